Context: an optimization exercise on an open-source flow, tuned for small area, a short achievable clock period and few clock cycles per item. The choices shown serve that exercise and are no tape-out recipe.
At most, simulation tests tie the RTL to the original design; equivalence was not proved.
Runs are listed by start time; runs that overlapped did not see each other's results, and the first one shown may already differ from the original design.
The series may have gaps, and a smaller design here may also do less where the tests do not look.
For runs 1, 5 to 9 and 21, only the layout was checked, not whether the RTL still works.
No activity file was given, so power comes from the tool's default toggle rates.

==> flow/design.v <==
module txmod_shaper (
    input  wire        clk,
    input  wire        rst,           
    input  wire        in_valid,
    output wire        in_ready,
    input  wire [7:0]  in_byte,
    input  wire        in_lodev,      
    output reg         out_valid,
    input  wire        out_ready,
    output reg  [15:0] out_sample
);
    localparam integer L    = 5;      
    localparam integer P    = 6;      
    localparam integer TAPS = L * P;
    function signed [15:0] level;
        input       lodev;
        input [1:0] dibit;
        begin
            if (!lodev) begin
                case (dibit)
                    2'd0: level =  16'sd8000;
                    2'd1: level =  16'sd24000;
                    2'd2: level = -16'sd8000;
                    default: level = -16'sd24000;
                endcase
            end else begin
                case (dibit)
                    2'd0: level =  16'sd4000;
                    2'd1: level =  16'sd12000;
                    2'd2: level = -16'sd4000;
                    default: level = -16'sd12000;
                endcase
            end
        end
    endfunction
    function signed [15:0] coef;
        input integer j;
        begin
            case (j)
                0:  coef = -16'sd527;
                1:  coef =  16'sd1059;
                2:  coef =  16'sd2559;
                3:  coef =  16'sd3188;
                4:  coef =  16'sd2381;
                5:  coef =  16'sd112;
                6:  coef = -16'sd2952;
                7:  coef = -16'sd5568;
                8:  coef = -16'sd6290;
                9:  coef = -16'sd3998;
                10: coef =  16'sd1619;
                11: coef =  16'sd9816;
                12: coef =  16'sd18902;
                13: coef =  16'sd26699;
                14: coef =  16'sd31197;
                15: coef =  16'sd31197;
                16: coef =  16'sd26699;
                17: coef =  16'sd18902;
                18: coef =  16'sd9816;
                19: coef =  16'sd1619;
                20: coef = -16'sd3998;
                21: coef = -16'sd6290;
                22: coef = -16'sd5568;
                23: coef = -16'sd2952;
                24: coef =  16'sd112;
                25: coef =  16'sd2381;
                26: coef =  16'sd3188;
                27: coef =  16'sd2559;
                28: coef =  16'sd1059;
                29: coef = -16'sd527;
                default: coef = 16'sd0;
            endcase
        end
    endfunction
    reg        busy;                  
    reg [7:0]  cur_byte;
    reg        cur_lodev;
    reg [1:0]  sym_idx;               
    reg [2:0]  phase;                 
    reg signed [15:0] hist [0:P-2];   
    assign in_ready = !busy;
    reg  [1:0]         dibit;
    reg  signed [15:0] x;
    reg  signed [15:0] w [0:P-1];
    reg  signed [34:0] acc;
    reg  signed [34:0] shifted;
    reg  signed [15:0] sample;
    integer k;
    always @(*) begin
        case (sym_idx)
            2'd0: dibit = cur_byte[7:6];
            2'd1: dibit = cur_byte[5:4];
            2'd2: dibit = cur_byte[3:2];
            default: dibit = cur_byte[1:0];
        endcase
        x = level(cur_lodev, dibit);
        w[0] = x;
        for (k = 1; k < P; k = k + 1)
            w[k] = hist[k-1];
        acc = 35'sd0;
        for (k = 0; k < P; k = k + 1)
            acc = acc + coef(phase + k * L) * w[k];
        shifted = acc >>> 15;
        if (shifted > 35'sd32767)
            sample = 16'sh7fff;
        else if (shifted < -35'sd32768)
            sample = 16'sh8000;
        else
            sample = shifted[15:0];
    end
    wire advance = busy && (!out_valid || out_ready);
    always @(posedge clk) begin
        if (rst) begin
            busy      <= 1'b0;
            cur_byte  <= 8'd0;
            cur_lodev <= 1'b0;
            sym_idx   <= 2'd0;
            phase     <= 3'd0;
            out_valid <= 1'b0;
            out_sample <= 16'd0;
            for (k = 0; k < P - 1; k = k + 1)
                hist[k] <= 16'sd0;
        end else begin
            if (advance) begin
                out_valid  <= 1'b1;
                out_sample <= sample;
                if (phase == L - 1) begin
                    phase <= 3'd0;
                    for (k = P - 2; k > 0; k = k - 1)
                        hist[k] <= hist[k-1];
                    hist[0] <= x;
                    sym_idx <= sym_idx + 2'd1;
                    if (sym_idx == 2'd3)
                        busy <= 1'b0;
                end else begin
                    phase <= phase + 3'd1;
                end
            end else if (out_valid && out_ready) begin
                out_valid <= 1'b0;
            end
            if (in_valid && !busy) begin
                busy      <= 1'b1;
                cur_byte  <= in_byte;
                cur_lodev <= in_lodev;
                sym_idx   <= 2'd0;
                phase     <= 3'd0;
            end
        end
    end
endmodule
==> flow/run.sh <==
#!/bin/bash
# synth_recipe.tcl (not shown) runs the flow's synth.tcl, then flattens the netlist and writes it again
# the make line also repeats each setting of config.mk as NAME=value (left out here)
make -C /OpenROAD-flow-scripts/flow DESIGN_CONFIG=/design/flow/config.mk WORK_HOME=/design/flow/orfs CLKGATE_MAP_FILE= SYNTH_SCRIPT=/design/flow/synth_recipe.tcl finish
==> flow/config.mk <==
export PLATFORM = sky130hd
export DESIGN_NAME = txmod_shaper
export DESIGN_NICKNAME = txmod_shaper
export VERILOG_FILES = /design/flow/design.v
export SDC_FILE = /design/flow/constraint.sdc
export NUM_CORES = 4
export LEC_CHECK = 0
export CAP_MARGIN = 20
export CORE_MARGIN = 2
export CORE_UTILIZATION = 40
export PLACE_DENSITY = 0.6
export SLEW_MARGIN = 20
==> flow/constraint.sdc <==
create_clock -name core_clock -period 12.0 [get_ports {clk}]
set_input_delay 2.4000 -clock core_clock [delete_from_list [all_inputs] [get_ports {clk}]]
set_output_delay 2.4000 -clock core_clock [all_outputs]
set_load 0.01 [all_outputs]
==> results of run 1 <==
cells in the final DEF (no fill, tap or decap), types with 3 or more instances in the layout:
master              n
inv_1            1448
fa_1             1213
nand2_1           547
ha_1              483
and2_1            362
nor2_1            153
a21oi_1           127
buf_4              96
dfxtp_1            95
o21ai_0            60
nor2b_1            53
xnor2_1            43
clkdlybuf4s50_1    29
and3_1             23
nand2b_1           18
nor3_1             18
a211oi_1           16
a21o_1             15
nand3_1            13
a211oi_2           10
xor2_1              9
clkbuf_16           9
o21ai_1             8
a31oi_1             6
o21bai_1            5
o211ai_1            5
a21oi_2             4
clkinv_1            4
mux2i_1             4
or2_2               4
a21boi_1            3
o22ai_1             3
a221oi_1            3
a32oi_1             3
o21a_1              3
nand4_1             3
worst max path at each step:
stage                from             end  cells past startpoint
6_report       sym_idx[0]   out_sample[2]                     39
3_3_place_gp     phase[0]   out_sample[2]                     31
2_1_floorplan    phase[2]  out_sample[10]                     42
4_1_cts        sym_idx[0]   out_sample[2]                     38
5_1_grt        sym_idx[0]   out_sample[2]                     36
3_5_place_dp   sym_idx[0]   out_sample[2]                     38
layer usage:
layer | vias to the layer above | wire length, um | global-route usage, %
met4 | 0 | 4500 | 7.00
met1 | 16600 | 53300 | 30.6
li1 | 14300 | - | -
met5 | - | 0 | 0
met3 | 124 | 6160 | 1.74
met2 | 871 | 62100 | 37.6
final cells by class:
cell class                 count  area [sq um]  area share, %
antenna                        1          2.50        0.00509
clock buffer                   9           225          0.458
clock inverter                 7          88.8          0.181
inverter                    1452          5450           11.1
multi-input combinational   3264         38600           78.4
sequential                    96          1920           3.91
tap                         1524          1910           3.88
timing repair buffer         126          1030           2.10
worst max-delay path, delay by kind of cell (launching register included):
family	cells	cell delay, ns
adder cells (fa/ha/maj)	14	6.17
AO/OA/AOI/OAI	7	1.90
AND/OR/NAND/NOR	6	1.49
buffers and inverters	11	1.07
flip-flops	1	0.40
XOR/XNOR	1	0.17
cells by family (layout without fill, tap and decap cells):
family / after synthesis / count (layout) / synth area share (%)
AOI/OAI and AO/OA: 299 / 299 / 4.02
xor gates and xnor gates: 53 / 53 / 0.996
adders and majority gates: 1696 / 1696 / 65.1
buffers and inverters: 1629 / 1594 / 13.2
DFF: 96 / 96 / 4.13
muxes: 5 / 5 / 0.110
other: 2 / 3 / 0.0161
and+or+nand+nor: 1209 / 1209 / 12.4
metrics by stage:
step	hold slack, ns	setup slack [ns]
2_1_floorplan	0.433	0.939
3_3_place_gp	0.448	0.702
3_5_place_dp	0.453	0.435
4_1_cts	0.467	0.394
5_1_grt	0.487	0.0894
6_report	0.463	0.669
what timing repair did:
item / CTS / global route
gates resized for setup: 0 / 3
setup endpoints to repair: 0 / 15
setup buffers: 0 / 1
==> reports/qor.yml, run 1 <==
outcome:
  status: "no timing/DRC/antenna violations"
critical_path:
  worstSetupPathType: "register to register"
  crit_top_cell: "fa_1"
  reg2reg_depth: 39
  max_stage_delay_ns: 0.65
  endpoint_kind: "register"
  worst_path_max_delay_cell: "a32oi_1"
  r2r-end: "out_sample[2]"
  reg2reg_slack_ns: 0.67
  start_kind: "register"
  crit_required_ns: 12.26
  crit_fanout: 15
  rr_startpoint: "sym_idx[0]"
  crit_arrival_ns: 11.59
clock_tree:
  clkLatencyLatePin_ns: 0.41
  hold_buffers: 0
  root_buffer: "clkbuf_16"
  clk_pin_slew_ns: 0.08
  cts_max_level: 3
  cts_inserted_buffers: 9
  cts.sinks: 96
  cts_tree: "done"
  clock_path_buffers: 2
timing:
  worst_pin_slew_ns: 1.16
  fin_crit_sh_pct: 94.4
  tns_ns: 0
  fin_worst_skew_ns: 0.0281
  rsz0062_at_grt: "no"
  min_period_ns: 11.33
  hold_viol: 0
  finalSetupViolCount: 0
  slew_headroom_pct: 22.6
  max_freq_mhz: 88.3
  slew_violations: 0
logic_synthesis:
  synth_top_cell_by_area: "fa_1"
  ys_ff_latch: 96
  synth_commonest_cells: "1448 x inv_1, 1213 x fa_1, 548 x nand2_1"
  synth_area_per_cell_sq_um: 9.34
  async_flop_share_pct: 0
  yosys_warnings: 3
  ys_types: 69
  synth_flop_cell: "dfxtp_1"
  yosys-top-cells-area: "fa_1 52%, ha_1 13%, inv_1 12%"
  yosysSeqAreaShare_pct: 4.13
  synth-edff-count: 0
  syn_nets: 6698
  synth_cells: 4989
  synthesis.area_sq_mm: 0.0466
  yosysMostFrequentCell: "inv_1"
  yosys.area.top_type_share_pct: 52.1
min_path:
  holdPathEnd: "cur_byte[0]"
  worstHoldPathCells: 2
  hold_class: "register to register"
  worstHoldStart: "cur_byte[0]"
layout:
  fill_cells: 11500
  syn_to_final_growth_pct: 5.60
  final_cells: 6479
  final_util_pct: 42.4
  final_area_sq_mm: 0.0492
  finalNetCount: 6658
  drive_gt1_share_pct: 2.97
routing:
  postRouteAntennaNets: 0
  dr_total_vias: 31800
  viasPerCell: 4.91
  drc: 0
  routed_wl_um: 126000
  drtIter0Drc: 2012
  dr.pass1.iters: 6
  wl_per_cell_um: 19.5
global_route:
  grt_overflow: 0
  grt_pass1_vias: 34900
  antenna_found_initial: 1
  grt_pass1_wl_um: 204000
  track_usage_pct: 22.3
  grt_max_degree: 55
floorplan:
  start_util_pct: 40.2
  die_w_um: 345
  fp-row-count: 125
  num_io_pins: 31
  die_area_sq_mm: 0.119
  core-area_sq_mm: 0.116
  die_h_um: 345
placed_design:
  hpwl_um: 111000
  port-buffer-count: 30
  place_congestion: 0.936
  place_area_sq_mm: 0.0488
  dp.cells: 6461
flow_run:
  cap_viol_max_count: 0
Power of run 1 is not shown: default switching activity piles up to over one toggle a cycle in this logic, so the estimate is an artifact.
==> run 2: changes to the inputs <==
==> flow/design.v (replaced) <==
module txmod_shaper (
    input  wire        clk,
    input  wire        rst,           
    input  wire        in_valid,
    output wire        in_ready,
    input  wire [7:0]  in_byte,
    input  wire        in_lodev,      
    output reg         out_valid,
    input  wire        out_ready,
    output reg  [15:0] out_sample
);
    function signed [26:0] tab0;
        input [5:0] i;
        begin
            case (i)
                6'd0: tab0 = -27'sd131750;
                6'd1: tab0 =  27'sd131750;
                6'd2: tab0 = -27'sd65875;
                6'd3: tab0 =  27'sd65875;
                6'd4: tab0 = -27'sd395250;
                6'd5: tab0 =  27'sd395250;
                6'd6: tab0 = -27'sd197625;
                6'd7: tab0 =  27'sd197625;
                6'd8: tab0 =  27'sd264750;
                6'd9: tab0 = -27'sd264750;
                6'd10: tab0 =  27'sd132375;
                6'd11: tab0 = -27'sd132375;
                6'd12: tab0 =  27'sd794250;
                6'd13: tab0 = -27'sd794250;
                6'd14: tab0 =  27'sd397125;
                6'd15: tab0 = -27'sd397125;
                6'd16: tab0 =  27'sd639750;
                6'd17: tab0 = -27'sd639750;
                6'd18: tab0 =  27'sd319875;
                6'd19: tab0 = -27'sd319875;
                6'd20: tab0 =  27'sd1919250;
                6'd21: tab0 = -27'sd1919250;
                6'd22: tab0 =  27'sd959625;
                6'd23: tab0 = -27'sd959625;
                6'd24: tab0 =  27'sd797000;
                6'd25: tab0 = -27'sd797000;
                6'd26: tab0 =  27'sd398500;
                6'd27: tab0 = -27'sd398500;
                6'd28: tab0 =  27'sd2391000;
                6'd29: tab0 = -27'sd2391000;
                6'd30: tab0 =  27'sd1195500;
                6'd31: tab0 = -27'sd1195500;
                6'd32: tab0 =  27'sd595250;
                6'd33: tab0 = -27'sd595250;
                6'd34: tab0 =  27'sd297625;
                6'd35: tab0 = -27'sd297625;
                6'd36: tab0 =  27'sd1785750;
                6'd37: tab0 = -27'sd1785750;
                6'd38: tab0 =  27'sd892875;
                6'd39: tab0 = -27'sd892875;
                default: tab0 = 27'sd0;
            endcase
        end
    endfunction
    function signed [26:0] tab1;
        input [5:0] i;
        begin
            case (i)
                6'd0: tab1 =  27'sd28000;
                6'd1: tab1 = -27'sd28000;
                6'd2: tab1 =  27'sd14000;
                6'd3: tab1 = -27'sd14000;
                6'd4: tab1 =  27'sd84000;
                6'd5: tab1 = -27'sd84000;
                6'd6: tab1 =  27'sd42000;
                6'd7: tab1 = -27'sd42000;
                6'd8: tab1 = -27'sd738000;
                6'd9: tab1 =  27'sd738000;
                6'd10: tab1 = -27'sd369000;
                6'd11: tab1 =  27'sd369000;
                6'd12: tab1 = -27'sd2214000;
                6'd13: tab1 =  27'sd2214000;
                6'd14: tab1 = -27'sd1107000;
                6'd15: tab1 =  27'sd1107000;
                6'd16: tab1 = -27'sd1392000;
                6'd17: tab1 =  27'sd1392000;
                6'd18: tab1 = -27'sd696000;
                6'd19: tab1 =  27'sd696000;
                6'd20: tab1 = -27'sd4176000;
                6'd21: tab1 =  27'sd4176000;
                6'd22: tab1 = -27'sd2088000;
                6'd23: tab1 =  27'sd2088000;
                6'd24: tab1 = -27'sd1572500;
                6'd25: tab1 =  27'sd1572500;
                6'd26: tab1 = -27'sd786250;
                6'd27: tab1 =  27'sd786250;
                6'd28: tab1 = -27'sd4717500;
                6'd29: tab1 =  27'sd4717500;
                6'd30: tab1 = -27'sd2358750;
                6'd31: tab1 =  27'sd2358750;
                6'd32: tab1 = -27'sd999500;
                6'd33: tab1 =  27'sd999500;
                6'd34: tab1 = -27'sd499750;
                6'd35: tab1 =  27'sd499750;
                6'd36: tab1 = -27'sd2998500;
                6'd37: tab1 =  27'sd2998500;
                6'd38: tab1 = -27'sd1499250;
                6'd39: tab1 =  27'sd1499250;
                default: tab1 = 27'sd0;
            endcase
        end
    endfunction
    function signed [26:0] tab2;
        input [5:0] i;
        begin
            case (i)
                6'd0: tab2 =  27'sd404750;
                6'd1: tab2 = -27'sd404750;
                6'd2: tab2 =  27'sd202375;
                6'd3: tab2 = -27'sd202375;
                6'd4: tab2 =  27'sd1214250;
                6'd5: tab2 = -27'sd1214250;
                6'd6: tab2 =  27'sd607125;
                6'd7: tab2 = -27'sd607125;
                6'd8: tab2 =  27'sd2454000;
                6'd9: tab2 = -27'sd2454000;
                6'd10: tab2 =  27'sd1227000;
                6'd11: tab2 = -27'sd1227000;
                6'd12: tab2 =  27'sd7362000;
                6'd13: tab2 = -27'sd7362000;
                6'd14: tab2 =  27'sd3681000;
                6'd15: tab2 = -27'sd3681000;
                6'd16: tab2 =  27'sd4725500;
                6'd17: tab2 = -27'sd4725500;
                6'd18: tab2 =  27'sd2362750;
                6'd19: tab2 = -27'sd2362750;
                6'd20: tab2 =  27'sd14176500;
                6'd21: tab2 = -27'sd14176500;
                6'd22: tab2 =  27'sd7088250;
                6'd23: tab2 = -27'sd7088250;
                6'd24: tab2 =  27'sd6674750;
                6'd25: tab2 = -27'sd6674750;
                6'd26: tab2 =  27'sd3337375;
                6'd27: tab2 = -27'sd3337375;
                6'd28: tab2 =  27'sd20024250;
                6'd29: tab2 = -27'sd20024250;
                6'd30: tab2 =  27'sd10012125;
                6'd31: tab2 = -27'sd10012125;
                6'd32: tab2 =  27'sd7799250;
                6'd33: tab2 = -27'sd7799250;
                6'd34: tab2 =  27'sd3899625;
                6'd35: tab2 = -27'sd3899625;
                6'd36: tab2 =  27'sd23397750;
                6'd37: tab2 = -27'sd23397750;
                6'd38: tab2 =  27'sd11698875;
                6'd39: tab2 = -27'sd11698875;
                default: tab2 = 27'sd0;
            endcase
        end
    endfunction
    function signed [26:0] tab3;
        input [5:0] i;
        begin
            case (i)
                6'd0: tab3 =  27'sd7799250;
                6'd1: tab3 = -27'sd7799250;
                6'd2: tab3 =  27'sd3899625;
                6'd3: tab3 = -27'sd3899625;
                6'd4: tab3 =  27'sd23397750;
                6'd5: tab3 = -27'sd23397750;
                6'd6: tab3 =  27'sd11698875;
                6'd7: tab3 = -27'sd11698875;
                6'd8: tab3 =  27'sd6674750;
                6'd9: tab3 = -27'sd6674750;
                6'd10: tab3 =  27'sd3337375;
                6'd11: tab3 = -27'sd3337375;
                6'd12: tab3 =  27'sd20024250;
                6'd13: tab3 = -27'sd20024250;
                6'd14: tab3 =  27'sd10012125;
                6'd15: tab3 = -27'sd10012125;
                6'd16: tab3 =  27'sd4725500;
                6'd17: tab3 = -27'sd4725500;
                6'd18: tab3 =  27'sd2362750;
                6'd19: tab3 = -27'sd2362750;
                6'd20: tab3 =  27'sd14176500;
                6'd21: tab3 = -27'sd14176500;
                6'd22: tab3 =  27'sd7088250;
                6'd23: tab3 = -27'sd7088250;
                6'd24: tab3 =  27'sd2454000;
                6'd25: tab3 = -27'sd2454000;
                6'd26: tab3 =  27'sd1227000;
                6'd27: tab3 = -27'sd1227000;
                6'd28: tab3 =  27'sd7362000;
                6'd29: tab3 = -27'sd7362000;
                6'd30: tab3 =  27'sd3681000;
                6'd31: tab3 = -27'sd3681000;
                6'd32: tab3 =  27'sd404750;
                6'd33: tab3 = -27'sd404750;
                6'd34: tab3 =  27'sd202375;
                6'd35: tab3 = -27'sd202375;
                6'd36: tab3 =  27'sd1214250;
                6'd37: tab3 = -27'sd1214250;
                6'd38: tab3 =  27'sd607125;
                6'd39: tab3 = -27'sd607125;
                default: tab3 = 27'sd0;
            endcase
        end
    endfunction
    function signed [26:0] tab4;
        input [5:0] i;
        begin
            case (i)
                6'd0: tab4 = -27'sd999500;
                6'd1: tab4 =  27'sd999500;
                6'd2: tab4 = -27'sd499750;
                6'd3: tab4 =  27'sd499750;
                6'd4: tab4 = -27'sd2998500;
                6'd5: tab4 =  27'sd2998500;
                6'd6: tab4 = -27'sd1499250;
                6'd7: tab4 =  27'sd1499250;
                6'd8: tab4 = -27'sd1572500;
                6'd9: tab4 =  27'sd1572500;
                6'd10: tab4 = -27'sd786250;
                6'd11: tab4 =  27'sd786250;
                6'd12: tab4 = -27'sd4717500;
                6'd13: tab4 =  27'sd4717500;
                6'd14: tab4 = -27'sd2358750;
                6'd15: tab4 =  27'sd2358750;
                6'd16: tab4 = -27'sd1392000;
                6'd17: tab4 =  27'sd1392000;
                6'd18: tab4 = -27'sd696000;
                6'd19: tab4 =  27'sd696000;
                6'd20: tab4 = -27'sd4176000;
                6'd21: tab4 =  27'sd4176000;
                6'd22: tab4 = -27'sd2088000;
                6'd23: tab4 =  27'sd2088000;
                6'd24: tab4 = -27'sd738000;
                6'd25: tab4 =  27'sd738000;
                6'd26: tab4 = -27'sd369000;
                6'd27: tab4 =  27'sd369000;
                6'd28: tab4 = -27'sd2214000;
                6'd29: tab4 =  27'sd2214000;
                6'd30: tab4 = -27'sd1107000;
                6'd31: tab4 =  27'sd1107000;
                6'd32: tab4 =  27'sd28000;
                6'd33: tab4 = -27'sd28000;
                6'd34: tab4 =  27'sd14000;
                6'd35: tab4 = -27'sd14000;
                6'd36: tab4 =  27'sd84000;
                6'd37: tab4 = -27'sd84000;
                6'd38: tab4 =  27'sd42000;
                6'd39: tab4 = -27'sd42000;
                default: tab4 = 27'sd0;
            endcase
        end
    endfunction
    function signed [26:0] tab5;
        input [5:0] i;
        begin
            case (i)
                6'd0: tab5 =  27'sd595250;
                6'd1: tab5 = -27'sd595250;
                6'd2: tab5 =  27'sd297625;
                6'd3: tab5 = -27'sd297625;
                6'd4: tab5 =  27'sd1785750;
                6'd5: tab5 = -27'sd1785750;
                6'd6: tab5 =  27'sd892875;
                6'd7: tab5 = -27'sd892875;
                6'd8: tab5 =  27'sd797000;
                6'd9: tab5 = -27'sd797000;
                6'd10: tab5 =  27'sd398500;
                6'd11: tab5 = -27'sd398500;
                6'd12: tab5 =  27'sd2391000;
                6'd13: tab5 = -27'sd2391000;
                6'd14: tab5 =  27'sd1195500;
                6'd15: tab5 = -27'sd1195500;
                6'd16: tab5 =  27'sd639750;
                6'd17: tab5 = -27'sd639750;
                6'd18: tab5 =  27'sd319875;
                6'd19: tab5 = -27'sd319875;
                6'd20: tab5 =  27'sd1919250;
                6'd21: tab5 = -27'sd1919250;
                6'd22: tab5 =  27'sd959625;
                6'd23: tab5 = -27'sd959625;
                6'd24: tab5 =  27'sd264750;
                6'd25: tab5 = -27'sd264750;
                6'd26: tab5 =  27'sd132375;
                6'd27: tab5 = -27'sd132375;
                6'd28: tab5 =  27'sd794250;
                6'd29: tab5 = -27'sd794250;
                6'd30: tab5 =  27'sd397125;
                6'd31: tab5 = -27'sd397125;
                6'd32: tab5 = -27'sd131750;
                6'd33: tab5 =  27'sd131750;
                6'd34: tab5 = -27'sd65875;
                6'd35: tab5 =  27'sd65875;
                6'd36: tab5 = -27'sd395250;
                6'd37: tab5 =  27'sd395250;
                6'd38: tab5 = -27'sd197625;
                6'd39: tab5 =  27'sd197625;
                default: tab5 = 27'sd0;
            endcase
        end
    endfunction
    reg  [7:0] cur_byte;              
    reg        cur_lodev;
    reg        have;                  
    reg  [1:0] sidx;                  
    reg        act;                   
    reg  [2:0] phase;                 
    reg  [2:0] x;                     
    reg  [2:0] h  [1:5];              
    reg  [5:1] hv;                    
    assign in_ready = !have;
    reg  [1:0] nd;
    always @(*) begin
        case (sidx)
            2'd0: nd = cur_byte[7:6];
            2'd1: nd = cur_byte[5:4];
            2'd2: nd = cur_byte[3:2];
            default: nd = cur_byte[1:0];
        endcase
    end
    wire [2:0] ncode = {nd[1], nd[0], cur_lodev};
    function [2*27-1:0] csa;
        input [26:0] a, b, c;
        begin
            csa[26:0]   = a ^ b ^ c;
            csa[2*27-1:27] = {(a[25:0] & b[25:0]) | (a[25:0] & c[25:0]) | (b[25:0] & c[25:0]), 1'b0};
        end
    endfunction
    reg [26:0] s1, c1, s2, c2, s3, c3, s4, c4;
    reg signed [26:0] t [0:5];
    reg signed [26:0] acc;
    reg signed [16:0] sh;
    reg        [15:0] sample;
    always @(*) begin
        t[0] = 1'b1 ? tab0({phase, x[1:0], x[2]}) : 27'sd0;
        t[1] = hv[1] ? tab1({phase, h[1][1:0], h[1][2]}) : 27'sd0;
        t[2] = hv[2] ? tab2({phase, h[2][1:0], h[2][2]}) : 27'sd0;
        t[3] = hv[3] ? tab3({phase, h[3][1:0], h[3][2]}) : 27'sd0;
        t[4] = hv[4] ? tab4({phase, h[4][1:0], h[4][2]}) : 27'sd0;
        t[5] = hv[5] ? tab5({phase, h[5][1:0], h[5][2]}) : 27'sd0;
        {c1, s1} = csa(t[0], t[1], t[2]);
        {c2, s2} = csa(t[3], t[4], t[5]);
        {c3, s3} = csa(s1, c1, s2);
        {c4, s4} = csa(s3, c3, c2);
        acc = s4 + c4;
        sh = acc[26:10];
        if (sh[16] != sh[15])
            sample = {sh[16], {15{!sh[16]}}};
        else
            sample = sh[15:0];
    end
    wire advance = act && (!out_valid || out_ready);
    wire last    = (phase == 3'd4);
    wire take    = have && (!act || (advance && last));
    always @(posedge clk) begin
        if (rst) begin
            have      <= 1'b0;
            act       <= 1'b0;
            sidx      <= 2'd0;
            phase     <= 3'd0;
            hv        <= 5'd0;
            out_valid <= 1'b0;
        end else begin
            if (advance) begin
                out_valid <= 1'b1;
                if (last) begin
                    phase <= 3'd0;
                    hv    <= {hv[4:1], 1'b1};
                    if (!have)
                        act <= 1'b0;
                end else begin
                    phase <= phase + 3'd1;
                end
            end else if (out_valid && out_ready) begin
                out_valid <= 1'b0;
            end
            if (take) begin
                act  <= 1'b1;
                sidx <= sidx + 2'd1;
                if (sidx == 2'd3)
                    have <= 1'b0;
            end
            if (in_valid && !have) begin
                have <= 1'b1;
                sidx <= 2'd0;
            end
        end
    end
    always @(posedge clk) begin
        if (in_valid && !have) begin
            cur_byte  <= in_byte;
            cur_lodev <= in_lodev;
        end
        if (advance)
            out_sample <= sample;
        if (advance && last) begin
            h[5] <= h[4];
            h[4] <= h[3];
            h[3] <= h[2];
            h[2] <= h[1];
            h[1] <= x;
        end
        if (take)
            x <= ncode;
    end
endmodule
==> run 2 against run 1 <==
Effect of this change: worst hold slack worse by 0.026 ns; utilization hardly changed; cell count decreased by 72%; routed wire length fell by 67%; sequential share of layout area rose by 9.4 points; fmax rose by 45%; still clean; area after synthesis shrank 76%; non-clock buffer count decreased by 81; clock skew is 0.013 ns lower; die area shrank 76%; cell area down 76%.
==> reports/qor.yml, run 2 <==
layout:
  multi_input_area_sq_mm: 0.00867  # -78%
  top_register: "out_sample"
  layout_common_cells: "191 x nand2_1, 177 x a21oi_1, 144 x o21ai_0, 141 x nor2_1, 104 x inv_1"
  syn_to_final_growth_pct: 5.24
  layout_commonest_cell: "nand2_1"
  top_regs: "out_sample x16, h x15, cur_byte x8"
  drive_gt1_share_pct: 3.88  # +0.91 points
  fill_cells: 2959  # -74%
  largest_register_ff_count: 16
  regArea_sq_mm: 0.00156  # -19%
  final_util_pct: 42.4  # about the same
  antenna_cells: 0  # -1
  finalNetCount: 1608  # -76%
  final_cells: 1821  # -72%
critical_path:
  critical_path_cell_count: 20  # -49%
  crit_required_ns: 12.19  # -0.07 ns
  crit_chain: "inv_1 > ha_1 > nor2b_1 > nor2_1 > nor2_1 > a22oi_1 > o22ai_1 > nand2_1 > fa_1 > fa_1 > inv_1 > fa_1 > ha_1 > nand4_1 > o31ai_1 > a221oi_4 > o211ai_2 > a31oi_4 > xnor2_2 > maj3_2"
  rr_startpoint: "h[5][2]"
  reg2reg_slack_ns: 4.21  # +3.54 ns
  worst_path_max_delay_cell: "edfxtp_1"
  worstSetupPathType: "register to register"
  start_kind: "register"
  endpoint_kind: "register"
  reg2reg_depth: 20  # -49%
  crit_end: "out_sample[14]"
  cp.buffers_inverters: 2  # -9
  crit_top_cell: "fa_1"
  crit_arrival_ns: 7.98  # -3.61 ns
  r2r-end: "out_sample[14]"
  cpLargestDelayFamily: "adder cells"
  max_stage_delay_ns: 0.86  # +0.21 ns
  critPathLaunch: "h[5][2]"
  crit_fanout: 24  # +9
global_route:
  track_usage_pct: 28.2  # +5.9 points
  antenna_found_initial: 0  # -1
  grt_overflow: 0  # unchanged
  grt_pass1_vias: 10500  # -70%
  grt_max_degree: 186  # +240%
  grt_pass1_wl_um: 62800  # -69%
clock_tree:
  clkLatencyLatePin_ns: 0.33  # -0.08 ns
  clock_path_buffers: 2  # unchanged
  cts.repair.resized: 0  # unchanged
  clk_pin_slew_ns: 0.09  # about the same
  cts_max_level: 2  # -1
  hold_buffers: 0  # unchanged
  cts_setup_buffers: 0  # unchanged
  root_buffer: "clkbuf_16"
  cts_tree: "done"
  cts_inserted_buffers: 5  # -4
  cts.sinks: 56  # -42%
flow_run:
  cap_viol_max_count: 0  # unchanged
floorplan:
  start_util_pct: 40.3  # +0.11 points
  core-area_sq_mm: 0.0276  # -76%
  fp-row-count: 61  # -51%
  die_w_um: 171  # -51%
  die_area_sq_mm: 0.0292  # -76%
  die_h_um: 171  # -51%
  num_io_pins: 31  # unchanged
timing:
  max_freq_mhz: 128  # +45%
  worst_pin_slew_ns: 1.17  # +0.00966 ns
  slew_headroom_pct: 21.9  # -0.67 points
  slew_violations: 0  # unchanged
  fin_worst_skew_ns: 0.0155  # -0.0126 ns
  finalSetupViolCount: 0  # unchanged
  min_period_ns: 7.79  # -3.54 ns
  tns_ns: 0  # unchanged
  hold_viol: 0  # unchanged
  rsz0062_at_grt: "no"
  fin_crit_sh_pct: 64.9  # -30 points
routing:
  wl_per_cell_um: 22.7  # +17%
  viasPerCell: 6.27  # +28%
  routed_wl_um: 41400  # -67%
  dr_total_vias: 11400  # -64%
  postRouteAntennaNets: 0  # unchanged
  drc: 0  # unchanged
  drtIter0Drc: 1751  # -13%
  dr.pass1.iters: 9  # +3
placed_design:
  place_congestion: 1.03  # +9.8%
  port-buffer-count: 30  # unchanged
  hpwl_um: 30300  # -73%
  dp.cells: 1812  # -72%
logic_synthesis:
  synth_area_per_cell_sq_um: 7.32  # -22%
  async_flop_share_pct: 0  # unchanged
  synth_flop_cell: "edfxtp_1"
  synth_top_cell_by_area: "fa_1"
  yosys-top-cells-area: "fa_1 18%, edfxtp_1 12%, a21oi_1 8.0%"
  synth_commonest_cells: "191 x nand2_1, 177 x a21oi_1, 144 x o21ai_0"
  yosysSeqAreaShare_pct: 13.9  # +9.8 points
  ys_ff_latch: 56  # -42%
  yosys_warnings: 3  # unchanged
  yosys.area.top_type_share_pct: 17.8  # -34 points
  synthesis.area_sq_mm: 0.0111  # -76%
  synth-edff-count: 43  # +43
  ys_types: 73  # +5.8%
  synth_cells: 1521  # -70%
  syn_nets: 1687  # -75%
  yosysMostFrequentCell: "nand2_1"
min_path:
  hold_class: "register to register"
  worstHoldPathCells: 0  # -2
pwr:
  power_density_mw_per_mm2: 65.1
  leakagePower_uw: 0.00446
  irDropWorstVdd_uv: 54.4
  finalPower_uw: 763
outcome:
  status: "no timing/DRC/antenna violations"
[run 2: through the flow]
step / cell area [sq um] / setup WS [ns] / hold WS, ns
2_1_floorplan: 11100 / 5.84 / 0.400
3_3_place_gp: 11600 / 4.35 / 0.409
3_5_place_dp: 11600 / 4.36 / 0.424
4_1_cts: 11700 / 4.31 / 0.443
5_1_grt: 11700 / 3.63 / 0.456
6_report: 11700 / 4.21 / 0.437
[run 2: worst reg2reg max path, delay by kind of cell (launching register included)]
kind / cells / cell delay (ns)
DFF: 1 / 0.86
buffers and inverters: 2 / 0.37
AOI/OAI and AO/OA: 6 / 1.48
adders and majority gates: 6 / 3.04
and+or+nand+nor: 5 / 1.22
xor gates and xnor gates: 1 / 0.67
[run 2: worst min path at each step]
stage | from | slack (ns) | end
4_1_cts | cur_lodev | 0.44 | x[0]
6_report | cur_lodev | 0.44 | x[0]
3_5_place_dp | cur_lodev | 0.42 | x[0]
5_1_grt | cur_lodev | 0.46 | x[0]
3_3_place_gp | cur_lodev | 0.41 | x[0]
2_1_floorplan | cur_lodev | 0.40 | x[0]
[run 2: cell type report]
cell class                 count  area share (%)
clock buffer                   5            1.07
clock inverter                 3           0.235
inverter                     110            3.52
multi-input combinational   1224            74.0
sequential                    56            13.3
tap                          378            4.04
timing repair buffer          45            3.80
[run 2: cell families (layout without fill, tap and decap cells)]
group,Yosys count,count (layout),share of synthesized area [%]
muxes,28,28,2.82
DFF,56,56,13.9
buffers and inverters,241,163,8.21
and+or+nand+nor,447,447,17.2
adders and majority gates,168,168,25.3
xor gates and xnor gates,38,38,3.06
AOI/OAI and AO/OA,543,543,29.4
[run 2: report_power, final]
group	internal [uW]	switching, uW
Sequential	224	9.51
Combinational	136	229
Clock	79.8	85.7
Total	439	324
[run 2: layer usage]
metal  part of all wire, %  global-route usage, %  up-vias  wire length (um)
met3                    10                   4.90      126              4220
met4                   5.3                   12.9        0              2170
met2                    44                   44.5      690             18100
li1                      -                      -     5202                 -
met5                     0                      0        -                 0
met1                    41                   37.8     5396             16800
Testbench counts for the RTL of run 2, summed over its fixed seeds: cycles 38,424, samples 38,400.
==> run 3: changes to the inputs <==
--- a/flow/design.v
+++ b/flow/design.v
@@ -53,7 +53,30 @@
                 6'd37: tab0 = -27'sd1785750;
                 6'd38: tab0 =  27'sd892875;
                 6'd39: tab0 = -27'sd892875;
-                default: tab0 = 27'sd0;
+                6'd40: tab0 =  27'sd595250;
+                6'd41: tab0 = -27'sd595250;
+                6'd42: tab0 =  27'sd297625;
+                6'd43: tab0 = -27'sd297625;
+                6'd44: tab0 =  27'sd1785750;
+                6'd45: tab0 = -27'sd1785750;
+                6'd46: tab0 =  27'sd892875;
+                6'd47: tab0 = -27'sd892875;
+                6'd48: tab0 =  27'sd595250;
+                6'd49: tab0 = -27'sd595250;
+                6'd50: tab0 =  27'sd297625;
+                6'd51: tab0 = -27'sd297625;
+                6'd52: tab0 =  27'sd1785750;
+                6'd53: tab0 = -27'sd1785750;
+                6'd54: tab0 =  27'sd892875;
+                6'd55: tab0 = -27'sd892875;
+                6'd56: tab0 =  27'sd595250;
+                6'd57: tab0 = -27'sd595250;
+                6'd58: tab0 =  27'sd297625;
+                6'd59: tab0 = -27'sd297625;
+                6'd60: tab0 =  27'sd1785750;
+                6'd61: tab0 = -27'sd1785750;
+                6'd62: tab0 =  27'sd892875;
+                6'd63: tab0 = -27'sd892875;
             endcase
         end
     endfunction
@@ -101,7 +124,30 @@
                 6'd37: tab1 =  27'sd2998500;
                 6'd38: tab1 = -27'sd1499250;
                 6'd39: tab1 =  27'sd1499250;
-                default: tab1 = 27'sd0;
+                6'd40: tab1 = -27'sd999500;
+                6'd41: tab1 =  27'sd999500;
+                6'd42: tab1 = -27'sd499750;
+                6'd43: tab1 =  27'sd499750;
+                6'd44: tab1 = -27'sd2998500;
+                6'd45: tab1 =  27'sd2998500;
+                6'd46: tab1 = -27'sd1499250;
+                6'd47: tab1 =  27'sd1499250;
+                6'd48: tab1 = -27'sd999500;
+                6'd49: tab1 =  27'sd999500;
+                6'd50: tab1 = -27'sd499750;
+                6'd51: tab1 =  27'sd499750;
+                6'd52: tab1 = -27'sd2998500;
+                6'd53: tab1 =  27'sd2998500;
+                6'd54: tab1 = -27'sd1499250;
+                6'd55: tab1 =  27'sd1499250;
+                6'd56: tab1 = -27'sd999500;
+                6'd57: tab1 =  27'sd999500;
+                6'd58: tab1 = -27'sd499750;
+                6'd59: tab1 =  27'sd499750;
+                6'd60: tab1 = -27'sd2998500;
+                6'd61: tab1 =  27'sd2998500;
+                6'd62: tab1 = -27'sd1499250;
+                6'd63: tab1 =  27'sd1499250;
             endcase
         end
     endfunction
@@ -149,7 +195,30 @@
                 6'd37: tab2 = -27'sd23397750;
                 6'd38: tab2 =  27'sd11698875;
                 6'd39: tab2 = -27'sd11698875;
-                default: tab2 = 27'sd0;
+                6'd40: tab2 =  27'sd7799250;
+                6'd41: tab2 = -27'sd7799250;
+                6'd42: tab2 =  27'sd3899625;
+                6'd43: tab2 = -27'sd3899625;
+                6'd44: tab2 =  27'sd23397750;
+                6'd45: tab2 = -27'sd23397750;
+                6'd46: tab2 =  27'sd11698875;
+                6'd47: tab2 = -27'sd11698875;
+                6'd48: tab2 =  27'sd7799250;
+                6'd49: tab2 = -27'sd7799250;
+                6'd50: tab2 =  27'sd3899625;
+                6'd51: tab2 = -27'sd3899625;
+                6'd52: tab2 =  27'sd23397750;
+                6'd53: tab2 = -27'sd23397750;
+                6'd54: tab2 =  27'sd11698875;
+                6'd55: tab2 = -27'sd11698875;
+                6'd56: tab2 =  27'sd7799250;
+                6'd57: tab2 = -27'sd7799250;
+                6'd58: tab2 =  27'sd3899625;
+                6'd59: tab2 = -27'sd3899625;
+                6'd60: tab2 =  27'sd23397750;
+                6'd61: tab2 = -27'sd23397750;
+                6'd62: tab2 =  27'sd11698875;
+                6'd63: tab2 = -27'sd11698875;
             endcase
         end
     endfunction
@@ -197,7 +266,30 @@
                 6'd37: tab3 = -27'sd1214250;
                 6'd38: tab3 =  27'sd607125;
                 6'd39: tab3 = -27'sd607125;
-                default: tab3 = 27'sd0;
+                6'd40: tab3 =  27'sd404750;
+                6'd41: tab3 = -27'sd404750;
+                6'd42: tab3 =  27'sd202375;
+                6'd43: tab3 = -27'sd202375;
+                6'd44: tab3 =  27'sd1214250;
+                6'd45: tab3 = -27'sd1214250;
+                6'd46: tab3 =  27'sd607125;
+                6'd47: tab3 = -27'sd607125;
+                6'd48: tab3 =  27'sd404750;
+                6'd49: tab3 = -27'sd404750;
+                6'd50: tab3 =  27'sd202375;
+                6'd51: tab3 = -27'sd202375;
+                6'd52: tab3 =  27'sd1214250;
+                6'd53: tab3 = -27'sd1214250;
+                6'd54: tab3 =  27'sd607125;
+                6'd55: tab3 = -27'sd607125;
+                6'd56: tab3 =  27'sd404750;
+                6'd57: tab3 = -27'sd404750;
+                6'd58: tab3 =  27'sd202375;
+                6'd59: tab3 = -27'sd202375;
+                6'd60: tab3 =  27'sd1214250;
+                6'd61: tab3 = -27'sd1214250;
+                6'd62: tab3 =  27'sd607125;
+                6'd63: tab3 = -27'sd607125;
             endcase
         end
     endfunction
@@ -245,7 +337,30 @@
                 6'd37: tab4 = -27'sd84000;
                 6'd38: tab4 =  27'sd42000;
                 6'd39: tab4 = -27'sd42000;
-                default: tab4 = 27'sd0;
+                6'd40: tab4 =  27'sd28000;
+                6'd41: tab4 = -27'sd28000;
+                6'd42: tab4 =  27'sd14000;
+                6'd43: tab4 = -27'sd14000;
+                6'd44: tab4 =  27'sd84000;
+                6'd45: tab4 = -27'sd84000;
+                6'd46: tab4 =  27'sd42000;
+                6'd47: tab4 = -27'sd42000;
+                6'd48: tab4 =  27'sd28000;
+                6'd49: tab4 = -27'sd28000;
+                6'd50: tab4 =  27'sd14000;
+                6'd51: tab4 = -27'sd14000;
+                6'd52: tab4 =  27'sd84000;
+                6'd53: tab4 = -27'sd84000;
+                6'd54: tab4 =  27'sd42000;
+                6'd55: tab4 = -27'sd42000;
+                6'd56: tab4 =  27'sd28000;
+                6'd57: tab4 = -27'sd28000;
+                6'd58: tab4 =  27'sd14000;
+                6'd59: tab4 = -27'sd14000;
+                6'd60: tab4 =  27'sd84000;
+                6'd61: tab4 = -27'sd84000;
+                6'd62: tab4 =  27'sd42000;
+                6'd63: tab4 = -27'sd42000;
             endcase
         end
     endfunction
@@ -293,10 +408,40 @@
                 6'd37: tab5 =  27'sd395250;
                 6'd38: tab5 = -27'sd197625;
                 6'd39: tab5 =  27'sd197625;
-                default: tab5 = 27'sd0;
+                6'd40: tab5 = -27'sd131750;
+                6'd41: tab5 =  27'sd131750;
+                6'd42: tab5 = -27'sd65875;
+                6'd43: tab5 =  27'sd65875;
+                6'd44: tab5 = -27'sd395250;
+                6'd45: tab5 =  27'sd395250;
+                6'd46: tab5 = -27'sd197625;
+                6'd47: tab5 =  27'sd197625;
+                6'd48: tab5 = -27'sd131750;
+                6'd49: tab5 =  27'sd131750;
+                6'd50: tab5 = -27'sd65875;
+                6'd51: tab5 =  27'sd65875;
+                6'd52: tab5 = -27'sd395250;
+                6'd53: tab5 =  27'sd395250;
+                6'd54: tab5 = -27'sd197625;
+                6'd55: tab5 =  27'sd197625;
+                6'd56: tab5 = -27'sd131750;
+                6'd57: tab5 =  27'sd131750;
+                6'd58: tab5 = -27'sd65875;
+                6'd59: tab5 =  27'sd65875;
+                6'd60: tab5 = -27'sd395250;
+                6'd61: tab5 =  27'sd395250;
+                6'd62: tab5 = -27'sd197625;
+                6'd63: tab5 =  27'sd197625;
             endcase
         end
     endfunction
+    function [2*27-1:0] csa;
+        input [26:0] a, b, c;
+        begin
+            csa[26:0] = a ^ b ^ c;
+            csa[2*27-1:27] = {(a[25:0] & b[25:0]) | (a[25:0] & c[25:0]) | (b[25:0] & c[25:0]), 1'b0};
+        end
+    endfunction
     reg  [7:0] cur_byte;              
     reg        cur_lodev;
     reg        have;                  
@@ -316,38 +461,28 @@
             default: nd = cur_byte[1:0];
         endcase
     end
-    wire [2:0] ncode = {nd[1], nd[0], cur_lodev};
-    function [2*27-1:0] csa;
-        input [26:0] a, b, c;
-        begin
-            csa[26:0]   = a ^ b ^ c;
-            csa[2*27-1:27] = {(a[25:0] & b[25:0]) | (a[25:0] & c[25:0]) | (b[25:0] & c[25:0]), 1'b0};
-        end
-    endfunction
+    wire [2:0] ncode = {nd[0], cur_lodev, nd[1]};
+    reg signed [26:0] t0, t1, t2, t3, t4, t5;
     reg [26:0] s1, c1, s2, c2, s3, c3, s4, c4;
-    reg signed [26:0] t [0:5];
-    reg signed [26:0] acc;
-    reg signed [16:0] sh;
-    reg        [15:0] sample;
     always @(*) begin
-        t[0] = 1'b1 ? tab0({phase, x[1:0], x[2]}) : 27'sd0;
-        t[1] = hv[1] ? tab1({phase, h[1][1:0], h[1][2]}) : 27'sd0;
-        t[2] = hv[2] ? tab2({phase, h[2][1:0], h[2][2]}) : 27'sd0;
-        t[3] = hv[3] ? tab3({phase, h[3][1:0], h[3][2]}) : 27'sd0;
-        t[4] = hv[4] ? tab4({phase, h[4][1:0], h[4][2]}) : 27'sd0;
-        t[5] = hv[5] ? tab5({phase, h[5][1:0], h[5][2]}) : 27'sd0;
-        {c1, s1} = csa(t[0], t[1], t[2]);
-        {c2, s2} = csa(t[3], t[4], t[5]);
+        t0 = tab0({phase, x});
+        t1 = hv[1] ? tab1({phase, h[1]}) : 27'sd0;
+        t2 = hv[2] ? tab2({phase, h[2]}) : 27'sd0;
+        t3 = hv[3] ? tab3({phase, h[3]}) : 27'sd0;
+        t4 = hv[4] ? tab4({phase, h[4]}) : 27'sd0;
+        t5 = hv[5] ? tab5({phase, h[5]}) : 27'sd0;
+        {c1, s1} = csa(t0, t1, t2);
+        {c2, s2} = csa(t3, t4, t5);
         {c3, s3} = csa(s1, c1, s2);
         {c4, s4} = csa(s3, c3, c2);
-        acc = s4 + c4;
-        sh = acc[26:10];
-        if (sh[16] != sh[15])
-            sample = {sh[16], {15{!sh[16]}}};
-        else
-            sample = sh[15:0];
     end
-    wire advance = act && (!out_valid || out_ready);
+    reg  [26:0] ps, pc;
+    reg         pv;
+    wire [26:0] psum = ps + pc;
+    wire [16:0] sh = psum[26:10];
+    wire [15:0] sample = (sh[16] != sh[15]) ? {sh[16], {15{!sh[16]}}} : sh[15:0];
+    wire en      = !out_valid || out_ready;    
+    wire advance = act && en;
     wire last    = (phase == 3'd4);
     wire take    = have && (!act || (advance && last));
     always @(posedge clk) begin
@@ -358,9 +493,13 @@
             phase     <= 3'd0;
             hv        <= 5'd0;
             out_valid <= 1'b0;
+            pv        <= 1'b0;
         end else begin
+            if (en) begin
+                pv        <= act;
+                out_valid <= pv;
+            end
             if (advance) begin
-                out_valid <= 1'b1;
                 if (last) begin
                     phase <= 3'd0;
                     hv    <= {hv[4:1], 1'b1};
@@ -369,8 +508,6 @@
                 end else begin
                     phase <= phase + 3'd1;
                 end
-            end else if (out_valid && out_ready) begin
-                out_valid <= 1'b0;
             end
             if (take) begin
                 act  <= 1'b1;
@@ -389,8 +526,11 @@
             cur_byte  <= in_byte;
             cur_lodev <= in_lodev;
         end
-        if (advance)
+        if (en) begin
+            ps         <= s4;
+            pc         <= c4;
             out_sample <= sample;
+        end
         if (advance && last) begin
             h[5] <= h[4];
             h[4] <= h[3];
--- a/flow/config.mk
+++ b/flow/config.mk
@@ -5,6 +5,7 @@
 export SDC_FILE = /design/flow/constraint.sdc
 export NUM_CORES = 4
 export LEC_CHECK = 0
+export ABC_AREA = 1
 export CAP_MARGIN = 20
 export CORE_MARGIN = 2
 export CORE_UTILIZATION = 40
==> run 3 against run 2 <==
Effect of this change: largest power group is now sequential cells; clock skew up 0.0048 ns; worst hold slack worse by 0.0034 ns; count of clock-buffer cells in the layout up 4; global-route usage down 0.50 points; worst setup slack better by 3.2 ns; die area up 1.1%.
==> reports/qor.yml, run 3 <==
outcome:
  status: "no timing/DRC/antenna violations"
routing:
  routed_wl_um: 39600  # -4.4%
  wl_met2_um: 18600  # +2.4%
  dr_total_vias: 10500  # -8.2%
  drtIter0Drc: 1286  # -27%
  postRouteAntennaNets: 0  # unchanged
  met1Wirelength_um: 16500  # -2.0%
  drc: 0  # unchanged
  met3_length_um: 2830  # -33%
  wl_per_cell_um: 21.2  # -6.5%
  dr.pass1.iters: 6  # -3
  viasPerCell: 5.62  # -10%
  top_layer: "met4"
clock_tree:
  cts_tree: "done"
  clock_path_buffers: 2  # unchanged
  clk_pin_slew_ns: 0.10  # about the same
  cts.repair.resized: 0  # unchanged
  clkLatencyLatePin_ns: 0.38  # +0.05 ns
  cts_inserted_buffers: 9  # +4
  hold_buffers: 0  # unchanged
  cts.sinks: 107  # +91%
  cts_setup_buffers: 0  # unchanged
  cts_max_level: 3  # +1
  root_buffer: "clkbuf_16"
layout:
  fill_cells: 2884  # -2.5%
  top_regs: "pc x25, ps x25, out_sample x16"
  final_util_pct: 43.8  # +1.4 points
  layout_common_cells: "339 x nand2_1, 240 x inv_1, 149 x nor2_1, 121 x o21ai_0"
  drive_gt1_share_pct: 3.37  # -0.51 points
  final_cells: 1863  # +2.3%
  finalNetCount: 1635  # +1.7%
  syn_to_final_growth_pct: 8.07
  final_area_sq_mm: 0.0122  # +3.9%
  antenna_cells: 0  # unchanged
  layout_commonest_cell: "nand2_1"
logic_synthesis:
  synth_cells: 1487  # -2.2%
  async_flop_share_pct: 0  # unchanged
  ys_types: 54  # -26%
  synth_top_cell_by_area: "edfxtp_1"
  yosysSeqAreaShare_pct: 27.3  # +13 points
  yosys-top-cells-area: "edfxtp_1 25%, fa_1 18%, nand2_1 11%"
  synth-edff-count: 93  # +120%
  synth_area_per_cell_sq_um: 7.57  # +3.5%
  yosys_warnings: 2  # -1
  syn_nets: 1642  # -2.7%
  yosys.area.top_type_share_pct: 24.8  # +7.0 points
  ys_ff_latch: 107  # +91%
  synth_flop_cell: "edfxtp_1"
  synth_commonest_cells: "339 x nand2_1, 241 x inv_1, 151 x nor2_1"
  yosysMostFrequentCell: "nand2_1"
  synthesis.area_sq_mm: 0.0113  # +1.1%
critical_path:
  worstSetupPathType: "register to register"
  start_kind: "register"
  crit_required_ns: 12.11  # -0.08 ns
  crit_chain: "clkinv_1 > ha_1 > inv_1 > o21ai_0 > nand2_1 > nand2_1 > nor2_1 > nor3_1 > fa_1 > inv_1 > fa_1 > inv_1 > fa_1"
  cpLargestDelayFamily: "adder cells"
  max_stage_delay_ns: 0.55  # -0.31 ns
  crit_arrival_ns: 4.75  # -3.23 ns
  crit_fanout: 9  # -63%
  endpoint_kind: "register"
  cp.buffers_inverters: 4  # +2
  worst_path_max_delay_cell: "fa_1"
floorplan:
  start_util_pct: 40.5  # +0.24 points
  num_io_pins: 31  # unchanged
  fp-row-count: 61  # unchanged
  die_w_um: 172  # +0.56%
  core-area_sq_mm: 0.0278  # +0.55%
  die_h_um: 172  # +0.56%
  die_area_sq_mm: 0.0295  # +1.1%
global_route:
  grt_overflow: 0  # unchanged
  track_usage_pct: 27.7  # -0.50 points
  grt_pass1_wl_um: 60900  # -2.9%
  grt_pass1_vias: 10100  # -4.1%
  grt_max_degree: 78  # -58%
  antenna_found_initial: 0  # unchanged
pwr:
  power_density_mw_per_mm2: 99.6  # +53%
  leakagePower_uw: 0.00555  # +24%
  irDropWorstVdd_uv: 72.8  # +34%
placed_design:
  dp_worst_setup_slack_ns: 7.39  # +3.03 ns
  place_area_sq_mm: 0.0119  # +2.7%
  place_congestion: 1.01  # -1.3%
  dp.cells: 1847  # +1.9%
  hpwl_um: 31000  # +2.4%
  port-buffer-count: 30  # unchanged
timing:
  max_freq_mhz: 216  # +68%
  slew_violations: 0  # unchanged
  hold_viol: 0  # unchanged
  min_period_ns: 4.63  # -3.16 ns
  worst_slack_ns: 7.37  # +3.16 ns
  tns_ns: 0  # unchanged
  fin_crit_sh_pct: 38.6  # -26 points
  finalSetupViolCount: 0  # unchanged
  worst_pin_slew_ns: 0.961  # -0.207 ns
  slew_headroom_pct: 35.9  # +14 points
  rsz0062_at_grt: "no"
  fin_worst_skew_ns: 0.0203  # +0.00482 ns
min_path:
  hold_class: "register to register"
flow_run:
  cap_viol_max_count: 0  # unchanged
==> run 3: cell types whose count changed after synthesis, sizes merged, moves of 46 or more <==
cell | before | now
nand2 | 191 | 342
edfxtp | 43 | 93
a21oi | 177 | 100
clkbuf | 97 | 26
o22ai | 55 | 9
inv | 107 | 243
==> run 3: cell type report <==
class                   instances  area, sq um  area share, %
multi-input cells            1077         7020           57.7
flip-flops and latches        107         3080           25.3
inverters                     245          920           7.56
well taps                     378          473           3.89
repair buffers                 40          375           3.08
clock buffers                   9          225           1.85
clock inverters                 7         83.8          0.689
==> run 3: logic make-up (layout without fill, tap and decap cells) <==
| family | after synthesis | after routing | share of synthesized area, % |
|---|---|---|---|
| DFF | 107 | 107 | 27.3 |
| buffers and inverters | 303 | 301 | 10.4 |
| xor gates and xnor gates | 15 | 15 | 1.17 |
| adders and majority gates | 142 | 142 | 22.4 |
| muxes | 1 | 1 | 0.0889 |
| AOI/OAI and AO/OA | 344 | 344 | 18.2 |
| and+or+nand+nor | 575 | 575 | 20.5 |
==> run 3: report_power, final <==
| part | switching (uW) | leakage (uW) | internal, uW |
|---|---|---|---|
| Combinational | 260 | 0.00430 | 149 |
| Sequential | 16.6 | 0.00110 | 463 |
| Clock | 172 | 0.000152 | 152 |
| Total | 448 | 0.00555 | 764 |
==> run 3: per-layer routing <==
layer,up-vias,track usage [%]
li1,4877,-
met4,0,10.7
met5,-,0
met2,495,46.3
met3,88,3.77
met1,5013,36.5
==> run 3: worst paths after layout <==
kind | startpoint | end | slack (ns) | cells after the start
hold reg to reg | cur_lodev | x[1] | 0.43 | 0
setup reg to reg | h[4][0] | ps[14] | 7.37 | 13
setup / recovery | h[4][0] | ps[14] | 7.37 | 13
hold / removal | cur_lodev | x[1] | 0.43 | 0
==> run 3: worst register-to-register path, stage by stage (launching register included) <==
cell      delay, ns
edfxtp_1       0.51
clkinv_1       0.33
ha_1           0.50
inv_1          0.12
o21ai_0        0.49
nand2_1        0.17
nand2_1        0.16
nor2_1         0.06
nor3_1         0.49
fa_1           0.55
inv_1          0.11
fa_1           0.40
inv_1          0.08
fa_1           0.40
==> run 3: stage by stage <==
stage / total power (uW) / hold slack, ns
after floorplan: 747 / 0.400
after detailed placement: 891 / 0.411
after global placement: 887 / 0.402
final: 1210 / 0.434
after CTS: 1210 / 0.430
after global routing: 1280 / 0.447
Testbench counts for the RTL of run 3, summed over its fixed seeds: cycles 38,432, samples 38,400.
==> run 4: changes to the inputs <==
==> flow/flow/run.sh (new file) <==
#!/bin/bash
# The standard layout, with timing repair aiming for extra setup slack.
set -euo pipefail
bash standard.sh SETUP_SLACK_MARGIN=8.4 finish > standard_flow.log 2>&1
==> flow/standard.sh (new file) <==
#!/bin/bash
# synth_recipe.tcl (not shown) runs the flow's synth.tcl, then flattens the netlist and writes it again
# the make line also repeats each setting of config.mk as NAME=value (left out here)
make -C /OpenROAD-flow-scripts/flow DESIGN_CONFIG=/design/flow/config.mk WORK_HOME=/design/flow/orfs CLKGATE_MAP_FILE= SYNTH_SCRIPT=/design/flow/synth_recipe.tcl "${@:-finish}"
removed: flow/run.sh
==> run 4 against run 3 <==
Effect of this change: still clean; synthesized cell count is the same; clock power decreased by 5%; routed wire length increased by 8.8%; non-clock buffer count increased by 101; worst setup slack better by 0.98 ns; combinational power increased by 16%; total power is 3.8% higher; sequential cell count did not move; critical path depth increased by 4; largest power group unchanged; highest routed layer is now met5.
==> reports/qor.yml, run 4 <==
floorplan:
  die_area_sq_mm: 0.0295  # unchanged
  start_util_pct: 40.5  # unchanged
  die_h_um: 172  # unchanged
  num_io_pins: 31  # unchanged
  die_w_um: 172  # unchanged
  core-area_sq_mm: 0.0278  # unchanged
  fp-row-count: 61  # unchanged
layout:
  multi_input_area_sq_mm: 0.00783  # +12%
  drive_gt1_share_pct: 21.0  # +18 points
  finalNetCount: 1737  # +6.2%
  fill_cells: 2719  # -5.7%
  regArea_sq_mm: 0.00308  # +0.12%
  antenna_cells: 0  # unchanged
  layout_common_cells: "319 x nand2_1, 200 x inv_1, 127 x nor2_1, 93 x edfxtp_1, 88 x fa_1"
  syn_to_final_growth_pct: 25.2
  top_regs: "pc x25, ps x25, out_sample x16"
  layout_commonest_cell: "nand2_1"
placed_design:
  place_congestion: 1.05  # +3.6%
  hpwl_um: 30000  # -3.3%
  port-buffer-count: 30  # unchanged
  dp_worst_setup_slack_ns: 7.43  # +0.0464 ns
logic_synthesis:
  syn_nets: 1642  # unchanged
  synth-edff-count: 93  # unchanged
  synth_area_per_cell_sq_um: 7.57  # unchanged
  yosys.area.top_type_share_pct: 24.8  # unchanged
  ys_ff_latch: 107  # unchanged
  yosysMostFrequentCell: "nand2_1"
  yosys-top-cells-area: "edfxtp_1 25%, fa_1 18%, nand2_1 11%"
  yosysSeqAreaShare_pct: 27.3  # unchanged
  synth_cells: 1487  # unchanged
  ys_types: 54  # unchanged
  synthesis.area_sq_mm: 0.0113  # unchanged
  yosys_warnings: 2  # unchanged
  synth_commonest_cells: "339 x nand2_1, 241 x inv_1, 151 x nor2_1"
  synth_flop_cell: "edfxtp_1"
  async_flop_share_pct: 0  # unchanged
  synth_top_cell_by_area: "edfxtp_1"
timing:
  rsz0062_at_grt: "yes"
  fin_crit_sh_pct: 30.4  # -8.2 points
  max_freq_mhz: 274  # +27%
  tns_ns: 0  # unchanged
  worst_pin_slew_ns: 0.704  # -0.257 ns
  hold_viol: 0  # unchanged
  slew_violations: 0  # unchanged
  worst_slack_ns: 8.35  # +0.982 ns
  min_period_ns: 3.65  # -0.982 ns
  fin_worst_skew_ns: 0.0232  # +0.00287 ns
  finalSetupViolCount: 0  # unchanged
  slew_headroom_pct: 52.9  # +17 points
routing:
  drc: 0  # unchanged
  viasPerCell: 5.79  # +2.9%
  postRouteAntennaNets: 0  # unchanged
  drtIter0Drc: 1724  # +34%
  routed_wl_um: 43000  # +8.8%
  dr.pass1.iters: 8  # +2
  wl_per_cell_um: 21.9  # +3.1%
  dr_total_vias: 11400  # +8.6%
critical_path:
  cpLargestDelayFamily: "adder cells"
  reg2reg_slack_ns: 8.35  # +0.98 ns
  endpoint_kind: "register"
  crit_required_ns: 12.12  # about the same
  cp.buffers_inverters: 7  # +3
  crit_fanout: 4  # -5
  max_stage_delay_ns: 0.56  # about the same
  worst_path_max_delay_cell: "fa_1"
  worstSetupPathType: "register to register"
  crit_chain: "ha_4 > inv_4 > nand2_2 > o21ai_2 > buf_6 > buf_6 > inv_2 > nor2_2 > inv_2 > nand3_2 > o211ai_1 > a21oi_2 > fa_1 > inv_2 > fa_2 > inv_2 > fa_2"
  crit_arrival_ns: 3.77  # -0.98 ns
  start_kind: "register"
  crit_top_cell: "inv_2"
clock_tree:
  clk_pin_slew_ns: 0.09  # about the same
  clock_path_buffers: 2  # unchanged
  root_buffer: "clkbuf_16"
  cts_tree: "done"
  cts_max_level: 3  # unchanged
  clkLatencyLatePin_ns: 0.38  # about the same
  cts_inserted_buffers: 9  # unchanged
  cts.sinks: 107  # unchanged
  hold_buffers: 0  # unchanged
global_route:
  grt_pass1_vias: 10800  # +7.1%
  grt_pass1_wl_um: 63700  # +4.6%
  track_usage_pct: 29.2  # +1.4 points
  antenna_found_initial: 0  # unchanged
  grt_max_degree: 78  # unchanged
  grt_overflow: 0  # unchanged
outcome:
  status: "no timing/DRC/antenna violations"
pwr:
  leakagePower_uw: 0.00628  # +13%
  irDropWorstVdd_uv: 61.3  # -16%
  power_density_mw_per_mm2: 89.2  # -10%
min_path:
  hold_class: "register to register"
flow_run:
  cap_viol_max_count: 0  # unchanged
==> run 4: changes by cell type in the layout (fill, tap and decap cells not counted), moves of 19 or more <==
cell / before / now
a21oi_1: 99 / 75
a21oi_2: 1 / 22
buf_4: 10 / 85
clkdlybuf4s50_1: 30 / 11
dlygate4sd2_1: 0 / 19
inv_1: 240 / 200
inv_2: 3 / 35
nand2_1: 339 / 319
nor2_1: 149 / 127
o21ai_0: 121 / 81
==> run 4: area by class of cell <==
cell class	instances	area share, %
Clock inverter	7	0.488
Timing Repair inverter	1	0.0532
Sequential cell	107	21.8
Tap cell	378	3.35
Multi-Input combinational cell	1077	55.5
Inverter	245	6.85
Timing Repair Buffer	141	10.3
Clock buffer	9	1.60
==> run 4: cell families (layout without fill, tap and decap cells) <==
| kind of cell | count (synthesis) | in the layout | share of synthesized area [%] |
|---|---|---|---|
| compound gates | 344 | 344 | 18.2 |
| fa+ha+maj | 142 | 142 | 22.4 |
| mux | 1 | 1 | 0.0889 |
| simple gates | 575 | 575 | 20.5 |
| buf+inv | 303 | 403 | 10.4 |
| xor+xnor | 15 | 15 | 1.17 |
| flops | 107 | 107 | 27.3 |
==> run 4: power breakdown <==
part	total, uW	switching (uW)	internal (uW)
logic	472	294	178
clock network	307	161	147
registers	479	15.3	463
==> run 4: stage by stage <==
step           cell area [sq um]  utilization (%)  power (uW)  cells  hold slack [ns]
4_1_cts                    13300             47.8        1220   1917            0.440
5_1_grt                    14100             50.8        1320   1965            0.438
3_3_place_gp               11900             42.8         885   1848            0.410
6_report                   14100             50.8        1260   1965            0.438
2_1_floorplan              11300                -         747   1487            0.400
3_5_place_dp               11900             42.8         887   1848            0.420
==> run 4: per-layer routing <==
| metal | global-route usage (%) | vias to the layer above | part of all wire, % |
|---|---|---|---|
| met4 | 17.0 | 2 | 7.2 |
| met5 | 0 | - | 0.12 |
| met2 | 47.2 | 749 | 46 |
| li1 | - | 5115 | - |
| met1 | 36.1 | 5298 | 38 |
| met3 | 5.94 | 206 | 9.4 |
==> run 4: timing repair <==
action	in CTS	in global routing
setup endpoints to repair	157	48
gates resized for setup	179	144
gates cloned	8	0
setup buffers	45	48
pin swaps	25	53
==> run 4: final timing paths <==
check                              to       from  cells past startpoint
worst max-delay path            ps[2]    h[3][1]                     17
worst min-delay path             x[1]  cur_lodev                      0
worst max register to register  ps[2]    h[3][1]                     17
worst min register to register   x[1]  cur_lodev                      0
==> run 4: worst register-to-register path, stage by stage (launching register included) <==
cell	delay [ns]
edfxtp_1	0.52
ha_4	0.36
inv_4	0.05
nand2_2	0.06
o21ai_2	0.06
buf_6	0.13
buf_6	0.12
inv_2	0.04
nor2_2	0.03
inv_2	0.11
nand3_2	0.08
o211ai_1	0.11
a21oi_2	0.11
fa_1	0.56
inv_2	0.04
fa_2	0.56
inv_2	0.04
fa_2	0.41
==> run 5: changes to the inputs <==
--- a/flow/design.v
+++ b/flow/design.v
@@ -476,10 +476,12 @@
         {c3, s3} = csa(s1, c1, s2);
         {c4, s4} = csa(s3, c3, c2);
     end
-    reg  [26:0] ps, pc;
+    reg  [16:0] ps, pc;
+    reg         pcy;
     reg         pv;
-    wire [26:0] psum = ps + pc;
-    wire [16:0] sh = psum[26:10];
+    wire [10:0] lowsum = {1'b0, s4[9:0]} + {1'b0, c4[9:0]};
+    wire [16:0] psum = ps + pc + {16'd0, pcy};
+    wire [16:0] sh = psum[16:0];
     wire [15:0] sample = (sh[16] != sh[15]) ? {sh[16], {15{!sh[16]}}} : sh[15:0];
     wire en      = !out_valid || out_ready;    
     wire advance = act && en;
@@ -527,8 +529,9 @@
             cur_lodev <= in_lodev;
         end
         if (en) begin
-            ps         <= s4;
-            pc         <= c4;
+            ps         <= s4[26:10];
+            pc         <= c4[26:10];
+            pcy        <= lowsum[10];
             out_sample <= sample;
         end
         if (advance && last) begin
==> run 5 against run 4 <==
Effect of this change: fmax is 11% lower; die area shrank 5.8%; synthesized cell count fell by 5.9%; critical path depth is 1 lower; first-iteration DRC count down 2.4%; cell area down 4.7%; combinational power increased by 5.7%; routed wire length shrank 4.3%; clock power decreased by 3%; critical path type unchanged.
==> reports/qor.yml, run 5 <==
floorplan:
  die_area_sq_mm: 0.0278  # -5.8%
  die_h_um: 167  # -2.9%
  start_util_pct: 40.7  # +0.12 points
  num_io_pins: 31  # unchanged
  die_w_um: 167  # -2.9%
  core-area_sq_mm: 0.0261  # -6.2%
  fp-row-count: 59  # -3.3%
logic_synthesis:
  yosysMostFrequentCell: "nand2_1"
  synthMuxAreaShare_pct: 0.0945  # +0.0056 points
  ys_types: 54  # unchanged
  synth_xor_area_share_pct: 1.07  # -0.092 points
  synth_commonest_cells: "336 x nand2_1, 232 x inv_1, 104 x o21ai_0"
  async_flop_share_pct: 0  # unchanged
  synth_cells: 1399  # -5.9%
  yosysSeqAreaShare_pct: 24.7  # -2.5 points
  synth_area_per_cell_sq_um: 7.57  # about the same
  syn_nets: 1555  # -5.3%
  yosys.area.top_type_share_pct: 22.1  # -2.7 points
  yosys-top-cells-area: "edfxtp_1 22%, fa_1 19%, nand2_1 12%"
  ys_ff_latch: 92  # -14%
  synth_flop_cell: "edfxtp_1"
  synth-adder-area-share_pct: 24.0  # +1.7 points
  synth_simple_gate_area_share_pct: 21.9  # +1.4 points
  synth_compound_area_share_pct: 17.2  # -0.95 points
  synthesis.area_sq_mm: 0.0106  # -5.9%
  synth_comb_area_leader: "adder cells"
  yosys_warnings: 2  # unchanged
  synth-edff-count: 78  # -16%
  synth_top_cell_by_area: "edfxtp_1"
timing:
  fin_crit_sh_pct: 34.2  # +3.7 points
  fin_worst_skew_ns: 0.0192  # -0.00397 ns
  min_period_ns: 4.10  # +0.450 ns
  whs_ns: 0.430  # -0.00886 ns
  worst_pin_slew_ns: 0.611  # -0.0929 ns
  max_freq_mhz: 244  # -11%
  hold_viol: 0  # unchanged
  slew_headroom_pct: 59.1  # +6.2 points
  tns_ns: 0  # unchanged
  rsz0062_at_grt: "yes"
  slew_violations: 0  # unchanged
  finalSetupViolCount: 0  # unchanged
placed_design:
  port-buffer-count: 30  # unchanged
  hpwl_um: 27800  # -7.5%
  dp.cells: 1716  # -7.1%
  place_congestion: 1.01  # -4.0%
critical_path:
  endpoint_kind: "register"
  crit_required_ns: 12.12  # about the same
  crit_fanout: 4  # unchanged
  crit_arrival_ns: 4.22  # +0.45 ns
  worstSetupPathType: "register to register"
  start_kind: "register"
pwr:
  combPwrFrac_pct: 41.2  # +3.7 points
  p_seq_share_pct: 34.3  # -3.8 points
  power_switching_uw: 463  # -1.5%
  power_density_mw_per_mm2: 90.2  # +1.2%
  irDropWorstVdd_uv: 68.3  # +11%
  power_report.internal_total_uw: 751  # -4.7%
  clkPwrFrac_pct: 24.5  # about the same
  p_sw_share_pct: 38.1  # +0.78 points
  leakagePower_uw: 0.00614  # -2.3%
routing:
  viasPerCell: 5.87  # +1.5%
  dr.pass1.iters: 9  # +1
  routed_wl_um: 41200  # -4.3%
  drc: 0  # unchanged
  drtIter0Drc: 1683  # -2.4%
  wl_per_cell_um: 22.4  # +2.3%
  dr_total_vias: 10800  # -5.0%
  postRouteAntennaNets: 0  # unchanged
clock_tree:
  cts_inserted_buffers: 9  # unchanged
  cts.sinks: 92  # -14%
  clock_path_buffers: 2  # unchanged
  cts_tree: "done"
  clk_pin_slew_ns: 0.08  # about the same
  clkLatencyLatePin_ns: 0.37  # about the same
  cts_max_level: 3  # unchanged
  root_buffer: "clkbuf_16"
layout:
  layout_common_cells: "297 x nand2_1, 205 x inv_1, 93 x fa_1, 91 x buf_4, 78 x edfxtp_1"
  antenna_cells: 0  # unchanged
  fill_cells: 2447  # -10%
  finalNetCount: 1654  # -4.8%
  layout_commonest_cell: "nand2_1"
  final_cells: 1838  # -6.5%
  top_regs: "pc x17, ps x17, out_sample x16"
  drive_gt1_share_pct: 24.2  # +3.2 points
  syn_to_final_growth_pct: 26.9
global_route:
  grt_overflow: 0  # unchanged
  antenna_found_initial: 0  # unchanged
  grt_pass1_vias: 10300  # -4.8%
  grt_pass1_wl_um: 60600  # -4.9%
  track_usage_pct: 28.5  # -0.65 points
  grt_max_degree: 59  # -24%
flow_run:
  cap_viol_max_count: 0  # unchanged
outcome:
  status: "no timing/DRC/antenna violations"
min_path:
  hold_class: "register to register"
-- run 5: kinds of logic (layout without fill, tap and decap cells) --
family	count (synthesis)	in the layout
AND/OR/NAND/NOR	546	548
AO/OA/AOI/OAI	307	307
buffers and inverters	297	399
adder cells (fa/ha/maj)	143	143
flip-flops	92	92
XOR/XNOR	13	13
multiplexers	1	1
-- run 5: area by class of cell --
class / count / area [sq um] / share of cell area (%)
clock buffer: 12 / 268 / 1.99
clock inverter: 4 / 28.8 / 0.214
inverter: 240 / 946 / 7.04
multi-input combinational: 1012 / 7700 / 57.3
sequential: 92 / 2630 / 19.6
tap: 335 / 419 / 3.12
timing repair buffer: 143 / 1450 / 10.7
-- run 5: power groups by stage --
stage / sequential [uW] / clock [uW] / combinational (uW)
6_report: 416 / 297 / 499
5_1_grt: 420 / 317 / 543
4_1_cts: 418 / 303 / 453
3_5_place_dp: 426 / 0 / 427
3_3_place_gp: 424 / 0 / 426
2_1_floorplan: 437 / 0 / 273
-- run 5: repair_timing --
action	4_1_cts	5_1_grt
gates resized for setup	143	121
setup endpoints to repair	132	48
hold buffers	0	0
cloned	8	3
pin swaps	46	66
setup buffers	47	48
-- run 5: worst paths after layout --
kind	startpoint	to	slack, ns	cells after the start
max	h[2][1]	pcy	7.90	16
min reg2reg	cur_lodev	x[1]	0.43	0
min	cur_lodev	x[1]	0.43	0
max reg2reg	h[2][1]	pcy	7.90	16
-- run 5: critical path, stage by stage (launching register included) --
cell and delay (ns):
edfxtp_1 0.49, buf_4 0.18, buf_4 0.15, ha_1 0.22, nand2_1 0.08, nand2_1 0.09
inv_1 0.11, a211o_1 0.13, o2111ai_1 0.20, fa_1 0.59, fa_2 0.55, inv_1 0.05
fa_1 0.43, ha_1 0.32, nand3_2 0.08, a21o_1 0.12, nand3_1 0.07
-- run 5: through the flow --
step	cell area [sq um]	setup slack, ns	util (%)	total power [uW]
2_1_floorplan	10700	7.80	-	709
3_3_place_gp	11300	7.18	43.2	850
3_5_place_dp	11300	7.12	43.2	852
4_1_cts	12500	7.94	48.1	1170
5_1_grt	13400	7.77	51.6	1280
6_report	13400	7.90	51.6	1210
-- run 5: routing by layer --
metal  GRT usage [%]  vias up  wire length [um]
li1                -     4781                 -
met1            37.6     5007             15700
met2            44.8      798             18200
met3            6.25      212              4660
met4            13.4        0              2580
met5               0        -                 0
==> run 6: changes to the inputs <==
--- a/flow/design.v
+++ b/flow/design.v
@@ -476,12 +476,101 @@
         {c3, s3} = csa(s1, c1, s2);
         {c4, s4} = csa(s3, c3, c2);
     end
-    reg  [16:0] ps, pc;
-    reg         pcy;
+    reg  [26:0] ps, pc;
     reg         pv;
-    wire [10:0] lowsum = {1'b0, s4[9:0]} + {1'b0, c4[9:0]};
-    wire [16:0] psum = ps + pc + {16'd0, pcy};
-    wire [16:0] sh = psum[16:0];
+    wire [26:0] sh_g0 = ps & pc;
+    wire [26:0] sh_p0 = ps ^ pc;
+    wire sh_G1 = sh_g0[1] | (sh_p0[1] & sh_g0[0]);
+    wire sh_P1 = sh_p0[1] & sh_p0[0];
+    wire sh_G2 = sh_g0[3] | (sh_p0[3] & sh_g0[2]);
+    wire sh_P2 = sh_p0[3] & sh_p0[2];
+    wire sh_G3 = sh_g0[5] | (sh_p0[5] & sh_g0[4]);
+    wire sh_P3 = sh_p0[5] & sh_p0[4];
+    wire sh_G4 = sh_g0[7] | (sh_p0[7] & sh_g0[6]);
+    wire sh_P4 = sh_p0[7] & sh_p0[6];
+    wire sh_G5 = sh_g0[9] | (sh_p0[9] & sh_g0[8]);
+    wire sh_P5 = sh_p0[9] & sh_p0[8];
+    wire sh_G6 = sh_g0[11] | (sh_p0[11] & sh_g0[10]);
+    wire sh_P6 = sh_p0[11] & sh_p0[10];
+    wire sh_G7 = sh_g0[13] | (sh_p0[13] & sh_g0[12]);
+    wire sh_P7 = sh_p0[13] & sh_p0[12];
+    wire sh_G8 = sh_g0[15] | (sh_p0[15] & sh_g0[14]);
+    wire sh_P8 = sh_p0[15] & sh_p0[14];
+    wire sh_G9 = sh_g0[17] | (sh_p0[17] & sh_g0[16]);
+    wire sh_P9 = sh_p0[17] & sh_p0[16];
+    wire sh_G10 = sh_g0[19] | (sh_p0[19] & sh_g0[18]);
+    wire sh_P10 = sh_p0[19] & sh_p0[18];
+    wire sh_G11 = sh_g0[21] | (sh_p0[21] & sh_g0[20]);
+    wire sh_P11 = sh_p0[21] & sh_p0[20];
+    wire sh_G12 = sh_g0[23] | (sh_p0[23] & sh_g0[22]);
+    wire sh_P12 = sh_p0[23] & sh_p0[22];
+    wire sh_G13 = sh_g0[25] | (sh_p0[25] & sh_g0[24]);
+    wire sh_P13 = sh_p0[25] & sh_p0[24];
+    wire sh_G14 = sh_G2 | (sh_P2 & sh_G1);
+    wire sh_P14 = sh_P2 & sh_P1;
+    wire sh_G15 = sh_G4 | (sh_P4 & sh_G3);
+    wire sh_P15 = sh_P4 & sh_P3;
+    wire sh_G16 = sh_G6 | (sh_P6 & sh_G5);
+    wire sh_P16 = sh_P6 & sh_P5;
+    wire sh_G17 = sh_G8 | (sh_P8 & sh_G7);
+    wire sh_P17 = sh_P8 & sh_P7;
+    wire sh_G18 = sh_G10 | (sh_P10 & sh_G9);
+    wire sh_P18 = sh_P10 & sh_P9;
+    wire sh_G19 = sh_G12 | (sh_P12 & sh_G11);
+    wire sh_P19 = sh_P12 & sh_P11;
+    wire sh_G20 = sh_G15 | (sh_P15 & sh_G14);
+    wire sh_P20 = sh_P15 & sh_P14;
+    wire sh_G21 = sh_G17 | (sh_P17 & sh_G16);
+    wire sh_P21 = sh_P17 & sh_P16;
+    wire sh_G22 = sh_G19 | (sh_P19 & sh_G18);
+    wire sh_P22 = sh_P19 & sh_P18;
+    wire sh_G23 = sh_G21 | (sh_P21 & sh_G20);
+    wire sh_P23 = sh_P21 & sh_P20;
+    wire sh_G24 = sh_G22 | (sh_P22 & sh_G23);
+    wire sh_P24 = sh_P22 & sh_P23;
+    wire sh_G25 = sh_G16 | (sh_P16 & sh_G20);
+    wire sh_P25 = sh_P16 & sh_P20;
+    wire sh_G26 = sh_G18 | (sh_P18 & sh_G23);
+    wire sh_P26 = sh_P18 & sh_P23;
+    wire sh_G27 = sh_G3 | (sh_P3 & sh_G14);
+    wire sh_P27 = sh_P3 & sh_P14;
+    wire sh_G28 = sh_G5 | (sh_P5 & sh_G20);
+    wire sh_P28 = sh_P5 & sh_P20;
+    wire sh_G29 = sh_G7 | (sh_P7 & sh_G25);
+    wire sh_P29 = sh_P7 & sh_P25;
+    wire sh_G30 = sh_G9 | (sh_P9 & sh_G23);
+    wire sh_P30 = sh_P9 & sh_P23;
+    wire sh_G31 = sh_G11 | (sh_P11 & sh_G26);
+    wire sh_P31 = sh_P11 & sh_P26;
+    wire sh_G32 = sh_G13 | (sh_P13 & sh_G24);
+    wire sh_P32 = sh_P13 & sh_P24;
+    wire sh_G33 = sh_g0[2] | (sh_p0[2] & sh_G1);
+    wire sh_P33 = sh_p0[2] & sh_P1;
+    wire sh_G34 = sh_g0[4] | (sh_p0[4] & sh_G14);
+    wire sh_P34 = sh_p0[4] & sh_P14;
+    wire sh_G35 = sh_g0[6] | (sh_p0[6] & sh_G27);
+    wire sh_P35 = sh_p0[6] & sh_P27;
+    wire sh_G36 = sh_g0[8] | (sh_p0[8] & sh_G20);
+    wire sh_P36 = sh_p0[8] & sh_P20;
+    wire sh_G37 = sh_g0[10] | (sh_p0[10] & sh_G28);
+    wire sh_P37 = sh_p0[10] & sh_P28;
+    wire sh_G38 = sh_g0[12] | (sh_p0[12] & sh_G25);
+    wire sh_P38 = sh_p0[12] & sh_P25;
+    wire sh_G39 = sh_g0[14] | (sh_p0[14] & sh_G29);
+    wire sh_P39 = sh_p0[14] & sh_P29;
+    wire sh_G40 = sh_g0[16] | (sh_p0[16] & sh_G23);
+    wire sh_P40 = sh_p0[16] & sh_P23;
+    wire sh_G41 = sh_g0[18] | (sh_p0[18] & sh_G30);
+    wire sh_P41 = sh_p0[18] & sh_P30;
+    wire sh_G42 = sh_g0[20] | (sh_p0[20] & sh_G26);
+    wire sh_P42 = sh_p0[20] & sh_P26;
+    wire sh_G43 = sh_g0[22] | (sh_p0[22] & sh_G31);
+    wire sh_P43 = sh_p0[22] & sh_P31;
+    wire sh_G44 = sh_g0[24] | (sh_p0[24] & sh_G24);
+    wire sh_P44 = sh_p0[24] & sh_P24;
+    wire sh_G45 = sh_g0[26] | (sh_p0[26] & sh_G32);
+    wire sh_P45 = sh_p0[26] & sh_P32;
+    wire [16:0] sh = {sh_p0[26] ^ sh_G32, sh_p0[25] ^ sh_G44, sh_p0[24] ^ sh_G24, sh_p0[23] ^ sh_G43, sh_p0[22] ^ sh_G31, sh_p0[21] ^ sh_G42, sh_p0[20] ^ sh_G26, sh_p0[19] ^ sh_G41, sh_p0[18] ^ sh_G30, sh_p0[17] ^ sh_G40, sh_p0[16] ^ sh_G23, sh_p0[15] ^ sh_G39, sh_p0[14] ^ sh_G29, sh_p0[13] ^ sh_G38, sh_p0[12] ^ sh_G25, sh_p0[11] ^ sh_G37, sh_p0[10] ^ sh_G28};
     wire [15:0] sample = (sh[16] != sh[15]) ? {sh[16], {15{!sh[16]}}} : sh[15:0];
     wire en      = !out_valid || out_ready;    
     wire advance = act && en;
@@ -529,9 +618,8 @@
             cur_lodev <= in_lodev;
         end
         if (en) begin
-            ps         <= s4[26:10];
-            pc         <= c4[26:10];
-            pcy        <= lowsum[10];
+            ps         <= s4;
+            pc         <= c4;
             out_sample <= sample;
         end
         if (advance && last) begin
==> run 6 against run 5 <==
Effect of this change: still clean on timing, DRC and antenna; cell area shrank 1.4%; non-clock buffer count shrank 26; worst setup slack gained 0.49 ns; via count shrank 4.8%; fmax grew 13%; first-iteration DRC count shrank 17%; utilization shrank 2.0 points; largest power group is now sequential cells.
==> reports/qor.yml, run 6 <==
clock_tree:
  cts.sinks: 107  # +16%
  clkLatencyLatePin_ns: 0.37  # about the same
  root_buffer: "clkbuf_16"
  cts_max_level: 3  # unchanged
  hold_buffers: 0  # unchanged
  cts_inserted_buffers: 9  # unchanged
  cts_tree: "done"
  clk_pin_slew_ns: 0.08  # about the same
  clock_path_buffers: 2  # unchanged
logic_synthesis:
  synth_top_cell_by_area: "edfxtp_1"
  yosysMostFrequentCell: "nand2_1"
  synthesis.area_sq_mm: 0.0108  # +1.9%
  syn_nets: 1521  # -2.2%
  synth-edff-count: 93  # +19%
  yosys-top-cells-area: "edfxtp_1 26%, fa_1 20%, nand2_1 8.8%"
  ys_types: 49  # -9.3%
  async_flop_share_pct: 0  # unchanged
  yosysSeqAreaShare_pct: 28.5  # +3.7 points
  synth_area_per_cell_sq_um: 7.95  # +5.0%
  ys_ff_latch: 107  # +16%
  synth_cells: 1358  # -2.9%
  yosys.area.top_type_share_pct: 25.9  # +3.8 points
  synth_flop_cell: "edfxtp_1"
  yosys_warnings: 2  # unchanged
  synth_commonest_cells: "254 x nand2_1, 238 x inv_1, 149 x nor2_1"
min_path:
  holdPathEnd: "x[1]"
  hold_class: "register to register"
  worstHoldStart: "cur_lodev"
  worstHoldPathCells: 0  # unchanged
timing:
  finalSetupViolCount: 0  # unchanged
  fin_crit_sh_pct: 30.1  # -4.1 points
  min_period_ns: 3.61  # -0.487 ns
  tns_ns: 0  # unchanged
  rsz0062_at_grt: "yes"
  slew_headroom_pct: 59.0  # about the same
  slew_violations: 0  # unchanged
  fin_worst_skew_ns: 0.0130  # -0.00620 ns
  max_freq_mhz: 277  # +13%
  worst_pin_slew_ns: 0.610  # -0.00154 ns
  hold_viol: 0  # unchanged
critical_path:
  cpLargestDelayFamily: "adder cells"
  worstSetupPathType: "register to register"
  reg2reg_slack_ns: 8.39  # +0.49 ns
  cp.buffers_inverters: 4  # unchanged
  endpoint_kind: "register"
  crit_chain: "clkinv_4 > ha_4 > nand2_2 > o21ai_4 > inv_1 > nor2_2 > a21oi_1 > nor2_1 > a311oi_2 > fa_1 > inv_2 > fa_1 > inv_1 > fa_1"
  crit_top_cell: "fa_1"
  start_kind: "register"
  crit_fanout: 5  # +1
  critPathLaunch: "h[5][0]"
  crit_required_ns: 12.11  # about the same
  max_stage_delay_ns: 0.65  # +0.06 ns
  reg2reg_depth: 14  # -2
  worst_path_max_delay_cell: "fa_1"
  r2r-end: "ps[6]"
  rr_startpoint: "h[5][0]"
  crit_arrival_ns: 3.72  # -0.50 ns
floorplan:
  fp-row-count: 60  # +1.7%
  start_util_pct: 40.4  # -0.25 points
  core-area_sq_mm: 0.0267  # +2.6%
  die_h_um: 168  # +0.94%
  num_io_pins: 31  # unchanged
  die_area_sq_mm: 0.0283  # +1.9%
  die_w_um: 168  # +0.94%
placed_design:
  hpwl_um: 26600  # -4.2%
  place_congestion: 0.990  # -2.0%
  port-buffer-count: 30  # unchanged
layout:
  layout_common_cells: "235 x nand2_1, 213 x inv_1, 119 x nor2_1, 98 x fa_1, 93 x edfxtp_1"
  drive_gt1_share_pct: 20.4  # -3.8 points
  finalNetCount: 1593  # -3.7%
  fill_cells: 2568  # +4.9%
  layout_commonest_cell: "nand2_1"
  antenna_cells: 0  # unchanged
  top_regs: "pc x25, ps x25, out_sample x16"
  syn_to_final_growth_pct: 22.8
routing:
  wl_per_cell_um: 21.8  # -2.7%
  postRouteAntennaNets: 0  # unchanged
  routed_wl_um: 38700  # -6.0%
  dr_total_vias: 10300  # -4.8%
  viasPerCell: 5.79  # -1.5%
  drtIter0Drc: 1400  # -17%
  dr.pass1.iters: 6  # -3
  drc: 0  # unchanged
pwr:
  power_density_mw_per_mm2: 91.5  # +1.4%
  finalPower_uw: 1210  # about the same
  irDropWorstVdd_uv: 62.6  # -8.3%
  leakagePower_uw: 0.00585  # -4.7%
global_route:
  grt_pass1_wl_um: 56600  # -6.7%
  grt_max_degree: 79  # +34%
  grt_overflow: 0  # unchanged
  track_usage_pct: 26.4  # -2.1 points
  grt_pass1_vias: 9753  # -5.2%
  antenna_found_initial: 0  # unchanged
outcome:
  status: "no timing/DRC/antenna violations"
flow_run:
  cap_viol_max_count: 0  # unchanged
## run 6: cell types whose count changed after synthesis, moves of 8 or more
cell / before / now
nand2_1: 336 / 254
nor2_1: 96 / 149
nand3_1: 51 / 33
edfxtp_1: 78 / 93
o21ai_0: 104 / 118
buf_2: 27 / 14
a221oi_1: 6 / 14
buf_1: 5 / 13
inv_2: 8 / 0
nand2_2: 17 / 9
## run 6: report_power, final
part,total (uW),switching [uW],internal [uW]
combinational,422,262,160
clock,306,160,146
sequential,485,19.2,466
## run 6: layout make-up
type	count	area [sq um]	share of cell area, %
clock buffers	10	229	1.73
well taps	341	427	3.22
flip-flops and latches	107	3080	23.2
clock inverters	6	56.3	0.425
multi-input cells	953	7360	55.5
inverters	242	946	7.13
repair buffers	117	1160	8.78
## run 6: kinds of logic (layout without fill, tap and decap cells)
group / count (synthesis) / in the layout / share of synthesized area [%]
AOI/OAI and AO/OA: 316 / 317 / 17.1
xor gates and xnor gates: 13 / 13 / 1.05
and+or+nand+nor: 470 / 471 / 17.6
buffers and inverters: 300 / 375 / 10.8
DFF: 107 / 107 / 28.5
muxes: 2 / 2 / 0.185
adders and majority gates: 150 / 150 / 24.8
## run 6: worst max-delay path by stage
stage,end,slack (ns),cells after the start
after floorplan,out_sample[0],8.13,2
after global placement,have,7.06,10
after detailed placement,sidx[1],6.90,10
after CTS,ps[23],8.35,9
after global routing,ps[6],8.32,14
final,ps[6],8.39,14
## run 6: what timing repair did
item,4_1_cts,5_1_grt
setup endpoints to repair,164,66
gates resized for setup,147,147
setup buffers,30,43
pin swaps,17,41
gates cloned,2,5
## run 6: stage by stage
stage               util [%]  std cells  hold WS (ns)  cell area (sq um)  setup slack, ns
floorplan                  -       1358         0.400              10800             8.13
global placement        42.5       1680         0.405              11400             7.06
detailed placement      42.5       1680         0.419              11400             6.90
CTS                     46.2       1728         0.437              12300             8.35
global route            49.6       1776         0.445              13300             8.32
finish                  49.6       1776         0.435              13300             8.39
## run 6: layer usage
metal	up-vias	part of all wire [%]	track usage, %
met3	169	8.9	3.95
met1	4874	39	34.4
met2	634	45	42.6
li1	4599	-	-
met4	0	6.8	14.4
met5	-	0	0
==> run 7: changes to the inputs <==
--- a/flow/design.v
+++ b/flow/design.v
@@ -444,14 +444,15 @@
     endfunction
     reg  [7:0] cur_byte;              
     reg        cur_lodev;
-    reg        have;                  
+    reg        in_rdy;                
+    wire       have = !in_rdy;
     reg  [1:0] sidx;                  
     reg        act;                   
     reg  [2:0] phase;                 
     reg  [2:0] x;                     
     reg  [2:0] h  [1:5];              
     reg  [5:1] hv;                    
-    assign in_ready = !have;
+    assign in_ready = in_rdy;
     reg  [1:0] nd;
     always @(*) begin
         case (sidx)
@@ -578,7 +579,7 @@
     wire take    = have && (!act || (advance && last));
     always @(posedge clk) begin
         if (rst) begin
-            have      <= 1'b0;
+            in_rdy    <= 1'b1;
             act       <= 1'b0;
             sidx      <= 2'd0;
             phase     <= 3'd0;
@@ -604,10 +605,10 @@
                 act  <= 1'b1;
                 sidx <= sidx + 2'd1;
                 if (sidx == 2'd3)
-                    have <= 1'b0;
+                    in_rdy <= 1'b1;
             end
             if (in_valid && !have) begin
-                have <= 1'b1;
+                in_rdy <= 1'b0;
                 sidx <= 2'd0;
             end
         end
==> flow/flow/run.sh (replaced) <==
#!/bin/bash
# The standard layout, with timing repair aiming for extra setup slack and
# plain buffers (instead of delay cells) on the ports.
set -euo pipefail
bash standard.sh SETUP_SLACK_MARGIN=8.4 "BUFFER_PORTS_ARGS=-buffer_cell sky130_fd_sc_hd__buf_2" finish > standard_flow.log 2>&1
==> run 7 against run 6 <==
Effect of this change: fmax fell by 0.28%; worst setup slack lost 0.010 ns; cell count shrank 1.2%; sequential share of layout area grew 0.78 points; synthesized cell count fell by 0.15%; routed wire length grew 1.1%; first-iteration DRC count increased by 3.8%; combinational power grew 3%; still clean on timing, DRC and antenna; worst hold slack got worse by 0.0098 ns; global-route usage is 0.70 points higher; register-to-register slack barely moved; count of clock-buffer cells in the layout did not move.
==> reports/qor.yml, run 7 <==
outcome:
  status: "no timing/DRC/antenna violations"
layout:
  top_regs: "pc x25, ps x25, out_sample x16"
  final_util_pct: 48.0  # -1.6 points
  drive_gt1_share_pct: 19.9  # -0.55 points
  syn_to_final_growth_pct: 18.7
  layout_common_cells: "238 x nand2_1, 217 x inv_1, 116 x nor2_1, 99 x fa_1, 93 x edfxtp_1"
  layout_commonest_cell: "nand2_1"
  antenna_cells: 0  # unchanged
  finalNetCount: 1572  # -1.3%
  final_cells: 1755  # -1.2%
clock_tree:
  hold_buffers: 0  # unchanged
  clock_path_buffers: 2  # unchanged
  clk_pin_slew_ns: 0.08  # about the same
  cts_max_level: 3  # unchanged
  cts_inserted_buffers: 9  # unchanged
  clkLatencyLatePin_ns: 0.37  # about the same
  cts.sinks: 107  # unchanged
  cts_tree: "done"
  root_buffer: "clkbuf_16"
pwr:
  p_sw_share_pct: 37.4  # +1.0 points
  power_report.internal_total_uw: 772  # about the same
  p_seq_share_pct: 39.7  # -0.3 points
  clkPwrFrac_pct: 24.9  # -0.3 points
  leakagePower_uw: 0.00569  # -2.8%
  power_density_mw_per_mm2: 96.1  # +5.0%
  irDropWorstVdd_uv: 59.1  # -5.5%
  power_switching_uw: 461  # +4.5%
  finalPower_uw: 1230  # +1.7%
  combPwrFrac_pct: 35.3  # +0.5 points
min_path:
  worstHoldStart: "cur_lodev"
  hold_class: "register to register"
critical_path:
  worstSetupPathType: "register to register"
  reg2reg_depth: 9  # -5
  crit_arrival_ns: 3.73  # about the same
  reg2reg_slack_ns: 8.38  # about the same
  crit_required_ns: 12.10  # about the same
  r2r-end: "ps[15]"
  crit_fanout: 54  # +49
  endpoint_kind: "register"
  crit_end: "ps[15]"
  critPathLaunch: "phase[1]"
  rr_startpoint: "phase[1]"
  start_kind: "register"
timing:
  min_period_ns: 3.62  # +0.0101 ns
  fin_crit_sh_pct: 30.2  # +0.084 points
  worst_pin_slew_ns: 0.594  # -0.0160 ns
  slew_headroom_pct: 60.4  # +1.4 points
  rsz0062_at_grt: "yes"
  fin_worst_skew_ns: 0.0154  # +0.00242 ns
  tns_ns: 0  # unchanged
  finalSetupViolCount: 0  # unchanged
  slew_violations: 0  # unchanged
  hold_viol: 0  # unchanged
  max_freq_mhz: 276  # -0.28%
  worst_slack_ns: 8.38  # -0.0101 ns
routing:
  drc: 0  # unchanged
  drtIter0Drc: 1453  # +3.8%
  routed_wl_um: 39100  # +1.1%
  postRouteAntennaNets: 0  # unchanged
  dr.pass1.iters: 8  # +2
  wl_per_cell_um: 22.3  # +2.4%
  dr_total_vias: 10200  # -0.55%
  viasPerCell: 5.82  # +0.64%
logic_synthesis:
  synth_area_per_cell_sq_um: 7.97  # +0.25%
  yosys-top-cells-area: "edfxtp_1 26%, fa_1 20%, nand2_1 8.8%"
  yosys.area.top_type_share_pct: 25.8  # -0.027 points
  synth_compound_area_share_pct: 17.4  # +0.31 points
  async_flop_share_pct: 0  # unchanged
  synth_top_cell_by_area: "edfxtp_1"
  ys_ff_latch: 107  # unchanged
  syn_nets: 1519  # -0.13%
  synthesis.area_sq_mm: 0.0108  # +0.10%
  yosys_warnings: 2  # unchanged
  synth-edff-count: 93  # unchanged
  synth_comb_area_leader: "adder cells"
  synth_flop_cell: "edfxtp_1"
  synth-adder-area-share_pct: 24.8  # -0.026 points
  yosysMostFrequentCell: "nand2_1"
  synth_xor_area_share_pct: 1.05  # -0.0011 points
  ys_types: 51  # +4.1%
  synth_cells: 1356  # -0.15%
  synth_simple_gate_area_share_pct: 17.2  # -0.37 points
  synthMuxAreaShare_pct: 0.185  # -0.00019 points
  synth_commonest_cells: "254 x nand2_1, 240 x inv_1, 144 x nor2_1"
  yosysSeqAreaShare_pct: 28.4  # -0.030 points
placed_design:
  dp.cells: 1677  # -0.18%
  hpwl_um: 27600  # +3.9%
  place_congestion: 1.00  # +1.1%
  port-buffer-count: 30  # unchanged
  dp_worst_setup_slack_ns: 7.39  # +0.491 ns
global_route:
  grt_max_degree: 67  # -15%
  grt_pass1_wl_um: 57800  # +2.2%
  antenna_found_initial: 0  # unchanged
  track_usage_pct: 27.1  # +0.70 points
  grt_overflow: 0  # unchanged
  grt_pass1_vias: 9838  # +0.87%
floorplan:
  die_h_um: 168  # about the same
  fp-row-count: 60  # unchanged
  die_area_sq_mm: 0.0284  # +0.10%
  die_w_um: 168  # about the same
  core-area_sq_mm: 0.0267  # unchanged
  num_io_pins: 31  # unchanged
  start_util_pct: 40.5  # +0.042 points
flow_run:
  cap_viol_max_count: 0  # unchanged
## run 7: final cells by class
class                      instances  area [sq um]
clock buffer                      10           229
clock inverter                     6          58.8
fill                            2577         13900
inverter                         244           966
multi-input combinational        948          7190
sequential                       107          3080
tap                              341           427
timing repair buffer              99           877
## run 7: worst min-delay path by stage
stage	to	depth (start not counted)
2_1_floorplan	x[1]	0
3_3_place_gp	x[1]	0
3_5_place_dp	x[1]	0
4_1_cts	x[1]	0
5_1_grt	x[1]	0
6_report	x[1]	0
## run 7: worst max-delay path, cell delays in order, from the launching register on
cell	delay (ns)
dfxtp_2	0.37
inv_8	0.29
nor2_4	0.13
inv_1	0.34
nor2_1	0.15
o31ai_2	0.46
fa_1	0.59
fa_1	0.51
inv_1	0.05
fa_1	0.44
## run 7: kinds of logic after synthesis
group           count (synthesis)
compound gates                321
mux                             2
xor+xnor                       13
simple gates                  461
fa+ha+maj                     150
buf+inv                       302
flops                         107
## run 7: routing by layer
| layer | up-vias | global-route usage [%] | part of all wire [%] |
|---|---|---|---|
| li1 | 4556 | - | - |
| met1 | 4835 | 36.8 | 40 |
| met2 | 649 | 44.3 | 45 |
| met3 | 179 | 2.75 | 8.7 |
| met4 | 0 | 12.0 | 6.5 |
| met5 | - | 0 | 0 |
## run 7: metrics by stage
stage	cell area [sq um]	hold WS, ns
3_3_place_gp	11200	0.408
6_report	12800	0.425
2_1_floorplan	10800	0.400
4_1_cts	12200	0.429
3_5_place_dp	11200	0.408
5_1_grt	12800	0.449
## run 7: power by group through the flow
stage | Combinational (uW) | Sequential, uW | Clock (uW)
after CTS | 402 | 490 | 314
after global routing | 479 | 496 | 324
final | 435 | 490 | 308
after global placement | 373 | 497 | 0
after detailed placement | 375 | 497 | 0
after floorplan | 248 | 509 | 0
## run 7: what timing repair did
item                       in CTS  in global routing
pin swaps                      13                 26
gates resized for setup       135                112
setup buffers                  23                 33
cloned                          3                  3
setup endpoints to repair      78                 48
==> run 8: changes to the inputs <==
==> flow/flow/run.sh (replaced) <==
#!/bin/bash
# The standard layout, with timing repair aiming for extra setup slack and
# plain buffers (instead of delay cells) on the ports.
set -euo pipefail
bash standard.sh SETUP_SLACK_MARGIN=8.7 "BUFFER_PORTS_ARGS=-buffer_cell sky130_fd_sc_hd__buf_2" finish > standard_flow.log 2>&1
==> run 8 against run 7 <==
Effect of this change: still clean; sequential power about the same; routed wire length up 9.8%; via count rose by 6.2%; sequential cell count did not move; area after synthesis did not move; worst setup slack better by 0.065 ns; total power is 6.0% higher; utilization grew 5.6 points; non-clock buffer count is 73 higher; critical endpoint is now ps[7].
==> reports/qor.yml, run 8 <==
critical_path:
  crit_fanout: 4  # -93%
  max_stage_delay_ns: 0.55  # -0.04 ns
  reg2reg_depth: 15  # +6
  start_kind: "register"
  cpLargestDelayFamily: "adder cells"
  reg2reg_slack_ns: 8.44  # +0.06 ns
  crit_chain: "ha_4 > inv_4 > o21ai_4 > inv_2 > nor2_4 > inv_4 > o21ai_4 > nand2_2 > o31ai_2 > nand2_1 > nand2_2 > fa_2 > fa_1 > inv_2 > fa_2"
  crit_required_ns: 12.10  # about the same
  r2r-end: "ps[7]"
  cp.buffers_inverters: 4  # +1
  worstSetupPathType: "register to register"
  worst_path_max_delay_cell: "fa_1"
  endpoint_kind: "register"
  critical_path_cell_count: 15  # +6
  crit_arrival_ns: 3.66  # -0.07 ns
  rr_startpoint: "h[1][1]"
floorplan:
  fp-row-count: 60  # unchanged
  die_area_sq_mm: 0.0284  # unchanged
  start_util_pct: 40.5  # unchanged
  num_io_pins: 31  # unchanged
  die_w_um: 168  # unchanged
  core-area_sq_mm: 0.0267  # unchanged
  die_h_um: 168  # unchanged
timing:
  fin_crit_sh_pct: 29.7  # -0.54 points
  finalSetupViolCount: 0  # unchanged
  slew_headroom_pct: 53.9  # -6.4 points
  slew_violations: 0  # unchanged
  fin_worst_skew_ns: 0.0155  # +0.0000753 ns
  max_freq_mhz: 281  # +1.8%
  min_period_ns: 3.56  # -0.0648 ns
  tns_ns: 0  # unchanged
  hold_viol: 0  # unchanged
  rsz0062_at_grt: "yes"
  worst_pin_slew_ns: 0.691  # +0.0975 ns
logic_synthesis:
  synth_cells: 1356  # unchanged
  yosysMostFrequentCell: "nand2_1"
  ys_ff_latch: 107  # unchanged
  synth_comb_area_leader: "adder cells"
  synth_commonest_cells: "254 x nand2_1, 240 x inv_1, 144 x nor2_1"
  synth_area_per_cell_sq_um: 7.97  # unchanged
  synth_compound_area_share_pct: 17.4  # unchanged
  async_flop_share_pct: 0  # unchanged
  synth_top_cell_by_area: "edfxtp_1"
  yosys_warnings: 2  # unchanged
  yosysSeqAreaShare_pct: 28.4  # unchanged
  yosys.area.top_type_share_pct: 25.8  # unchanged
  syn_nets: 1519  # unchanged
  synth_simple_gate_area_share_pct: 17.2  # unchanged
  synthesis.area_sq_mm: 0.0108  # unchanged
  synthMuxAreaShare_pct: 0.185  # unchanged
  yosys-top-cells-area: "edfxtp_1 26%, fa_1 20%, nand2_1 8.8%"
  synth-adder-area-share_pct: 24.8  # unchanged
  ys_types: 51  # unchanged
  synth-edff-count: 93  # unchanged
  synth_xor_area_share_pct: 1.05  # unchanged
  synth_flop_cell: "edfxtp_1"
global_route:
  grt_pass1_wl_um: 62300  # +7.7%
  grt_pass1_vias: 10300  # +5.1%
  grt_max_degree: 67  # unchanged
  antenna_found_initial: 0  # unchanged
  grt_overflow: 0  # unchanged
  track_usage_pct: 29.4  # +2.3 points
routing:
  dr.pass1.iters: 8  # unchanged
  postRouteAntennaNets: 0  # unchanged
  dr_total_vias: 10900  # +6.2%
  wl_per_cell_um: 23.5  # +5.4%
  drtIter0Drc: 1443  # -0.69%
  routed_wl_um: 43000  # +9.8%
  viasPerCell: 5.94  # +2.0%
  drc: 0  # unchanged
layout:
  top_regs: "pc x25, ps x25, out_sample x16"
  drive_gt1_share_pct: 34.9  # +15 points
  syn_to_final_growth_pct: 32.5
  layout_common_cells: "213 x nand2_1, 177 x inv_1, 109 x buf_4, 97 x nor2_1, 93 x edfxtp_1"
  finalNetCount: 1645  # +4.6%
  layout_commonest_cell: "nand2_1"
  antenna_cells: 0  # unchanged
placed_design:
  place_congestion: 1.08  # +8.0%
  port-buffer-count: 30  # unchanged
  hpwl_um: 27900  # +1.1%
clock_tree:
  cts_max_level: 3  # unchanged
  clock_path_buffers: 2  # unchanged
  clk_pin_slew_ns: 0.09  # about the same
  clkLatencyLatePin_ns: 0.37  # about the same
  cts_inserted_buffers: 9  # unchanged
  cts_tree: "done"
  cts.sinks: 107  # unchanged
  root_buffer: "clkbuf_16"
pwr:
  power_density_mw_per_mm2: 91.2  # -5.1%
  irDropWorstVdd_uv: 72.0  # +22%
  finalPower_uw: 1310  # +6.0%
  leakagePower_uw: 0.00622  # +9.4%
flow_run:
  cap_viol_max_count: 0  # unchanged
min_path:
  worstHoldStart: "cur_lodev"
  worstHoldPathCells: 0  # unchanged
  hold_class: "register to register"
  holdPathEnd: "x[1]"
outcome:
  status: "no timing/DRC/antenna violations"
run 8: cell count changes in the layout (fill, tap and decap cells not counted), moves of 19 or more:
cell and delta:
fa_2 +23, o21ai_0 -24, nand2_1 -25, inv_2 +36
inv_1 -40, buf_4 +53, nor2_1 -19, fa_1 -23
run 8: layout make-up:
class,count,area (sq um)
Sequential cell,107,3090
Clock inverter,6,62.6
Timing Repair Buffer,172,1640
Inverter,244,970
Clock buffer,10,229
Tap cell,341,427
Multi-Input combinational cell,948,7910
Fill cell,2434,12400
run 8: how the worst max path moves through the flow:
stage	startpoint	to	slack [ns]
after global routing	h[1][1]	ps[7]	8.35
after detailed placement	phase[2]	ps[25]	7.55
after CTS	h[5][0]	ps[19]	8.46
after floorplan	out_ready	out_sample[0]	8.13
after global placement	phase[2]	ps[25]	7.60
final	h[1][1]	ps[7]	8.44
run 8: where the power goes:
| part | leakage (uW) | switching [uW] | internal, uW | total [uW] |
|---|---|---|---|---|
| Sequential | 0.00110 | 18.3 | 469 | 488 |
| Clock | 0.000142 | 161 | 146 | 307 |
| Combinational | 0.00498 | 318 | 194 | 512 |
| Total | 0.00622 | 497 | 810 | 1310 |
run 8: layer usage:
layer  track usage (%)  routed length [um]
met1              38.1               16000
met2              48.3               19400
met3              4.75                4540
met4              13.9                3000
met5                 0                   0
run 8: cells by family after synthesis:
group | after synthesis
XOR/XNOR | 13
multiplexers | 2
flip-flops | 107
AO/OA/AOI/OAI | 321
AND/OR/NAND/NOR | 461
buffers and inverters | 302
adder cells (fa/ha/maj) | 150
run 8: what timing repair did:
| item | 4_1_cts | 5_1_grt |
|---|---|---|
| pin swaps | 57 | 65 |
| endpoints found under the hold margin | 0 | 0 |
| setup endpoints to repair | 118 | 66 |
| gates cloned | 7 | 5 |
| setup buffers | 73 | 48 |
| hold buffers | 0 | 0 |
| resized for setup | 245 | 189 |
run 8: through the flow:
stage          hold slack (ns)  cells  utilization (%)  setup slack (ns)  cell area, sq um
5_1_grt                  0.439   1828             53.6              8.35             14300
4_1_cts                  0.427   1775             49.4              8.46             13200
3_5_place_dp             0.407   1679             42.5              7.55             11400
6_report                 0.427   1828             53.6              8.44             14300
2_1_floorplan            0.400   1356                -              8.13             11000
3_3_place_gp             0.401   1679             42.5              7.60             11400
==> run 9: changes to the inputs <==
==> flow/flow/run.sh (replaced) <==
#!/bin/bash
# The standard layout, with timing repair aiming for extra setup slack and
# plain buffers (instead of delay cells) on the ports.
set -euo pipefail
bash standard.sh SETUP_SLACK_MARGIN=8.4 "BUFFER_PORTS_ARGS=-buffer_cell sky130_fd_sc_hd__buf_2" finish > standard_flow.log 2>&1
--- a/flow/config.mk
+++ b/flow/config.mk
@@ -8,6 +8,6 @@
 export ABC_AREA = 1
 export CAP_MARGIN = 20
 export CORE_MARGIN = 2
-export CORE_UTILIZATION = 40
-export PLACE_DENSITY = 0.6
+export CORE_UTILIZATION = 55
+export PLACE_DENSITY = 0.7
 export SLEW_MARGIN = 20
==> run 9 against run 8 <==
Effect of this change: global-route usage grew 8.1 points; clock power grew 4%; non-clock buffer count shrank 56; critical path type unchanged; via count shrank 4.0%; critical path depth shrank 4; area after synthesis is the same; count of clock-buffer cells in the layout shrank 1; clock skew grew 0.0029 ns; cell count shrank 7.3%; worst setup slack lost 0.095 ns; still clean; cell area shrank 9.8%.
==> reports/qor.yml, run 9 <==
layout:
  drive_gt1_share_pct: 20.1  # -15 points
  multi_input_area_sq_mm: 0.00718  # -9.2%
  final_util_pct: 66.6  # +13 points
  fill_cells: 1638  # -33%
  top_regs: "pc x25, ps x25, out_sample x16"
  syn_to_final_growth_pct: 19.5
  regArea_sq_mm: 0.00308  # -0.32%
  finalNetCount: 1588  # -3.5%
  layout_commonest_cell: "nand2_1"
  final_cells: 1695  # -7.3%
  antenna_cells: 0  # unchanged
  layout_common_cells: "241 x nand2_1, 221 x inv_1, 118 x nor2_1, 98 x fa_1, 93 x edfxtp_1"
logic_synthesis:
  synthesis.area_sq_mm: 0.0108  # unchanged
  yosysMostFrequentCell: "nand2_1"
  yosysSeqAreaShare_pct: 28.4  # unchanged
  async_flop_share_pct: 0  # unchanged
  synth_top_cell_by_area: "edfxtp_1"
  synth-edff-count: 93  # unchanged
  ys_types: 51  # unchanged
  ys_ff_latch: 107  # unchanged
  synth_cells: 1356  # unchanged
  synth_commonest_cells: "254 x nand2_1, 240 x inv_1, 144 x nor2_1"
  synth_area_per_cell_sq_um: 7.97  # unchanged
  synth_flop_cell: "edfxtp_1"
  yosys-top-cells-area: "edfxtp_1 26%, fa_1 20%, nand2_1 8.8%"
  yosys_warnings: 2  # unchanged
  syn_nets: 1519  # unchanged
  yosys.area.top_type_share_pct: 25.8  # unchanged
timing:
  hold_viol: 0  # unchanged
  fin_worst_skew_ns: 0.0184  # +0.00289 ns
  min_period_ns: 3.65  # +0.0950 ns
  fin_crit_sh_pct: 30.4  # +0.79 points
  rsz0062_at_grt: "yes"
  finalSetupViolCount: 0  # unchanged
  slew_headroom_pct: 37.7  # -16 points
  tns_ns: 0  # unchanged
  max_freq_mhz: 274  # -2.6%
  slew_violations: 0  # unchanged
  worst_pin_slew_ns: 0.934  # +0.243 ns
flow_run:
  cap_viol_max_count: 0  # unchanged
critical_path:
  crit_required_ns: 12.12  # +0.02 ns
  start_kind: "register"
  crit_arrival_ns: 3.77  # +0.11 ns
  worstSetupPathType: "register to register"
  worst_path_max_delay_cell: "fa_1"
  crit_top_cell: "fa_1"
  endpoint_kind: "register"
  max_stage_delay_ns: 0.58  # +0.03 ns
  crit_fanout: 27  # +23
  crit_chain: "buf_12 > nor2_4 > buf_6 > clkinv_4 > a21oi_1 > a221oi_4 > fa_1 > inv_1 > fa_1 > inv_1 > fa_1"
placed_design:
  place_congestion: 1.05  # -2.9%
  dp.cells: 1603  # -4.5%
  hpwl_um: 27000  # -3.4%
  port-buffer-count: 30  # unchanged
min_path:
  hold_class: "register to register"
routing:
  postRouteAntennaNets: 0  # unchanged
  drc: 0  # unchanged
  viasPerCell: 6.15  # +3.5%
  routed_wl_um: 38900  # -9.4%
  wl_per_cell_um: 23.0  # -2.3%
  dr.pass1.iters: 12  # +4
  dr_total_vias: 10400  # -4.0%
  drtIter0Drc: 1513  # +4.9%
global_route:
  grt_pass1_wl_um: 56900  # -8.7%
  grt_overflow: 0  # unchanged
  grt_max_degree: 67  # unchanged
  antenna_found_initial: 0  # unchanged
  grt_pass1_vias: 9845  # -4.8%
  track_usage_pct: 37.5  # +8.1 points
floorplan:
  core-area_sq_mm: 0.0194  # -27%
  die_h_um: 144  # -14%
  num_io_pins: 31  # unchanged
  start_util_pct: 55.7  # +15 points
  die_area_sq_mm: 0.0208  # -27%
  fp-row-count: 51  # -15%
  die_w_um: 144  # -14%
clock_tree:
  clock_path_buffers: 2  # unchanged
  cts_max_level: 3  # unchanged
  cts_tree: "done"
  clk_pin_slew_ns: 0.09  # about the same
  clkLatencyLatePin_ns: 0.38  # about the same
  root_buffer: "clkbuf_16"
  cts_inserted_buffers: 9  # unchanged
  hold_buffers: 0  # unchanged
  cts.sinks: 107  # unchanged
pwr:
  irDropWorstVdd_uv: 95.0  # +32%
  power_density_mw_per_mm2: 97.6  # +7.1%
  finalPower_uw: 1260  # -3.4%
  leakagePower_uw: 0.00581  # -6.6%
outcome:
  status: "no timing/DRC/antenna violations"
==> run 9: kinds of logic (layout without fill, tap and decap cells) <==
kind of cell / Yosys count / after routing / synth area share, %
flops: 107 / 107 / 28.4
simple gates: 461 / 461 / 17.2
xor+xnor: 13 / 13 / 1.05
fa+ha+maj: 150 / 150 / 24.8
compound gates: 321 / 321 / 17.4
buf+inv: 302 / 376 / 10.9
mux: 2 / 2 / 0.185
==> run 9: power by group <==
part / internal [uW] / switching, uW
Combinational: 166 / 286
Sequential: 470 / 19.7
Clock: 152 / 168
Total: 787 / 474
==> run 9: area by class of cell <==
class / count / share of cell area, %
repair buffers: 116 / 8.12
clock buffers: 9 / 1.74
clock inverters: 7 / 0.668
multi-input cells: 947 / 55.6
well taps: 265 / 2.57
inverters: 244 / 7.48
flip-flops and latches: 107 / 23.8
==> run 9: layer usage <==
metal | wire length (um) | GRT usage [%] | part of all wire (%)
met2 | 17200 | 59.9 | 44
met4 | 2900 | 18.1 | 7.5
met1 | 14500 | 48.6 | 37
met3 | 4320 | 8.31 | 11
met5 | 0 | 0 | 0
==> run 9: per-stage QoR <==
step	hold WS, ns	instance area (sq um)	worst slack, ns
2_1_floorplan	0.400	10800	8.13
3_3_place_gp	0.404	11100	6.90
3_5_place_dp	0.411	11100	6.93
4_1_cts	0.427	12200	8.38
5_1_grt	0.447	12900	8.30
6_report	0.427	12900	8.35
==> run 9: final timing paths <==
| check | startpoint | to | slack (ns) | cells after the start |
|---|---|---|---|---|
| hold / removal | cur_lodev | x[1] | 0.43 | 0 |
| setup reg to reg | phase[1] | ps[18] | 8.35 | 11 |
| setup / recovery | phase[1] | ps[18] | 8.35 | 11 |
| hold reg to reg | cur_lodev | x[1] | 0.43 | 0 |
==> run 9: what timing repair did <==
action	CTS	global route
setup buffers	26	43
cloned	5	2
endpoints found under the setup margin	50	55
pin swaps	10	28
gates resized for setup	123	112
==> run 9: critical path, delay by kind of cell (launching register included) <==
family	cells	cell delay, ns
and+or+nand+nor	1	0.10
DFF	1	0.38
adders and majority gates	3	1.54
AOI/OAI and AO/OA	2	0.46
buffers and inverters	5	0.89
==> run 10: changes to the inputs <==
--- a/flow/design.v
+++ b/flow/design.v
@@ -475,12 +475,13 @@
         {c1, s1} = csa(t0, t1, t2);
         {c2, s2} = csa(t3, t4, t5);
         {c3, s3} = csa(s1, c1, s2);
-        {c4, s4} = csa(s3, c3, c2);
     end
-    reg  [26:0] ps, pc;
+    reg  [26:0] pa, pb, pd;
     reg         pv;
-    wire [26:0] sh_g0 = ps & pc;
-    wire [26:0] sh_p0 = ps ^ pc;
+    reg  [26:0] qs, qc;
+    always @(*) {qc, qs} = csa(pa, pb, pd);
+    wire [26:0] sh_g0 = qs & qc;
+    wire [26:0] sh_p0 = qs ^ qc;
     wire sh_G1 = sh_g0[1] | (sh_p0[1] & sh_g0[0]);
     wire sh_P1 = sh_p0[1] & sh_p0[0];
     wire sh_G2 = sh_g0[3] | (sh_p0[3] & sh_g0[2]);
@@ -619,8 +620,9 @@
             cur_lodev <= in_lodev;
         end
         if (en) begin
-            ps         <= s4;
-            pc         <= c4;
+            pa         <= s3;
+            pb         <= c3;
+            pd         <= c2;
             out_sample <= sample;
         end
         if (advance && last) begin
==> flow/flow/run.sh (replaced) <==
#!/bin/bash
# The standard layout, with timing repair aiming for extra setup slack and
# plain buffers (instead of delay cells) on the ports.
set -euo pipefail
bash standard.sh SETUP_SLACK_MARGIN=8.5 "BUFFER_PORTS_ARGS=-buffer_cell sky130_fd_sc_hd__buf_2" finish > standard_flow.log 2>&1
--- a/flow/config.mk
+++ b/flow/config.mk
@@ -8,6 +8,6 @@
 export ABC_AREA = 1
 export CAP_MARGIN = 20
 export CORE_MARGIN = 2
-export CORE_UTILIZATION = 55
-export PLACE_DENSITY = 0.7
+export CORE_UTILIZATION = 40
+export PLACE_DENSITY = 0.6
 export SLEW_MARGIN = 20
==> run 10 against run 9 <==
Effect of this change: still clean; clock skew is 0.0024 ns lower; count of clock-buffer cells in the layout up 8; cell count increased by 3.9%; utilization shrank 21 points; critical endpoint is now pa[7]; highest routed layer unchanged.
==> reports/qor.yml, run 10 <==
outcome:
  status: "no timing/DRC/antenna violations"
routing:
  drc: 0  # unchanged
  viasPerCell: 5.69  # -7.5%
  drtIter0Drc: 1273  # -16%
  postRouteAntennaNets: 0  # unchanged
  routed_wl_um: 36700  # -5.8%
  dr_total_vias: 10000  # -3.9%
  wl_per_cell_um: 20.8  # -9.3%
  dr.pass1.iters: 8  # -4
timing:
  finalSetupViolCount: 0  # unchanged
  tns_ns: 0  # unchanged
  max_freq_mhz: 289  # +5.6%
  fin_crit_sh_pct: 28.8  # -1.6 points
  hold_viol: 0  # unchanged
  worst_slack_ns: 8.54  # +0.194 ns
  worst_pin_slew_ns: 0.709  # -0.225 ns
  rsz0062_at_grt: "yes"
  slew_violations: 0  # unchanged
  min_period_ns: 3.46  # -0.194 ns
  fin_worst_skew_ns: 0.0160  # -0.00235 ns
  slew_headroom_pct: 52.7  # +15 points
min_path:
  worstHoldPathCells: 0  # unchanged
  hold_class: "register to register"
logic_synthesis:
  synth_comb_area_leader: "adder cells"
  async_flop_share_pct: 0  # unchanged
  synth_flop_cell: "edfxtp_1"
  yosys_warnings: 2  # unchanged
  yosys-top-cells-area: "edfxtp_1 32%, fa_1 19%, nand2_1 8.1%"
  yosysSeqAreaShare_pct: 34.0  # +5.6 points
  yosysMostFrequentCell: "nand2_1"
  syn_nets: 1505  # -0.92%
  yosys.area.top_type_share_pct: 31.6  # +5.7 points
  synthesis.area_sq_mm: 0.0115  # +6.5%
  synthMuxAreaShare_pct: 0.0869  # -0.098 points
  synth_xor_area_share_pct: 0.989  # -0.064 points
  ys_types: 52  # +2.0%
  synth_top_cell_by_area: "edfxtp_1"
  synth_compound_area_share_pct: 17.0  # -0.48 points
  synth_cells: 1342  # -1.0%
  synth_area_per_cell_sq_um: 8.58  # +7.6%
  synth_simple_gate_area_share_pct: 15.4  # -1.8 points
  synth_commonest_cells: "249 x nand2_1, 212 x inv_1, 131 x o21ai_0"
  synth-adder-area-share_pct: 23.3  # -1.5 points
  synth-edff-count: 121  # +30%
  ys_ff_latch: 135  # +26%
pwr:
  power_density_mw_per_mm2: 119  # +22%
  irDropWorstVdd_uv: 66.0  # -31%
  leakagePower_uw: 0.00591  # +1.7%
clock_tree:
  clk_pin_slew_ns: 0.07  # -0.02 ns
  cts.sinks: 135  # +26%
  cts_inserted_buffers: 17  # +8
  clock_path_buffers: 2  # unchanged
  root_buffer: "clkbuf_16"
  cts_tree: "done"
  cts_max_level: 4  # +1
  hold_buffers: 0  # unchanged
  clkLatencyLatePin_ns: 0.44  # +0.06 ns
layout:
  top_regs: "pa x26, pb x26, pd x26"
  fill_cells: 2858  # +74%
  layout_commonest_cell: "nand2_1"
  syn_to_final_growth_pct: 13.6
  layout_common_cells: "241 x nand2_1, 209 x inv_1, 121 x edfxtp_1, 117 x o21ai_0, 110 x nor2_1"
  final_cells: 1761  # +3.9%
  drive_gt1_share_pct: 12.7  # -7.4 points
  antenna_cells: 0  # unchanged
  final_area_sq_mm: 0.0131  # +1.2%
  finalNetCount: 1527  # -3.8%
critical_path:
  crit_fanout: 6  # -78%
  worstSetupPathType: "register to register"
  endpoint_kind: "register"
  start_kind: "register"
  reg2reg_depth: 11  # unchanged
  crit_arrival_ns: 3.65  # -0.12 ns
  crit_required_ns: 12.19  # +0.07 ns
placed_design:
  place_area_sq_mm: 0.0120  # +7.7%
  dp_worst_setup_slack_ns: 7.45  # +0.517 ns
  dp.cells: 1707  # +6.5%
  place_congestion: 0.995  # -5.2%
  hpwl_um: 26700  # -1.1%
  port-buffer-count: 30  # unchanged
global_route:
  grt_pass1_vias: 9779  # -0.67%
  grt_overflow: 0  # unchanged
  grt_pass1_wl_um: 57100  # +0.36%
  track_usage_pct: 24.9  # -13 points
  grt_max_degree: 77  # +15%
  antenna_found_initial: 0  # unchanged
floorplan:
  die_h_um: 174  # +20%
  fp-row-count: 62  # +22%
  num_io_pins: 31  # unchanged
  start_util_pct: 40.3  # -15 points
  die_w_um: 174  # +20%
  die_area_sq_mm: 0.0302  # +45%
  core-area_sq_mm: 0.0285  # +47%
flow_run:
  cap_viol_max_count: 0  # unchanged
run 10: cell count changes in the layout (fill, tap and decap cells not counted), sizes merged, moves of 10 or more:
cell / before / now
o21ai: 117 / 137
o31ai: 15 / 5
inv: 244 / 223
a21oi: 98 / 86
buf: 109 / 56
nor2: 148 / 121
edfxtp: 93 / 121
run 10: cells by family after synthesis:
group / after synthesis
xor gates and xnor gates: 13
AOI/OAI and AO/OA: 329
muxes: 1
DFF: 135
and+or+nand+nor: 438
adders and majority gates: 150
buffers and inverters: 276
run 10: per-layer routing:
layer / wire (um) / track usage, %
met1: 15400 / 34.3
met2: 16200 / 38.0
met3: 3160 / 4.14
met4: 1990 / 13.0
met5: 0 / 0
run 10: final timing paths:
kind	startpoint	to	slack, ns
worst min-delay path	cur_lodev	x[1]	0.45
worst max-delay path	h[2][0]	pa[7]	8.54
worst max register to register	h[2][0]	pa[7]	8.54
worst min register to register	cur_lodev	x[1]	0.45
run 10: through the flow:
step	power, uW	hold slack (ns)	util (%)
2_1_floorplan	895	0.400	-
3_3_place_gp	1010	0.422	42.0
3_5_place_dp	1020	0.423	42.0
4_1_cts	1550	0.438	44.8
5_1_grt	1640	0.454	45.8
6_report	1550	0.446	45.8
run 10: layout make-up:
cell class | instances | area, sq um | share of cell area (%)
clock buffers | 17 | 425 | 3.25
clock inverters | 15 | 138 | 1.05
inverters | 218 | 831 | 6.35
multi-input cells | 934 | 6880 | 52.6
flip-flops and latches | 135 | 3920 | 29.9
well taps | 384 | 480 | 3.67
repair buffers | 57 | 407 | 3.11
repair inverters | 1 | 5.00 | 0.0383
run 10: report_power, final:
group	leakage [uW]	internal, uW	switching (uW)
Combinational	0.00421	155	281
Sequential	0.00143	584	22.4
Clock	0.000267	273	238
Total	0.00591	1010	541
run 10: worst max-delay path: stages (launching register included):
cell and delay (ns):
edfxtp_1 0.46, inv_1 0.22, ha_2 0.35, inv_1 0.13, o21ai_2 0.13, nor2_1 0.30
nor2_1 0.14, nand2_1 0.09, nand3_1 0.19, fa_1 0.68, inv_1 0.08, fa_1 0.42
run 10: timing repair:
item | CTS | global route
resized for setup | 46 | 53
hold endpoints to repair | 0 | 0
pin swaps | 5 | 11
setup buffers | 5 | 13
endpoints found under the setup margin | 170 | 133
cloned | 4 | 0
Testbench counts for the RTL of run 10, summed over its fixed seeds: cycles 38,432, samples 38,400.
==> run 11: changes to the inputs <==
--- a/flow/config.mk
+++ b/flow/config.mk
@@ -9,5 +9,7 @@
 export CAP_MARGIN = 20
 export CORE_MARGIN = 2
 export CORE_UTILIZATION = 40
+export CTS_CLUSTER_DIAMETER = 150
+export CTS_CLUSTER_SIZE = 40
 export PLACE_DENSITY = 0.6
 export SLEW_MARGIN = 20
==> run 11 against run 10 <==
Effect of this change: fmax unchanged; total power stayed put; critical endpoint unchanged; worst hold slack unchanged; non-clock buffer count is the same; largest power group unchanged; die area stayed put; sequential power hardly changed; cell area did not move; still clean on timing, DRC and antenna.
==> reports/qor.yml, run 11 <==
critical_path:
  crit_chain: "inv_1 > ha_2 > inv_1 > o21ai_2 > nor2_1 > nor2_1 > nand2_1 > nand3_1 > fa_1 > inv_1 > fa_1"
  worst_path_max_delay_cell: "fa_1"
  worstSetupPathType: "register to register"
  crit_fanout: 6  # unchanged
  crit_required_ns: 12.19  # about the same
  endpoint_kind: "register"
  crit_arrival_ns: 3.65  # about the same
  start_kind: "register"
  max_stage_delay_ns: 0.68  # about the same
  crit_top_cell: "inv_1"
floorplan:
  die_w_um: 174  # unchanged
  core-area_sq_mm: 0.0285  # unchanged
  num_io_pins: 31  # unchanged
  start_util_pct: 40.3  # unchanged
  fp-row-count: 62  # unchanged
  die_h_um: 174  # unchanged
  die_area_sq_mm: 0.0302  # unchanged
layout:
  layout_commonest_cell: "nand2_1"
  drive_gt1_share_pct: 12.7  # unchanged
  final_cells: 1761  # unchanged
  layout_common_cells: "241 x nand2_1, 209 x inv_1, 121 x edfxtp_1, 117 x o21ai_0, 110 x nor2_1"
  top_regs: "pa x26, pb x26, pd x26"
  antenna_cells: 0  # unchanged
  syn_to_final_growth_pct: 13.6  # unchanged
  finalNetCount: 1527  # unchanged
  final_area_sq_mm: 0.0131  # unchanged
clock_tree:
  root_buffer: "clkbuf_16"
  cts_inserted_buffers: 17  # unchanged
  clk_pin_slew_ns: 0.07  # about the same
  cts.sinks: 135  # unchanged
  clkLatencyLatePin_ns: 0.44  # about the same
  hold_buffers: 0  # unchanged
  clock_path_buffers: 2  # unchanged
  cts_tree: "done"
  cts_max_level: 4  # unchanged
global_route:
  grt_pass1_wl_um: 57100  # unchanged
  grt_max_degree: 77  # unchanged
  grt_overflow: 0  # unchanged
  antenna_found_initial: 0  # unchanged
  grt_pass1_vias: 9779  # unchanged
  track_usage_pct: 24.9  # unchanged
timing:
  slew_headroom_pct: 52.7  # unchanged
  tns_ns: 0  # unchanged
  worst_pin_slew_ns: 0.709  # unchanged
  min_period_ns: 3.46  # unchanged
  finalSetupViolCount: 0  # unchanged
  fin_crit_sh_pct: 28.8  # unchanged
  slew_violations: 0  # unchanged
  max_freq_mhz: 289  # unchanged
  hold_viol: 0  # unchanged
  fin_worst_skew_ns: 0.0160  # unchanged
  rsz0062_at_grt: "yes"
routing:
  routed_wl_um: 36700  # unchanged
  dr.pass1.iters: 8  # unchanged
  wl_per_cell_um: 20.8  # unchanged
  postRouteAntennaNets: 0  # unchanged
  viasPerCell: 5.69  # unchanged
  drtIter0Drc: 1273  # unchanged
  dr_total_vias: 10000  # unchanged
  drc: 0  # unchanged
logic_synthesis:
  async_flop_share_pct: 0  # unchanged
  synth_commonest_cells: "249 x nand2_1, 212 x inv_1, 131 x o21ai_0"
  ys_types: 52  # unchanged
  synth_area_per_cell_sq_um: 8.58  # unchanged
  synth-edff-count: 121  # unchanged
  synth_top_cell_by_area: "edfxtp_1"
  ys_ff_latch: 135  # unchanged
  yosysMostFrequentCell: "nand2_1"
  syn_nets: 1505  # unchanged
  yosys.area.top_type_share_pct: 31.6  # unchanged
  synth_flop_cell: "edfxtp_1"
  yosys_warnings: 2  # unchanged
  yosysSeqAreaShare_pct: 34.0  # unchanged
  synth_cells: 1342  # unchanged
  synthesis.area_sq_mm: 0.0115  # unchanged
  yosys-top-cells-area: "edfxtp_1 32%, fa_1 19%, nand2_1 8.1%"
min_path:
  hold_class: "register to register"
flow_run:
  cap_viol_max_count: 0  # unchanged
placed_design:
  place_congestion: 0.995  # unchanged
  port-buffer-count: 30  # unchanged
  dp.cells: 1707  # unchanged
  hpwl_um: 26700  # unchanged
  place_area_sq_mm: 0.0120  # unchanged
pwr:
  leakagePower_uw: 0.00591  # unchanged
  power_density_mw_per_mm2: 119  # unchanged
  irDropWorstVdd_uv: 66.0  # unchanged
outcome:
  status: "no timing/DRC/antenna violations"
==> run 11: area by class of cell <==
class	instances	area [sq um]
multi-input cells	934	6880
flip-flops and latches	135	3920
repair inverters	1	5.00
repair buffers	57	407
clock inverters	15	138
inverters	218	831
well taps	384	480
clock buffers	17	425
fillers	2858	15500
==> run 11: critical path, delay by kind of cell (launching register included) <==
kind            cells  cell delay [ns]
compound gates      1             0.13
fa+ha+maj           3             1.45
buf+inv             3             0.43
flops               1             0.46
simple gates        4             0.72
==> run 11: where the power goes <==
part,total [uW],leakage [uW],internal [uW],switching (uW)
clock,510,0.000267,273,238
combinational,435,0.00421,155,281
sequential,607,0.00143,584,22.4
total,1550,0.00591,1010,541
==> run 11: metrics by stage <==
step,util [%],setup WS (ns),hold slack [ns],power [uW]
floorplan,-,7.71,0.400,895
global route,45.8,8.47,0.454,1640
global placement,42.0,7.54,0.422,1010
finish,45.8,8.54,0.446,1550
CTS,44.8,8.50,0.438,1550
detailed placement,42.0,7.45,0.423,1020
==> run 11: cells by family (layout without fill, tap and decap cells) <==
logic type / after synthesis / after routing / share of synthesized area [%]
adder cells (fa/ha/maj): 150 / 150 / 23.3
multiplexers: 1 / 1 / 0.0869
flip-flops: 135 / 135 / 34.0
buffers and inverters: 276 / 308 / 9.29
AO/OA/AOI/OAI: 329 / 329 / 17.0
XOR/XNOR: 13 / 13 / 0.989
AND/OR/NAND/NOR: 438 / 441 / 15.4
==> run 11: path summary, 6_finish.rpt <==
kind                            slack [ns]  cells after the start  startpoint  endpoint
worst max-delay path                  8.54                     11     h[2][0]     pa[7]
worst min-delay path                  0.45                      0   cur_lodev      x[1]
worst max register to register        8.54                     11     h[2][0]     pa[7]
worst min register to register        0.45                      0   cur_lodev      x[1]
==> run 11: repair_timing <==
| action | in CTS | in global routing |
|---|---|---|
| resized for setup | 46 | 53 |
| endpoints found under the hold margin | 0 | 0 |
| setup endpoints to repair | 170 | 133 |
| pin swaps | 5 | 11 |
| setup buffers | 5 | 13 |
| gates cloned | 4 | 0 |
==> run 11: metal layers <==
layer / GRT usage (%) / part of all wire, % / vias to the layer above
li1: - / - / 4536
met1: 34.3 / 42 / 4753
met2: 38.0 / 44 / 610
met3: 4.14 / 8.6 / 118
met4: 13.0 / 5.4 / 0
met5: 0 / 0 / -
==> run 12: changes to the inputs <==
--- a/flow/config.mk
+++ b/flow/config.mk
@@ -9,7 +9,6 @@
 export CAP_MARGIN = 20
 export CORE_MARGIN = 2
 export CORE_UTILIZATION = 40
-export CTS_CLUSTER_DIAMETER = 150
-export CTS_CLUSTER_SIZE = 40
+export CTS_BUF_LIST = sky130_fd_sc_hd__clkbuf_4 sky130_fd_sc_hd__clkbuf_8
 export PLACE_DENSITY = 0.6
 export SLEW_MARGIN = 20
==> run 12 against run 11 <==
Effect of this change: still clean; cell area down 1.2%; clock power fell by 27%; total power shrank 8.9%; count of clock-buffer cells in the layout unchanged; area after synthesis is the same; synthesized cell count stayed put; combinational power about the same; critical path depth fell by 2; sequential power barely moved; worst hold slack improved by 0.0051 ns; critical path type unchanged; largest cell class unchanged; largest power group unchanged.
==> reports/qor.yml, run 12 <==
floorplan:
  core-area_sq_mm: 0.0285  # unchanged
  die_w_um: 174  # unchanged
  start_util_pct: 40.3  # unchanged
  die_h_um: 174  # unchanged
  num_io_pins: 31  # unchanged
  fp-row-count: 62  # unchanged
  die_area_sq_mm: 0.0302  # unchanged
timing:
  worst_pin_slew_ns: 0.713  # +0.00385 ns
  max_freq_mhz: 287  # -0.59%
  fin_worst_skew_ns: 0.0265  # +0.0105 ns
  fin_crit_sh_pct: 29.0  # +0.17 points
  finalSetupViolCount: 0  # unchanged
  slew_violations: 0  # unchanged
  tns_ns: 0  # unchanged
  min_period_ns: 3.48  # +0.0207 ns
  rsz0062_at_grt: "yes"
  slew_headroom_pct: 52.5  # -0.26 points
  hold_viol: 0  # unchanged
pwr:
  power_report.internal_total_uw: 890  # -12%
  clkPwrFrac_pct: 26.2  # -6.7 points
  power_switching_uw: 524  # -3.1%
  finalPower_uw: 1410  # -8.9%
  irDropWorstVdd_uv: 58.2  # -12%
  p_seq_share_pct: 42.8  # +3.7 points
  power_density_mw_per_mm2: 110  # -7.7%
  p_sw_share_pct: 37.1  # +2.2 points
  combPwrFrac_pct: 31.0  # +3.0 points
  leakagePower_uw: 0.00584  # -1.2%
clock_tree:
  root_buffer: "clkbuf_8"
  clk_pin_slew_ns: 0.09  # +0.02 ns
  clkLatencyLatePin_ns: 0.47  # +0.03 ns
  cts_inserted_buffers: 17  # unchanged
  clock_path_buffers: 2  # unchanged
  cts_max_level: 4  # unchanged
  cts_tree: "done"
  hold_buffers: 0  # unchanged
  cts.sinks: 135  # unchanged
layout:
  layout_common_cells: "241 x nand2_1, 210 x inv_1, 121 x edfxtp_1, 117 x o21ai_0, 110 x nor2_1"
  drive_gt1_share_pct: 12.8  # +0.14 points
  layout_commonest_cell: "nand2_1"
  top_regs: "pa x26, pb x26, pd x26"
  finalNetCount: 1528  # +0.065%
  final_area_sq_mm: 0.0129  # -1.2%
  fill_cells: 2867  # +0.31%
  syn_to_final_growth_pct: 12.2
  antenna_cells: 0  # unchanged
critical_path:
  rr_startpoint: "h[3][1]"
  crit_arrival_ns: 3.67  # +0.02 ns
  worstSetupPathType: "register to register"
  reg2reg_slack_ns: 8.52  # -0.02 ns
  endpoint_kind: "register"
  critPathLaunch: "h[3][1]"
  crit_fanout: 7  # +1
  start_kind: "register"
  crit_required_ns: 12.19  # about the same
global_route:
  grt_pass1_wl_um: 57000  # about the same
  grt_max_degree: 77  # unchanged
  track_usage_pct: 24.9  # -0.036 points
  grt_pass1_vias: 9755  # -0.25%
  grt_overflow: 0  # unchanged
  antenna_found_initial: 1  # +1
logic_synthesis:
  synth_commonest_cells: "249 x nand2_1, 212 x inv_1, 131 x o21ai_0"
  ys_types: 52  # unchanged
  synthesis.area_sq_mm: 0.0115  # unchanged
  yosysMostFrequentCell: "nand2_1"
  yosys.area.top_type_share_pct: 31.6  # unchanged
  synth_cells: 1342  # unchanged
  syn_nets: 1505  # unchanged
  async_flop_share_pct: 0  # unchanged
  synth_top_cell_by_area: "edfxtp_1"
  yosys-top-cells-area: "edfxtp_1 32%, fa_1 19%, nand2_1 8.1%"
  yosysSeqAreaShare_pct: 34.0  # unchanged
  ys_ff_latch: 135  # unchanged
  synth-edff-count: 121  # unchanged
  synth_flop_cell: "edfxtp_1"
  synth_area_per_cell_sq_um: 8.58  # unchanged
  yosys_warnings: 2  # unchanged
routing:
  wl_met2_um: 16400  # +1.6%
  met1Wirelength_um: 15200  # -1.1%
  top_layer: "met4"
  postRouteAntennaNets: 0  # unchanged
  viasPerCell: 5.67  # -0.35%
  dr.pass1.iters: 6  # -2
  wl_per_cell_um: 20.9  # +0.38%
  dr_total_vias: 9988  # -0.29%
  drtIter0Drc: 1201  # -5.7%
  drc: 0  # unchanged
  met3_length_um: 3420  # +8.5%
  routed_wl_um: 36800  # +0.44%
flow_run:
  cap_viol_max_count: 0  # unchanged
min_path:
  hold_class: "register to register"
  worstHoldStart: "cur_lodev"
placed_design:
  place_area_sq_mm: 0.0120  # unchanged
  hpwl_um: 26700  # unchanged
  port-buffer-count: 30  # unchanged
  place_congestion: 0.995  # unchanged
outcome:
  status: "no timing/DRC/antenna violations"
run 12: cell counts after synthesis:
No cell type changed its count.
run 12: area by class of cell:
| class | instances | area [sq um] | area share, % |
|---|---|---|---|
| Clock buffer | 17 | 234 | 1.81 |
| Clock inverter | 15 | 138 | 1.07 |
| Inverter | 218 | 832 | 6.44 |
| Multi-Input combinational cell | 934 | 6900 | 53.4 |
| Sequential cell | 135 | 3920 | 30.3 |
| Tap cell | 384 | 480 | 3.72 |
| Timing Repair Buffer | 58 | 409 | 3.17 |
| Timing Repair inverter | 1 | 5.00 | 0.0388 |
run 12: worst max-delay path, cell delays in order (launching register included):
cell and delay, ns:
edfxtp_1 0.50, ha_2 0.47, nand2_1 0.09, nand2_1 0.13, inv_1 0.10, nor2_1 0.31
inv_1 0.16, a311oi_1 0.43, fa_1 0.53, fa_1 0.51
run 12: repair_timing:
item / 4_1_cts / 5_1_grt
endpoints found under the hold margin: 0 / 0
endpoints found under the setup margin: 170 / 73
gates resized for setup: 44 / 58
pin swaps: 4 / 10
cloned: 4 / 0
setup buffers: 6 / 13
run 12: path summary, 6_finish.rpt:
check	endpoint	depth (start not counted)
max	pa[10]	9
min reg2reg	x[1]	0
min	x[1]	0
max reg2reg	pa[10]	9
run 12: kinds of logic (layout without fill, tap and decap cells):
logic type	count (synthesis)	count (layout)	share of synthesized area, %
AND/OR/NAND/NOR	438	441	15.4
flip-flops	135	135	34.0
buffers and inverters	276	309	9.29
XOR/XNOR	13	13	0.989
adder cells (fa/ha/maj)	150	150	23.3
AO/OA/AOI/OAI	329	329	17.0
multiplexers	1	1	0.0869
run 12: stage by stage:
stage | util [%] | std cells | hold slack [ns] | setup slack, ns
5_1_grt | 45.2 | 1762 | 0.461 | 8.44
4_1_cts | 44.1 | 1749 | 0.443 | 8.50
6_report | 45.2 | 1762 | 0.451 | 8.52
2_1_floorplan | - | 1342 | 0.400 | 7.71
3_5_place_dp | 42.0 | 1707 | 0.423 | 7.45
3_3_place_gp | 42.0 | 1707 | 0.422 | 7.54
run 12: power groups by stage:
stage	combinational [uW]	clock [uW]	sequential (uW)
3_5_place_dp	400	0	618
4_1_cts	417	380	608
3_3_place_gp	395	0	618
2_1_floorplan	263	0	632
5_1_grt	492	399	613
6_report	438	371	606
run 12: per-layer routing:
| layer | vias up | global-route usage (%) |
|---|---|---|
| li1 | 4537 | - |
| met1 | 4717 | 34.2 |
| met2 | 633 | 38.5 |
| met3 | 101 | 4.43 |
| met4 | 0 | 11.5 |
| met5 | - | 0 |
==> run 13: changes to the inputs <==
--- a/flow/config.mk
+++ b/flow/config.mk
@@ -9,6 +9,6 @@
 export CAP_MARGIN = 20
 export CORE_MARGIN = 2
 export CORE_UTILIZATION = 40
-export CTS_BUF_LIST = sky130_fd_sc_hd__clkbuf_4 sky130_fd_sc_hd__clkbuf_8
+export CTS_BUF_LIST = sky130_fd_sc_hd__clkbuf_8
 export PLACE_DENSITY = 0.6
 export SLEW_MARGIN = 20
==> run 13 against run 12 <==
Effect of this change: global-route usage is the same; critical endpoint unchanged; register-to-register slack hardly changed; worst hold slack unchanged; routed wire length unchanged; critical path type unchanged; non-clock buffer count is the same; still clean on timing, DRC and antenna; area after synthesis unchanged.
==> reports/qor.yml, run 13 <==
critical_path:
  max_stage_delay_ns: 0.53  # about the same
  endpoint_kind: "register"
  crit_fanout: 7  # unchanged
  crit_end: "pa[10]"
  critPathLaunch: "h[3][1]"
  crit_arrival_ns: 3.67  # about the same
  rr_startpoint: "h[3][1]"
  crit_chain: "ha_2 > nand2_1 > nand2_1 > inv_1 > nor2_1 > inv_1 > a311oi_1 > fa_1 > fa_1"
  start_kind: "register"
  r2r-end: "pa[10]"
  reg2reg_depth: 9  # unchanged
  reg2reg_slack_ns: 8.52  # about the same
  crit_required_ns: 12.19  # about the same
  worst_path_max_delay_cell: "fa_1"
  worstSetupPathType: "register to register"
global_route:
  antenna_found_initial: 1  # unchanged
  grt_pass1_wl_um: 57000  # unchanged
  track_usage_pct: 24.9  # unchanged
  grt_overflow: 0  # unchanged
  grt_max_degree: 77  # unchanged
  grt_pass1_vias: 9755  # unchanged
logic_synthesis:
  synth_flop_cell: "edfxtp_1"
  yosysMostFrequentCell: "nand2_1"
  synth_simple_gate_area_share_pct: 15.4  # unchanged
  synth_cells: 1342  # unchanged
  async_flop_share_pct: 0  # unchanged
  yosys_warnings: 2  # unchanged
  synth-adder-area-share_pct: 23.3  # unchanged
  synth_top_cell_by_area: "edfxtp_1"
  syn_nets: 1505  # unchanged
  yosysSeqAreaShare_pct: 34.0  # unchanged
  yosys.area.top_type_share_pct: 31.6  # unchanged
  yosys-top-cells-area: "edfxtp_1 32%, fa_1 19%, nand2_1 8.1%"
  synthMuxAreaShare_pct: 0.0869  # unchanged
  synth-edff-count: 121  # unchanged
  synthesis.area_sq_mm: 0.0115  # unchanged
  synth_commonest_cells: "249 x nand2_1, 212 x inv_1, 131 x o21ai_0"
  synth_compound_area_share_pct: 17.0  # unchanged
  ys_types: 52  # unchanged
  synth_xor_area_share_pct: 0.989  # unchanged
  ys_ff_latch: 135  # unchanged
  synth_comb_area_leader: "adder cells"
  synth_area_per_cell_sq_um: 8.58  # unchanged
clock_tree:
  cts_inserted_buffers: 17  # unchanged
  clk_pin_slew_ns: 0.09  # about the same
  clock_path_buffers: 2  # unchanged
  cts_tree: "done"
  cts_max_level: 4  # unchanged
  clkLatencyLatePin_ns: 0.47  # about the same
  cts.sinks: 135  # unchanged
  hold_buffers: 0  # unchanged
  root_buffer: "clkbuf_8"
floorplan:
  num_io_pins: 31  # unchanged
  fp-row-count: 62  # unchanged
  die_w_um: 174  # unchanged
  start_util_pct: 40.3  # unchanged
  die_h_um: 174  # unchanged
  core-area_sq_mm: 0.0285  # unchanged
  die_area_sq_mm: 0.0302  # unchanged
pwr:
  irDropWorstVdd_uv: 58.2  # unchanged
  power_density_mw_per_mm2: 110  # unchanged
  leakagePower_uw: 0.00584  # unchanged
timing:
  worst_pin_slew_ns: 0.713  # unchanged
  min_period_ns: 3.48  # unchanged
  max_freq_mhz: 287  # unchanged
  rsz0062_at_grt: "yes"
  slew_headroom_pct: 52.5  # unchanged
  tns_ns: 0  # unchanged
  hold_viol: 0  # unchanged
  finalSetupViolCount: 0  # unchanged
  fin_worst_skew_ns: 0.0265  # unchanged
  fin_crit_sh_pct: 29.0  # unchanged
  slew_violations: 0  # unchanged
routing:
  drtIter0Drc: 1201  # unchanged
  dr.pass1.iters: 6  # unchanged
  dr_total_vias: 9988  # unchanged
  viasPerCell: 5.67  # unchanged
  postRouteAntennaNets: 0  # unchanged
  drc: 0  # unchanged
  routed_wl_um: 36800  # unchanged
  wl_per_cell_um: 20.9  # unchanged
outcome:
  status: "no timing/DRC/antenna violations"
layout:
  top_regs: "pa x26, pb x26, pd x26"
  drive_gt1_share_pct: 12.8  # unchanged
  antenna_cells: 0  # unchanged
  final_util_pct: 45.2  # unchanged
  layout_common_cells: "241 x nand2_1, 210 x inv_1, 121 x edfxtp_1, 117 x o21ai_0, 110 x nor2_1"
  syn_to_final_growth_pct: 12.2  # unchanged
  layout_commonest_cell: "nand2_1"
  final_area_sq_mm: 0.0129  # unchanged
  finalNetCount: 1528  # unchanged
min_path:
  worstHoldStart: "cur_lodev"
  hold_class: "register to register"
placed_design:
  place_area_sq_mm: 0.0120  # unchanged
  port-buffer-count: 30  # unchanged
  hpwl_um: 26700  # unchanged
  place_congestion: 0.995  # unchanged
flow_run:
  cap_viol_max_count: 0  # unchanged
==> run 13: cell counts in the layout (fill, tap and decap cells not counted) <==
No cell type changed its count.
==> run 13: cell type report <==
type,count,area (sq um)
multi-input combinational,934,6900
timing repair buffer,58,409
tap,384,480
clock buffer,17,234
clock inverter,15,138
fill,2867,15600
sequential,135,3920
inverter,218,832
timing repair inverter,1,5.00
==> run 13: what timing repair did <==
action | 4_1_cts | 5_1_grt
setup buffers | 6 | 13
gates cloned | 4 | 0
pin swaps | 4 | 10
gates resized for setup | 44 | 58
setup endpoints to repair | 170 | 73
==> run 13: worst min path at each step <==
| stage | endpoint | slack, ns | cells after the start |
|---|---|---|---|
| after floorplan | x[1] | 0.40 | 0 |
| after global placement | x[1] | 0.42 | 0 |
| after detailed placement | x[1] | 0.42 | 0 |
| after CTS | x[1] | 0.44 | 0 |
| after global routing | x[1] | 0.46 | 0 |
| final | x[1] | 0.45 | 0 |
==> run 13: cell families (layout without fill, tap and decap cells) <==
kind of cell,count (synthesis),count (layout)
and+or+nand+nor,438,441
AOI/OAI and AO/OA,329,329
buffers and inverters,276,309
adders and majority gates,150,150
DFF,135,135
xor gates and xnor gates,13,13
muxes,1,1
==> run 13: where the power goes <==
group          switching, uW  internal, uW  total [uW]  leakage (uW)
logic                    282           156         438       0.00423
clock network            219           151         371      0.000180
registers               22.5           583         606       0.00143
total                    524           890        1410       0.00584
==> run 13: metal layers <==
layer / track usage, % / up-vias / share of wire [%]
li1: - / 4537 / -
met1: 34.2 / 4717 / 41
met2: 38.5 / 633 / 45
met3: 4.43 / 101 / 9.3
met4: 11.5 / 0 / 4.8
met5: 0 / - / 0
==> run 13: worst max-delay path: cells and delay by family (launching register included) <==
kind                       cells  cell delay (ns)
DFF                            1             0.50
AOI/OAI and AO/OA              1             0.43
buffers and inverters          2             0.26
adders and majority gates      3             1.51
and+or+nand+nor                3             0.53
==> run 13: stage by stage <==
| stage | power (uW) | hold WS (ns) | setup WS (ns) | std cells |
|---|---|---|---|---|
| floorplan | 895 | 0.400 | 7.71 | 1342 |
| global placement | 1010 | 0.422 | 7.54 | 1707 |
| detailed placement | 1020 | 0.423 | 7.45 | 1707 |
| CTS | 1410 | 0.443 | 8.50 | 1749 |
| global route | 1500 | 0.461 | 8.44 | 1762 |
| finish | 1410 | 0.451 | 8.52 | 1762 |
==> run 14: changes to the inputs <==
--- a/flow/design.v
+++ b/flow/design.v
@@ -226,70 +226,70 @@
         input [5:0] i;
         begin
             case (i)
-                6'd0: tab3 =  27'sd7799250;
-                6'd1: tab3 = -27'sd7799250;
-                6'd2: tab3 =  27'sd3899625;
-                6'd3: tab3 = -27'sd3899625;
-                6'd4: tab3 =  27'sd23397750;
-                6'd5: tab3 = -27'sd23397750;
-                6'd6: tab3 =  27'sd11698875;
-                6'd7: tab3 = -27'sd11698875;
-                6'd8: tab3 =  27'sd6674750;
-                6'd9: tab3 = -27'sd6674750;
-                6'd10: tab3 =  27'sd3337375;
-                6'd11: tab3 = -27'sd3337375;
-                6'd12: tab3 =  27'sd20024250;
-                6'd13: tab3 = -27'sd20024250;
-                6'd14: tab3 =  27'sd10012125;
-                6'd15: tab3 = -27'sd10012125;
-                6'd16: tab3 =  27'sd4725500;
-                6'd17: tab3 = -27'sd4725500;
-                6'd18: tab3 =  27'sd2362750;
-                6'd19: tab3 = -27'sd2362750;
-                6'd20: tab3 =  27'sd14176500;
-                6'd21: tab3 = -27'sd14176500;
-                6'd22: tab3 =  27'sd7088250;
-                6'd23: tab3 = -27'sd7088250;
-                6'd24: tab3 =  27'sd2454000;
-                6'd25: tab3 = -27'sd2454000;
-                6'd26: tab3 =  27'sd1227000;
-                6'd27: tab3 = -27'sd1227000;
-                6'd28: tab3 =  27'sd7362000;
-                6'd29: tab3 = -27'sd7362000;
-                6'd30: tab3 =  27'sd3681000;
-                6'd31: tab3 = -27'sd3681000;
-                6'd32: tab3 =  27'sd404750;
-                6'd33: tab3 = -27'sd404750;
-                6'd34: tab3 =  27'sd202375;
-                6'd35: tab3 = -27'sd202375;
-                6'd36: tab3 =  27'sd1214250;
-                6'd37: tab3 = -27'sd1214250;
-                6'd38: tab3 =  27'sd607125;
-                6'd39: tab3 = -27'sd607125;
-                6'd40: tab3 =  27'sd404750;
-                6'd41: tab3 = -27'sd404750;
-                6'd42: tab3 =  27'sd202375;
-                6'd43: tab3 = -27'sd202375;
-                6'd44: tab3 =  27'sd1214250;
-                6'd45: tab3 = -27'sd1214250;
-                6'd46: tab3 =  27'sd607125;
-                6'd47: tab3 = -27'sd607125;
-                6'd48: tab3 =  27'sd404750;
-                6'd49: tab3 = -27'sd404750;
-                6'd50: tab3 =  27'sd202375;
-                6'd51: tab3 = -27'sd202375;
-                6'd52: tab3 =  27'sd1214250;
-                6'd53: tab3 = -27'sd1214250;
-                6'd54: tab3 =  27'sd607125;
-                6'd55: tab3 = -27'sd607125;
-                6'd56: tab3 =  27'sd404750;
-                6'd57: tab3 = -27'sd404750;
-                6'd58: tab3 =  27'sd202375;
-                6'd59: tab3 = -27'sd202375;
-                6'd60: tab3 =  27'sd1214250;
-                6'd61: tab3 = -27'sd1214250;
-                6'd62: tab3 =  27'sd607125;
-                6'd63: tab3 = -27'sd607125;
+                6'd0: tab3 = 27'd83296722;
+                6'd1: tab3 = 27'd67698222;
+                6'd2: tab3 = 27'd79397097;
+                6'd3: tab3 = 27'd71597847;
+                6'd4: tab3 = 27'd98895222;
+                6'd5: tab3 = 27'd52099722;
+                6'd6: tab3 = 27'd87196347;
+                6'd7: tab3 = 27'd63798597;
+                6'd8: tab3 = 27'd82172222;
+                6'd9: tab3 = 27'd68822722;
+                6'd10: tab3 = 27'd78834847;
+                6'd11: tab3 = 27'd72160097;
+                6'd12: tab3 = 27'd95521722;
+                6'd13: tab3 = 27'd55473222;
+                6'd14: tab3 = 27'd85509597;
+                6'd15: tab3 = 27'd65485347;
+                6'd16: tab3 = 27'd80222972;
+                6'd17: tab3 = 27'd70771972;
+                6'd18: tab3 = 27'd77860222;
+                6'd19: tab3 = 27'd73134722;
+                6'd20: tab3 = 27'd89673972;
+                6'd21: tab3 = 27'd61320972;
+                6'd22: tab3 = 27'd82585722;
+                6'd23: tab3 = 27'd68409222;
+                6'd24: tab3 = 27'd77951472;
+                6'd25: tab3 = 27'd73043472;
+                6'd26: tab3 = 27'd76724472;
+                6'd27: tab3 = 27'd74270472;
+                6'd28: tab3 = 27'd82859472;
+                6'd29: tab3 = 27'd68135472;
+                6'd30: tab3 = 27'd79178472;
+                6'd31: tab3 = 27'd71816472;
+                6'd32: tab3 = 27'd75902222;
+                6'd33: tab3 = 27'd75092722;
+                6'd34: tab3 = 27'd75699847;
+                6'd35: tab3 = 27'd75295097;
+                6'd36: tab3 = 27'd76711722;
+                6'd37: tab3 = 27'd74283222;
+                6'd38: tab3 = 27'd76104597;
+                6'd39: tab3 = 27'd74890347;
+                6'd40: tab3 = 27'd75902222;
+                6'd41: tab3 = 27'd75092722;
+                6'd42: tab3 = 27'd75699847;
+                6'd43: tab3 = 27'd75295097;
+                6'd44: tab3 = 27'd76711722;
+                6'd45: tab3 = 27'd74283222;
+                6'd46: tab3 = 27'd76104597;
+                6'd47: tab3 = 27'd74890347;
+                6'd48: tab3 = 27'd75902222;
+                6'd49: tab3 = 27'd75092722;
+                6'd50: tab3 = 27'd75699847;
+                6'd51: tab3 = 27'd75295097;
+                6'd52: tab3 = 27'd76711722;
+                6'd53: tab3 = 27'd74283222;
+                6'd54: tab3 = 27'd76104597;
+                6'd55: tab3 = 27'd74890347;
+                6'd56: tab3 = 27'd75902222;
+                6'd57: tab3 = 27'd75092722;
+                6'd58: tab3 = 27'd75699847;
+                6'd59: tab3 = 27'd75295097;
+                6'd60: tab3 = 27'd76711722;
+                6'd61: tab3 = 27'd74283222;
+                6'd62: tab3 = 27'd76104597;
+                6'd63: tab3 = 27'd74890347;
             endcase
         end
     endfunction
@@ -464,16 +464,22 @@
     end
     wire [2:0] ncode = {nd[0], cur_lodev, nd[1]};
     reg signed [26:0] t0, t1, t2, t3, t4, t5;
+    reg signed [26:0] u0, u1, u2, u3, u4, u5;
     reg [26:0] s1, c1, s2, c2, s3, c3, s4, c4;
     always @(*) begin
-        t0 = tab0({phase, x});
-        t1 = hv[1] ? tab1({phase, h[1]}) : 27'sd0;
-        t2 = hv[2] ? tab2({phase, h[2]}) : 27'sd0;
-        t3 = hv[3] ? tab3({phase, h[3]}) : 27'sd0;
-        t4 = hv[4] ? tab4({phase, h[4]}) : 27'sd0;
-        t5 = hv[5] ? tab5({phase, h[5]}) : 27'sd0;
-        {c1, s1} = csa(t0, t1, t2);
-        {c2, s2} = csa(t3, t4, t5);
+        u0 = tab0({phase, x});
+        t0 = {4'd0, ~u0[22], u0[21:0]};
+        u1 = hv[1] ? tab1({phase, h[1]}) : 27'sd0;
+        t1 = {3'd0, ~u1[23], u1[22:0]};
+        u2 = hv[2] ? tab2({phase, h[2]}) : 27'sd0;
+        t2 = {1'd0, ~u2[25], u2[24:0]};
+        t3 = hv[3] ? tab3({phase, h[3]}) : 27'd75497472;
+        u4 = hv[4] ? tab4({phase, h[4]}) : 27'sd0;
+        t4 = {3'd0, ~u4[23], u4[22:0]};
+        u5 = hv[5] ? tab5({phase, h[5]}) : 27'sd0;
+        t5 = {4'd0, ~u5[22], u5[21:0]};
+        {c1, s1} = csa(t2, t3, t4);
+        {c2, s2} = csa(t0, t1, t5);
         {c3, s3} = csa(s1, c1, s2);
     end
     reg  [26:0] pa, pb, pd;
--- a/flow/config.mk
+++ b/flow/config.mk
@@ -9,6 +9,5 @@
 export CAP_MARGIN = 20
 export CORE_MARGIN = 2
 export CORE_UTILIZATION = 40
-export CTS_BUF_LIST = sky130_fd_sc_hd__clkbuf_8
 export PLACE_DENSITY = 0.6
 export SLEW_MARGIN = 20
==> run 14 against run 13 <==
Effect of this change: sequential power is 2% lower; utilization is 0.97 points higher; highest routed layer unchanged; still clean on timing, DRC and antenna; non-clock buffer count is 4 higher; sequential share of layout area is 0.50 points lower; global-route usage is 2.6 points higher; cell area is 0.60% lower; synthesized cell count is 3.1% lower; die area is 2.1% lower; largest cell class unchanged; critical path type unchanged; count of clock-buffer cells in the layout is 2 higher.
==> reports/qor.yml, run 14 <==
timing:
  tns_ns: 0  # unchanged
  worst_pin_slew_ns: 0.979  # +0.266 ns
  rsz0062_at_grt: "yes"
  max_freq_mhz: 287  # about the same
  finalSetupViolCount: 0  # unchanged
  min_period_ns: 3.48  # -0.00234 ns
  slew_headroom_pct: 34.7  # -18 points
  hold_viol: 0  # unchanged
  worst_slack_ns: 8.52  # +0.00234 ns
  slew_violations: 0  # unchanged
  fin_crit_sh_pct: 29.0  # about the same
  fin_worst_skew_ns: 0.0122  # -0.0143 ns
routing:
  drtIter0Drc: 1266  # +5.4%
  wl_per_cell_um: 23.1  # +11%
  dr.pass1.iters: 6  # unchanged
  postRouteAntennaNets: 0  # unchanged
  viasPerCell: 5.76  # +1.6%
  dr_total_vias: 9879  # -1.1%
  drc: 0  # unchanged
  routed_wl_um: 39700  # +7.7%
logic_synthesis:
  ys_ff_latch: 132  # -2.2%
  synth_top_cell_by_area: "edfxtp_1"
  syn_nets: 1463  # -2.8%
  yosys_warnings: 2  # unchanged
  synthesis.area_sq_mm: 0.0113  # -2.1%
  ys_types: 53  # +1.9%
  synth_flop_cell: "edfxtp_1"
  yosysSeqAreaShare_pct: 33.9  # -0.063 points
  yosys-top-cells-area: "edfxtp_1 31%, fa_1 17%, nand2_1 7.7%"
  synth_cells: 1301  # -3.1%
  synth-edff-count: 118  # -2.5%
  async_flop_share_pct: 0  # unchanged
  yosysMostFrequentCell: "nand2_1"
  synth_area_per_cell_sq_um: 8.66  # +0.97%
  synth_commonest_cells: "231 x nand2_1, 176 x inv_1, 122 x nor2_1"
  yosys.area.top_type_share_pct: 31.4  # -0.12 points
clock_tree:
  clock_path_buffers: 2  # unchanged
  cts_max_level: 4  # unchanged
  clkLatencyLatePin_ns: 0.43  # -0.04 ns
  clk_pin_slew_ns: 0.07  # -0.02 ns
  cts_inserted_buffers: 17  # unchanged
  root_buffer: "clkbuf_16"
  hold_buffers: 0  # unchanged
  cts.sinks: 132  # -2.2%
  cts_tree: "done"
layout:
  antenna_cells: 0  # unchanged
  top_regs: "pa x26, pb x26, pd x23"
  finalNetCount: 1487  # -2.7%
  regArea_sq_mm: 0.00383  # -2.2%
  layout_commonest_cell: "nand2_1"
  multi_input_area_sq_mm: 0.00680  # -1.5%
  layout_common_cells: "229 x nand2_1, 167 x inv_1, 118 x edfxtp_1, 114 x nor2_1, 106 x a21oi_1"
  syn_to_final_growth_pct: 13.9
  drive_gt1_share_pct: 14.4  # +1.6 points
  fill_cells: 2763  # -3.6%
min_path:
  hold_class: "register to register"
  worstHoldStart: "cur_lodev"
  worstHoldPathCells: 0  # unchanged
  holdPathEnd: "x[1]"
floorplan:
  die_area_sq_mm: 0.0295  # -2.1%
  start_util_pct: 40.6  # +0.23 points
  die_w_um: 172  # -1.0%
  fp-row-count: 61  # -1.6%
  die_h_um: 172  # -1.0%
  core-area_sq_mm: 0.0278  # -2.7%
  num_io_pins: 31  # unchanged
critical_path:
  reg2reg_depth: 7  # -2
  endpoint_kind: "register"
  crit_fanout: 65  # +58
  r2r-end: "pa[17]"
  reg2reg_slack_ns: 8.52  # about the same
  start_kind: "register"
  crit_required_ns: 12.16  # -0.03 ns
  worstSetupPathType: "register to register"
  rr_startpoint: "phase[2]"
  crit_arrival_ns: 3.64  # -0.03 ns
pwr:
  irDropWorstVdd_uv: 83.4  # +43%
  power_density_mw_per_mm2: 122  # +11%
  leakagePower_uw: 0.00571  # -2.2%
global_route:
  grt_pass1_vias: 9738  # -0.17%
  antenna_found_initial: 1  # unchanged
  track_usage_pct: 27.5  # +2.6 points
  grt_pass1_wl_um: 59300  # +4.0%
  grt_max_degree: 77  # unchanged
  grt_overflow: 0  # unchanged
outcome:
  status: "no timing/DRC/antenna violations"
placed_design:
  dp_worst_setup_slack_ns: 7.78  # +0.331 ns
  place_congestion: 0.990  # -0.49%
  hpwl_um: 28400  # +6.3%
  port-buffer-count: 30  # unchanged
flow_run:
  cap_viol_max_count: 0  # unchanged
[run 14: changes by cell type after synthesis, sizes merged, moves of 5 or more]
cell    before  now
a211oi       8   22
a21oi       86  116
a221oi      11   18
buf         23   29
fa         107   98
ha          43   51
inv        216  179
nor2       120  125
nor3        16    8
o211ai      25   12
o21ai      137  110
o31ai        5   12
[run 14: routing by layer]
metal	GRT usage (%)	routed length [um]	vias to the layer above
met5	0	0	-
met4	11.7	1790	0
met3	4.46	3070	94
met2	45.0	18500	539
met1	36.1	16300	4781
li1	-	-	4465
[run 14: logic make-up after synthesis]
kind of cell | count (synthesis) | synth area share [%]
buffers and inverters | 242 | 8.35
DFF | 132 | 33.9
xor gates and xnor gates | 11 | 0.855
muxes | 1 | 0.0888
and+or+nand+nor | 430 | 16.0
adders and majority gates | 149 | 23.1
AOI/OAI and AO/OA | 336 | 17.7
[run 14: worst max-delay path: stages (launching register included)]
cell      delay (ns)
dfxtp_4         0.52
buf_8           0.31
clkinv_1        0.27
buf_8           0.30
o21ai_0         0.45
a21oi_1         0.22
fa_1            0.62
fa_1            0.42
[run 14: through the flow]
stage,util (%),instances,cell area (sq um),hold slack (ns),power [uW]
6_report,46.2,1716,12800,0.425,1560
3_3_place_gp,42.2,1656,11700,0.410,1010
3_5_place_dp,42.2,1656,11700,0.413,1020
4_1_cts,45.2,1707,12600,0.427,1550
2_1_floorplan,-,1301,11300,0.400,889
5_1_grt,46.2,1716,12800,0.437,1640
[run 14: worst max path at each step]
stage                         start             to  slack, ns  cells past startpoint
after CTS                   h[1][0]         pa[16]       8.49                     13
final                      phase[2]         pa[17]       8.52                      7
after floorplan           out_ready  out_sample[0]       7.75                      2
after global routing       phase[2]          pa[8]       8.45                     11
after detailed placement   phase[2]         pa[15]       7.78                      6
after global placement     phase[2]         pa[19]       7.85                      8
[run 14: final cells by class]
type	instances	share of cell area (%)
sequential	132	29.8
clock buffer	19	3.37
tap	378	3.68
timing repair inverter	2	0.0975
multi-input combinational	929	52.9
inverter	181	5.42
clock inverter	13	0.984
timing repair buffer	62	3.68
[run 14: repair_timing]
action                     in CTS  in global routing
hold endpoints to repair        0                  0
gates cloned                    3                  2
pin swaps                       6                 12
setup buffers                  16                  7
setup endpoints to repair     143                132
gates resized for setup        33                 56
[run 14: where the power goes]
part	leakage, uW	internal (uW)	switching, uW
sequential	0.00139	570	24.6
combinational	0.00405	168	295
clock	0.000273	288	217
Testbench counts for the RTL of run 14, summed over its fixed seeds: cycles 38,432, samples 38,400.
==> run 15: changes to the inputs <==
--- a/flow/config.mk
+++ b/flow/config.mk
@@ -9,5 +9,6 @@
 export CAP_MARGIN = 20
 export CORE_MARGIN = 2
 export CORE_UTILIZATION = 40
+export CTS_BUF_LIST = sky130_fd_sc_hd__clkbuf_8
 export PLACE_DENSITY = 0.6
 export SLEW_MARGIN = 20
==> run 15 against run 14 <==
Effect of this change: critical endpoint is now out_sample[7]; fmax grew 1.2%; cell area is 1.5% lower; combinational power is essentially flat; critical path depth is 9 higher; area after synthesis unchanged; via count increased by 0.16%; total power decreased by 9.1%; sequential power is essentially flat; synthesized cell count is the same; register-to-register slack better by 0.04 ns.
==> reports/qor.yml, run 15 <==
outcome:
  status: "no timing/DRC/antenna violations"
logic_synthesis:
  synth_area_per_cell_sq_um: 8.66  # unchanged
  synth-adder-area-share_pct: 23.1  # unchanged
  yosys_warnings: 2  # unchanged
  async_flop_share_pct: 0  # unchanged
  synth-edff-count: 118  # unchanged
  synth_xor_area_share_pct: 0.855  # unchanged
  synthesis.area_sq_mm: 0.0113  # unchanged
  yosys-top-cells-area: "edfxtp_1 31%, fa_1 17%, nand2_1 7.7%"
  synth_compound_area_share_pct: 17.7  # unchanged
  syn_nets: 1463  # unchanged
  synth_commonest_cells: "231 x nand2_1, 176 x inv_1, 122 x nor2_1"
  synth_comb_area_leader: "adder cells"
  synth_cells: 1301  # unchanged
  synth_flop_cell: "edfxtp_1"
  yosys.area.top_type_share_pct: 31.4  # unchanged
  ys_types: 53  # unchanged
  synth_top_cell_by_area: "edfxtp_1"
  ys_ff_latch: 132  # unchanged
  yosysMostFrequentCell: "nand2_1"
  yosysSeqAreaShare_pct: 33.9  # unchanged
  synthMuxAreaShare_pct: 0.0888  # unchanged
  synth_simple_gate_area_share_pct: 16.0  # unchanged
global_route:
  grt_pass1_wl_um: 59100  # -0.36%
  antenna_found_initial: 0  # -1
  grt_max_degree: 77  # unchanged
  grt_pass1_vias: 9657  # -0.83%
  grt_overflow: 0  # unchanged
  track_usage_pct: 27.4  # about the same
routing:
  met1Wirelength_um: 15900  # -2.6%
  top_layer: "met4"
  routed_wl_um: 39600  # -0.30%
  dr.pass1.iters: 6  # unchanged
  drc: 0  # unchanged
  met3_length_um: 3350  # +9.2%
  wl_per_cell_um: 23.1  # -0.30%
  postRouteAntennaNets: 0  # unchanged
  wl_met2_um: 18500  # +0.17%
  viasPerCell: 5.77  # +0.16%
  drtIter0Drc: 1248  # -1.4%
  dr_total_vias: 9895  # +0.16%
placed_design:
  dp_worst_setup_slack_ns: 7.78  # unchanged
  port-buffer-count: 30  # unchanged
  place_congestion: 0.990  # unchanged
  hpwl_um: 28400  # unchanged
clock_tree:
  cts_max_level: 4  # unchanged
  cts_tree: "done"
  root_buffer: "clkbuf_8"
  clk_pin_slew_ns: 0.09  # +0.02 ns
  hold_buffers: 0  # unchanged
  clkLatencyLatePin_ns: 0.46  # +0.03 ns
  cts.sinks: 132  # unchanged
  clock_path_buffers: 2  # unchanged
  cts_inserted_buffers: 17  # unchanged
timing:
  fin_worst_skew_ns: 0.0203  # +0.00805 ns
  worst_slack_ns: 8.56  # +0.0424 ns
  finalSetupViolCount: 0  # unchanged
  fin_crit_sh_pct: 28.6  # -0.35 points
  slew_violations: 0  # unchanged
  slew_headroom_pct: 30.9  # -3.8 points
  max_freq_mhz: 291  # +1.2%
  hold_viol: 0  # unchanged
  rsz0062_at_grt: "yes"
  min_period_ns: 3.44  # -0.0424 ns
  worst_pin_slew_ns: 1.04  # +0.0567 ns
  tns_ns: 0  # unchanged
layout:
  layout_common_cells: "227 x nand2_1, 169 x inv_1, 118 x edfxtp_1, 114 x nor2_1, 106 x a21oi_1"
  finalNetCount: 1487  # unchanged
  antenna_cells: 0  # unchanged
  drive_gt1_share_pct: 14.8  # +0.37 points
  top_regs: "pa x26, pb x26, pd x23"
  fill_cells: 2785  # +0.80%
  syn_to_final_growth_pct: 12.2
  layout_commonest_cell: "nand2_1"
critical_path:
  worst_path_max_delay_cell: "fa_2"
  crit_fanout: 6  # -91%
  crit_arrival_ns: 3.66  # +0.02 ns
  endpoint_kind: "register"
  cp.buffers_inverters: 2  # -1
  crit_chain: "fa_2 > ha_4 > a21o_1 > nor2_1 > nand2_2 > nand2_2 > nand2_4 > nand2_4 > nand2_4 > fa_2 > xnor2_2 > buf_4 > nand3_4 > clkbuf_16 > nand2_2 > nand2_1"
  worstSetupPathType: "register to register"
  crit_required_ns: 12.23  # +0.07 ns
  start_kind: "register"
  max_stage_delay_ns: 0.64  # +0.02 ns
  cpLargestDelayFamily: "adder cells"
floorplan:
  die_h_um: 172  # unchanged
  core-area_sq_mm: 0.0278  # unchanged
  num_io_pins: 31  # unchanged
  die_w_um: 172  # unchanged
  start_util_pct: 40.6  # unchanged
  fp-row-count: 61  # unchanged
  die_area_sq_mm: 0.0295  # unchanged
pwr:
  leakagePower_uw: 0.00564  # -1.3%
  power_density_mw_per_mm2: 112  # -7.7%
  irDropWorstVdd_uv: 69.1  # -17%
min_path:
  hold_class: "register to register"
flow_run:
  cap_viol_max_count: 0  # unchanged
[run 15: cell counts after synthesis]
No cell type changed its count.
[run 15: layout make-up]
cell class | count | area (sq um) | share of cell area [%]
multi-input cells | 929 | 6800 | 53.7
well taps | 378 | 473 | 3.74
inverters | 181 | 699 | 5.53
repair buffers | 62 | 469 | 3.71
clock inverters | 15 | 134 | 1.06
clock buffers | 17 | 234 | 1.85
repair inverters | 2 | 12.5 | 0.0989
flip-flops and latches | 132 | 3830 | 30.3
[run 15: repair_timing]
item / 4_1_cts / 5_1_grt
setup buffers: 16 / 7
cloned: 3 / 2
pin swaps: 5 / 12
endpoints found under the setup margin: 142 / 130
resized for setup: 37 / 56
[run 15: through the flow]
stage / std cells / utilization (%) / hold WS [ns] / total power (uW) / area (sq um)
floorplan: 1301 / - / 0.400 / 889 / 11300
global placement: 1656 / 42.2 / 0.410 / 1010 / 11700
detailed placement: 1656 / 42.2 / 0.413 / 1020 / 11700
CTS: 1707 / 44.5 / 0.431 / 1410 / 12400
global route: 1716 / 45.5 / 0.442 / 1500 / 12600
finish: 1716 / 45.5 / 0.429 / 1420 / 12600
[run 15: worst register-to-register path: stages, from the launching register on]
cell and delay, ns:
edfxtp_1 0.51, fa_2 0.64, ha_4 0.22, a21o_1 0.15
nor2_1 0.11, nand2_2 0.17, nand2_2 0.14, nand2_4 0.09
nand2_4 0.08, nand2_4 0.05, fa_2 0.35, xnor2_2 0.16
buf_4 0.15, nand3_4 0.11, clkbuf_16 0.19, nand2_2 0.05
nand2_1 0.04
[run 15: final timing paths]
path | start | endpoint | slack [ns] | cells after the start
worst max-delay path | pa[7] | out_sample[7] | 8.56 | 16
worst min register to register | cur_lodev | x[1] | 0.43 | 0
worst min-delay path | cur_lodev | x[1] | 0.43 | 0
worst max register to register | pa[7] | out_sample[7] | 8.56 | 16
[run 15: layer usage]
layer,vias up,GRT usage (%)
li1,4462,-
met1,4800,36.3
met2,544,45.0
met3,89,4.26
met4,0,11.6
met5,-,0
[run 15: logic make-up (layout without fill, tap and decap cells)]
group	Yosys count	in the layout
AND/OR/NAND/NOR	430	432
AO/OA/AOI/OAI	336	336
buffers and inverters	242	277
adder cells (fa/ha/maj)	149	149
flip-flops	132	132
XOR/XNOR	11	11
multiplexers	1	1
[run 15: where the power goes]
| group | total (uW) | internal, uW | switching [uW] |
|---|---|---|---|
| logic | 462 | 167 | 295 |
| clock network | 365 | 165 | 200 |
| registers | 594 | 569 | 24.7 |
| total | 1420 | 902 | 520 |
==> run 16: changes to the inputs <==
--- a/flow/design.v
+++ b/flow/design.v
@@ -581,9 +581,13 @@
     wire [16:0] sh = {sh_p0[26] ^ sh_G32, sh_p0[25] ^ sh_G44, sh_p0[24] ^ sh_G24, sh_p0[23] ^ sh_G43, sh_p0[22] ^ sh_G31, sh_p0[21] ^ sh_G42, sh_p0[20] ^ sh_G26, sh_p0[19] ^ sh_G41, sh_p0[18] ^ sh_G30, sh_p0[17] ^ sh_G40, sh_p0[16] ^ sh_G23, sh_p0[15] ^ sh_G39, sh_p0[14] ^ sh_G29, sh_p0[13] ^ sh_G38, sh_p0[12] ^ sh_G25, sh_p0[11] ^ sh_G37, sh_p0[10] ^ sh_G28};
     wire [15:0] sample = (sh[16] != sh[15]) ? {sh[16], {15{!sh[16]}}} : sh[15:0];
     wire en      = !out_valid || out_ready;    
-    wire advance = act && en;
     wire last    = (phase == 3'd4);
-    wire take    = have && (!act || (advance && last));
+    wire sym_end = act && last;                
+    wire acc     = in_valid && in_rdy;         
+    wire take1   = have && (!act || last);     
+    wire take0   = have && !act;               
+    wire take    = en ? take1 : take0;
+    wire [2:0] phase1 = !act ? phase : last ? 3'd0 : phase + 3'd1;
     always @(posedge clk) begin
         if (rst) begin
             in_rdy    <= 1'b1;
@@ -597,31 +601,25 @@
             if (en) begin
                 pv        <= act;
                 out_valid <= pv;
+                phase     <= phase1;
+                act       <= take1 || (act && !last);
+                if (sym_end)
+                    hv <= {hv[4:1], 1'b1};
+            end else begin
+                act       <= act || have;
             end
-            if (advance) begin
-                if (last) begin
-                    phase <= 3'd0;
-                    hv    <= {hv[4:1], 1'b1};
-                    if (!have)
-                        act <= 1'b0;
-                end else begin
-                    phase <= phase + 3'd1;
-                end
-            end
-            if (take) begin
-                act  <= 1'b1;
+            if (acc) begin
+                in_rdy <= 1'b0;
+                sidx   <= 2'd0;
+            end else if (take) begin
                 sidx <= sidx + 2'd1;
                 if (sidx == 2'd3)
                     in_rdy <= 1'b1;
             end
-            if (in_valid && !have) begin
-                in_rdy <= 1'b0;
-                sidx <= 2'd0;
-            end
         end
     end
     always @(posedge clk) begin
-        if (in_valid && !have) begin
+        if (acc) begin
             cur_byte  <= in_byte;
             cur_lodev <= in_lodev;
         end
@@ -631,7 +629,7 @@
             pd         <= c2;
             out_sample <= sample;
         end
-        if (advance && last) begin
+        if (en && sym_end) begin
             h[5] <= h[4];
             h[4] <= h[3];
             h[3] <= h[2];
==> run 16 against run 15 <==
Effect of this change: highest routed layer unchanged; total power fell by 1.2%; global-route usage decreased by 1.1 points; largest cell class unchanged; sequential share of layout area up 0.14 points; critical path type unchanged; non-clock buffer count increased by 3; still clean; cell area down 0.43%; via count is 2.0% higher; cell count up 0.41%; clock skew increased by 0.0053 ns; sequential cell count is the same; worst hold slack better by 0.023 ns.
==> reports/qor.yml, run 16 <==
layout:
  syn_to_final_growth_pct: 12.3  # about the same
  fill_cells: 2728  # -2.0%
  final_area_sq_mm: 0.0126  # -0.43%
  final_cells: 1723  # +0.41%
  antenna_cells: 0  # unchanged
  drive_gt1_share_pct: 12.9  # -1.9 points
  top_regs: "pa x26, pb x26, pd x23"
  finalNetCount: 1494  # +0.47%
  layout_common_cells: "237 x nand2_1, 182 x inv_1, 118 x edfxtp_1, 106 x nor2_1, 98 x a21oi_1"
  layout_commonest_cell: "nand2_1"
routing:
  wl_per_cell_um: 22.2  # -3.9%
  postRouteAntennaNets: 0  # unchanged
  drtIter0Drc: 1335  # +7.0%
  dr.pass1.iters: 6  # unchanged
  routed_wl_um: 38200  # -3.5%
  dr_total_vias: 10100  # +2.0%
  viasPerCell: 5.86  # +1.6%
  drc: 0  # unchanged
clock_tree:
  clock_path_buffers: 2  # unchanged
  clk_pin_slew_ns: 0.11  # +0.02 ns
  hold_buffers: 0  # unchanged
  clkLatencyLatePin_ns: 0.48  # +0.02 ns
  cts_tree: "done"
  cts.sinks: 132  # unchanged
  root_buffer: "clkbuf_8"
  cts_inserted_buffers: 17  # unchanged
  cts_max_level: 4  # unchanged
critical_path:
  crit_required_ns: 12.21  # -0.02 ns
  crit_chain: "inv_1 > ha_1 > inv_1 > o21ai_1 > inv_1 > nor2_2 > nor2_1 > o21ai_0 > nand2_1 > a21oi_1 > fa_1 > fa_1"
  start_kind: "register"
  crit_top_cell: "inv_1"
  worstSetupPathType: "register to register"
  max_stage_delay_ns: 0.55  # -0.09 ns
  crit_fanout: 4  # -2
  critPathLaunch: "h[1][0]"
  worst_path_max_delay_cell: "fa_1"
  rr_startpoint: "h[1][0]"
  cpLargestDelayFamily: "adder cells"
  crit_arrival_ns: 3.72  # +0.06 ns
  endpoint_kind: "register"
  cp.buffers_inverters: 3  # +1
logic_synthesis:
  synth_area_per_cell_sq_um: 8.60  # -0.71%
  synth-edff-count: 118  # unchanged
  synth_cells: 1304  # +0.23%
  synthesis.area_sq_mm: 0.0112  # -0.48%
  synth_top_cell_by_area: "edfxtp_1"
  ys_ff_latch: 132  # unchanged
  async_flop_share_pct: 0  # unchanged
  synth_flop_cell: "edfxtp_1"
  yosysMostFrequentCell: "nand2_1"
  synth_commonest_cells: "241 x nand2_1, 186 x inv_1, 118 x edfxtp_1"
  yosysSeqAreaShare_pct: 34.1  # +0.16 points
  yosys.area.top_type_share_pct: 31.6  # +0.15 points
  syn_nets: 1466  # +0.21%
  yosys-top-cells-area: "edfxtp_1 32%, fa_1 17%, nand2_1 8.1%"
  yosys_warnings: 2  # unchanged
  ys_types: 49  # -7.5%
timing:
  rsz0062_at_grt: "yes"
  finalSetupViolCount: 0  # unchanged
  worst_pin_slew_ns: 1.13  # +0.0994 ns
  min_period_ns: 3.51  # +0.0746 ns
  max_freq_mhz: 285  # -2.1%
  fin_worst_skew_ns: 0.0256  # +0.00534 ns
  slew_headroom_pct: 24.3  # -6.6 points
  slew_violations: 0  # unchanged
  hold_viol: 0  # unchanged
  fin_crit_sh_pct: 29.3  # +0.62 points
  tns_ns: 0  # unchanged
min_path:
  worstHoldStart: "cur_lodev"
  hold_class: "register to register"
floorplan:
  die_area_sq_mm: 0.0294  # -0.46%
  die_h_um: 171  # -0.23%
  start_util_pct: 40.5  # -0.082 points
  core-area_sq_mm: 0.0277  # -0.27%
  die_w_um: 171  # -0.23%
  fp-row-count: 61  # unchanged
  num_io_pins: 31  # unchanged
placed_design:
  place_congestion: 1.01  # +2.0%
  dp.cells: 1659  # +0.18%
  hpwl_um: 26900  # -5.3%
  place_area_sq_mm: 0.0117  # -0.57%
  port-buffer-count: 30  # unchanged
flow_run:
  cap_viol_max_count: 0  # unchanged
global_route:
  grt_max_degree: 80  # +3.9%
  grt_pass1_wl_um: 57200  # -3.2%
  grt_overflow: 0  # unchanged
  track_usage_pct: 26.3  # -1.1 points
  grt_pass1_vias: 9490  # -1.7%
  antenna_found_initial: 0  # unchanged
pwr:
  leakagePower_uw: 0.00570  # +1.1%
  irDropWorstVdd_uv: 76.9  # +11%
  power_density_mw_per_mm2: 112  # -0.74%
  finalPower_uw: 1400  # -1.2%
outcome:
  status: "no timing/DRC/antenna violations"
-- run 16: cell count changes in the layout (fill, tap and decap cells not counted), sizes merged, moves of 5 or more --
cell / change
nor3: +5
a311oi: +6
a21oi: -8
a211oi: -9
o21ai: +7
nor2: -7
inv: +17
-- run 16: area by class of cell --
type / count / area, sq um / area share, %
flip-flops and latches: 132 / 3830 / 30.4
inverters: 190 / 724 / 5.75
repair inverters: 3 / 22.5 / 0.179
multi-input cells: 923 / 6690 / 53.1
clock inverters: 15 / 156 / 1.24
clock buffers: 17 / 234 / 1.86
well taps: 378 / 473 / 3.76
repair buffers: 65 / 465 / 3.70
-- run 16: kinds of logic (layout without fill, tap and decap cells) --
| family | count (synthesis) | in the layout | share of synthesized area [%] |
|---|---|---|---|
| AOI/OAI and AO/OA | 333 | 333 | 17.6 |
| xor gates and xnor gates | 11 | 11 | 0.859 |
| adders and majority gates | 149 | 149 | 23.2 |
| buffers and inverters | 252 | 290 | 8.77 |
| DFF | 132 | 132 | 34.1 |
| muxes | 2 | 2 | 0.178 |
| and+or+nand+nor | 425 | 428 | 15.4 |
-- run 16: power by group --
part           switching, uW  internal [uW]  leakage (uW)
Sequential              21.9            569       0.00139
Clock                    227            157      0.000202
Combinational            279            151       0.00411
-- run 16: layer usage --
| metal | up-vias | track usage, % | part of all wire, % |
|---|---|---|---|
| met5 | - | 0 | 0 |
| met4 | 0 | 11.2 | 5.3 |
| met3 | 147 | 4.72 | 9.9 |
| met2 | 682 | 41.3 | 44 |
| met1 | 4770 | 35.8 | 40 |
| li1 | 4495 | - | - |
-- run 16: per-stage QoR --
step	worst slack, ns	util [%]	hold WS, ns
after floorplan	7.46	-	0.400
after global placement	7.75	42.1	0.430
after detailed placement	7.67	42.1	0.427
after CTS	8.50	44.5	0.451
after global routing	8.47	45.5	0.466
final	8.49	45.5	0.452
-- run 16: path summary, 6_finish.rpt --
kind                               to  slack [ns]  cells past startpoint
worst min register to register   x[1]        0.45                      0
worst max-delay path            pa[5]        8.49                     12
worst min-delay path             x[1]        0.45                      0
worst max register to register  pa[5]        8.49                     12
-- run 16: timing repair --
| action | 4_1_cts | 5_1_grt |
|---|---|---|
| gates resized for setup | 34 | 53 |
| endpoints found under the setup margin | 145 | 55 |
| pin swaps | 4 | 10 |
| setup buffers | 14 | 12 |
| cloned | 5 | 1 |
Testbench counts for the RTL of run 16, summed over its fixed seeds: cycles 38,432, samples 38,400.
==> run 17: changes to the inputs <==
==> flow/flow/run.sh (replaced) <==
#!/bin/bash
# The standard layout, with timing repair aiming for extra setup slack and
# plain buffers (instead of delay cells) on the ports.
set -euo pipefail
bash standard.sh SETUP_SLACK_MARGIN=8.6 "BUFFER_PORTS_ARGS=-buffer_cell sky130_fd_sc_hd__buf_2" finish > standard_flow.log 2>&1
==> run 17 against run 16 <==
Effect of this change: still clean on timing, DRC and antenna; count of clock-buffer cells in the layout did not move; critical path depth stayed put; register-to-register slack improved by 0.10 ns; clock power is essentially flat; die area unchanged; cell area grew 1.5%; cell count increased by 0.35%; total power rose by 1.1%; fmax is 3.0% higher; worst setup slack better by 0.10 ns; utilization grew 0.68 points; worst hold slack got worse by 0.0051 ns; highest routed layer unchanged.
==> reports/qor.yml, run 17 <==
pwr:
  p_sw_share_pct: 37.4  # -0.14 points
  power_switching_uw: 532  # +0.76%
  irDropWorstVdd_uv: 73.2  # -4.8%
  power_density_mw_per_mm2: 111  # -0.34%
  combPwrFrac_pct: 31.4  # +0.8 points
  clkPwrFrac_pct: 26.9  # -0.5 points
  leakagePower_uw: 0.00577  # +1.3%
  p_seq_share_pct: 41.6  # -0.5 points
  power_report.internal_total_uw: 889  # +1.4%
critical_path:
  crit_arrival_ns: 3.61  # -0.11 ns
  cpLargestDelayFamily: "adder cells"
  worstSetupPathType: "register to register"
  endpoint_kind: "register"
  max_stage_delay_ns: 0.58  # +0.03 ns
  worst_path_max_delay_cell: "fa_2"
  crit_required_ns: 12.21  # about the same
  crit_chain: "inv_4 > ha_4 > nand2_1 > o21ai_2 > inv_2 > nor2_2 > inv_1 > nand3_1 > a21oi_1 > a211oi_2 > fa_2 > fa_1"
  start_kind: "register"
  crit_fanout: 6  # +2
  cp.buffers_inverters: 3  # unchanged
global_route:
  grt_pass1_vias: 9551  # +0.64%
  grt_pass1_wl_um: 57600  # +0.57%
  grt_max_degree: 80  # unchanged
  track_usage_pct: 26.5  # +0.23 points
  grt_overflow: 0  # unchanged
  antenna_found_initial: 0  # unchanged
outcome:
  status: "no timing/DRC/antenna violations"
floorplan:
  core-area_sq_mm: 0.0277  # unchanged
  num_io_pins: 31  # unchanged
  die_area_sq_mm: 0.0294  # unchanged
  die_h_um: 171  # unchanged
  die_w_um: 171  # unchanged
  start_util_pct: 40.5  # unchanged
  fp-row-count: 61  # unchanged
min_path:
  hold_class: "register to register"
logic_synthesis:
  ys_types: 49  # unchanged
  synth_commonest_cells: "241 x nand2_1, 186 x inv_1, 118 x edfxtp_1"
  synth_flop_cell: "edfxtp_1"
  yosys-top-cells-area: "edfxtp_1 32%, fa_1 17%, nand2_1 8.1%"
  synth_cells: 1304  # unchanged
  synth-edff-count: 118  # unchanged
  ys_ff_latch: 132  # unchanged
  syn_nets: 1466  # unchanged
  synthesis.area_sq_mm: 0.0112  # unchanged
  synth_top_cell_by_area: "edfxtp_1"
  yosys_warnings: 2  # unchanged
  synth_area_per_cell_sq_um: 8.60  # unchanged
  yosysMostFrequentCell: "nand2_1"
  yosysSeqAreaShare_pct: 34.1  # unchanged
  async_flop_share_pct: 0  # unchanged
  yosys.area.top_type_share_pct: 31.6  # unchanged
routing:
  drc: 0  # unchanged
  wl_per_cell_um: 22.0  # -0.91%
  viasPerCell: 5.83  # -0.50%
  dr_total_vias: 10100  # -0.16%
  dr.pass1.iters: 7  # +1
  drtIter0Drc: 1417  # +6.1%
  routed_wl_um: 38000  # -0.56%
  postRouteAntennaNets: 0  # unchanged
layout:
  syn_to_final_growth_pct: 14.0
  top_regs: "pa x26, pb x26, pd x23"
  finalNetCount: 1500  # +0.40%
  drive_gt1_share_pct: 14.9  # +1.9 points
  layout_commonest_cell: "nand2_1"
  antenna_cells: 0  # unchanged
  layout_common_cells: "231 x nand2_1, 180 x inv_1, 118 x edfxtp_1, 103 x nor2_1, 97 x o21ai_0"
timing:
  hold_viol: 0  # unchanged
  slew_violations: 0  # unchanged
  rsz0062_at_grt: "yes"
  finalSetupViolCount: 0  # unchanged
  max_freq_mhz: 293  # +3.0%
  slew_headroom_pct: 28.4  # +4.1 points
  fin_worst_skew_ns: 0.0236  # -0.00204 ns
  fin_crit_sh_pct: 28.4  # -0.85 points
  tns_ns: 0  # unchanged
  min_period_ns: 3.41  # -0.101 ns
  worst_pin_slew_ns: 1.07  # -0.0621 ns
  worst_slack_ns: 8.59  # +0.101 ns
placed_design:
  port-buffer-count: 30  # unchanged
  place_congestion: 1.01  # unchanged
  hpwl_um: 26900  # unchanged
  dp_worst_setup_slack_ns: 7.67  # unchanged
clock_tree:
  root_buffer: "clkbuf_8"
  clkLatencyLatePin_ns: 0.47  # about the same
  hold_buffers: 0  # unchanged
  cts_tree: "done"
  cts_inserted_buffers: 17  # unchanged
  clock_path_buffers: 2  # unchanged
  cts.sinks: 132  # unchanged
  cts_max_level: 4  # unchanged
  clk_pin_slew_ns: 0.11  # about the same
flow_run:
  cap_viol_max_count: 0  # unchanged
run 17: cell counts after synthesis:
No cell type changed its count.
run 17: kinds of logic (layout without fill, tap and decap cells):
| logic type | count (synthesis) | after routing | synth area share, % |
|---|---|---|---|
| DFF | 132 | 132 | 34.1 |
| AOI/OAI and AO/OA | 333 | 333 | 17.6 |
| buffers and inverters | 252 | 296 | 8.77 |
| adders and majority gates | 149 | 149 | 23.2 |
| xor gates and xnor gates | 11 | 11 | 0.859 |
| and+or+nand+nor | 425 | 428 | 15.4 |
| muxes | 2 | 2 | 0.178 |
run 17: layout make-up:
type                            instances  area, sq um
Fill cell                            2719        14900
Multi-Input combinational cell        923         6790
Sequential cell                       132         3830
Inverter                              190          727
Timing Repair Buffer                   71          551
Tap cell                              378          473
Clock buffer                           17          234
Clock inverter                         15          156
Timing Repair inverter                  3         22.5
run 17: what timing repair did:
item | 4_1_cts | 5_1_grt
pin swaps | 7 | 15
setup buffers | 20 | 12
resized for setup | 49 | 70
setup endpoints to repair | 158 | 75
cloned | 6 | 0
run 17: power groups by stage:
stage | Sequential (uW) | Combinational, uW | Clock, uW
finish | 592 | 447 | 383
global route | 600 | 496 | 411
CTS | 592 | 417 | 394
detailed placement | 603 | 388 | 0
global placement | 603 | 384 | 0
floorplan | 616 | 259 | 0
run 17: metal layers:
layer	vias to the layer above	share of wire (%)	global-route usage, %
li1	4496	-	-
met1	4782	41	36.0
met3	155	9.4	4.88
met4	0	5.0	11.4
met5	-	0	0
met2	645	45	41.7
run 17: worst paths after layout:
check | end | cells past startpoint | slack [ns] | startpoint
worst max register to register | pa[5] | 12 | 8.59 | h[2][0]
worst max-delay path | pa[5] | 12 | 8.59 | h[2][0]
worst min-delay path | x[1] | 0 | 0.45 | cur_lodev
worst min register to register | x[1] | 0 | 0.45 | cur_lodev
run 17: stage by stage:
step	power, uW	util (%)	hold WS, ns	area, sq um	std cells
after floorplan	876	-	0.400	11200	1304
after global placement	987	42.1	0.430	11700	1659
after detailed placement	991	42.1	0.427	11700	1659
after CTS	1400	44.9	0.451	12400	1717
after global routing	1510	46.1	0.466	12800	1729
final	1420	46.1	0.447	12800	1729
==> run 18: changes to the inputs <==
==> flow/flow/run.sh (replaced) <==
#!/bin/bash
# The standard layout, with timing repair aiming for extra setup slack and
# plain buffers (instead of delay cells) on the ports.
set -euo pipefail
bash standard.sh SETUP_SLACK_MARGIN=8.7 "BUFFER_PORTS_ARGS=-buffer_cell sky130_fd_sc_hd__buf_2" finish > standard_flow.log 2>&1
--- a/flow/config.mk
+++ b/flow/config.mk
@@ -9,6 +9,5 @@
 export CAP_MARGIN = 20
 export CORE_MARGIN = 2
 export CORE_UTILIZATION = 40
-export CTS_BUF_LIST = sky130_fd_sc_hd__clkbuf_8
 export PLACE_DENSITY = 0.6
 export SLEW_MARGIN = 20
==> run 18 against run 17 <==
Effect of this change: still clean on timing, DRC and antenna; worst hold slack worse by 0.0058 ns; sequential cell count unchanged; first-iteration DRC count down 14%; total power up 12%; fmax up 1.7%; routed wire length up 2.6%; utilization up 1.7 points; worst setup slack better by 0.056 ns; via count up 0.42%; synthesized cell count unchanged; register-to-register slack better by 0.12 ns; largest cell class unchanged.
==> reports/qor.yml, run 18 <==
critical_path:
  crit_fanout: 1  # -5
  rr_startpoint: "h[5][1]"
  endpoint_kind: "output pin"
  worst_path_max_delay_cell: "edfxtp_1"
  max_stage_delay_ns: 0.37  # -0.21 ns
  critPathLaunch: "out_sample[6]"
  reg2reg_slack_ns: 8.71  # +0.12 ns
  crit_chain: "buf_2"
  worstSetupPathType: "register to output pin"
  crit_required_ns: 9.60  # -2.61 ns
  crit_arrival_ns: 0.95  # -2.66 ns
  r2r-end: "pa[17]"
  cpLargestDelayFamily: "flip-flops"
  reg2reg_depth: 8  # -4
  cp.buffers_inverters: 1  # -2
  start_kind: "register"
logic_synthesis:
  async_flop_share_pct: 0  # unchanged
  yosysMostFrequentCell: "nand2_1"
  synth_flop_cell: "edfxtp_1"
  syn_nets: 1466  # unchanged
  yosysSeqAreaShare_pct: 34.1  # unchanged
  synth_top_cell_by_area: "edfxtp_1"
  ys_ff_latch: 132  # unchanged
  synthesis.area_sq_mm: 0.0112  # unchanged
  synth_commonest_cells: "241 x nand2_1, 186 x inv_1, 118 x edfxtp_1"
  synth_area_per_cell_sq_um: 8.60  # unchanged
  ys_types: 49  # unchanged
  synth-edff-count: 118  # unchanged
  yosys_warnings: 2  # unchanged
  yosys-top-cells-area: "edfxtp_1 32%, fa_1 17%, nand2_1 8.1%"
  synth_cells: 1304  # unchanged
  yosys.area.top_type_share_pct: 31.6  # unchanged
placed_design:
  port-buffer-count: 30  # unchanged
  hpwl_um: 26700  # -0.50%
  place_congestion: 0.974  # -3.6%
  place_area_sq_mm: 0.0117  # +0.12%
pwr:
  leakagePower_uw: 0.00593  # +2.7%
  power_density_mw_per_mm2: 120  # +8.0%
  finalPower_uw: 1590  # +12%
  irDropWorstVdd_uv: 83.9  # +15%
clock_tree:
  hold_buffers: 0  # unchanged
  cts.sinks: 132  # unchanged
  clk_pin_slew_ns: 0.08  # -0.03 ns
  clock_path_buffers: 2  # unchanged
  cts_tree: "done"
  cts_inserted_buffers: 17  # unchanged
  root_buffer: "clkbuf_16"
  clkLatencyLatePin_ns: 0.44  # -0.03 ns
  cts_max_level: 4  # unchanged
routing:
  dr.pass1.iters: 7  # unchanged
  drtIter0Drc: 1224  # -14%
  routed_wl_um: 38900  # +2.6%
  dr_total_vias: 10100  # +0.42%
  drc: 0  # unchanged
  postRouteAntennaNets: 0  # unchanged
  wl_per_cell_um: 22.5  # +2.5%
  viasPerCell: 5.85  # +0.36%
global_route:
  grt_max_degree: 80  # unchanged
  antenna_found_initial: 0  # unchanged
  grt_overflow: 0  # unchanged
  grt_pass1_vias: 9676  # +1.3%
  track_usage_pct: 26.4  # -0.15 points
  grt_pass1_wl_um: 57700  # +0.18%
timing:
  fin_worst_skew_ns: 0.0214  # -0.00211 ns
  hold_viol: 0  # unchanged
  min_period_ns: 3.35  # -0.0563 ns
  tns_ns: 0  # unchanged
  worst_pin_slew_ns: 1.21  # +0.142 ns
  finalSetupViolCount: 0  # unchanged
  slew_headroom_pct: 18.9  # -9.5 points
  slew_violations: 0  # unchanged
  rsz0062_at_grt: "yes"
  fin_crit_sh_pct: 27.9  # -0.47 points
  max_freq_mhz: 298  # +1.7%
layout:
  fill_cells: 2648  # -2.6%
  antenna_cells: 0  # unchanged
  syn_to_final_growth_pct: 18.2
  finalNetCount: 1501  # +0.067%
  drive_gt1_share_pct: 17.2  # +2.3 points
  layout_commonest_cell: "nand2_1"
  layout_common_cells: "219 x nand2_1, 181 x inv_1, 118 x edfxtp_1, 101 x nor2_1, 99 x o21ai_0"
  final_area_sq_mm: 0.0133  # +3.7%
  top_regs: "pa x26, pb x26, pd x23"
min_path:
  holdPathEnd: "x[1]"
  hold_class: "register to register"
  worstHoldStart: "cur_lodev"
  worstHoldPathCells: 0  # unchanged
floorplan:
  die_area_sq_mm: 0.0294  # unchanged
  die_h_um: 171  # unchanged
  fp-row-count: 61  # unchanged
  die_w_um: 171  # unchanged
  start_util_pct: 40.5  # unchanged
  core-area_sq_mm: 0.0277  # unchanged
  num_io_pins: 31  # unchanged
outcome:
  status: "no timing/DRC/antenna violations"
flow_run:
  cap_viol_max_count: 0  # unchanged
## run 18: changes by cell type in the layout (fill, tap and decap cells not counted), sizes merged
cell,before,now
clkinvlp,6,3
inv,198,201
clkbuf,18,20
clkinv,4,2
buf,70,71
## run 18: how the worst max path moves through the flow
stage                endpoint  depth (start not counted)
2_1_floorplan         sidx[0]                          7
3_3_place_gp           pa[26]                          4
3_5_place_dp           pa[26]                          4
4_1_cts         out_sample[6]                          1
5_1_grt        out_sample[11]                          1
6_report        out_sample[6]                          1
## run 18: routing by layer
layer	track usage, %	vias up	part of all wire, %
li1	-	4495	-
met1	35.3	4845	40
met2	41.4	655	45
met3	5.38	125	11
met4	11.9	0	4.7
met5	0	-	0
## run 18: kinds of logic after synthesis
kind of cell | count (synthesis) | share of synthesized area, %
AOI/OAI and AO/OA | 333 | 17.6
xor gates and xnor gates | 11 | 0.859
adders and majority gates | 149 | 23.2
buffers and inverters | 252 | 8.77
DFF | 132 | 34.1
muxes | 2 | 0.178
and+or+nand+nor | 425 | 15.4
## run 18: what timing repair did
action | in CTS | in global routing
pin swaps | 15 | 20
cloned | 4 | 3
gates resized for setup | 64 | 93
endpoints found under the setup margin | 158 | 76
setup buffers | 20 | 10
## run 18: layout make-up
class,count,area [sq um],share of cell area (%)
multi-input cells,923,7000,52.8
inverters,190,721,5.44
well taps,378,473,3.57
clock buffers,17,425,3.21
clock inverters,15,150,1.13
repair inverters,1,7.51,0.0566
flip-flops and latches,132,3830,28.9
repair buffers,74,652,4.92
## run 18: power by group
| part | total, uW | switching [uW] | internal, uW |
|---|---|---|---|
| Sequential | 594 | 24.0 | 570 |
| Clock | 523 | 244 | 280 |
| Combinational | 475 | 298 | 177 |
| Total | 1590 | 566 | 1030 |
## run 18: through the flow
step	hold slack (ns)	std cells	setup slack, ns	util [%]
4_1_cts	0.438	1717	8.62	45.9
2_1_floorplan	0.400	1304	7.46	-
3_3_place_gp	0.431	1661	7.91	42.2
3_5_place_dp	0.431	1661	7.87	42.2
6_report	0.441	1730	8.65	47.9
5_1_grt	0.441	1730	8.61	47.9
==> run 19: changes to the inputs <==
--- a/flow/config.mk
+++ b/flow/config.mk
@@ -9,5 +9,6 @@
 export CAP_MARGIN = 20
 export CORE_MARGIN = 2
 export CORE_UTILIZATION = 40
+export CTS_BUF_LIST = sky130_fd_sc_hd__clkbuf_8
 export PLACE_DENSITY = 0.6
 export SLEW_MARGIN = 20
==> run 19 against run 18 <==
Effect of this change: synthesized cell count stayed put; register-to-register slack worse by 0.05 ns; largest power group unchanged; sequential share of layout area is 0.53 points higher; critical path depth stayed put; worst hold slack better by 0.0090 ns; still clean.
==> reports/qor.yml, run 19 <==
clock_tree:
  clk_pin_slew_ns: 0.11  # +0.03 ns
  cts_tree: "done"
  clock_path_buffers: 2  # unchanged
  cts_inserted_buffers: 17  # unchanged
  clkLatencyLatePin_ns: 0.47  # +0.03 ns
  root_buffer: "clkbuf_8"
  cts_max_level: 4  # unchanged
  cts.sinks: 132  # unchanged
timing:
  max_freq_mhz: 294  # -1.4%
  tns_ns: 0  # unchanged
  worst_pin_slew_ns: 1.23  # +0.0137 ns
  hold_viol: 0  # unchanged
  min_period_ns: 3.40  # +0.0484 ns
  finalSetupViolCount: 0  # unchanged
  slew_headroom_pct: 18.0  # -0.91 points
  fin_worst_skew_ns: 0.0295  # +0.00803 ns
  fin_crit_sh_pct: 28.3  # +0.40 points
  slew_violations: 0  # unchanged
  rsz0062_at_grt: "yes"
layout:
  finalNetCount: 1505  # +0.27%
  antenna_cells: 0  # unchanged
  syn_to_final_growth_pct: 16.1
  top_regs: "pa x26, pb x26, pd x23"
  layout_common_cells: "222 x nand2_1, 181 x inv_1, 118 x edfxtp_1, 100 x nor2_1, 99 x o21ai_0"
  drive_gt1_share_pct: 16.7  # -0.49 points
  final_util_pct: 47.0  # -0.86 points
  final_cells: 1734  # +0.23%
  layout_commonest_cell: "nand2_1"
pwr:
  irDropWorstVdd_uv: 89.2  # +6.3%
  power_density_mw_per_mm2: 111  # -7.7%
  leakagePower_uw: 0.00584  # -1.5%
logic_synthesis:
  yosys-top-cells-area: "edfxtp_1 32%, fa_1 17%, nand2_1 8.1%"
  ys_types: 49  # unchanged
  async_flop_share_pct: 0  # unchanged
  yosysSeqAreaShare_pct: 34.1  # unchanged
  yosys_warnings: 2  # unchanged
  ys_ff_latch: 132  # unchanged
  synthesis.area_sq_mm: 0.0112  # unchanged
  synth_area_per_cell_sq_um: 8.60  # unchanged
  synth_flop_cell: "edfxtp_1"
  synth_commonest_cells: "241 x nand2_1, 186 x inv_1, 118 x edfxtp_1"
  synth_cells: 1304  # unchanged
  synth-edff-count: 118  # unchanged
  yosysMostFrequentCell: "nand2_1"
  syn_nets: 1466  # unchanged
  synth_top_cell_by_area: "edfxtp_1"
  yosys.area.top_type_share_pct: 31.6  # unchanged
critical_path:
  crit_fanout: 1  # unchanged
  max_stage_delay_ns: 0.38  # about the same
  start_kind: "register"
  crit_required_ns: 9.60  # about the same
  crit_chain: "buf_2"
  worstSetupPathType: "register to output pin"
  crit_arrival_ns: 1.00  # +0.05 ns
  cp.buffers_inverters: 1  # unchanged
  cpLargestDelayFamily: "flip-flops"
  endpoint_kind: "output pin"
  worst_path_max_delay_cell: "edfxtp_1"
routing:
  routed_wl_um: 39300  # +0.83%
  postRouteAntennaNets: 0  # unchanged
  drtIter0Drc: 1462  # +19%
  wl_per_cell_um: 22.6  # +0.59%
  viasPerCell: 5.87  # +0.37%
  dr.pass1.iters: 8  # +1
  dr_total_vias: 10200  # +0.60%
  drc: 0  # unchanged
floorplan:
  fp-row-count: 61  # unchanged
  num_io_pins: 31  # unchanged
  core-area_sq_mm: 0.0277  # unchanged
  start_util_pct: 40.5  # unchanged
  die_area_sq_mm: 0.0294  # unchanged
  die_w_um: 171  # unchanged
  die_h_um: 171  # unchanged
placed_design:
  hpwl_um: 26700  # unchanged
  port-buffer-count: 30  # unchanged
  place_congestion: 0.974  # unchanged
  dp.cells: 1661  # unchanged
global_route:
  grt.met2_usage_pct: 41.6  # +0.26 points
  grt_pass1_wl_um: 57700  # unchanged
  grt_overflow: 0  # unchanged
  top_usage_layer: "met2"
  grt_max_degree: 80  # unchanged
  grt_pass1_vias: 9677  # +0.010%
  track_usage_pct: 26.4  # about the same
  met1_usage_pct: 35.7  # +0.39 points
  antenna_found_initial: 0  # unchanged
  use_met3_pct: 4.86  # -0.53 points
flow_run:
  cap_viol_max_count: 0  # unchanged
outcome:
  status: "no timing/DRC/antenna violations"
min_path:
  hold_class: "register to register"
run 19: cell types whose count changed in the layout (fill, tap and decap cells not counted), sizes merged:
cell	before	now
buf	71	74
clkbuf	20	21
run 19: logic make-up after synthesis:
family | after synthesis | synth area share [%]
AND/OR/NAND/NOR | 425 | 15.4
flip-flops | 132 | 34.1
XOR/XNOR | 11 | 0.859
multiplexers | 2 | 0.178
AO/OA/AOI/OAI | 333 | 17.6
adder cells (fa/ha/maj) | 149 | 23.2
buffers and inverters | 252 | 8.77
run 19: repair_timing:
| action | 4_1_cts | 5_1_grt |
|---|---|---|
| resized for setup | 67 | 78 |
| gates cloned | 4 | 4 |
| setup buffers | 20 | 13 |
| pin swaps | 18 | 22 |
| endpoints found under the setup margin | 156 | 76 |
| hold buffers | 0 | 0 |
run 19: power breakdown:
part | total [uW] | switching (uW) | internal [uW]
clock | 384 | 226 | 158
combinational | 465 | 295 | 170
sequential | 594 | 24.5 | 569
total | 1440 | 545 | 897
run 19: cell type report:
cell class / instances / area (sq um)
clock buffer: 17 / 234
clock inverter: 15 / 150
fill: 2686 / 14700
inverter: 190 / 721
multi-input combinational: 923 / 6910
sequential: 132 / 3830
tap: 378 / 473
timing repair buffer: 78 / 691
timing repair inverter: 1 / 7.51
run 19: path summary, 6_finish.rpt:
path | start | to | slack (ns) | depth (start not counted)
setup reg to reg | pb[7] | out_sample[7] | 8.66 | 15
setup / recovery | out_sample[6] | out_sample[6] | 8.60 | 1
hold reg to reg | cur_lodev | x[1] | 0.45 | 0
hold / removal | cur_lodev | x[1] | 0.45 | 0
run 19: layer usage:
layer	vias to the layer above	wire length (um)
met5	-	0
met4	0	1960
met3	141	4110
met2	690	17500
met1	4842	15700
li1	4508	-
run 19: stage by stage:
stage / total power [uW] / hold WS (ns) / setup slack (ns) / instance area (sq um)
2_1_floorplan: 876 / 0.400 / 7.46 / 11200
3_3_place_gp: 993 / 0.431 / 7.91 / 11700
3_5_place_dp: 995 / 0.431 / 7.87 / 11700
4_1_cts: 1420 / 0.437 / 8.56 / 12500
5_1_grt: 1530 / 0.444 / 8.55 / 13000
6_report: 1440 / 0.450 / 8.60 / 13000
==> run 20: changes to the inputs <==
==> flow/flow/run.sh (replaced) <==
#!/bin/bash
# The standard layout, with timing repair aiming for extra setup slack and
# plain buffers (instead of delay cells) on the ports.
set -euo pipefail
bash standard.sh SETUP_SLACK_MARGIN=8.6 "BUFFER_PORTS_ARGS=-buffer_cell sky130_fd_sc_hd__buf_2" finish > standard_flow.log 2>&1
--- a/flow/config.mk
+++ b/flow/config.mk
@@ -9,6 +9,6 @@
 export CAP_MARGIN = 20
 export CORE_MARGIN = 2
 export CORE_UTILIZATION = 40
-export CTS_BUF_LIST = sky130_fd_sc_hd__clkbuf_8
+export CTS_BUF_LIST = sky130_fd_sc_hd__clkbuf_8 sky130_fd_sc_hd__clkbuf_16
 export PLACE_DENSITY = 0.6
 export SLEW_MARGIN = 20
==> run 20 against run 19 <==
Effect of this change: still clean on timing, DRC and antenna; sequential cell count is the same; area after synthesis is the same; sequential share of layout area grew 0.24 points; utilization shrank 0.41 points; die area is the same; routed wire length shrank 3.4%; total power grew 7.2%; cell count shrank 0.52%; non-clock buffer count shrank 10; sequential power is essentially flat; count of clock-buffer cells in the layout is the same; largest power group unchanged; highest routed layer unchanged.
==> reports/qor.yml, run 20 <==
critical_path:
  worstSetupPathType: "register to output pin"
  cpLargestDelayFamily: "flip-flops"
  cp.buffers_inverters: 1  # unchanged
  crit_fanout: 5  # +4
  crit_chain: "buf_2"
  crit_required_ns: 9.60  # about the same
  start_kind: "register"
  max_stage_delay_ns: 0.37  # about the same
  crit_arrival_ns: 0.95  # -0.05 ns
  endpoint_kind: "output pin"
  worst_path_max_delay_cell: "dfxtp_2"
floorplan:
  fp-row-count: 61  # unchanged
  die_h_um: 171  # unchanged
  core-area_sq_mm: 0.0277  # unchanged
  num_io_pins: 31  # unchanged
  die_area_sq_mm: 0.0294  # unchanged
  die_w_um: 171  # unchanged
  start_util_pct: 40.5  # unchanged
routing:
  dr_total_vias: 10100  # -1.2%
  wl_per_cell_um: 22.0  # -2.9%
  drtIter0Drc: 1344  # -8.1%
  drc: 0  # unchanged
  routed_wl_um: 37900  # -3.4%
  dr.pass1.iters: 5  # -3
  viasPerCell: 5.83  # -0.68%
  postRouteAntennaNets: 0  # unchanged
timing:
  max_freq_mhz: 298  # +1.4%
  slew_violations: 0  # unchanged
  finalSetupViolCount: 0  # unchanged
  fin_worst_skew_ns: 0.0202  # -0.00926 ns
  worst_pin_slew_ns: 1.08  # -0.145 ns
  whs_ns: 0.442  # -0.00792 ns
  tns_ns: 0  # unchanged
  rsz0062_at_grt: "yes"
  fin_crit_sh_pct: 28.0  # -0.39 points
  worst_slack_ns: 8.65  # +0.0467 ns
  min_period_ns: 3.35  # -0.0467 ns
  slew_headroom_pct: 27.7  # +9.7 points
  hold_viol: 0  # unchanged
layout:
  multi_input_area_sq_mm: 0.00678  # -1.9%
  regArea_sq_mm: 0.00383  # about the same
  finalNetCount: 1496  # -0.60%
  layout_common_cells: "235 x nand2_1, 181 x inv_1, 118 x edfxtp_1, 101 x nor2_1, 101 x o21ai_0"
  fill_cells: 2696  # +0.37%
  final_cells: 1725  # -0.52%
  drive_gt1_share_pct: 14.3  # -2.3 points
  top_regs: "pa x26, pb x26, pd x23"
  layout_commonest_cell: "nand2_1"
  final_area_sq_mm: 0.0129  # -0.87%
  syn_to_final_growth_pct: 15.1
  antenna_cells: 0  # unchanged
logic_synthesis:
  synthesis.area_sq_mm: 0.0112  # unchanged
  synth_cells: 1304  # unchanged
  synth_area_per_cell_sq_um: 8.60  # unchanged
  yosysSeqAreaShare_pct: 34.1  # unchanged
  synth-edff-count: 118  # unchanged
  ys_types: 49  # unchanged
  async_flop_share_pct: 0  # unchanged
  synth_commonest_cells: "241 x nand2_1, 186 x inv_1, 118 x edfxtp_1"
  synth_simple_gate_area_share_pct: 15.4  # unchanged
  synth_flop_cell: "edfxtp_1"
  yosys-top-cells-area: "edfxtp_1 32%, fa_1 17%, nand2_1 8.1%"
  synth_top_cell_by_area: "edfxtp_1"
  synth_compound_area_share_pct: 17.6  # unchanged
  syn_nets: 1466  # unchanged
  synth-adder-area-share_pct: 23.2  # unchanged
  synthMuxAreaShare_pct: 0.178  # unchanged
  yosys_warnings: 2  # unchanged
  yosys.area.top_type_share_pct: 31.6  # unchanged
  yosysMostFrequentCell: "nand2_1"
  ys_ff_latch: 132  # unchanged
  synth_xor_area_share_pct: 0.859  # unchanged
  synth_comb_area_leader: "adder cells"
outcome:
  status: "no timing/DRC/antenna violations"
placed_design:
  hpwl_um: 26900  # +0.50%
  dp.cells: 1659  # -0.12%
  place_congestion: 1.01  # +3.7%
  dp_worst_setup_slack_ns: 7.67  # -0.197 ns
  place_area_sq_mm: 0.0117  # -0.12%
  port-buffer-count: 30  # unchanged
clock_tree:
  cts_inserted_buffers: 17  # unchanged
  cts.sinks: 132  # unchanged
  clock_path_buffers: 2  # unchanged
  cts_tree: "done"
  clkLatencyLatePin_ns: 0.44  # -0.03 ns
  root_buffer: "clkbuf_16"
  cts_max_level: 4  # unchanged
  clk_pin_slew_ns: 0.08  # -0.03 ns
pwr:
  irDropWorstVdd_uv: 76.7  # -14%
  combPwrFrac_pct: 28.0  # -4.2 points
  p_sw_share_pct: 35.2  # -2.6 points
  power_report.internal_total_uw: 1000  # +12%
  power_density_mw_per_mm2: 120  # +8.1%
  leakagePower_uw: 0.00584  # about the same
  clkPwrFrac_pct: 33.7  # +7.1 points
  power_switching_uw: 544  # -0.27%
  p_seq_share_pct: 38.3  # -2.9 points
global_route:
  grt_max_degree: 80  # unchanged
  grt_overflow: 0  # unchanged
  track_usage_pct: 26.7  # +0.28 points
  antenna_found_initial: 0  # unchanged
  grt_pass1_vias: 9495  # -1.9%
  grt_pass1_wl_um: 58000  # +0.57%
flow_run:
  cap_viol_max_count: 0  # unchanged
min_path:
  hold_class: "register to register"
## run 20: what timing repair did
item / in CTS / in global routing
pin swaps: 7 / 14
setup buffers: 20 / 9
endpoints found under the hold margin: 0 / 0
gates resized for setup: 45 / 64
setup endpoints to repair: 155 / 55
hold buffers: 0 / 0
cloned: 5 / 0
## run 20: path summary, 6_finish.rpt
check,start,to,slack [ns],cells past startpoint
setup / recovery,in_rdy,in_ready,8.65,1
hold / removal,cur_lodev,x[1],0.44,0
setup reg to reg,h[3][1],pa[14],8.65,13
hold reg to reg,cur_lodev,x[1],0.44,0
## run 20: routing by layer
metal  share of wire (%)  up-vias  wire length [um]  track usage, %
met2                  45      672             16900            41.9
met5                   0        -                 0               0
met4                 5.2        0              1960            11.7
met1                  40     4749             15200            36.0
met3                  10      147              3860            5.18
li1                    -     4491                 -               -
## run 20: through the flow
step	power [uW]	util, %
global placement	987	42.1
global route	1630	46.6
detailed placement	991	42.1
CTS	1540	45.5
floorplan	876	-
finish	1550	46.6
## run 20: cell families (layout without fill, tap and decap cells)
logic type / Yosys count / count (layout)
and+or+nand+nor: 425 / 428
AOI/OAI and AO/OA: 333 / 333
buffers and inverters: 252 / 292
adders and majority gates: 149 / 149
DFF: 132 / 132
xor gates and xnor gates: 11 / 11
muxes: 2 / 2
## run 20: layout make-up
cell class | count | area share, %
repair buffers | 68 | 3.87
clock buffers | 17 | 3.30
inverters | 190 | 5.63
well taps | 378 | 3.66
clock inverters | 15 | 1.21
flip-flops and latches | 132 | 29.7
multi-input cells | 923 | 52.5
repair inverters | 2 | 0.116
## run 20: power groups by stage
stage | combinational [uW] | clock (uW) | sequential (uW)
3_3_place_gp | 384 | 0 | 603
3_5_place_dp | 388 | 0 | 603
2_1_floorplan | 259 | 0 | 616
6_report | 434 | 521 | 592
5_1_grt | 484 | 550 | 599
4_1_cts | 416 | 529 | 593
==> run 21: changes to the inputs <==
==> flow/design.v (replaced) <==
module txmod_shaper (
    input  wire        clk,
    input  wire        rst,           
    input  wire        in_valid,
    output wire        in_ready,
    input  wire [7:0]  in_byte,
    input  wire        in_lodev,      
    output reg         out_valid,
    input  wire        out_ready,
    output reg  [15:0] out_sample
);
    function signed [26:0] tab0;
        input [5:0] i;
        begin
            case (i)
                6'd0: tab0 = -27'sd131750;
                6'd2: tab0 =  27'sd131750;
                6'd4: tab0 = -27'sd65875;
                6'd6: tab0 =  27'sd65875;
                6'd3: tab0 = -27'sd395250;
                6'd1: tab0 =  27'sd395250;
                6'd7: tab0 = -27'sd197625;
                6'd5: tab0 =  27'sd197625;
                6'd8: tab0 =  27'sd264750;
                6'd10: tab0 = -27'sd264750;
                6'd12: tab0 =  27'sd132375;
                6'd14: tab0 = -27'sd132375;
                6'd11: tab0 =  27'sd794250;
                6'd9: tab0 = -27'sd794250;
                6'd15: tab0 =  27'sd397125;
                6'd13: tab0 = -27'sd397125;
                6'd16: tab0 =  27'sd639750;
                6'd18: tab0 = -27'sd639750;
                6'd20: tab0 =  27'sd319875;
                6'd22: tab0 = -27'sd319875;
                6'd19: tab0 =  27'sd1919250;
                6'd17: tab0 = -27'sd1919250;
                6'd23: tab0 =  27'sd959625;
                6'd21: tab0 = -27'sd959625;
                6'd24: tab0 =  27'sd797000;
                6'd26: tab0 = -27'sd797000;
                6'd28: tab0 =  27'sd398500;
                6'd30: tab0 = -27'sd398500;
                6'd27: tab0 =  27'sd2391000;
                6'd25: tab0 = -27'sd2391000;
                6'd31: tab0 =  27'sd1195500;
                6'd29: tab0 = -27'sd1195500;
                6'd32: tab0 =  27'sd595250;
                6'd34: tab0 = -27'sd595250;
                6'd36: tab0 =  27'sd297625;
                6'd38: tab0 = -27'sd297625;
                6'd35: tab0 =  27'sd1785750;
                6'd33: tab0 = -27'sd1785750;
                6'd39: tab0 =  27'sd892875;
                6'd37: tab0 = -27'sd892875;
                6'd40: tab0 =  27'sd595250;
                6'd42: tab0 = -27'sd595250;
                6'd44: tab0 =  27'sd297625;
                6'd46: tab0 = -27'sd297625;
                6'd43: tab0 =  27'sd1785750;
                6'd41: tab0 = -27'sd1785750;
                6'd47: tab0 =  27'sd892875;
                6'd45: tab0 = -27'sd892875;
                6'd48: tab0 =  27'sd595250;
                6'd50: tab0 = -27'sd595250;
                6'd52: tab0 =  27'sd297625;
                6'd54: tab0 = -27'sd297625;
                6'd51: tab0 =  27'sd1785750;
                6'd49: tab0 = -27'sd1785750;
                6'd55: tab0 =  27'sd892875;
                6'd53: tab0 = -27'sd892875;
                6'd56: tab0 =  27'sd595250;
                6'd58: tab0 = -27'sd595250;
                6'd60: tab0 =  27'sd297625;
                6'd62: tab0 = -27'sd297625;
                6'd59: tab0 =  27'sd1785750;
                6'd57: tab0 = -27'sd1785750;
                6'd63: tab0 =  27'sd892875;
                6'd61: tab0 = -27'sd892875;
            endcase
        end
    endfunction
    function signed [26:0] tab1;
        input [5:0] i;
        begin
            case (i)
                6'd0: tab1 =  27'sd28000;
                6'd2: tab1 = -27'sd28000;
                6'd4: tab1 =  27'sd14000;
                6'd6: tab1 = -27'sd14000;
                6'd3: tab1 =  27'sd84000;
                6'd1: tab1 = -27'sd84000;
                6'd7: tab1 =  27'sd42000;
                6'd5: tab1 = -27'sd42000;
                6'd8: tab1 = -27'sd738000;
                6'd10: tab1 =  27'sd738000;
                6'd12: tab1 = -27'sd369000;
                6'd14: tab1 =  27'sd369000;
                6'd11: tab1 = -27'sd2214000;
                6'd9: tab1 =  27'sd2214000;
                6'd15: tab1 = -27'sd1107000;
                6'd13: tab1 =  27'sd1107000;
                6'd16: tab1 = -27'sd1392000;
                6'd18: tab1 =  27'sd1392000;
                6'd20: tab1 = -27'sd696000;
                6'd22: tab1 =  27'sd696000;
                6'd19: tab1 = -27'sd4176000;
                6'd17: tab1 =  27'sd4176000;
                6'd23: tab1 = -27'sd2088000;
                6'd21: tab1 =  27'sd2088000;
                6'd24: tab1 = -27'sd1572500;
                6'd26: tab1 =  27'sd1572500;
                6'd28: tab1 = -27'sd786250;
                6'd30: tab1 =  27'sd786250;
                6'd27: tab1 = -27'sd4717500;
                6'd25: tab1 =  27'sd4717500;
                6'd31: tab1 = -27'sd2358750;
                6'd29: tab1 =  27'sd2358750;
                6'd32: tab1 = -27'sd999500;
                6'd34: tab1 =  27'sd999500;
                6'd36: tab1 = -27'sd499750;
                6'd38: tab1 =  27'sd499750;
                6'd35: tab1 = -27'sd2998500;
                6'd33: tab1 =  27'sd2998500;
                6'd39: tab1 = -27'sd1499250;
                6'd37: tab1 =  27'sd1499250;
                6'd40: tab1 = -27'sd999500;
                6'd42: tab1 =  27'sd999500;
                6'd44: tab1 = -27'sd499750;
                6'd46: tab1 =  27'sd499750;
                6'd43: tab1 = -27'sd2998500;
                6'd41: tab1 =  27'sd2998500;
                6'd47: tab1 = -27'sd1499250;
                6'd45: tab1 =  27'sd1499250;
                6'd48: tab1 = -27'sd999500;
                6'd50: tab1 =  27'sd999500;
                6'd52: tab1 = -27'sd499750;
                6'd54: tab1 =  27'sd499750;
                6'd51: tab1 = -27'sd2998500;
                6'd49: tab1 =  27'sd2998500;
                6'd55: tab1 = -27'sd1499250;
                6'd53: tab1 =  27'sd1499250;
                6'd56: tab1 = -27'sd999500;
                6'd58: tab1 =  27'sd999500;
                6'd60: tab1 = -27'sd499750;
                6'd62: tab1 =  27'sd499750;
                6'd59: tab1 = -27'sd2998500;
                6'd57: tab1 =  27'sd2998500;
                6'd63: tab1 = -27'sd1499250;
                6'd61: tab1 =  27'sd1499250;
            endcase
        end
    endfunction
    function signed [26:0] tab2;
        input [5:0] i;
        begin
            case (i)
                6'd0: tab2 =  27'sd404750;
                6'd2: tab2 = -27'sd404750;
                6'd4: tab2 =  27'sd202375;
                6'd6: tab2 = -27'sd202375;
                6'd3: tab2 =  27'sd1214250;
                6'd1: tab2 = -27'sd1214250;
                6'd7: tab2 =  27'sd607125;
                6'd5: tab2 = -27'sd607125;
                6'd8: tab2 =  27'sd2454000;
                6'd10: tab2 = -27'sd2454000;
                6'd12: tab2 =  27'sd1227000;
                6'd14: tab2 = -27'sd1227000;
                6'd11: tab2 =  27'sd7362000;
                6'd9: tab2 = -27'sd7362000;
                6'd15: tab2 =  27'sd3681000;
                6'd13: tab2 = -27'sd3681000;
                6'd16: tab2 =  27'sd4725500;
                6'd18: tab2 = -27'sd4725500;
                6'd20: tab2 =  27'sd2362750;
                6'd22: tab2 = -27'sd2362750;
                6'd19: tab2 =  27'sd14176500;
                6'd17: tab2 = -27'sd14176500;
                6'd23: tab2 =  27'sd7088250;
                6'd21: tab2 = -27'sd7088250;
                6'd24: tab2 =  27'sd6674750;
                6'd26: tab2 = -27'sd6674750;
                6'd28: tab2 =  27'sd3337375;
                6'd30: tab2 = -27'sd3337375;
                6'd27: tab2 =  27'sd20024250;
                6'd25: tab2 = -27'sd20024250;
                6'd31: tab2 =  27'sd10012125;
                6'd29: tab2 = -27'sd10012125;
                6'd32: tab2 =  27'sd7799250;
                6'd34: tab2 = -27'sd7799250;
                6'd36: tab2 =  27'sd3899625;
                6'd38: tab2 = -27'sd3899625;
                6'd35: tab2 =  27'sd23397750;
                6'd33: tab2 = -27'sd23397750;
                6'd39: tab2 =  27'sd11698875;
                6'd37: tab2 = -27'sd11698875;
                6'd40: tab2 =  27'sd7799250;
                6'd42: tab2 = -27'sd7799250;
                6'd44: tab2 =  27'sd3899625;
                6'd46: tab2 = -27'sd3899625;
                6'd43: tab2 =  27'sd23397750;
                6'd41: tab2 = -27'sd23397750;
                6'd47: tab2 =  27'sd11698875;
                6'd45: tab2 = -27'sd11698875;
                6'd48: tab2 =  27'sd7799250;
                6'd50: tab2 = -27'sd7799250;
                6'd52: tab2 =  27'sd3899625;
                6'd54: tab2 = -27'sd3899625;
                6'd51: tab2 =  27'sd23397750;
                6'd49: tab2 = -27'sd23397750;
                6'd55: tab2 =  27'sd11698875;
                6'd53: tab2 = -27'sd11698875;
                6'd56: tab2 =  27'sd7799250;
                6'd58: tab2 = -27'sd7799250;
                6'd60: tab2 =  27'sd3899625;
                6'd62: tab2 = -27'sd3899625;
                6'd59: tab2 =  27'sd23397750;
                6'd57: tab2 = -27'sd23397750;
                6'd63: tab2 =  27'sd11698875;
                6'd61: tab2 = -27'sd11698875;
            endcase
        end
    endfunction
    function signed [26:0] tab3;
        input [5:0] i;
        begin
            case (i)
                6'd0: tab3 = 27'd83296722;
                6'd2: tab3 = 27'd67698222;
                6'd4: tab3 = 27'd79397097;
                6'd6: tab3 = 27'd71597847;
                6'd3: tab3 = 27'd98895222;
                6'd1: tab3 = 27'd52099722;
                6'd7: tab3 = 27'd87196347;
                6'd5: tab3 = 27'd63798597;
                6'd8: tab3 = 27'd82172222;
                6'd10: tab3 = 27'd68822722;
                6'd12: tab3 = 27'd78834847;
                6'd14: tab3 = 27'd72160097;
                6'd11: tab3 = 27'd95521722;
                6'd9: tab3 = 27'd55473222;
                6'd15: tab3 = 27'd85509597;
                6'd13: tab3 = 27'd65485347;
                6'd16: tab3 = 27'd80222972;
                6'd18: tab3 = 27'd70771972;
                6'd20: tab3 = 27'd77860222;
                6'd22: tab3 = 27'd73134722;
                6'd19: tab3 = 27'd89673972;
                6'd17: tab3 = 27'd61320972;
                6'd23: tab3 = 27'd82585722;
                6'd21: tab3 = 27'd68409222;
                6'd24: tab3 = 27'd77951472;
                6'd26: tab3 = 27'd73043472;
                6'd28: tab3 = 27'd76724472;
                6'd30: tab3 = 27'd74270472;
                6'd27: tab3 = 27'd82859472;
                6'd25: tab3 = 27'd68135472;
                6'd31: tab3 = 27'd79178472;
                6'd29: tab3 = 27'd71816472;
                6'd32: tab3 = 27'd75902222;
                6'd34: tab3 = 27'd75092722;
                6'd36: tab3 = 27'd75699847;
                6'd38: tab3 = 27'd75295097;
                6'd35: tab3 = 27'd76711722;
                6'd33: tab3 = 27'd74283222;
                6'd39: tab3 = 27'd76104597;
                6'd37: tab3 = 27'd74890347;
                6'd40: tab3 = 27'd75902222;
                6'd42: tab3 = 27'd75092722;
                6'd44: tab3 = 27'd75699847;
                6'd46: tab3 = 27'd75295097;
                6'd43: tab3 = 27'd76711722;
                6'd41: tab3 = 27'd74283222;
                6'd47: tab3 = 27'd76104597;
                6'd45: tab3 = 27'd74890347;
                6'd48: tab3 = 27'd75902222;
                6'd50: tab3 = 27'd75092722;
                6'd52: tab3 = 27'd75699847;
                6'd54: tab3 = 27'd75295097;
                6'd51: tab3 = 27'd76711722;
                6'd49: tab3 = 27'd74283222;
                6'd55: tab3 = 27'd76104597;
                6'd53: tab3 = 27'd74890347;
                6'd56: tab3 = 27'd75902222;
                6'd58: tab3 = 27'd75092722;
                6'd60: tab3 = 27'd75699847;
                6'd62: tab3 = 27'd75295097;
                6'd59: tab3 = 27'd76711722;
                6'd57: tab3 = 27'd74283222;
                6'd63: tab3 = 27'd76104597;
                6'd61: tab3 = 27'd74890347;
            endcase
        end
    endfunction
    function signed [26:0] tab4;
        input [5:0] i;
        begin
            case (i)
                6'd0: tab4 = -27'sd999500;
                6'd2: tab4 =  27'sd999500;
                6'd4: tab4 = -27'sd499750;
                6'd6: tab4 =  27'sd499750;
                6'd3: tab4 = -27'sd2998500;
                6'd1: tab4 =  27'sd2998500;
                6'd7: tab4 = -27'sd1499250;
                6'd5: tab4 =  27'sd1499250;
                6'd8: tab4 = -27'sd1572500;
                6'd10: tab4 =  27'sd1572500;
                6'd12: tab4 = -27'sd786250;
                6'd14: tab4 =  27'sd786250;
                6'd11: tab4 = -27'sd4717500;
                6'd9: tab4 =  27'sd4717500;
                6'd15: tab4 = -27'sd2358750;
                6'd13: tab4 =  27'sd2358750;
                6'd16: tab4 = -27'sd1392000;
                6'd18: tab4 =  27'sd1392000;
                6'd20: tab4 = -27'sd696000;
                6'd22: tab4 =  27'sd696000;
                6'd19: tab4 = -27'sd4176000;
                6'd17: tab4 =  27'sd4176000;
                6'd23: tab4 = -27'sd2088000;
                6'd21: tab4 =  27'sd2088000;
                6'd24: tab4 = -27'sd738000;
                6'd26: tab4 =  27'sd738000;
                6'd28: tab4 = -27'sd369000;
                6'd30: tab4 =  27'sd369000;
                6'd27: tab4 = -27'sd2214000;
                6'd25: tab4 =  27'sd2214000;
                6'd31: tab4 = -27'sd1107000;
                6'd29: tab4 =  27'sd1107000;
                6'd32: tab4 =  27'sd28000;
                6'd34: tab4 = -27'sd28000;
                6'd36: tab4 =  27'sd14000;
                6'd38: tab4 = -27'sd14000;
                6'd35: tab4 =  27'sd84000;
                6'd33: tab4 = -27'sd84000;
                6'd39: tab4 =  27'sd42000;
                6'd37: tab4 = -27'sd42000;
                6'd40: tab4 =  27'sd28000;
                6'd42: tab4 = -27'sd28000;
                6'd44: tab4 =  27'sd14000;
                6'd46: tab4 = -27'sd14000;
                6'd43: tab4 =  27'sd84000;
                6'd41: tab4 = -27'sd84000;
                6'd47: tab4 =  27'sd42000;
                6'd45: tab4 = -27'sd42000;
                6'd48: tab4 =  27'sd28000;
                6'd50: tab4 = -27'sd28000;
                6'd52: tab4 =  27'sd14000;
                6'd54: tab4 = -27'sd14000;
                6'd51: tab4 =  27'sd84000;
                6'd49: tab4 = -27'sd84000;
                6'd55: tab4 =  27'sd42000;
                6'd53: tab4 = -27'sd42000;
                6'd56: tab4 =  27'sd28000;
                6'd58: tab4 = -27'sd28000;
                6'd60: tab4 =  27'sd14000;
                6'd62: tab4 = -27'sd14000;
                6'd59: tab4 =  27'sd84000;
                6'd57: tab4 = -27'sd84000;
                6'd63: tab4 =  27'sd42000;
                6'd61: tab4 = -27'sd42000;
            endcase
        end
    endfunction
    function signed [26:0] tab5;
        input [5:0] i;
        begin
            case (i)
                6'd0: tab5 =  27'sd595250;
                6'd2: tab5 = -27'sd595250;
                6'd4: tab5 =  27'sd297625;
                6'd6: tab5 = -27'sd297625;
                6'd3: tab5 =  27'sd1785750;
                6'd1: tab5 = -27'sd1785750;
                6'd7: tab5 =  27'sd892875;
                6'd5: tab5 = -27'sd892875;
                6'd8: tab5 =  27'sd797000;
                6'd10: tab5 = -27'sd797000;
                6'd12: tab5 =  27'sd398500;
                6'd14: tab5 = -27'sd398500;
                6'd11: tab5 =  27'sd2391000;
                6'd9: tab5 = -27'sd2391000;
                6'd15: tab5 =  27'sd1195500;
                6'd13: tab5 = -27'sd1195500;
                6'd16: tab5 =  27'sd639750;
                6'd18: tab5 = -27'sd639750;
                6'd20: tab5 =  27'sd319875;
                6'd22: tab5 = -27'sd319875;
                6'd19: tab5 =  27'sd1919250;
                6'd17: tab5 = -27'sd1919250;
                6'd23: tab5 =  27'sd959625;
                6'd21: tab5 = -27'sd959625;
                6'd24: tab5 =  27'sd264750;
                6'd26: tab5 = -27'sd264750;
                6'd28: tab5 =  27'sd132375;
                6'd30: tab5 = -27'sd132375;
                6'd27: tab5 =  27'sd794250;
                6'd25: tab5 = -27'sd794250;
                6'd31: tab5 =  27'sd397125;
                6'd29: tab5 = -27'sd397125;
                6'd32: tab5 = -27'sd131750;
                6'd34: tab5 =  27'sd131750;
                6'd36: tab5 = -27'sd65875;
                6'd38: tab5 =  27'sd65875;
                6'd35: tab5 = -27'sd395250;
                6'd33: tab5 =  27'sd395250;
                6'd39: tab5 = -27'sd197625;
                6'd37: tab5 =  27'sd197625;
                6'd40: tab5 = -27'sd131750;
                6'd42: tab5 =  27'sd131750;
                6'd44: tab5 = -27'sd65875;
                6'd46: tab5 =  27'sd65875;
                6'd43: tab5 = -27'sd395250;
                6'd41: tab5 =  27'sd395250;
                6'd47: tab5 = -27'sd197625;
                6'd45: tab5 =  27'sd197625;
                6'd48: tab5 = -27'sd131750;
                6'd50: tab5 =  27'sd131750;
                6'd52: tab5 = -27'sd65875;
                6'd54: tab5 =  27'sd65875;
                6'd51: tab5 = -27'sd395250;
                6'd49: tab5 =  27'sd395250;
                6'd55: tab5 = -27'sd197625;
                6'd53: tab5 =  27'sd197625;
                6'd56: tab5 = -27'sd131750;
                6'd58: tab5 =  27'sd131750;
                6'd60: tab5 = -27'sd65875;
                6'd62: tab5 =  27'sd65875;
                6'd59: tab5 = -27'sd395250;
                6'd57: tab5 =  27'sd395250;
                6'd63: tab5 = -27'sd197625;
                6'd61: tab5 =  27'sd197625;
            endcase
        end
    endfunction
    function [2*27-1:0] csa;
        input [26:0] a, b, c;
        begin
            csa[26:0] = a ^ b ^ c;
            csa[2*27-1:27] = {(a[25:0] & b[25:0]) | (a[25:0] & c[25:0]) | (b[25:0] & c[25:0]), 1'b0};
        end
    endfunction
    reg  [7:0] cur_byte;              
    reg        cur_lodev;
    reg        in_rdy;                
    wire       have = !in_rdy;
    reg  [1:0] sidx;                  
    reg        act;                   
    reg  [2:0] phase;                 
    reg  [2:0] x;                     
    reg  [2:0] h  [1:5];              
    reg  [5:1] hv;                    
    assign in_ready = in_rdy;
    reg  [1:0] nd;
    always @(*) begin
        case (sidx)
            2'd0: nd = cur_byte[7:6];
            2'd1: nd = cur_byte[5:4];
            2'd2: nd = cur_byte[3:2];
            default: nd = cur_byte[1:0];
        endcase
    end
    wire [2:0] nplain = {nd[0], cur_lodev, nd[1]};    
    wire [2:0] ncode = {nplain[1], nplain[2] ^ nplain[0], nplain[2]};
    reg signed [26:0] t0, t1, t2, t3, t4, t5;
    reg signed [26:0] u0, u1, u2, u3, u4, u5;
    reg [26:0] s1, c1, s2, c2, s3, c3, s4, c4;
    always @(*) begin
        u0 = tab0({phase, x});
        t0 = {4'd0, ~u0[22], u0[21:0]};
        u1 = hv[1] ? tab1({phase, h[1]}) : 27'sd0;
        t1 = {3'd0, ~u1[23], u1[22:0]};
        u2 = hv[2] ? tab2({phase, h[2]}) : 27'sd0;
        t2 = {1'd0, ~u2[25], u2[24:0]};
        t3 = hv[3] ? tab3({phase, h[3]}) : 27'd75497472;
        u4 = hv[4] ? tab4({phase, h[4]}) : 27'sd0;
        t4 = {3'd0, ~u4[23], u4[22:0]};
        u5 = hv[5] ? tab5({phase, h[5]}) : 27'sd0;
        t5 = {4'd0, ~u5[22], u5[21:0]};
        {c1, s1} = csa(t2, t3, t4);
        {c2, s2} = csa(t0, t1, t5);
        {c3, s3} = csa(s1, c1, s2);
    end
    reg  [26:0] pa, pb, pd;
    reg         pv;
    reg  [26:0] qs, qc;
    always @(*) {qc, qs} = csa(pa, pb, pd);
    wire [26:0] sh_g0 = qs & qc;
    wire [26:0] sh_p0 = qs ^ qc;
    wire sh_G1 = sh_g0[1] | (sh_p0[1] & sh_g0[0]);
    wire sh_P1 = sh_p0[1] & sh_p0[0];
    wire sh_G2 = sh_g0[3] | (sh_p0[3] & sh_g0[2]);
    wire sh_P2 = sh_p0[3] & sh_p0[2];
    wire sh_G3 = sh_g0[5] | (sh_p0[5] & sh_g0[4]);
    wire sh_P3 = sh_p0[5] & sh_p0[4];
    wire sh_G4 = sh_g0[7] | (sh_p0[7] & sh_g0[6]);
    wire sh_P4 = sh_p0[7] & sh_p0[6];
    wire sh_G5 = sh_g0[9] | (sh_p0[9] & sh_g0[8]);
    wire sh_P5 = sh_p0[9] & sh_p0[8];
    wire sh_G6 = sh_g0[11] | (sh_p0[11] & sh_g0[10]);
    wire sh_P6 = sh_p0[11] & sh_p0[10];
    wire sh_G7 = sh_g0[13] | (sh_p0[13] & sh_g0[12]);
    wire sh_P7 = sh_p0[13] & sh_p0[12];
    wire sh_G8 = sh_g0[15] | (sh_p0[15] & sh_g0[14]);
    wire sh_P8 = sh_p0[15] & sh_p0[14];
    wire sh_G9 = sh_g0[17] | (sh_p0[17] & sh_g0[16]);
    wire sh_P9 = sh_p0[17] & sh_p0[16];
    wire sh_G10 = sh_g0[19] | (sh_p0[19] & sh_g0[18]);
    wire sh_P10 = sh_p0[19] & sh_p0[18];
    wire sh_G11 = sh_g0[21] | (sh_p0[21] & sh_g0[20]);
    wire sh_P11 = sh_p0[21] & sh_p0[20];
    wire sh_G12 = sh_g0[23] | (sh_p0[23] & sh_g0[22]);
    wire sh_P12 = sh_p0[23] & sh_p0[22];
    wire sh_G13 = sh_g0[25] | (sh_p0[25] & sh_g0[24]);
    wire sh_P13 = sh_p0[25] & sh_p0[24];
    wire sh_G14 = sh_G2 | (sh_P2 & sh_G1);
    wire sh_P14 = sh_P2 & sh_P1;
    wire sh_G15 = sh_G4 | (sh_P4 & sh_G3);
    wire sh_P15 = sh_P4 & sh_P3;
    wire sh_G16 = sh_G6 | (sh_P6 & sh_G5);
    wire sh_P16 = sh_P6 & sh_P5;
    wire sh_G17 = sh_G8 | (sh_P8 & sh_G7);
    wire sh_P17 = sh_P8 & sh_P7;
    wire sh_G18 = sh_G10 | (sh_P10 & sh_G9);
    wire sh_P18 = sh_P10 & sh_P9;
    wire sh_G19 = sh_G12 | (sh_P12 & sh_G11);
    wire sh_P19 = sh_P12 & sh_P11;
    wire sh_G20 = sh_G15 | (sh_P15 & sh_G14);
    wire sh_P20 = sh_P15 & sh_P14;
    wire sh_G21 = sh_G17 | (sh_P17 & sh_G16);
    wire sh_P21 = sh_P17 & sh_P16;
    wire sh_G22 = sh_G19 | (sh_P19 & sh_G18);
    wire sh_P22 = sh_P19 & sh_P18;
    wire sh_G23 = sh_G21 | (sh_P21 & sh_G20);
    wire sh_P23 = sh_P21 & sh_P20;
    wire sh_G24 = sh_G22 | (sh_P22 & sh_G23);
    wire sh_P24 = sh_P22 & sh_P23;
    wire sh_G25 = sh_G16 | (sh_P16 & sh_G20);
    wire sh_P25 = sh_P16 & sh_P20;
    wire sh_G26 = sh_G18 | (sh_P18 & sh_G23);
    wire sh_P26 = sh_P18 & sh_P23;
    wire sh_G27 = sh_G3 | (sh_P3 & sh_G14);
    wire sh_P27 = sh_P3 & sh_P14;
    wire sh_G28 = sh_G5 | (sh_P5 & sh_G20);
    wire sh_P28 = sh_P5 & sh_P20;
    wire sh_G29 = sh_G7 | (sh_P7 & sh_G25);
    wire sh_P29 = sh_P7 & sh_P25;
    wire sh_G30 = sh_G9 | (sh_P9 & sh_G23);
    wire sh_P30 = sh_P9 & sh_P23;
    wire sh_G31 = sh_G11 | (sh_P11 & sh_G26);
    wire sh_P31 = sh_P11 & sh_P26;
    wire sh_G32 = sh_G13 | (sh_P13 & sh_G24);
    wire sh_P32 = sh_P13 & sh_P24;
    wire sh_G33 = sh_g0[2] | (sh_p0[2] & sh_G1);
    wire sh_P33 = sh_p0[2] & sh_P1;
    wire sh_G34 = sh_g0[4] | (sh_p0[4] & sh_G14);
    wire sh_P34 = sh_p0[4] & sh_P14;
    wire sh_G35 = sh_g0[6] | (sh_p0[6] & sh_G27);
    wire sh_P35 = sh_p0[6] & sh_P27;
    wire sh_G36 = sh_g0[8] | (sh_p0[8] & sh_G20);
    wire sh_P36 = sh_p0[8] & sh_P20;
    wire sh_G37 = sh_g0[10] | (sh_p0[10] & sh_G28);
    wire sh_P37 = sh_p0[10] & sh_P28;
    wire sh_G38 = sh_g0[12] | (sh_p0[12] & sh_G25);
    wire sh_P38 = sh_p0[12] & sh_P25;
    wire sh_G39 = sh_g0[14] | (sh_p0[14] & sh_G29);
    wire sh_P39 = sh_p0[14] & sh_P29;
    wire sh_G40 = sh_g0[16] | (sh_p0[16] & sh_G23);
    wire sh_P40 = sh_p0[16] & sh_P23;
    wire sh_G41 = sh_g0[18] | (sh_p0[18] & sh_G30);
    wire sh_P41 = sh_p0[18] & sh_P30;
    wire sh_G42 = sh_g0[20] | (sh_p0[20] & sh_G26);
    wire sh_P42 = sh_p0[20] & sh_P26;
    wire sh_G43 = sh_g0[22] | (sh_p0[22] & sh_G31);
    wire sh_P43 = sh_p0[22] & sh_P31;
    wire sh_G44 = sh_g0[24] | (sh_p0[24] & sh_G24);
    wire sh_P44 = sh_p0[24] & sh_P24;
    wire sh_G45 = sh_g0[26] | (sh_p0[26] & sh_G32);
    wire sh_P45 = sh_p0[26] & sh_P32;
    wire [16:0] sh = {sh_p0[26] ^ sh_G32, sh_p0[25] ^ sh_G44, sh_p0[24] ^ sh_G24, sh_p0[23] ^ sh_G43, sh_p0[22] ^ sh_G31, sh_p0[21] ^ sh_G42, sh_p0[20] ^ sh_G26, sh_p0[19] ^ sh_G41, sh_p0[18] ^ sh_G30, sh_p0[17] ^ sh_G40, sh_p0[16] ^ sh_G23, sh_p0[15] ^ sh_G39, sh_p0[14] ^ sh_G29, sh_p0[13] ^ sh_G38, sh_p0[12] ^ sh_G25, sh_p0[11] ^ sh_G37, sh_p0[10] ^ sh_G28};
    wire [15:0] sample = (sh[16] != sh[15]) ? {sh[16], {15{!sh[16]}}} : sh[15:0];
    wire en      = !out_valid || out_ready;    
    wire last    = (phase == 3'd4);
    wire sym_end = act && last;                
    wire acc     = in_valid && in_rdy;         
    wire take1   = have && (!act || last);     
    wire take0   = have && !act;               
    wire take    = en ? take1 : take0;
    wire [2:0] phase1 = !act ? phase : last ? 3'd0 : phase + 3'd1;
    always @(posedge clk) begin
        if (rst) begin
            in_rdy    <= 1'b1;
            act       <= 1'b0;
            sidx      <= 2'd0;
            phase     <= 3'd0;
            hv        <= 5'd0;
            out_valid <= 1'b0;
            pv        <= 1'b0;
        end else begin
            if (en) begin
                pv        <= act;
                out_valid <= pv;
                phase     <= phase1;
                act       <= take1 || (act && !last);
                if (sym_end)
                    hv <= {hv[4:1], 1'b1};
            end else begin
                act       <= act || have;
            end
            if (acc) begin
                in_rdy <= 1'b0;
                sidx   <= 2'd0;
            end else if (take) begin
                sidx <= sidx + 2'd1;
                if (sidx == 2'd3)
                    in_rdy <= 1'b1;
            end
        end
    end
    always @(posedge clk) begin
        if (acc) begin
            cur_byte  <= in_byte;
            cur_lodev <= in_lodev;
        end
        if (en) begin
            pa         <= s3;
            pb         <= c3;
            pd         <= c2;
            out_sample <= sample;
        end
        if (en && sym_end) begin
            h[5] <= h[4];
            h[4] <= h[3];
            h[3] <= h[2];
            h[2] <= h[1];
            h[1] <= x;
        end
        if (take)
            x <= ncode;
    end
endmodule
--- a/flow/config.mk
+++ b/flow/config.mk
@@ -9,6 +9,6 @@
 export CAP_MARGIN = 20
 export CORE_MARGIN = 2
 export CORE_UTILIZATION = 40
-export CTS_BUF_LIST = sky130_fd_sc_hd__clkbuf_8 sky130_fd_sc_hd__clkbuf_16
+export CTS_BUF_LIST = sky130_fd_sc_hd__clkbuf_8
 export PLACE_DENSITY = 0.6
 export SLEW_MARGIN = 20
==> run 21 against run 20 <==
Effect of this change: clock skew up 0.00094 ns; area after synthesis down 1.0%; critical endpoint is now pa[22]; critical path type is now register to register; sequential share of layout area up 0.65 points; largest cell class unchanged; combinational power up 6.7%; cell count down 0.35%; routed wire length up 0.79%; worst setup slack worse by 0.030 ns; worst hold slack better by 0.0069 ns.
==> reports/qor.yml, run 21 <==
timing:
  finalSetupViolCount: 0  # unchanged
  min_period_ns: 3.38  # +0.0302 ns
  fin_worst_skew_ns: 0.0211  # +0.000942 ns
  worst_pin_slew_ns: 0.727  # -0.357 ns
  slew_violations: 0  # unchanged
  tns_ns: 0  # unchanged
  rsz0062_at_grt: "yes"
  hold_viol: 0  # unchanged
  slew_headroom_pct: 51.4  # +24 points
  max_freq_mhz: 295  # -0.89%
  fin_crit_sh_pct: 28.2  # +0.25 points
  worst_slack_ns: 8.62  # -0.0302 ns
logic_synthesis:
  yosysSeqAreaShare_pct: 34.4  # +0.35 points
  yosysMostFrequentCell: "nand2_1"
  synth_simple_gate_area_share_pct: 18.1  # +2.8 points
  synth_comb_area_leader: "adder cells"
  yosys_warnings: 2  # unchanged
  ys_ff_latch: 132  # unchanged
  synthMuxAreaShare_pct: 0  # -0.18 points
  synth-edff-count: 118  # unchanged
  synth_compound_area_share_pct: 15.8  # -1.8 points
  yosys-top-cells-area: "edfxtp_1 32%, fa_1 18%, nand2_1 9.4%"
  synth-adder-area-share_pct: 22.1  # -1.1 points
  async_flop_share_pct: 0  # unchanged
  synth_xor_area_share_pct: 1.10  # +0.25 points
  synth_area_per_cell_sq_um: 8.51  # -1.1%
  synth_flop_cell: "edfxtp_1"
  synth_top_cell_by_area: "edfxtp_1"
  syn_nets: 1455  # -0.75%
  synthesis.area_sq_mm: 0.0111  # -1.0%
  yosys.area.top_type_share_pct: 31.9  # +0.32 points
  ys_types: 55  # +12%
  synth_commonest_cells: "279 x nand2_1, 180 x inv_1, 118 x edfxtp_1, 118 x nor2_1, 98 x fa_1"
  synth_cells: 1305  # +0.077%
pwr:
  leakagePower_uw: 0.00576  # -1.4%
  irDropWorstVdd_uv: 77.4  # +0.85%
  finalPower_uw: 1500  # -3.1%
  power_density_mw_per_mm2: 119  # -0.96%
layout:
  final_util_pct: 46.6  # unchanged
  antenna_cells: 0  # unchanged
  top_regs: "pa x26, pb x26, pd x23"
  layout_commonest_cell: "nand2_1"
  finalNetCount: 1484  # -0.80%
  drive_gt1_share_pct: 13.1  # -1.3 points
  syn_to_final_growth_pct: 13.7
  fill_cells: 2654  # -1.6%
  layout_common_cells: "269 x nand2_1, 176 x inv_1, 118 x edfxtp_1, 112 x nor2_1, 97 x fa_1"
routing:
  dr_total_vias: 9876  # -1.8%
  drtIter0Drc: 1342  # -0.15%
  dr.pass1.iters: 6  # +1
  routed_wl_um: 38200  # +0.79%
  viasPerCell: 5.75  # -1.5%
  postRouteAntennaNets: 0  # unchanged
  drc: 0  # unchanged
  wl_per_cell_um: 22.2  # +1.1%
floorplan:
  num_io_pins: 31  # unchanged
  fp-row-count: 60  # -1.6%
  start_util_pct: 41.0  # +0.49 points
  die_area_sq_mm: 0.0291  # -0.98%
  die_w_um: 171  # -0.49%
  core-area_sq_mm: 0.0271  # -2.2%
  die_h_um: 171  # -0.49%
critical_path:
  reg2reg_slack_ns: 8.62  # -0.03 ns
  cpLargestDelayFamily: "adder cells"
  endpoint_kind: "register"
  cp.buffers_inverters: 3  # +2
  crit_fanout: 5  # unchanged
  r2r-end: "pa[22]"
  start_kind: "register"
  crit_top_cell: "inv_1"
  reg2reg_depth: 11  # -2
  crit_required_ns: 12.20  # +2.60 ns
  max_stage_delay_ns: 0.57  # +0.20 ns
  rr_startpoint: "h[3][1]"
  worst_path_max_delay_cell: "fa_1"
  crit_chain: "inv_1 > ha_4 > nand2_1 > o21ai_0 > inv_1 > nor2_4 > inv_1 > a21oi_1 > a311oi_2 > fa_1 > fa_1"
  worstSetupPathType: "register to register"
  crit_arrival_ns: 3.58  # +2.63 ns
global_route:
  grt.met2_usage_pct: 41.8  # -0.066 points
  use_met3_pct: 4.77  # -0.41 points
  top_usage_layer: "met2"
  grt_pass1_vias: 9439  # -0.59%
  grt_max_degree: 67  # -16%
  grt_overflow: 0  # unchanged
  met1_usage_pct: 37.1  # +1.1 points
  grt_pass1_wl_um: 57700  # -0.46%
  track_usage_pct: 27.0  # +0.29 points
  antenna_found_initial: 0  # unchanged
min_path:
  holdPathEnd: "x[2]"
  hold_class: "register to register"
  worstHoldPathCells: 0  # unchanged
  worstHoldStart: "cur_lodev"
clock_tree:
  cts.sinks: 132  # unchanged
  cts_inserted_buffers: 17  # unchanged
  clkLatencyLatePin_ns: 0.46  # +0.02 ns
  clk_pin_slew_ns: 0.09  # about the same
  clock_path_buffers: 2  # unchanged
  cts_max_level: 4  # unchanged
  hold_buffers: 0  # unchanged
  cts_tree: "done"
  root_buffer: "clkbuf_8"
placed_design:
  hpwl_um: 27200  # +1.4%
  place_congestion: 0.969  # -4.0%
  dp_worst_setup_slack_ns: 7.11  # -0.568 ns
  port-buffer-count: 30  # unchanged
flow_run:
  cap_viol_max_count: 0  # unchanged
outcome:
  status: "no timing/DRC/antenna violations"
[run 21: per-layer routing]
layer / vias to the layer above / wire (um)
li1: 4449 / -
met1: 4682 / 15800
met2: 628 / 16700
met3: 117 / 3790
met4: 0 / 1970
met5: - / 0
[run 21: worst register-to-register path: cells and delay by family (launching register included)]
kind,cells,cell delay (ns)
AOI/OAI and AO/OA,3,0.79
adders and majority gates,3,1.27
buffers and inverters,3,0.43
DFF,1,0.47
and+or+nand+nor,2,0.18
[run 21: power by group]
part	total (uW)	internal, uW	leakage (uW)	switching [uW]
sequential	596	573	0.00138	23.3
clock	439	235	0.000222	204
combinational	463	165	0.00415	298
[run 21: cell type report]
type                       count  area, sq um  share of cell area [%]
timing repair inverter         3         20.0                   0.159
clock buffer                  18          248                    1.96
sequential                   132         3830                    30.3
inverter                     189          737                    5.84
timing repair buffer          58          457                    3.62
multi-input combinational    933         6670                    52.8
clock inverter                14          200                    1.59
tap                          372          465                    3.69
[run 21: worst max-delay path by stage]
stage                   start              to  slack (ns)  depth (start not counted)
floorplan           out_ready         sidx[1]        7.42                          7
global placement    out_ready         sidx[1]        7.16                          9
detailed placement  out_ready         sidx[1]        7.11                          9
CTS                   h[1][1]          pa[21]        8.58                         12
global route            pd[5]  out_sample[13]        8.49                         15
finish                h[3][1]          pa[22]        8.62                         11
[run 21: cells by family (layout without fill, tap and decap cells)]
| group | count (synthesis) | count (layout) |
|---|---|---|
| simple gates | 488 | 491 |
| compound gates | 291 | 291 |
| buf+inv | 243 | 282 |
| fa+ha+maj | 137 | 137 |
| flops | 132 | 132 |
| xor+xnor | 14 | 14 |
[run 21: through the flow]
stage	instances	instance area [sq um]	hold slack (ns)
2_1_floorplan	1305	11100	0.400
3_3_place_gp	1663	11600	0.437
3_5_place_dp	1663	11600	0.428
4_1_cts	1708	12300	0.466
5_1_grt	1719	12600	0.477
6_report	1719	12600	0.449
[run 21: repair_timing]
item | CTS | global route
gates cloned | 7 | 0
setup buffers | 6 | 11
resized for setup | 33 | 56
endpoints found under the setup margin | 172 | 67
pin swaps | 5 | 17
==> run 22: changes to the inputs <==
==> flow/design.v: back to that of run 16 <==
--- a/flow/config.mk
+++ b/flow/config.mk
@@ -6,9 +6,9 @@
 export NUM_CORES = 4
 export LEC_CHECK = 0
 export ABC_AREA = 1
-export CAP_MARGIN = 20
+export CAP_MARGIN = 0
 export CORE_MARGIN = 2
 export CORE_UTILIZATION = 40
 export CTS_BUF_LIST = sky130_fd_sc_hd__clkbuf_8
 export PLACE_DENSITY = 0.6
-export SLEW_MARGIN = 20
+export SLEW_MARGIN = 0
==> run 22 against run 21 <==
Effect of this change: still clean on timing, DRC and antenna; critical path depth fell by 10; area after synthesis rose by 1.0%; register-to-register slack improved by 0.02 ns; die area rose by 0.99%; count of clock-buffer cells in the layout fell by 1; routed wire length fell by 0.62%; combinational power fell by 4%; critical endpoint is now out_sample[15].
==> reports/qor.yml, run 22 <==
critical_path:
  crit_fanout: 1  # -4
  cpLargestDelayFamily: "flip-flops"
  r2r-end: "pa[5]"
  start_kind: "register"
  reg2reg_slack_ns: 8.64  # +0.02 ns
  crit_chain: "buf_6"
  crit_required_ns: 9.60  # -2.60 ns
  cp.buffers_inverters: 1  # -2
  crit_arrival_ns: 0.99  # -2.59 ns
  reg2reg_depth: 12  # +1
  worst_path_max_delay_cell: "edfxtp_1"
  worstSetupPathType: "register to output pin"
  rr_startpoint: "h[2][0]"
  max_stage_delay_ns: 0.39  # -0.18 ns
  endpoint_kind: "output pin"
logic_synthesis:
  synth_area_per_cell_sq_um: 8.60  # +1.1%
  synth-edff-count: 118  # unchanged
  yosys.area.top_type_share_pct: 31.6  # -0.32 points
  yosysSeqAreaShare_pct: 34.1  # -0.35 points
  yosysMostFrequentCell: "nand2_1"
  yosys-top-cells-area: "edfxtp_1 32%, fa_1 17%, nand2_1 8.1%"
  synth_commonest_cells: "241 x nand2_1, 186 x inv_1, 118 x edfxtp_1"
  syn_nets: 1466  # +0.76%
  synthesis.area_sq_mm: 0.0112  # +1.0%
  synth_top_cell_by_area: "edfxtp_1"
  synth_flop_cell: "edfxtp_1"
  async_flop_share_pct: 0  # unchanged
  synth_cells: 1304  # -0.077%
  yosys_warnings: 2  # unchanged
  ys_ff_latch: 132  # unchanged
  ys_types: 49  # -11%
global_route:
  grt_overflow: 0  # unchanged
  antenna_found_initial: 0  # unchanged
  grt_pass1_vias: 9543  # +1.1%
  track_usage_pct: 26.7  # -0.24 points
  grt_pass1_wl_um: 58100  # +0.69%
  grt_max_degree: 80  # +19%
min_path:
  worstHoldPathCells: 0  # unchanged
  worstHoldStart: "cur_lodev"
  holdPathEnd: "x[1]"
  hold_class: "register to register"
layout:
  drive_gt1_share_pct: 15.1  # +2.0 points
  layout_common_cells: "234 x nand2_1, 180 x inv_1, 118 x edfxtp_1, 101 x nor2_1, 98 x o21ai_0"
  regArea_sq_mm: 0.00383  # about the same
  syn_to_final_growth_pct: 14.0
  top_regs: "pa x26, pb x26, pd x23"
  finalNetCount: 1503  # +1.3%
  final_cells: 1732  # +0.76%
  layout_commonest_cell: "nand2_1"
  antenna_cells: 0  # unchanged
  multi_input_area_sq_mm: 0.00678  # +1.7%
  fill_cells: 2708  # +2.0%
routing:
  drtIter0Drc: 1594  # +19%
  viasPerCell: 5.83  # +1.5%
  postRouteAntennaNets: 0  # unchanged
  wl_per_cell_um: 21.9  # -1.4%
  dr_total_vias: 10100  # +2.3%
  drc: 0  # unchanged
  dr.pass1.iters: 9  # +3
  routed_wl_um: 38000  # -0.62%
placed_design:
  dp.cells: 1659  # -0.24%
  port-buffer-count: 30  # unchanged
  hpwl_um: 26900  # -1.1%
  place_congestion: 1.01  # +4.2%
pwr:
  leakagePower_uw: 0.00578  # +0.32%
  power_density_mw_per_mm2: 111  # -6.7%
  irDropWorstVdd_uv: 58.3  # -25%
floorplan:
  fp-row-count: 61  # +1.7%
  start_util_pct: 40.5  # -0.49 points
  die_area_sq_mm: 0.0294  # +0.99%
  core-area_sq_mm: 0.0277  # +2.2%
  die_w_um: 171  # +0.50%
  num_io_pins: 31  # unchanged
  die_h_um: 171  # +0.50%
timing:
  fin_crit_sh_pct: 28.2  # about the same
  worst_pin_slew_ns: 1.22  # +0.491 ns
  min_period_ns: 3.39  # +0.00123 ns
  finalSetupViolCount: 0  # unchanged
  hold_viol: 0  # unchanged
  fin_worst_skew_ns: 0.0265  # +0.00534 ns
  rsz0062_at_grt: "yes"
  slew_violations: 0  # unchanged
  max_freq_mhz: 295  # about the same
  slew_headroom_pct: 16.7  # -35 points
  tns_ns: 0  # unchanged
clock_tree:
  cts_inserted_buffers: 17  # unchanged
  clk_pin_slew_ns: 0.11  # +0.02 ns
  cts_max_level: 4  # unchanged
  cts_tree: "done"
  root_buffer: "clkbuf_8"
  clkLatencyLatePin_ns: 0.46  # about the same
  clock_path_buffers: 2  # unchanged
  cts.sinks: 132  # unchanged
outcome:
  status: "no timing/DRC/antenna violations"
flow_run:
  cap_viol_max_count: 0  # unchanged
-- run 22: changes by cell type after synthesis, sizes merged, moves of 7 or more --
cell	before	now
o31ai	3	12
clkbuf	31	38
o21ai	97	117
nand3	45	38
ha	39	51
a21oi	96	108
nand2	291	247
-- run 22: cells by family after synthesis --
logic type                 count (synthesis)  share of synthesized area, %
muxes                                      2                         0.178
xor gates and xnor gates                  11                         0.859
DFF                                      132                          34.1
AOI/OAI and AO/OA                        333                          17.6
adders and majority gates                149                          23.2
buffers and inverters                    252                          8.77
and+or+nand+nor                          425                          15.4
-- run 22: repair_timing --
action,CTS,global route
endpoints found under the setup margin,160,74
cloned,6,0
hold buffers,0,0
setup buffers,21,14
pin swaps,8,13
gates resized for setup,55,60
-- run 22: final cells by class --
type | count | share of cell area [%]
Timing Repair Buffer | 74 | 4.40
Sequential cell | 132 | 30.0
Tap cell | 378 | 3.70
Inverter | 190 | 5.67
Clock buffer | 17 | 1.83
Timing Repair inverter | 3 | 0.176
Multi-Input combinational cell | 923 | 53.1
Clock inverter | 15 | 1.18
-- run 22: power by group --
group / internal (uW) / switching (uW) / leakage [uW] / total [uW]
Sequential: 569 / 22.1 / 0.00139 / 591
Clock: 157 / 223 / 0.000201 / 380
Combinational: 162 / 283 / 0.00419 / 444
-- run 22: worst reg2reg max path, stage by stage, from the launching register on --
cell and delay, ns:
edfxtp_1 0.48, inv_2 0.13, ha_4 0.33, nand2_1 0.10, o21ai_2 0.14, inv_2 0.10, nor2_2 0.13, inv_1 0.12
nand3_1 0.08, a21oi_1 0.08, a211oi_2 0.38, fa_2 0.57, fa_1 0.47
-- run 22: how the worst max path moves through the flow --
stage,from,to,slack (ns),cells after the start
6_report,out_sample[15],out_sample[15],8.61,1
5_1_grt,out_sample[15],out_sample[15],8.55,1
4_1_cts,out_sample[15],out_sample[15],8.56,1
3_5_place_dp,phase[2],pa[15],7.66,8
3_3_place_gp,phase[2],pa[15],7.75,8
2_1_floorplan,out_ready,sidx[0],7.46,7
-- run 22: stage by stage --
step	worst slack [ns]	utilization, %	total power, uW	hold WS, ns	area (sq um)
after floorplan	7.46	-	876	0.400	11200
after CTS	8.56	44.9	1410	0.453	12500
after global placement	7.75	42.1	987	0.430	11700
after detailed placement	7.66	42.1	991	0.427	11700
final	8.61	46.1	1420	0.455	12800
after global routing	8.55	46.1	1500	0.463	12800
-- run 22: metal layers --
layer  global-route usage (%)  wire length, um
met5                        0                0
met3                     5.04             3940
met2                     41.7            16900
met1                     36.7            15200
met4                     11.0             1950
Testbench counts for the RTL of run 22, summed over its fixed seeds: cycles 38,432, samples 38,400.

==> re-timing with driven ports <==
The results above use ideal ports. As a check the final layouts listed here were re-extracted and re-timed, cells and wires unchanged.
Step 1 sets driving cells, clkbuf_16 on the clock port and buf_2 on the other inputs (assumed; they add their load-dependent delay and slew).
Step 2 also shifts input and output timing later by t, the mid clock arrival at the registers, as if the neighbouring blocks saw the same clock.
a / b / c = ideal ports / drivers / drivers and shift; a / b = the first two.
run | t, ns | setup WS [ns] | hold slack, ns | worst setup path at the end | slew at the worst register clock pin (ns)
run 1 | 0.448 | 0.669 / 0.669 / 0.669 | 0.463 / 0.463 / 0.463 | register to register | 0.10 / 0.10
run 2 | 0.373 | 4.210 / 4.210 / 4.210 | 0.437 / 0.437 / 0.437 | register to register | 0.09 / 0.09
run 3 | 0.419 | 7.368 / 7.368 / 7.368 | 0.434 / 0.434 / 0.434 | register to register | 0.10 / 0.10
run 4 | 0.416 | 8.350 / 8.350 / 8.181 | 0.438 / 0.438 / 0.438 | input to register | 0.09 / 0.09
run 5 | 0.404 | 7.900 / 7.900 / 7.900 | 0.429 / 0.429 / 0.429 | register to register | 0.08 / 0.08
run 6 | 0.418 | 8.386 / 8.386 / 8.060 | 0.435 / 0.435 / 0.435 | input to register | 0.09 / 0.09
run 7 | 0.411 | 8.376 / 8.376 / 8.232 | 0.425 / 0.425 / 0.425 | input to register | 0.09 / 0.09
run 8 | 0.412 | 8.441 / 8.441 / 8.434 | 0.427 / 0.427 / 0.427 | input to register | 0.09 / 0.09
run 9 | 0.416 | 8.346 / 8.346 / 8.265 | 0.427 / 0.427 / 0.427 | input to register | 0.09 / 0.09
run 10 | 0.481 | 8.540 / 8.540 / 8.212 | 0.446 / 0.446 / 0.446 | input to register | 0.07 / 0.07
run 11 | 0.481 | 8.540 / 8.540 / 8.212 | 0.446 / 0.446 / 0.446 | input to register | 0.07 / 0.07
run 12 | 0.499 | 8.519 / 8.519 / 8.170 | 0.451 / 0.451 / 0.451 | input to register | 0.11 / 0.11
run 13 | 0.499 | 8.519 / 8.519 / 8.170 | 0.451 / 0.451 / 0.451 | input to register | 0.11 / 0.11
run 14 | 0.469 | 8.522 / 8.522 / 8.170 | 0.425 / 0.425 / 0.425 | input to register | 0.07 / 0.07
run 15 | 0.499 | 8.564 / 8.532 / 8.116 | 0.429 / 0.429 / 0.429 | input to register | 0.09 / 0.09
run 16 | 0.505 | 8.490 / 8.490 / 8.318 | 0.452 / 0.452 / 0.452 | input to register | 0.11 / 0.11
run 17 | 0.505 | 8.591 / 8.557 / 8.313 | 0.447 / 0.447 / 0.447 | input to register | 0.11 / 0.11
run 18 | 0.473 | 8.647 / 8.601 / 8.345 | 0.441 / 0.441 / 0.441 | input to register | 0.08 / 0.08
run 19 | 0.506 | 8.599 / 8.552 / 8.342 | 0.450 / 0.450 / 0.450 | input to register | 0.11 / 0.11
run 20 | 0.475 | 8.646 / 8.596 / 8.303 | 0.442 / 0.442 / 0.442 | input to register | 0.08 / 0.08
run 21 | 0.498 | 8.615 / 8.574 / 8.217 | 0.449 / 0.449 / 0.449 | input to register | 0.10 / 0.10
run 22 | 0.498 | 8.614 / 8.568 / 8.327 | 0.455 / 0.455 / 0.455 | input to register | 0.11 / 0.11
After both steps every run listed still meets setup and hold. For run 15, which loses most, drivers alone change the setup slack by -0.032 ns; drivers and shift together by -0.448 ns.
